Source: an optimization exercise on an open RTL-to-GDS flow (aim: small area). Production flows keep margins and buffers that such runs may drop. In this exercise RTL edits were held to simulation tests only and were not proved equivalent to the original. Runs are listed by start time; runs that overlapped did not see each other's results, and the first one shown may already differ from the original design. Not every run is shown, and edits may drop behaviour that the tests do not exercise. Power figures rest on the tool's default switching activity, not on a simulated workload.

==> run.sh <==
#!/bin/bash
# synth_recipe.tcl (not shown) runs the flow's synth.tcl, then flattens the netlist and writes it again
# the make line also repeats each setting of config.mk as NAME=value (left out here)
make -C /OpenROAD-flow-scripts/flow DESIGN_CONFIG=/design/flow/config.mk WORK_HOME=/design/flow/orfs CLKGATE_MAP_FILE= SYNTH_SCRIPT=/design/flow/synth_recipe.tcl finish
==> config.mk <==
export PLATFORM = sky130hd
export DESIGN_NAME = mhi_ac_codec
export DESIGN_NICKNAME = mhi_ac_codec
export VERILOG_FILES = /design/flow/design.v
export SDC_FILE = /design/flow/constraint.sdc
export NUM_CORES = 4
export LEC_CHECK = 0
export CAP_MARGIN = 20
export CORE_MARGIN = 2
export CORE_UTILIZATION = 40
export SLEW_MARGIN = 20
==> constraint.sdc <==
create_clock -name core_clock -period 20.0 [get_ports {clk}]
set_input_delay 4.0000 -clock core_clock [delete_from_list [all_inputs] [get_ports {clk}]]
set_output_delay 4.0000 -clock core_clock [all_outputs]
set_load 0.01 [all_outputs]
==> design.v <==
module mhi_ac_codec #(
    parameter        P_CK_ORDER_LE = 0,            
    parameter [23:0] P_DL_HEADER   = 24'h000000    
) (
    input  wire        clk,
    input  wire        rst,
    input  wire        cmd_valid,
    input  wire [63:0] cmd,
    output reg         rsp_valid,
    output reg         rsp_ok,
    output reg  [3:0]  rsp_err,
    output reg  [63:0] rsp_data
);
    localparam [7:0] OP_NOP             = 8'h00;
    localparam [7:0] OP_CREATE          = 8'h01;
    localparam [7:0] OP_DESTROY         = 8'h02;
    localparam [7:0] OP_SET_POWER       = 8'h10;
    localparam [7:0] OP_SET_MODE        = 8'h11;
    localparam [7:0] OP_SET_SETPOINT    = 8'h12;
    localparam [7:0] OP_SET_ROOMTEMP    = 8'h13;
    localparam [7:0] OP_SET_FAN         = 8'h14;
    localparam [7:0] OP_SET_VVANE       = 8'h15;
    localparam [7:0] OP_SET_VVANE_SWING = 8'h16;
    localparam [7:0] OP_SET_HVANE       = 8'h17;
    localparam [7:0] OP_SET_HVANE_SWING = 8'h18;
    localparam [7:0] OP_SET_PARAMS      = 8'h19;
    localparam [7:0] OP_UL_WRITE        = 8'h20;
    localparam [7:0] OP_UL_COMMIT       = 8'h21;
    localparam [7:0] OP_DL_SNAPSHOT     = 8'h22;
    localparam [7:0] OP_DL_READ         = 8'h23;
    localparam [7:0] OP_GET_PARAMS      = 8'h30;
    localparam [7:0] OP_GET_DL_CHECKSUM = 8'h31;
    localparam [7:0] OP_GET_UL_CHECKSUM = 8'h32;
    localparam [3:0] E_OK          = 4'd0;
    localparam [3:0] E_ILLEGAL_OP  = 4'd1;
    localparam [3:0] E_RESERVED    = 4'd2;
    localparam [3:0] E_NO_INSTANCE = 4'd3;
    localparam [3:0] E_BAD_ENUM    = 4'd4;
    localparam [3:0] E_RANGE       = 4'd5;
    localparam [3:0] E_INDEX       = 4'd6;
    localparam [3:0] E_EXISTS      = 4'd7;
    reg              inst;
    reg              ulv;
    reg [17:0][7:0]  dl;
    reg [19:0][7:0]  ul;
    reg [19:0][7:0]  uls;
    reg [19:0][7:0]  tx;
    wire [7:0]         op  = cmd[7:0];
    wire [7:0]         sel = cmd[15:8];
    wire signed [15:0] num = cmd[31:16];
    wire [7:0]         val = cmd[23:16];
    wire [5:0]         pres    = cmd[37:32];
    wire [3:0]         power_v = cmd[43:40];
    wire [3:0]         mode_v  = cmd[47:44];
    wire [3:0]         fan_v   = cmd[51:48];
    wire [3:0]         vvane_v = cmd[55:52];
    wire [3:0]         hvane_v = cmd[59:56];
    reg        legal;
    reg [63:0] rz;
    always @(*) begin
        legal = 1'b1;
        rz    = 64'h0;
        case (op)
            OP_NOP, OP_CREATE, OP_DESTROY,
            OP_SET_VVANE_SWING, OP_SET_HVANE_SWING,
            OP_UL_COMMIT, OP_DL_SNAPSHOT,
            OP_GET_PARAMS, OP_GET_DL_CHECKSUM, OP_GET_UL_CHECKSUM:
                rz = 64'hFFFFFFFFFFFFFF00;
            OP_SET_POWER, OP_SET_MODE, OP_SET_FAN,
            OP_SET_VVANE, OP_SET_HVANE, OP_DL_READ:
                rz = 64'hFFFFFFFFFFFF0000;
            OP_SET_SETPOINT, OP_SET_ROOMTEMP:
                rz = 64'hFFFFFFFF0000FF00;
            OP_SET_PARAMS:
                rz = 64'hF00000C00000FF00;
            OP_UL_WRITE:
                rz = 64'hFFFFFFFFFF000000;
            default:
                legal = 1'b0;
        endcase
    end
    reg [15:0] ck_dl, ck_ul, ck_uls;
    integer i;
    always @(*) begin
        ck_dl  = 16'd0;
        ck_ul  = 16'd0;
        ck_uls = 16'd0;
        for (i = 0; i < 18; i = i + 1) begin
            ck_dl  = ck_dl  + {8'd0, dl[i]};
            ck_ul  = ck_ul  + {8'd0, ul[i]};
            ck_uls = ck_uls + {8'd0, uls[i]};
        end
    end
    wire [15:0] tr_ul  = P_CK_ORDER_LE ? {ul[19], ul[18]}   : {ul[18], ul[19]};
    wire [15:0] tr_uls = P_CK_ORDER_LE ? {uls[19], uls[18]} : {uls[18], uls[19]};
    wire        ck_ok_ul  = (ck_ul == tr_ul);
    wire        ck_ok_uls = (ck_uls == tr_uls);
    wire signed [31:0] num32    = num;
    wire               sp_in    = (num32 >= 32'sd1000)  && (num32 <= 32'sd3100);
    wire               rt_in    = (num32 >= -32'sd1525) && (num32 <= 32'sd4825);
    wire signed [31:0] sp_quot  = (2 * num32 + 32'sd50) / 32'sd100;
    wire signed [31:0] rt_quot  = (2 * num32 + 32'sd3075) / 32'sd50;
    wire [7:0]         sp_byte  = {1'b1, sp_quot[6:0]};
    wire [7:0]         rt_byte  = rt_quot[7:0];
    wire [7:0] u0 = ul[3];
    wire [7:0] u1 = ul[4];
    wire [7:0] u2 = ul[5];
    wire [7:0] u3 = ul[6];
    wire [7:0] u6 = ul[9];
    wire [2:0] dec_mode  = (u0[4:2] <= 3'd4) ? u0[4:2] : 3'd0;
    wire [1:0] dec_fan   = u6[6] ? 2'd3 : ((u1[1:0] == 2'd3) ? 2'd1 : u1[1:0]);
    wire [2:0] dec_hvane = u0[6] ? 3'd4 : {1'b0, u1[5:4]};
    wire [7:0] dec_sp    = u2 & 8'hBF;
    wire [7:0] dec_rt    = {1'b0, u3[6:0]} - 8'd61;
    wire       dec_stale = ~u0[7] & ~u1[7];
    wire [63:0] status_word = {
        24'd0,        
        ulv,          
        1'b0,         
        1'b0,         
        1'b0,         
        1'b0,         
        1'b1,         
        ck_ok_ul,     
        dec_stale,    
        dec_rt,       
        dec_sp,       
        1'b0,         
        dec_hvane,    
        1'b0,         
        3'd0,         
        1'b0,         
        dec_fan,      
        dec_mode,     
        u0[0],        
        u0[0]         
    };
    reg              inst_n, ulv_n;
    reg [17:0][7:0]  dl_n;
    reg [19:0][7:0]  ul_n, uls_n, tx_n;
    reg              ok_n;
    reg [3:0]        err_n;
    reg [63:0]       data_n;
    reg [5:0]        okb;
    always @(*) begin
        inst_n = inst;
        ulv_n  = ulv;
        dl_n   = dl;
        ul_n   = ul;
        uls_n  = uls;
        tx_n   = tx;
        err_n  = E_OK;
        data_n = 64'd0;
        okb    = 6'd0;
        if (!legal) begin
            err_n = E_ILLEGAL_OP;
        end else if ((cmd & rz) != 64'd0) begin
            err_n = E_RESERVED;
        end else if (op != OP_NOP && op != OP_CREATE && !inst) begin
            err_n = E_NO_INSTANCE;
        end else begin
            case (op)
                OP_NOP: ;
                OP_CREATE: begin
                    if (inst) begin
                        err_n = E_EXISTS;
                    end else begin
                        inst_n = 1'b1;
                        ulv_n  = 1'b0;
                        dl_n   = '0;
                        dl_n[0] = P_DL_HEADER[23:16];
                        dl_n[1] = P_DL_HEADER[15:8];
                        dl_n[2] = P_DL_HEADER[7:0];
                        ul_n   = '0;
                        uls_n  = '0;
                        tx_n   = '0;
                    end
                end
                OP_DESTROY: begin
                    inst_n = 1'b0;
                    ulv_n  = 1'b0;
                    dl_n   = '0;
                    ul_n   = '0;
                    uls_n  = '0;
                    tx_n   = '0;
                end
                OP_SET_POWER: begin
                    if (sel > 8'd1) begin
                        err_n = E_BAD_ENUM;
                    end else begin
                        dl_n[3][0] = sel[0];
                        dl_n[3][1] = 1'b1;
                    end
                end
                OP_SET_MODE: begin
                    if (sel > 8'd4) begin
                        err_n = E_BAD_ENUM;
                    end else begin
                        dl_n[3][4:2] = sel[2:0];
                        dl_n[3][5]   = 1'b1;
                    end
                end
                OP_SET_SETPOINT: begin
                    if (!sp_in) err_n = E_RANGE;
                    else        dl_n[5] = sp_byte;
                end
                OP_SET_ROOMTEMP: begin
                    if (!rt_in) err_n = E_RANGE;
                    else        dl_n[6] = rt_byte;
                end
                OP_SET_FAN: begin
                    if (sel > 8'd3) begin
                        err_n = E_BAD_ENUM;
                    end else if (sel == 8'd3) begin
                        dl_n[9][4] = 1'b1;
                    end else begin
                        dl_n[4][1:0] = sel[1:0];
                        dl_n[4][3]   = 1'b1;
                    end
                end
                OP_SET_VVANE: begin
                    if (sel > 8'd6) err_n = E_BAD_ENUM;
                    else            dl_n[4][7] = 1'b1;
                end
                OP_SET_VVANE_SWING, OP_SET_HVANE_SWING: begin
                    dl_n[3][7:6] = 2'b11;
                end
                OP_SET_HVANE: begin
                    if (sel > 8'd3) begin
                        err_n = E_BAD_ENUM;
                    end else begin
                        dl_n[4][5:4] = sel[1:0];
                        dl_n[4][7]   = 1'b1;
                    end
                end
                OP_SET_PARAMS: begin
                    if (pres[0]) begin
                        if (power_v <= 4'd1) begin
                            dl_n[3][0] = power_v[0];
                            dl_n[3][1] = 1'b1;
                            okb[0] = 1'b1;
                        end else if (err_n == E_OK) begin
                            err_n = E_BAD_ENUM;
                        end
                    end
                    if (pres[1]) begin
                        if (mode_v <= 4'd4) begin
                            dl_n[3][4:2] = mode_v[2:0];
                            dl_n[3][5]   = 1'b1;
                            okb[1] = 1'b1;
                        end else if (err_n == E_OK) begin
                            err_n = E_BAD_ENUM;
                        end
                    end
                    if (pres[2]) begin
                        if (sp_in) begin
                            dl_n[5] = sp_byte;
                            okb[2] = 1'b1;
                        end else if (err_n == E_OK) begin
                            err_n = E_RANGE;
                        end
                    end
                    if (pres[3]) begin
                        if (fan_v <= 4'd3) begin
                            if (fan_v == 4'd3) begin
                                dl_n[9][4] = 1'b1;
                            end else begin
                                dl_n[4][1:0] = fan_v[1:0];
                                dl_n[4][3]   = 1'b1;
                            end
                            okb[3] = 1'b1;
                        end else if (err_n == E_OK) begin
                            err_n = E_BAD_ENUM;
                        end
                    end
                    if (pres[4]) begin
                        if (vvane_v <= 4'd7) begin
                            if (vvane_v == 4'd7) dl_n[3][7:6] = 2'b11;
                            else                 dl_n[4][7]   = 1'b1;
                            okb[4] = 1'b1;
                        end else if (err_n == E_OK) begin
                            err_n = E_BAD_ENUM;
                        end
                    end
                    if (pres[5]) begin
                        if (hvane_v <= 4'd4) begin
                            if (hvane_v == 4'd4) begin
                                dl_n[3][7:6] = 2'b11;
                            end else begin
                                dl_n[4][5:4] = hvane_v[1:0];
                                dl_n[4][7]   = 1'b1;
                            end
                            okb[5] = 1'b1;
                        end else if (err_n == E_OK) begin
                            err_n = E_BAD_ENUM;
                        end
                    end
                    data_n = {50'd0, pres, 2'b00, okb};
                end
                OP_UL_WRITE: begin
                    if (sel > 8'd19) err_n = E_INDEX;
                    else             uls_n[sel[4:0]] = val;
                end
                OP_UL_COMMIT: begin
                    ul_n   = uls;
                    ulv_n  = 1'b1;
                    data_n = {63'd0, ck_ok_uls};
                end
                OP_DL_SNAPSHOT: begin
                    for (i = 0; i < 18; i = i + 1)
                        tx_n[i] = dl[i];
                    if (P_CK_ORDER_LE) begin
                        tx_n[18] = ck_dl[7:0];
                        tx_n[19] = ck_dl[15:8];
                    end else begin
                        tx_n[18] = ck_dl[15:8];
                        tx_n[19] = ck_dl[7:0];
                    end
                    data_n = {48'd0, ck_dl};
                end
                OP_DL_READ: begin
                    if (sel > 8'd19) err_n = E_INDEX;
                    else             data_n = {56'd0, tx[sel[4:0]]};
                end
                OP_GET_PARAMS: begin
                    data_n = status_word;
                end
                OP_GET_DL_CHECKSUM: begin
                    data_n = {48'd0, ck_dl};
                end
                OP_GET_UL_CHECKSUM: begin
                    data_n = {31'd0, ck_ok_ul, tr_ul, ck_ul};
                end
                default: ;
            endcase
        end
        ok_n = (err_n == E_OK);
        if (!ok_n && !(op == OP_SET_PARAMS && legal && (cmd & rz) == 64'd0 && inst)) begin
            inst_n = inst;
            ulv_n  = ulv;
            dl_n   = dl;
            ul_n   = ul;
            uls_n  = uls;
            tx_n   = tx;
            data_n = 64'd0;
        end
    end
    always @(posedge clk) begin
        if (rst) begin
            inst      <= 1'b0;
            ulv       <= 1'b0;
            dl        <= '0;
            ul        <= '0;
            uls       <= '0;
            tx        <= '0;
            rsp_valid <= 1'b0;
            rsp_ok    <= 1'b0;
            rsp_err   <= 4'd0;
            rsp_data  <= 64'd0;
        end else if (cmd_valid) begin
            inst      <= inst_n;
            ulv       <= ulv_n;
            dl        <= dl_n;
            ul        <= ul_n;
            uls       <= uls_n;
            tx        <= tx_n;
            rsp_valid <= 1'b1;
            rsp_ok    <= ok_n;
            rsp_err   <= err_n;
            rsp_data  <= data_n;
        end else begin
            rsp_valid <= 1'b0;
        end
    end
endmodule
==> flow_summary.yaml, run 1 <==
timing:
  setup_slack_ns: 5.46
  fin_crit_sh_pct: 72.7
  hold_violations: 0
  relSlewSlack_pct: 15.9
  rsz0062_at_grt: "no"
  setup_tns_ns: 0
  finalCriticalPeriod_ns: 14.54
  fmax_mhz: 68.8
  fin_skew_ns: 0.0610
  setup_violations: 0
  slew_violations: 0
  tightestPinTransition_ns: 1.26
yosys:
  ys_seq_elements: 435
  synth_edf_count: 0
  syn_area_um2: 31600
  ys_seq_area_share_pct: 27.6
  yosysWarningCount: 1
  postSynthAreaPerCell_um2: 8.51
  syn_inst: 3709
  ys.flop_type: "dfxtp_1"
  synth.distinct_cells: 123
  async_reset_ff_share_pct: 0
cells_and_area:
  drive_gt1_share_pct: 5.42
  stdcell_area_um2: 34900
  num-nets-final: 4097
  area_delta_synth_final_pct: 10.6
  final_common_cell: "dfxtp_1"
  final_cell_mix: "dfxtp_1 (435), nor2_1 (403), nand2_1 (306), a21oi_1 (289), inv_1 (279)"
  antenna_cells: 0
  final_core_util_pct: 44.9
critical_path:
  rr_worst_depth: 20
  worst_path_max_delay_cell: "a211oi_2"
  critPathMaxFanout: 14
  critPathLaunch: "cmd[16]"
  critPathTopFamily: "compound AO/OA/AOI/OAI gates"
  cp.depth: 35
  arrival_ns: 15.02
  critical_path.endpoint_type: "flop"
  max_stage_delay_ns: 0.90
  start_kind: "input pin"
  timing.rr.end: "rsp_data[32]"
  cp.required_ns: 20.48
  rr_startpoint: "ul[27]"
  path_class: "in -> reg"
  rrSetupSlack_ns: 12.87
  crit_end: "dl[46]"
  path_buf_inv: 1
clock_network:
  root_buffer: "clkbuf_16"
  cts_hold_buf: 0
  post-cts-setup-buffer-count: 0
  clkLatencyLatePin_ns: 0.64
  cts_buffer_depth: 3
  ctsResizeCount: 0
  htreeDepth: 2
  cts_tree: "done"
  clock_sinks: 435
  clk_pin_slew_ns: 0.06
  cts_buffers: 50
global_routing:
  grtUsageTotal_pct: 24.5
  grt_max_degree: 232
  grt_overflow: 0
  antenna_found_initial: 0
  grt_pass1_vias: 26100
  grt_pass1_wl_um: 158000
flow_run:
  drv_cap: 0
placed_design:
  gp_congestion: 0.924
  pre_cts_slack_ns: 4.85
  post-dp-hpwl_um: 75700
  postPlaceCellArea_um2: 33200
  io_buffers: 106
detailed_routing:
  ant_nets: 0
  drt_iter0_drc: 2945
  drc: 0
  drtPass1Iterations: 6
  wl_per_cell_um: 21.2
  viasPerCell: 5.82
  num_vias: 27700
  wirelength_um: 101000
floorplanning:
  die_area_um2: 81100
  io_pins: 137
  die_height_um: 285
  rows: 102
  die_w_um: 285
  core-area_um2: 77700
  start_util_pct: 40.6
power_and_ir_drop:
  leakagePower_nw: 12.2
  power.density_nw_per_um2: 93.7
  ir_drop_uv: 110
run_status:
  status: "finished clean"
worst_hold_path:
  hp-class: "reg -> reg"
[cell usage after synthesis, drive strengths merged, types with 12 or more instances]
cell type / n / area [µm²]
a2111oi: 12 / 140
a211o: 14 / 123
a211oi: 35 / 290
a21o: 31 / 233
a21oi: 298 / 1530
a222oi: 16 / 160
a22o: 17 / 149
a22oi: 232 / 1750
a31oi: 29 / 194
and2: 34 / 215
and3: 23 / 144
buf: 72 / 500
clkbuf: 166 / 623
dfxtp: 435 / 8710
fa: 263 / 5270
ha: 80 / 1000
inv: 280 / 1050
mux2i: 38 / 393
nand2: 306 / 1150
nand2b: 14 / 87.6
nand3: 221 / 1120
nand4: 26 / 184
nor2: 407 / 1540
nor2b: 14 / 87.6
nor3: 55 / 285
nor4: 27 / 175
o211ai: 36 / 270
o21a: 18 / 135
o21ai: 133 / 684
o21bai: 15 / 113
o22ai: 12 / 75.1
o31ai: 14 / 129
or2: 15 / 93.8
or3: 21 / 131
xnor2: 88 / 778
xor2: 45 / 394
[worst register-to-register path, delay by kind of cell, from the launching register on]
family	cells	cell delay (ns)
adders and majority gates	7	3.58
and+or+nand+nor	4	1.27
AOI/OAI and AO/OA	5	0.83
xor gates and xnor gates	2	0.67
DFF	1	0.48
buffers and inverters	2	0.24
[metrics by stage]
step                      instances  power, W  hold WS (ns)
after detailed placement       4675   0.00229         0.442
after floorplan                3738   0.00205         0.436
after CTS                      4764   0.00325         0.456
after global placement         4675   0.00230         0.437
after global routing           4764   0.00347         0.474
final                          4764   0.00327         0.451
[registers in the layout, summed over array words and instances (netlist names), 3 cells and up]
name      cells
dl           31
rsp_data     35
ul          160
uls         160
rsp_err       3
tx           42
[metal layers]
layer	track usage (%)	wire (µm)	up-vias	share of wire [%]
met3	3.66	6780	120	6.7
li1	-	-	13000	-
met4	4.42	1610	0	1.6
met5	0	0	-	0
met2	36.7	43700	939	43
met1	37.4	48600	13700	48
[logic make-up (layout without fill, tap and decap cells)]
kind of cell | Yosys count | after routing | share of synthesized area [%]
other cells | 1 | 30 | 0.0119
buf+inv | 519 | 505 | 6.90
flops | 435 | 435 | 27.6
fa+ha+maj | 349 | 349 | 20.1
simple gates | 1186 | 1186 | 17.1
mux | 49 | 49 | 1.66
xor+xnor | 134 | 134 | 3.79
compound gates | 1036 | 1036 | 22.8
[how the worst min path moves through the flow]
| stage | slack [ns] | cells after the start | from | end |
|---|---|---|---|---|
| after detailed placement | 0.44 | 2 | rsp_data[7] | rsp_data[7] |
| after global placement | 0.44 | 2 | rsp_data[9] | rsp_data[9] |
| after floorplan | 0.44 | 2 | ulv | ulv |
| after global routing | 0.47 | 2 | rsp_data[9] | rsp_data[9] |
| after CTS | 0.46 | 2 | rsp_data[7] | rsp_data[7] |
| final | 0.45 | 2 | rsp_data[7] | rsp_data[7] |
[where the power goes]
group / internal, W / switching (W)
Clock: 0.000562 / 0.000394
Combinational: 0.000545 / 0.000902
Sequential: 0.000867 / 0.000000116
Total: 0.00197 / 0.00130
[layout make-up]
cell class	instances	area, µm²
clock inverter	14	215
timing repair buffer	135	1300
multi-input combinational	2784	20900
sequential	435	8710
clock buffer	75	1480
fill	7642	42800
inverter	281	1050
tap	1040	1300
==> run 2, diff against run 1 <==
==> design.v (replaced) <==
module mhi_ac_codec #(
    parameter        P_CK_ORDER_LE = 0,            
    parameter [23:0] P_DL_HEADER   = 24'h000000    
) (
    input  wire        clk,
    input  wire        rst,
    input  wire        cmd_valid,
    input  wire [63:0] cmd,
    output reg         rsp_valid,
    output reg         rsp_ok,
    output wire [3:0]  rsp_err,
    output reg  [63:0] rsp_data
);
    localparam [3:0] E_OK          = 4'd0;
    localparam [3:0] E_ILLEGAL_OP  = 4'd1;
    localparam [3:0] E_RESERVED    = 4'd2;
    localparam [3:0] E_NO_INSTANCE = 4'd3;
    localparam [3:0] E_BAD_ENUM    = 4'd4;
    localparam [3:0] E_RANGE       = 4'd5;
    localparam [3:0] E_INDEX       = 4'd6;
    localparam [3:0] E_EXISTS      = 4'd7;
    localparam [2:0] K_ZERO   = 3'd0;
    localparam [2:0] K_COMMIT = 3'd1;    
    localparam [2:0] K_DLCK   = 3'd2;    
    localparam [2:0] K_READ   = 3'd3;    
    localparam [2:0] K_STATUS = 3'd4;    
    localparam [2:0] K_ULCK   = 3'd5;    
    localparam [2:0] K_PARAMS = 3'd6;    
    reg         inst, ulv;
    reg         dl_pw, dl_pf, dl_mf, dl_sw, dl_ff, dl_vf, dl_tb;
    reg  [2:0]  dl_mode;
    reg  [1:0]  dl_fan, dl_hv;
    reg  [5:0]  dl_sq;
    reg  [7:0]  dl_rt;
    reg         tx_h;
    reg         tx_pw, tx_pf, tx_mf, tx_sw, tx_ff, tx_vf, tx_tb;
    reg  [2:0]  tx_mode;
    reg  [1:0]  tx_fan, tx_hv;
    reg  [5:0]  tx_sq;
    reg  [7:0]  tx_rt;
    reg  [19:0][7:0] uls;
    reg  [12:0] uls_sum;
    reg         ul_pw, ul_nstale;
    reg  [2:0]  ul_mode, ul_hv;
    reg  [1:0]  ul_fan;
    reg  [6:0]  ul_sp, ul_rt;
    reg  [12:0] ul_ck;
    reg  [15:0] ul_tr;
    reg  [2:0]  rk;
    reg  [11:0] ro;
    reg  [2:0]  rerr;
    wire [7:0]  op      = cmd[7:0];
    wire [7:0]  sel     = cmd[15:8];
    wire [15:0] num     = cmd[31:16];
    wire [7:0]  val     = cmd[23:16];
    wire [5:0]  pres    = cmd[37:32];
    wire [3:0]  power_v = cmd[43:40];
    wire [3:0]  mode_v  = cmd[47:44];
    wire [3:0]  fan_v   = cmd[51:48];
    wire [3:0]  vvane_v = cmd[55:52];
    wire [3:0]  hvane_v = cmd[59:56];
    reg        legal;
    reg [63:0] rz;
    always @(*) begin
        legal = 1'b1;
        rz    = 64'h0;
        case (op)
            8'h00, 8'h01, 8'h02, 8'h16, 8'h18, 8'h21, 8'h22, 8'h30, 8'h31, 8'h32:
                rz = 64'hFFFFFFFFFFFFFF00;
            8'h10, 8'h11, 8'h14, 8'h15, 8'h17, 8'h23:
                rz = 64'hFFFFFFFFFFFF0000;
            8'h12, 8'h13:
                rz = 64'hFFFFFFFF0000FF00;
            8'h19:
                rz = 64'hF00000C00000FF00;
            8'h20:
                rz = 64'hFFFFFFFFFF000000;
            default:
                legal = 1'b0;
        endcase
    end
    wire        is_rt  = op[0] & op[1];
    wire [15:0] nu     = {~num[15], num[14:0]};    
    wire        sp_in  = (nu[15] & (nu[14] | (nu[13] | (nu[12] | (nu[11] | (nu[10] | (nu[9] & (nu[8] & (nu[7] & (nu[6] & (nu[5] & (nu[4] | (nu[3] & (nu[2] | (nu[1] | (nu[0] | 1'b1))))))))))))))))
                   & (~nu[15] | (~nu[14] & (~nu[13] & (~nu[12] & (~nu[11] | (~nu[10] | (~nu[9] & (~nu[8] & (~nu[7] & (~nu[6] & (~nu[5] & (~nu[4] | (~nu[3] | (~nu[2] | (~nu[1] & (~nu[0] & 1'b1))))))))))))))));
    wire        rt_in  = (nu[15] | (nu[14] & (nu[13] & (nu[12] & (nu[11] & (nu[10] | (nu[9] & (nu[8] | (nu[7] | (nu[6] | (nu[5] | (nu[4] | (nu[3] & (nu[2] | (nu[1] & (nu[0] & 1'b1))))))))))))))))
                   & (~nu[15] | (~nu[14] & (~nu[13] & (~nu[12] | (~nu[11] & (~nu[10] & (~nu[9] | (~nu[8] & (~nu[7] | (~nu[6] | (~nu[5] & (~nu[4] | (~nu[3] | (~nu[2] & (~nu[1] & (~nu[0] | 1'b1))))))))))))))));
    wire [1:0]  rt2    = {is_rt, is_rt};
    wire dva_s0 = num[0] ^ 1'b1;
    wire dva_k0 = num[0] & 1'b1;
    wire dva_s1 = num[1] ^ dva_k0;
    wire dva_k1 = num[1] & dva_k0;
    wire dva_s2 = num[2] ^ 1'b1 ^ rt2[0];
    wire dva_k2 = (num[2] & 1'b1) | (num[2] & rt2[0]) | (1'b1 & rt2[0]);
    wire dva_s3 = dva_k1 ^ dva_s2;
    wire dva_k3 = dva_k1 & dva_s2;
    wire dva_s4 = num[3] ^ rt2[1] ^ dva_k2;
    wire dva_k4 = (num[3] & rt2[1]) | (num[3] & dva_k2) | (rt2[1] & dva_k2);
    wire dva_s5 = dva_k3 ^ dva_s4;
    wire dva_k5 = dva_k3 & dva_s4;
    wire dva_s6 = num[4] ^ 1'b1 ^ dva_k4;
    wire dva_k6 = (num[4] & 1'b1) | (num[4] & dva_k4) | (1'b1 & dva_k4);
    wire dva_s7 = dva_k5 ^ dva_s6;
    wire dva_k7 = dva_k5 & dva_s6;
    wire dva_s8 = num[5] ^ 1'b1 ^ dva_k6;
    wire dva_k8 = (num[5] & 1'b1) | (num[5] & dva_k6) | (1'b1 & dva_k6);
    wire dva_s9 = dva_k7 ^ dva_s8;
    wire dva_k9 = dva_k7 & dva_s8;
    wire dva_s10 = num[6] ^ 1'b1 ^ dva_k8;
    wire dva_k10 = (num[6] & 1'b1) | (num[6] & dva_k8) | (1'b1 & dva_k8);
    wire dva_s11 = dva_k9 ^ dva_s10;
    wire dva_k11 = dva_k9 & dva_s10;
    wire dva_s12 = num[7] ^ 1'b1 ^ dva_k10;
    wire dva_k12 = (num[7] & 1'b1) | (num[7] & dva_k10) | (1'b1 & dva_k10);
    wire dva_s13 = dva_k11 ^ dva_s12;
    wire dva_k13 = dva_k11 & dva_s12;
    wire dva_s14 = num[8] ^ 1'b1 ^ dva_k12;
    wire dva_k14 = (num[8] & 1'b1) | (num[8] & dva_k12) | (1'b1 & dva_k12);
    wire dva_s15 = dva_k13 ^ dva_s14;
    wire dva_k15 = dva_k13 & dva_s14;
    wire dva_s16 = num[9] ^ dva_k14 ^ dva_k15;
    wire dva_k16 = (num[9] & dva_k14) | (num[9] & dva_k15) | (dva_k14 & dva_k15);
    wire dva_s17 = num[10] ^ 1'b1 ^ dva_k16;
    wire dva_k17 = (num[10] & 1'b1) | (num[10] & dva_k16) | (1'b1 & dva_k16);
    wire dva_s18 = num[11] ^ dva_k17;
    wire dva_k18 = num[11] & dva_k17;
    wire dva_s19 = num[12] ^ dva_k18;
    wire dva_k19 = num[12] & dva_k18;
    wire [12:0] ty = {dva_s19, dva_s18, dva_s17, dva_s16, dva_s15, dva_s13, dva_s11, dva_s9, dva_s7, dva_s5, dva_s3, dva_s1, dva_s0};
    wire [4:0]  tH     = ty[12:8];
    wire [7:0]  tL     = ty[7:0];
    wire dvb_s0 = tL[1] ^ tH[0];
    wire dvb_k0 = tL[1] & tH[0];
    wire dvb_s1 = tL[2] ^ tH[0] ^ tH[1];
    wire dvb_k1 = (tL[2] & tH[0]) | (tL[2] & tH[1]) | (tH[0] & tH[1]);
    wire dvb_s2 = dvb_k0 ^ dvb_s1;
    wire dvb_k2 = dvb_k0 & dvb_s1;
    wire dvb_s3 = tL[3] ^ tH[1] ^ tH[2];
    wire dvb_k3 = (tL[3] & tH[1]) | (tL[3] & tH[2]) | (tH[1] & tH[2]);
    wire dvb_s4 = dvb_k1 ^ dvb_k2 ^ dvb_s3;
    wire dvb_k4 = (dvb_k1 & dvb_k2) | (dvb_k1 & dvb_s3) | (dvb_k2 & dvb_s3);
    wire dvb_s5 = tL[4] ^ tH[2] ^ tH[3];
    wire dvb_k5 = (tL[4] & tH[2]) | (tL[4] & tH[3]) | (tH[2] & tH[3]);
    wire dvb_s6 = dvb_k3 ^ dvb_k4 ^ dvb_s5;
    wire dvb_k6 = (dvb_k3 & dvb_k4) | (dvb_k3 & dvb_s5) | (dvb_k4 & dvb_s5);
    wire dvb_s7 = tL[5] ^ tH[3] ^ tH[4];
    wire dvb_k7 = (tL[5] & tH[3]) | (tL[5] & tH[4]) | (tH[3] & tH[4]);
    wire dvb_s8 = dvb_k5 ^ dvb_k6 ^ dvb_s7;
    wire dvb_k8 = (dvb_k5 & dvb_k6) | (dvb_k5 & dvb_s7) | (dvb_k6 & dvb_s7);
    wire dvb_s9 = tL[6] ^ tH[4] ^ dvb_k7;
    wire dvb_k9 = (tL[6] & tH[4]) | (tL[6] & dvb_k7) | (tH[4] & dvb_k7);
    wire dvb_s10 = dvb_k8 ^ dvb_s9;
    wire dvb_k10 = dvb_k8 & dvb_s9;
    wire dvb_s11 = tL[7] ^ dvb_k9 ^ dvb_k10;
    wire dvb_k11 = (tL[7] & dvb_k9) | (tL[7] & dvb_k10) | (dvb_k9 & dvb_k10);
    wire [8:0] tu = {dvb_k11, dvb_s11, dvb_s10, dvb_s8, dvb_s6, dvb_s4, dvb_s2, dvb_s0, tL[0]};
    wire [3:0]  tU     = tu[8:5];
    wire [4:0]  tV     = tu[4:0];
    wire dvc_s0 = tV[0] ^ ~tU[0] ^ 1'b1;
    wire dvc_k0 = (tV[0] & ~tU[0]) | (tV[0] & 1'b1) | (~tU[0] & 1'b1);
    wire dvc_s1 = tV[1] ^ ~tU[1] ^ dvc_k0;
    wire dvc_k1 = (tV[1] & ~tU[1]) | (tV[1] & dvc_k0) | (~tU[1] & dvc_k0);
    wire dvc_s2 = tV[2] ^ ~tU[2] ^ dvc_k1;
    wire dvc_k2 = (tV[2] & ~tU[2]) | (tV[2] & dvc_k1) | (~tU[2] & dvc_k1);
    wire dvc_s3 = tU[0] ^ tV[3] ^ ~tU[3];
    wire dvc_k3 = (tU[0] & tV[3]) | (tU[0] & ~tU[3]) | (tV[3] & ~tU[3]);
    wire dvc_s4 = dvc_k2 ^ dvc_s3;
    wire dvc_k4 = dvc_k2 & dvc_s3;
    wire dvc_s5 = tU[1] ^ tV[4] ^ 1'b1;
    wire dvc_k5 = (tU[1] & tV[4]) | (tU[1] & 1'b1) | (tV[4] & 1'b1);
    wire dvc_s6 = dvc_k3 ^ dvc_k4 ^ dvc_s5;
    wire dvc_k6 = (dvc_k3 & dvc_k4) | (dvc_k3 & dvc_s5) | (dvc_k4 & dvc_s5);
    wire dvc_s7 = tU[2] ^ 1'b1 ^ dvc_k5;
    wire dvc_k7 = (tU[2] & 1'b1) | (tU[2] & dvc_k5) | (1'b1 & dvc_k5);
    wire dvc_s8 = dvc_k6 ^ dvc_s7;
    wire dvc_k8 = dvc_k6 & dvc_s7;
    wire dvc_s9 = tU[3] ^ 1'b1 ^ dvc_k7;
    wire dvc_k9 = (tU[3] & 1'b1) | (tU[3] & dvc_k7) | (1'b1 & dvc_k7);
    wire dvc_s10 = dvc_k8 ^ dvc_s9;
    wire dvc_k10 = dvc_k8 & dvc_s9;
    wire [6:0] tt = {dvc_s10, dvc_s8, dvc_s6, dvc_s4, dvc_s2, dvc_s1, dvc_s0};
    wire [2:0]  tk     = (tt >= 7'd100) ? 3'd4 : (tt >= 7'd75) ? 3'd3 :
                         (tt >= 7'd50)  ? 3'd2 : (tt >= 7'd25) ? 3'd1 : 3'd0;
    wire dvd_s0 = tU[0] ^ tk[0];
    wire dvd_k0 = tU[0] & tk[0];
    wire dvd_s1 = tH[0] ^ tU[1] ^ tk[1];
    wire dvd_k1 = (tH[0] & tU[1]) | (tH[0] & tk[1]) | (tU[1] & tk[1]);
    wire dvd_s2 = dvd_k0 ^ dvd_s1;
    wire dvd_k2 = dvd_k0 & dvd_s1;
    wire dvd_s3 = tH[1] ^ tU[2] ^ tk[2];
    wire dvd_k3 = (tH[1] & tU[2]) | (tH[1] & tk[2]) | (tU[2] & tk[2]);
    wire dvd_s4 = dvd_k1 ^ dvd_k2 ^ dvd_s3;
    wire dvd_k4 = (dvd_k1 & dvd_k2) | (dvd_k1 & dvd_s3) | (dvd_k2 & dvd_s3);
    wire dvd_s5 = tH[0] ^ tH[2] ^ tU[3];
    wire dvd_k5 = (tH[0] & tH[2]) | (tH[0] & tU[3]) | (tH[2] & tU[3]);
    wire dvd_s6 = dvd_k3 ^ dvd_k4 ^ dvd_s5;
    wire dvd_k6 = (dvd_k3 & dvd_k4) | (dvd_k3 & dvd_s5) | (dvd_k4 & dvd_s5);
    wire dvd_s7 = tH[1] ^ tH[3] ^ dvd_k5;
    wire dvd_k7 = (tH[1] & tH[3]) | (tH[1] & dvd_k5) | (tH[3] & dvd_k5);
    wire dvd_s8 = dvd_k6 ^ dvd_s7;
    wire dvd_k8 = dvd_k6 & dvd_s7;
    wire dvd_s9 = tH[2] ^ tH[4] ^ dvd_k7;
    wire dvd_k9 = (tH[2] & tH[4]) | (tH[2] & dvd_k7) | (tH[4] & dvd_k7);
    wire dvd_s10 = dvd_k8 ^ dvd_s9;
    wire dvd_k10 = dvd_k8 & dvd_s9;
    wire dvd_s11 = tH[3] ^ dvd_k9 ^ dvd_k10;
    wire dvd_k11 = (tH[3] & dvd_k9) | (tH[3] & dvd_k10) | (dvd_k9 & dvd_k10);
    wire dvd_s12 = tH[4] ^ dvd_k11;
    wire dvd_k12 = tH[4] & dvd_k11;
    wire [7:0] td = {dvd_s12, dvd_s11, dvd_s10, dvd_s8, dvd_s6, dvd_s4, dvd_s2, dvd_s0};
    wire [5:0]  sq_new = td[6:1] - 6'd30;
    reg  [3:0] err_n;
    reg  [2:0] rk_n;
    reg  [5:0] okb;
    reg        do_create, do_destroy, do_write, do_commit, do_snap;
    reg        w_pw, w_mode, w_sp, w_rt, w_fan, w_turbo, w_vf, w_sw, w_hv;
    reg        v_pw;
    reg  [2:0] v_mode;
    reg  [1:0] v_fan, v_hv;
    always @(*) begin
        err_n = E_OK;
        rk_n  = K_ZERO;
        okb   = 6'd0;
        do_create = 1'b0; do_destroy = 1'b0; do_write = 1'b0;
        do_commit = 1'b0; do_snap = 1'b0;
        w_pw = 1'b0; w_mode = 1'b0; w_sp = 1'b0; w_rt = 1'b0; w_fan = 1'b0;
        w_turbo = 1'b0; w_vf = 1'b0; w_sw = 1'b0; w_hv = 1'b0;
        v_pw   = sel[0];
        v_mode = sel[2:0];
        v_fan  = sel[1:0];
        v_hv   = sel[1:0];
        if (!legal) begin
            err_n = E_ILLEGAL_OP;
        end else if ((cmd & rz) != 64'd0) begin
            err_n = E_RESERVED;
        end else if (op != 8'h00 && op != 8'h01 && !inst) begin
            err_n = E_NO_INSTANCE;
        end else begin
            case (op)
                8'h01: if (inst) err_n = E_EXISTS; else do_create = 1'b1;
                8'h02: do_destroy = 1'b1;
                8'h10: if (sel > 8'd1) err_n = E_BAD_ENUM; else w_pw = 1'b1;
                8'h11: if (sel > 8'd4) err_n = E_BAD_ENUM; else w_mode = 1'b1;
                8'h12: if (!sp_in) err_n = E_RANGE; else w_sp = 1'b1;
                8'h13: if (!rt_in) err_n = E_RANGE; else w_rt = 1'b1;
                8'h14: begin
                    if (sel > 8'd3)       err_n = E_BAD_ENUM;
                    else if (sel == 8'd3) w_turbo = 1'b1;
                    else                  w_fan = 1'b1;
                end
                8'h15: if (sel > 8'd6) err_n = E_BAD_ENUM; else w_vf = 1'b1;
                8'h16, 8'h18: w_sw = 1'b1;
                8'h17: begin
                    if (sel > 8'd3) err_n = E_BAD_ENUM;
                    else begin w_hv = 1'b1; w_vf = 1'b1; end
                end
                8'h19: begin
                    rk_n   = K_PARAMS;
                    v_pw   = power_v[0];
                    v_mode = mode_v[2:0];
                    v_fan  = fan_v[1:0];
                    v_hv   = hvane_v[1:0];
                    if (pres[0]) begin
                        if (power_v <= 4'd1) begin w_pw = 1'b1; okb[0] = 1'b1; end
                        else if (err_n == E_OK) err_n = E_BAD_ENUM;
                    end
                    if (pres[1]) begin
                        if (mode_v <= 4'd4) begin w_mode = 1'b1; okb[1] = 1'b1; end
                        else if (err_n == E_OK) err_n = E_BAD_ENUM;
                    end
                    if (pres[2]) begin
                        if (sp_in) begin w_sp = 1'b1; okb[2] = 1'b1; end
                        else if (err_n == E_OK) err_n = E_RANGE;
                    end
                    if (pres[3]) begin
                        if (fan_v <= 4'd3) begin
                            if (fan_v == 4'd3) w_turbo = 1'b1;
                            else               w_fan = 1'b1;
                            okb[3] = 1'b1;
                        end else if (err_n == E_OK) err_n = E_BAD_ENUM;
                    end
                    if (pres[4]) begin
                        if (vvane_v <= 4'd7) begin
                            if (vvane_v == 4'd7) w_sw = 1'b1;
                            else                 w_vf = 1'b1;
                            okb[4] = 1'b1;
                        end else if (err_n == E_OK) err_n = E_BAD_ENUM;
                    end
                    if (pres[5]) begin
                        if (hvane_v <= 4'd4) begin
                            if (hvane_v == 4'd4) w_sw = 1'b1;
                            else begin w_hv = 1'b1; w_vf = 1'b1; end
                            okb[5] = 1'b1;
                        end else if (err_n == E_OK) err_n = E_BAD_ENUM;
                    end
                end
                8'h20: if (sel > 8'd19) err_n = E_INDEX; else do_write = 1'b1;
                8'h21: begin do_commit = 1'b1; rk_n = K_COMMIT; end
                8'h22: begin do_snap = 1'b1; rk_n = K_DLCK; end
                8'h23: if (sel > 8'd19) err_n = E_INDEX; else rk_n = K_READ;
                8'h30: rk_n = K_STATUS;
                8'h31: rk_n = K_DLCK;
                8'h32: rk_n = K_ULCK;
                default: ;
            endcase
        end
        if (err_n != E_OK && rk_n != K_PARAMS) rk_n = K_ZERO;
    end
    wire acc = cmd_valid & ~rst;
    wire clr = rst | (cmd_valid & (do_create | do_destroy));
    always @(posedge clk) begin
        if (rst) begin
            rsp_valid <= 1'b0;
            rsp_ok    <= 1'b0;
            rerr      <= 3'd0;
            rk        <= K_ZERO;
            ro        <= 12'd0;
        end else if (cmd_valid) begin
            rsp_valid <= 1'b1;
            rsp_ok    <= (err_n == E_OK);
            rerr      <= err_n[2:0];
            rk        <= rk_n;
            ro        <= (rk_n == K_PARAMS) ? {pres, okb} : {7'd0, sel[4:0]};
        end else begin
            rsp_valid <= 1'b0;
        end
    end
    always @(posedge clk) begin
        if (rst) inst <= 1'b0;
        else if (cmd_valid & do_create) inst <= 1'b1;
        else if (cmd_valid & do_destroy) inst <= 1'b0;
    end
    always @(posedge clk) begin
        if (clr) begin
            dl_pw <= 1'b0; dl_pf <= 1'b0; dl_mf <= 1'b0; dl_sw <= 1'b0;
            dl_ff <= 1'b0; dl_vf <= 1'b0; dl_tb <= 1'b0;
            dl_mode <= 3'd0; dl_fan <= 2'd0; dl_hv <= 2'd0;
            dl_sq <= 6'd0; dl_rt <= 8'd0;
        end else if (acc) begin
            if (w_pw)    begin dl_pw <= v_pw; dl_pf <= 1'b1; end
            if (w_mode)  begin dl_mode <= v_mode; dl_mf <= 1'b1; end
            if (w_sp)    dl_sq <= sq_new;
            if (w_rt)    dl_rt <= td;
            if (w_fan)   begin dl_fan <= v_fan; dl_ff <= 1'b1; end
            if (w_turbo) dl_tb <= 1'b1;
            if (w_vf)    dl_vf <= 1'b1;
            if (w_sw)    dl_sw <= 1'b1;
            if (w_hv)    dl_hv <= v_hv;
        end
    end
    always @(posedge clk) begin
        if (clr) begin
            tx_h <= 1'b0;
            tx_pw <= 1'b0; tx_pf <= 1'b0; tx_mf <= 1'b0; tx_sw <= 1'b0;
            tx_ff <= 1'b0; tx_vf <= 1'b0; tx_tb <= 1'b0;
            tx_mode <= 3'd0; tx_fan <= 2'd0; tx_hv <= 2'd0;
            tx_sq <= 6'd0; tx_rt <= 8'd0;
        end else if (acc & do_snap) begin
            tx_h <= 1'b1;
            tx_pw <= dl_pw; tx_pf <= dl_pf; tx_mf <= dl_mf; tx_sw <= dl_sw;
            tx_ff <= dl_ff; tx_vf <= dl_vf; tx_tb <= dl_tb;
            tx_mode <= dl_mode; tx_fan <= dl_fan; tx_hv <= dl_hv;
            tx_sq <= dl_sq; tx_rt <= dl_rt;
        end
    end
    wire [7:0] uls_wv = clr ? 8'd0 : val;
    wire [19:0] sel_hot;
    reg  [7:0]  uls_old;
    genvar g;
    generate
        for (g = 0; g < 20; g = g + 1) begin : g_uls
            assign sel_hot[g] = (sel[4:0] == g);
            wire we = clr | (acc & do_write & sel_hot[g]);
            always @(posedge clk)
                if (we) uls[g] <= uls_wv;
        end
    endgenerate
    integer j;
    always @(*) begin
        uls_old = 8'd0;
        for (j = 0; j < 18; j = j + 1)
            uls_old = uls_old | (uls[j] & {8{sel_hot[j]}});
    end
    wire us_s0 = uls_sum[0] ^ val[0] ^ ~uls_old[0];
    wire us_k0 = (uls_sum[0] & val[0]) | (uls_sum[0] & ~uls_old[0]) | (val[0] & ~uls_old[0]);
    wire us_s1 = 1'b1 ^ us_s0;
    wire us_k1 = 1'b1 & us_s0;
    wire us_s2 = uls_sum[1] ^ val[1] ^ ~uls_old[1];
    wire us_k2 = (uls_sum[1] & val[1]) | (uls_sum[1] & ~uls_old[1]) | (val[1] & ~uls_old[1]);
    wire us_s3 = us_k0 ^ us_k1 ^ us_s2;
    wire us_k3 = (us_k0 & us_k1) | (us_k0 & us_s2) | (us_k1 & us_s2);
    wire us_s4 = uls_sum[2] ^ val[2] ^ ~uls_old[2];
    wire us_k4 = (uls_sum[2] & val[2]) | (uls_sum[2] & ~uls_old[2]) | (val[2] & ~uls_old[2]);
    wire us_s5 = us_k2 ^ us_k3 ^ us_s4;
    wire us_k5 = (us_k2 & us_k3) | (us_k2 & us_s4) | (us_k3 & us_s4);
    wire us_s6 = uls_sum[3] ^ val[3] ^ ~uls_old[3];
    wire us_k6 = (uls_sum[3] & val[3]) | (uls_sum[3] & ~uls_old[3]) | (val[3] & ~uls_old[3]);
    wire us_s7 = us_k4 ^ us_k5 ^ us_s6;
    wire us_k7 = (us_k4 & us_k5) | (us_k4 & us_s6) | (us_k5 & us_s6);
    wire us_s8 = uls_sum[4] ^ val[4] ^ ~uls_old[4];
    wire us_k8 = (uls_sum[4] & val[4]) | (uls_sum[4] & ~uls_old[4]) | (val[4] & ~uls_old[4]);
    wire us_s9 = us_k6 ^ us_k7 ^ us_s8;
    wire us_k9 = (us_k6 & us_k7) | (us_k6 & us_s8) | (us_k7 & us_s8);
    wire us_s10 = uls_sum[5] ^ val[5] ^ ~uls_old[5];
    wire us_k10 = (uls_sum[5] & val[5]) | (uls_sum[5] & ~uls_old[5]) | (val[5] & ~uls_old[5]);
    wire us_s11 = us_k8 ^ us_k9 ^ us_s10;
    wire us_k11 = (us_k8 & us_k9) | (us_k8 & us_s10) | (us_k9 & us_s10);
    wire us_s12 = uls_sum[6] ^ val[6] ^ ~uls_old[6];
    wire us_k12 = (uls_sum[6] & val[6]) | (uls_sum[6] & ~uls_old[6]) | (val[6] & ~uls_old[6]);
    wire us_s13 = us_k10 ^ us_k11 ^ us_s12;
    wire us_k13 = (us_k10 & us_k11) | (us_k10 & us_s12) | (us_k11 & us_s12);
    wire us_s14 = uls_sum[7] ^ val[7] ^ ~uls_old[7];
    wire us_k14 = (uls_sum[7] & val[7]) | (uls_sum[7] & ~uls_old[7]) | (val[7] & ~uls_old[7]);
    wire us_s15 = us_k12 ^ us_k13 ^ us_s14;
    wire us_k15 = (us_k12 & us_k13) | (us_k12 & us_s14) | (us_k13 & us_s14);
    wire us_s16 = uls_sum[8] ^ 1'b1 ^ us_k14;
    wire us_k16 = (uls_sum[8] & 1'b1) | (uls_sum[8] & us_k14) | (1'b1 & us_k14);
    wire us_s17 = us_k15 ^ us_s16;
    wire us_k17 = us_k15 & us_s16;
    wire us_s18 = uls_sum[9] ^ 1'b1 ^ us_k16;
    wire us_k18 = (uls_sum[9] & 1'b1) | (uls_sum[9] & us_k16) | (1'b1 & us_k16);
    wire us_s19 = us_k17 ^ us_s18;
    wire us_k19 = us_k17 & us_s18;
    wire us_s20 = uls_sum[10] ^ 1'b1 ^ us_k18;
    wire us_k20 = (uls_sum[10] & 1'b1) | (uls_sum[10] & us_k18) | (1'b1 & us_k18);
    wire us_s21 = us_k19 ^ us_s20;
    wire us_k21 = us_k19 & us_s20;
    wire us_s22 = uls_sum[11] ^ 1'b1 ^ us_k20;
    wire us_k22 = (uls_sum[11] & 1'b1) | (uls_sum[11] & us_k20) | (1'b1 & us_k20);
    wire us_s23 = us_k21 ^ us_s22;
    wire us_k23 = us_k21 & us_s22;
    wire us_s24 = uls_sum[12] ^ 1'b1 ^ us_k22;
    wire us_k24 = (uls_sum[12] & 1'b1) | (uls_sum[12] & us_k22) | (1'b1 & us_k22);
    wire us_s25 = us_k23 ^ us_s24;
    wire us_k25 = us_k23 & us_s24;
    wire [12:0] uls_sum_n = {us_s25, us_s23, us_s21, us_s19, us_s17, us_s15, us_s13, us_s11, us_s9, us_s7, us_s5, us_s3, us_s1};
    always @(posedge clk) begin
        if (clr) uls_sum <= 13'd0;
        else if (acc & do_write & ~sel_hot[18] & ~sel_hot[19])
            uls_sum <= uls_sum_n;
    end
    wire [7:0] s0 = uls[3];
    wire [7:0] s1 = uls[4];
    wire [7:0] s2 = uls[5];
    wire [7:0] s3 = uls[6];
    wire [7:0] s6 = uls[9];
    always @(posedge clk) begin
        if (clr) begin
            ulv <= 1'b0;
            ul_pw <= 1'b0; ul_nstale <= 1'b0;
            ul_mode <= 3'd0; ul_hv <= 3'd0; ul_fan <= 2'd0;
            ul_sp <= 7'd0; ul_rt <= 7'd0;
            ul_ck <= 13'd0; ul_tr <= 16'd0;
        end else if (acc & do_commit) begin
            ulv       <= 1'b1;
            ul_pw     <= s0[0];
            ul_nstale <= s0[7] | s1[7];
            ul_mode   <= (s0[4:2] <= 3'd4) ? s0[4:2] : 3'd0;
            ul_fan    <= s6[6] ? 2'd3 : ((s1[1:0] == 2'd3) ? 2'd1 : s1[1:0]);
            ul_hv     <= s0[6] ? 3'd4 : {1'b0, s1[5:4]};
            ul_sp     <= {s2[7], s2[5:0]};
            ul_rt     <= s3[6:0];
            ul_ck     <= uls_sum;
            ul_tr     <= P_CK_ORDER_LE ? {uls[19], uls[18]} : {uls[18], uls[19]};
        end
    end
    assign rsp_err = {1'b0, rerr};
    wire        ck_ok_ul = ({3'd0, ul_ck} == ul_tr);
    wire        use_tx = (rk == K_READ);
    wire        c_pw   = use_tx ? tx_pw   : dl_pw;
    wire        c_pf   = use_tx ? tx_pf   : dl_pf;
    wire        c_mf   = use_tx ? tx_mf   : dl_mf;
    wire        c_sw   = use_tx ? tx_sw   : dl_sw;
    wire        c_ff   = use_tx ? tx_ff   : dl_ff;
    wire        c_vf   = use_tx ? tx_vf   : dl_vf;
    wire        c_tb   = use_tx ? tx_tb   : dl_tb;
    wire [2:0]  c_mode = use_tx ? tx_mode : dl_mode;
    wire [1:0]  c_fan  = use_tx ? tx_fan  : dl_fan;
    wire [1:0]  c_hv   = use_tx ? tx_hv   : dl_hv;
    wire [5:0]  c_sq   = use_tx ? tx_sq   : dl_sq;
    wire [7:0]  c_rt   = use_tx ? tx_rt   : dl_rt;
    wire        c_inst = use_tx ? tx_h : inst;
    wire [7:0]  c_d0 = {c_sw, c_sw, c_mf, c_mode, c_pf, c_pw};
    wire [7:0]  c_d1 = {c_vf, 1'b0, c_hv, c_ff, 1'b0, c_fan};
    wire [7:0]  c_d2 = {|c_sq, 1'b0, c_sq};
    wire [7:0]  c_d6 = {3'd0, c_tb, 4'd0};
    wire [10:0] ck_hdr = c_inst ? (P_DL_HEADER[23:16] + P_DL_HEADER[15:8] + P_DL_HEADER[7:0]) : 11'd0;
    wire        c_w = |c_sq;
    wire ck_s0 = c_pw ^ c_fan[0] ^ c_sq[0];
    wire ck_k0 = (c_pw & c_fan[0]) | (c_pw & c_sq[0]) | (c_fan[0] & c_sq[0]);
    wire ck_s1 = c_rt[0] ^ ck_s0;
    wire ck_k1 = c_rt[0] & ck_s0;
    wire ck_s2 = c_pf ^ c_fan[1] ^ c_sq[1];
    wire ck_k2 = (c_pf & c_fan[1]) | (c_pf & c_sq[1]) | (c_fan[1] & c_sq[1]);
    wire ck_s3 = c_rt[1] ^ ck_k0 ^ ck_k1;
    wire ck_k3 = (c_rt[1] & ck_k0) | (c_rt[1] & ck_k1) | (ck_k0 & ck_k1);
    wire ck_s4 = ck_s2 ^ ck_s3;
    wire ck_k4 = ck_s2 & ck_s3;
    wire ck_s5 = c_mode[0] ^ c_sq[2] ^ c_rt[2];
    wire ck_k5 = (c_mode[0] & c_sq[2]) | (c_mode[0] & c_rt[2]) | (c_sq[2] & c_rt[2]);
    wire ck_s6 = ck_k2 ^ ck_k3 ^ ck_k4;
    wire ck_k6 = (ck_k2 & ck_k3) | (ck_k2 & ck_k4) | (ck_k3 & ck_k4);
    wire ck_s7 = ck_s5 ^ ck_s6;
    wire ck_k7 = ck_s5 & ck_s6;
    wire ck_s8 = c_mode[1] ^ c_ff ^ c_sq[3];
    wire ck_k8 = (c_mode[1] & c_ff) | (c_mode[1] & c_sq[3]) | (c_ff & c_sq[3]);
    wire ck_s9 = c_rt[3] ^ ck_k5 ^ ck_k6;
    wire ck_k9 = (c_rt[3] & ck_k5) | (c_rt[3] & ck_k6) | (ck_k5 & ck_k6);
    wire ck_s10 = ck_k7 ^ ck_s8 ^ ck_s9;
    wire ck_k10 = (ck_k7 & ck_s8) | (ck_k7 & ck_s9) | (ck_s8 & ck_s9);
    wire ck_s11 = c_mode[2] ^ c_hv[0] ^ c_sq[4];
    wire ck_k11 = (c_mode[2] & c_hv[0]) | (c_mode[2] & c_sq[4]) | (c_hv[0] & c_sq[4]);
    wire ck_s12 = c_rt[4] ^ c_tb ^ ck_k8;
    wire ck_k12 = (c_rt[4] & c_tb) | (c_rt[4] & ck_k8) | (c_tb & ck_k8);
    wire ck_s13 = ck_k9 ^ ck_k10 ^ ck_s11;
    wire ck_k13 = (ck_k9 & ck_k10) | (ck_k9 & ck_s11) | (ck_k10 & ck_s11);
    wire ck_s14 = ck_s12 ^ ck_s13;
    wire ck_k14 = ck_s12 & ck_s13;
    wire ck_s15 = c_mf ^ c_hv[1] ^ c_sq[5];
    wire ck_k15 = (c_mf & c_hv[1]) | (c_mf & c_sq[5]) | (c_hv[1] & c_sq[5]);
    wire ck_s16 = c_rt[5] ^ ck_k11 ^ ck_k12;
    wire ck_k16 = (c_rt[5] & ck_k11) | (c_rt[5] & ck_k12) | (ck_k11 & ck_k12);
    wire ck_s17 = ck_k13 ^ ck_k14 ^ ck_s15;
    wire ck_k17 = (ck_k13 & ck_k14) | (ck_k13 & ck_s15) | (ck_k14 & ck_s15);
    wire ck_s18 = ck_s16 ^ ck_s17;
    wire ck_k18 = ck_s16 & ck_s17;
    wire ck_s19 = c_sw ^ c_rt[6] ^ ck_k15;
    wire ck_k19 = (c_sw & c_rt[6]) | (c_sw & ck_k15) | (c_rt[6] & ck_k15);
    wire ck_s20 = ck_k16 ^ ck_k17 ^ ck_k18;
    wire ck_k20 = (ck_k16 & ck_k17) | (ck_k16 & ck_k18) | (ck_k17 & ck_k18);
    wire ck_s21 = ck_s19 ^ ck_s20;
    wire ck_k21 = ck_s19 & ck_s20;
    wire ck_s22 = c_sw ^ c_vf ^ c_w;
    wire ck_k22 = (c_sw & c_vf) | (c_sw & c_w) | (c_vf & c_w);
    wire ck_s23 = c_rt[7] ^ ck_k19 ^ ck_k20;
    wire ck_k23 = (c_rt[7] & ck_k19) | (c_rt[7] & ck_k20) | (ck_k19 & ck_k20);
    wire ck_s24 = ck_k21 ^ ck_s22 ^ ck_s23;
    wire ck_k24 = (ck_k21 & ck_s22) | (ck_k21 & ck_s23) | (ck_s22 & ck_s23);
    wire ck_s25 = ck_k22 ^ ck_k23 ^ ck_k24;
    wire ck_k25 = (ck_k22 & ck_k23) | (ck_k22 & ck_k24) | (ck_k23 & ck_k24);
    wire [9:0] ck_base = {ck_k25, ck_s25, ck_s24, ck_s21, ck_s18, ck_s14, ck_s10, ck_s7, ck_s4, ck_s1};
    wire [10:0] ck = {1'b0, ck_base} + ck_hdr;
    wire [15:0] ck16 = {5'd0, ck};
    wire [7:0]  hdr0 = tx_h ? P_DL_HEADER[23:16] : 8'd0;
    wire [7:0]  hdr1 = tx_h ? P_DL_HEADER[15:8]  : 8'd0;
    wire [7:0]  hdr2 = tx_h ? P_DL_HEADER[7:0]   : 8'd0;
    reg  [7:0]  txb;
    always @(*) begin
        case (ro[4:0])
            5'd0:  txb = hdr0;
            5'd1:  txb = hdr1;
            5'd2:  txb = hdr2;
            5'd3:  txb = {tx_sw, tx_sw, tx_mf, tx_mode, tx_pf, tx_pw};
            5'd4:  txb = {tx_vf, 1'b0, tx_hv, tx_ff, 1'b0, tx_fan};
            5'd5:  txb = {|tx_sq, 1'b0, tx_sq};
            5'd6:  txb = tx_rt;
            5'd9:  txb = {3'd0, tx_tb, 4'd0};
            5'd18: txb = P_CK_ORDER_LE ? ck16[7:0] : ck16[15:8];
            5'd19: txb = P_CK_ORDER_LE ? ck16[15:8] : ck16[7:0];
            default: txb = 8'd0;
        endcase
    end
    wire [7:0] dec_rt = {1'b0, ul_rt} - 8'd61;
    wire [63:0] status_word = {
        24'd0, ulv, 4'd0, 1'b1, ck_ok_ul, ~ul_nstale,
        dec_rt, ul_sp[6], 1'b0, ul_sp[5:0],
        1'b0, ul_hv, 4'd0, 1'b0, ul_fan, ul_mode, ul_pw, ul_pw
    };
    always @(*) begin
        case (rk)
            K_COMMIT: rsp_data = {63'd0, ck_ok_ul};
            K_DLCK:   rsp_data = {48'd0, ck16};
            K_READ:   rsp_data = {56'd0, txb};
            K_STATUS: rsp_data = status_word;
            K_ULCK:   rsp_data = {31'd0, ck_ok_ul, ul_tr, 3'd0, ul_ck};
            K_PARAMS: rsp_data = {50'd0, ro[11:6], 2'b00, ro[5:0]};
            default:  rsp_data = 64'd0;
        endcase
    end
endmodule
--- a/config.mk
+++ b/config.mk
@@ -5,6 +5,7 @@
 export SDC_FILE = /design/flow/constraint.sdc
 export NUM_CORES = 4
 export LEC_CHECK = 0
+export ABC_AREA = 1
 export CAP_MARGIN = 20
 export CORE_MARGIN = 2
 export CORE_UTILIZATION = 40
==> run 2 against run 1 <==
  * Worst setup slack improved by 0.013 ns
  * Fmax about the same
  * Area after synthesis is 47% lower
  * First-iteration DRC count decreased by 57%
  * Die area decreased by 47%
  * Power decreased by 39%
  * Register-to-register slack improved by 0.99 ns
  * Sequential share of layout area rose by 15 points
  * Critical path type unchanged
  * Largest power group is now sequential cells
==> flow_summary.yaml, run 2 <==
timing:
  slew_violations: 0
  hold_violations: 0
  fin_crit_sh_pct: 72.6
  fmax_mhz: 68.8
  rsz0062_at_grt: "no"
  tightestPinTransition_ns: 1.17
  finalCriticalPeriod_ns: 14.52
  fin_skew_ns: 0.0238
  setup_tns_ns: 0
  relSlewSlack_pct: 22.0
  setup_slack_ns: 5.48
  timing.hold.ws_ns: 0.455
  setup_violations: 0
global_routing:
  grt_pass1_wl_um: 78000
  antenna_found_initial: 1
  grt_overflow: 0
  grt_max_degree: 82
  grt_pass1_vias: 13300
  grtUsageTotal_pct: 23.4
power_and_ir_drop:
  switching_share_pct: 32.2
  p_int_w: 0.00135
  comb_power_share_pct: 31.7
  leakagePower_nw: 7.77
  ir_drop_uv: 137
  pwr-share-clk_pct: 33.1
  seq_power_share_pct: 35.1
  power.density_nw_per_um2: 102
  p_switching_w: 0.000640
critical_path:
  critical_path.endpoint_type: "flop"
  crit_top_cell: "ha_1"
  path_class: "in -> reg"
  arrival_ns: 14.99
  cp.required_ns: 20.46
  rr_startpoint: "uls[24]"
  crit_end: "dl_sq[5]"
  rrSetupSlack_ns: 13.86
  max_stage_delay_ns: 0.71
  critPathMaxFanout: 5
  worst_path_max_delay_cell: "o311ai_0"
  start_kind: "input pin"
  rr_worst_depth: 20
  critPathLaunch: "cmd[1]"
  timing.rr.end: "uls_sum[12]"
clock_network:
  clk_pin_slew_ns: 0.06
  clock_sinks: 304
  root_buffer: "clkbuf_16"
  cts_buffer_depth: 3
  cts_hold_buf: 0
  post-cts-setup-buffer-count: 0
  clkLatencyLatePin_ns: 0.54
  cts_buffers: 34
  cts_tree: "done"
  htreeDepth: 2
  ctsResizeCount: 0
yosys:
  syn_inst: 2018
  synth_commonest_cells: "nand2_1 (515), inv_1 (261), nor2_1 (226), edfxtp_1 (160), dfxtp_1 (144)"
  synth.most_common_cell: "nand2_1"
  ys_seq_area_share_pct: 46.1
  yosys.area_share.simple_pct: 23.5
  async_reset_ff_share_pct: 0
  synth-xor-area-share_pct: 0.787
  yosysTopAreaCell: "edfxtp_1"
  muxShareOfSynthArea_pct: 0
  postSynthAreaPerCell_um2: 8.27
  synth.distinct_cells: 54
  yosysWarningCount: 1
  synth_edf_count: 160
  ys.flop_type: "edfxtp_1"
  yosys-top-cells-area: "edfxtp_1 (29%), dfxtp_1 (17%), nand2_1 (12%)"
  syn_area_um2: 16700
  synth_compound_area_share_pct: 9.86
  synth_comb_area_leader: "simple AND/OR/NAND/NOR gates"
  ys_seq_elements: 304
  yosysTopAreaCellShare_pct: 28.8
  synth-adder-area-share_pct: 10.7
placed_design:
  gp_congestion: 0.928
  io_buffers: 106
  dp.cells: 2615
  post-dp-hpwl_um: 38600
  pre_cts_slack_ns: 4.88
cells_and_area:
  regMostFlops: "uls"
  final_cells: 2678
  drive_gt1_share_pct: 5.03
  largest_reg_flops: 160
  num-nets-final: 2294
  final_common_cell: "nand2_1"
  final_cell_mix: "nand2_1 (515), inv_1 (261), nor2_1 (221), edfxtp_1 (160), dfxtp_1 (144)"
  final_core_util_pct: 47.3
  area_delta_synth_final_pct: 16.3
  top_regs: "uls x160, ul_tr x16"
floorplanning:
  die_w_um: 208
  rows: 74
  io_pins: 137
  core-area_um2: 41000
  die_height_um: 208
  start_util_pct: 40.7
  die_area_um2: 43400
detailed_routing:
  ant_nets: 0
  wl_per_cell_um: 19.1
  viasPerCell: 5.27
  drc: 0
  num_vias: 14100
  drt_iter0_drc: 1273
  drtPass1Iterations: 5
  wirelength_um: 51200
run_status:
  status: "finished clean"
worst_hold_path:
  hp-class: "reg -> reg"
flow_run:
  drv_cap: 0
[run 2: cell types whose count changed in the layout (fill, tap and decap cells not counted), moves of 33 or more]
cell	previous run	this run
dfxtp_1	435	144
nand2_1	306	515
a22oi_1	230	2
o211ai_1	36	3
xor2_1	45	6
fa_1	263	57
nand3_1	220	114
nor2_1	403	221
mux2i_1	37	0
edfxtp_1	0	160
xnor2_1	87	9
a21oi_1	289	100
[run 2: worst min-delay path by stage]
stage | from | end | slack [ns] | cells after the start
after floorplan | ro[10] | ro[10] | 0.43 | 2
after global placement | ulv | ulv | 0.44 | 2
after detailed placement | ro[10] | ro[10] | 0.45 | 2
after CTS | ro[6] | ro[6] | 0.46 | 2
after global routing | ul_sp[2] | ul_sp[2] | 0.48 | 2
final | ulv | ulv | 0.46 | 2
[run 2: kinds of logic after synthesis]
| kind of cell | count (synthesis) |
|---|---|
| buf+inv | 360 |
| other cells | 1 |
| simple gates | 946 |
| fa+ha+maj | 108 |
| xor+xnor | 15 |
| compound gates | 284 |
| flops | 304 |
[run 2: cell type report]
| cell class | instances | area (µm²) |
|---|---|---|
| fillers | 3986 | 21600 |
| flip-flops and latches | 304 | 7690 |
| multi-input cells | 1383 | 7650 |
| repair buffers | 121 | 1170 |
| inverters | 275 | 1030 |
| clock buffers | 45 | 1010 |
| well taps | 532 | 666 |
| clock inverters | 17 | 189 |
| diodes | 1 | 2.50 |
[run 2: per-stage QoR]
stage | area (µm²) | power (W)
after floorplan | 16800 | 0.00117
after global placement | 18200 | 0.00132
after detailed placement | 18200 | 0.00134
after CTS | 19400 | 0.00200
after global routing | 19400 | 0.00212
final | 19400 | 0.00199
[run 2: power groups by stage]
| stage | Clock, W | Sequential, W | Combinational [W] |
|---|---|---|---|
| global placement | 0 | 0.000710 | 0.000613 |
| detailed placement | 0 | 0.000710 | 0.000630 |
| CTS | 0.000669 | 0.000697 | 0.000634 |
| global route | 0.000691 | 0.000699 | 0.000725 |
| finish | 0.000658 | 0.000697 | 0.000630 |
| floorplan | 0 | 0.000706 | 0.000464 |
[run 2: worst max-delay path, delay by kind of cell]
family	cells	cell delay (ns)
AOI/OAI and AO/OA	3	0.95
and+or+nand+nor	3	0.27
adders and majority gates	26	8.09
buffers and inverters	10	1.39
xor gates and xnor gates	2	0.30
[run 2: metal layers]
metal  GRT usage, %  part of all wire [%]  up-vias
li1               -                     -     6780
met1           32.9                    45     6691
met2           35.2                    43      553
met3           5.75                   8.6       94
met4           7.94                   3.0        0
met5              0                     0        -
==> run 3, diff against run 2 <==
==> flow/run.sh (new file) <==
#!/bin/bash
# Own layout flow: the standard layout (standard.sh), with
#  - an area-oriented ABC script for the combinational logic (synth.tcl
#    swaps it in for the -script that synth.tcl passes to abc; registers,
#    names and everything else are the standard synthesis's),
#  - port buffers of the smallest buffer cell.
# Each tool's output goes to logs under orfs/logs/ (ORFS) and the make log here.
set -euo pipefail
W=$(cd "$(dirname "${BASH_SOURCE[0]}")/.." && pwd)
export OWN_ABC_SCRIPT="$W/flow/abc_area.script"
export OWN_WORK="$W"
export BUFFER_PORTS_ARGS="-buffer_cell sky130_fd_sc_hd__buf_1"
bash "$W/standard.sh" SYNTH_SCRIPT="$W/flow/synth.tcl" finish > "$W/flow_make.log" 2>&1
==> flow/abc_area.script (new file) <==
strash
&get -n
&deepsyn -T 30
&dch -f
&nf -a -R 1000
&put
topo
dnsize -c
==> flow/synth.tcl (new file) <==
# The standard synthesis (synth_recipe.tcl), with abc given this flow's
# area script in place of ORFS's.
proc abc {args} {
  set i [lsearch -exact $args -script]
  if {$i >= 0} { lset args [expr {$i + 1}] $::env(OWN_ABC_SCRIPT) }
  yosys abc {*}$args
}
source [file join $::env(OWN_WORK) synth_recipe.tcl]
==> standard.sh (new file) <==
#!/bin/bash
# synth_recipe.tcl (not shown) runs the flow's synth.tcl, then flattens the netlist and writes it again
# the make line also repeats each setting of config.mk as NAME=value (left out here)
make -C /OpenROAD-flow-scripts/flow DESIGN_CONFIG=/design/flow/config.mk WORK_HOME=/design/flow/orfs CLKGATE_MAP_FILE= SYNTH_SCRIPT=/design/flow/synth_recipe.tcl "${@:-finish}"
--- a/config.mk
+++ b/config.mk
@@ -9,4 +9,5 @@
 export CAP_MARGIN = 20
 export CORE_MARGIN = 2
 export CORE_UTILIZATION = 40
+export CTS_BUF_LIST = sky130_fd_sc_hd__clkbuf_4
 export SLEW_MARGIN = 20
removed: run.sh
==> run 3 against run 2 <==
  * Still clean on timing, DRC and antenna
  * Global-route usage grew 0.21 points
  * Non-clock buffer count grew 15
  * Register-to-register slack is essentially flat
  * Hold slack lost 0.024 ns
  * Sequential cell count is the same
  * Die area shrank 12%
  * Cell count shrank 23%
  * Sequential share of layout area grew 6.1 points
  * Via count shrank 17%
  * Wire length shrank 12%
  * Worst setup slack gained 0.35 ns
  * Critical path type unchanged
  * Critical endpoint unchanged
  * Largest power group unchanged
==> flow_summary.yaml, run 3 <==
global_routing:
  grt_pass1_wl_um: 67800
  antenna_found_initial: 2
  grt_use_met2_pct: 37.7
  grtUsageTotal_pct: 23.6
  grt_max_degree: 39
  grtUsageMet1_pct: 31.2
  grt.busiest_layer: "met2"
  use_met3_pct: 5.13
  grt_overflow: 0
  grt_pass1_vias: 11400
power_and_ir_drop:
  p_switching_w: 0.000635
  ir_drop_uv: 154
  pwr-share-clk_pct: 28.6
  switching_share_pct: 33.9
  seq_power_share_pct: 37.2
  comb_power_share_pct: 34.2
  p_int_w: 0.00124
  fin_total_pwr_w: 0.00187
  leakagePower_nw: 6.38
  power.density_nw_per_um2: 111
yosys:
  synth_edf_count: 160
  ys.flop_type: "edfxtp_1"
  synth_commonest_cells: "nand2_1 (182), edfxtp_1 (160), dfxtp_1 (144), clkinv_1 (112), nor2_1 (99)"
  yosys-top-cells-area: "edfxtp_1 (33%), dfxtp_1 (20%), fa_1 (7.8%)"
  yosysTopAreaCellShare_pct: 32.8
  synth.most_common_cell: "nand2_1"
  postSynthAreaPerCell_um2: 11.1
  syn_area_um2: 14700
  async_reset_ff_share_pct: 0
  synth.distinct_cells: 58
  yosysTopAreaCell: "edfxtp_1"
  ys_seq_area_share_pct: 52.4
  yosysWarningCount: 1
  ys_seq_elements: 304
  syn_inst: 1319
critical_path:
  worst_path_max_delay_cell: "fa_1"
  crit_top_cell: "ha_1"
  arrival_ns: 14.85
  max_stage_delay_ns: 0.63
  critPathLaunch: "cmd[1]"
  critPathMaxFanout: 8
  start_kind: "input pin"
  critical_path.endpoint_type: "flop"
  cp.required_ns: 20.67
  path_class: "in -> reg"
  critPathTopFamily: "adder cells"
  rr_startpoint: "uls[1]"
  path_buf_inv: 9
floorplanning:
  rows: 70
  die_height_um: 195
  io_pins: 137
  start_util_pct: 40.3
  core-area_um2: 36300
  die_w_um: 195
  die_area_um2: 38200
timing:
  tightestPinTransition_ns: 1.09
  fin_skew_ns: 0.0631
  finalCriticalPeriod_ns: 14.18
  setup_violations: 0
  setup_slack_ns: 5.82
  timing.hold.ws_ns: 0.432
  slew_violations: 0
  rsz0062_at_grt: "no"
  fin_crit_sh_pct: 70.9
  relSlewSlack_pct: 26.5
  hold_violations: 0
  fmax_mhz: 70.5
  setup_tns_ns: 0
detailed_routing:
  wirelength_um: 45000
  wl_per_cell_um: 21.8
  drt_iter0_drc: 1231
  num_vias: 11700
  ant_nets: 0
  viasPerCell: 5.69
  drc: 0
  drtPass1Iterations: 8
cells_and_area:
  final_common_cell: "nand2_1"
  area_delta_synth_final_pct: 14.7
  regMostFlops: "uls"
  final_cell_mix: "nand2_1 (182), edfxtp_1 (160), dfxtp_1 (144), clkinv_1 (128), clkbuf_4 (117)"
  largest_reg_flops: 160
  num-nets-final: 1710
  top_regs: "uls x160, ul_tr x16"
  drive_gt1_share_pct: 10.1
placed_design:
  gp_congestion: 0.913
  post-dp-hpwl_um: 32700
  pre_cts_slack_ns: 5.05
  io_buffers: 106
clock_network:
  cts_tree: "done"
  ctsResizeCount: 0
  post-cts-setup-buffer-count: 0
  clkLatencyLatePin_ns: 0.75
  cts_hold_buf: 0
  cts_buffer_depth: 3
  cts_buffers: 79
  htreeDepth: 3
  clk_pin_slew_ns: 0.07
  root_buffer: "clkbuf_4"
  clock_sinks: 304
flow_run:
  drv_cap: 0
run_status:
  status: "finished clean"
worst_hold_path:
  hp-class: "reg -> reg"
  min_from: "uls[158]"
-- run 3: changes by cell type after synthesis, sizes merged, moves of 22 or more --
cell    delta
nand2    -335
buf       -33
nand3     -84
a22o      +90
a22oi     +23
inv      -272
clkinv   +109
clkbuf    -22
nor2     -135
o21ai     -42
a21oi     -70
a222oi    +40
-- run 3: logic make-up (layout without fill, tap and decap cells) --
group,Yosys count,count (layout),share of synthesized area [%]
other,1,32,0.0256
AND/OR/NAND/NOR,422,422,13.0
XOR/XNOR,17,17,1.02
adder cells (fa/ha/maj),108,108,12.1
flip-flops,304,304,52.4
AO/OA/AOI/OAI,308,308,15.9
buffers and inverters,142,386,4.40
multiplexers,17,17,1.16
-- run 3: path summary, 6_finish.rpt --
kind	to	slack [ns]	cells after the start
worst max register to register	uls_sum[12]	13.85	22
worst min-delay path	ul_tr[6]	0.43	1
worst min register to register	ul_tr[6]	0.43	1
worst max-delay path	dl_sq[5]	5.82	44
-- run 3: power by group through the flow --
stage                     Combinational, W  Sequential (W)  Clock (W)
final                             0.000640        0.000698   0.000536
after floorplan                   0.000464        0.000706          0
after global routing              0.000720        0.000700   0.000582
after global placement            0.000606        0.000711          0
after detailed placement          0.000627        0.000711          0
after CTS                         0.000635        0.000698   0.000547
-- run 3: routing by layer --
| layer | share of wire [%] | vias up |
|---|---|---|
| met2 | 46 | 574 |
| met5 | 0 | - |
| li1 | - | 5341 |
| met4 | 3.3 | 0 |
| met1 | 42 | 5734 |
| met3 | 8.2 | 91 |
-- run 3: metrics by stage --
stage / utilization, % / cell area [µm²] / instances
2_1_floorplan: - / 14800 / 1348
3_3_place_gp: 43.4 / 15800 / 1920
3_5_place_dp: 43.5 / 15800 / 1922
4_1_cts: 46.2 / 16800 / 2060
5_1_grt: 46.3 / 16800 / 2062
6_report: 46.3 / 16800 / 2062
-- run 3: area by class of cell --
class                   instances  area (µm²)
clock inverters                21         116
fillers                      3422       19500
inverters                     112         420
repair buffers                136         643
diodes                          2        5.00
multi-input cells             902        6480
well taps                     468         586
clock buffers                 117         878
flip-flops and latches        304        7690
-- run 3: worst register-to-register path: stages (launching register included) --
cell and delay [ns]:
edfxtp_1 0.37, a222oi_1 0.53, nand4_1 0.21, nor2_1 0.21, nand3_1 0.17, fa_1 0.48, clkinv_1 0.07, fa_1 0.16
clkinv_1 0.08, fa_1 0.42, fa_1 0.43, fa_1 0.48, fa_1 0.46, fa_1 0.44, fa_1 0.45, clkinv_1 0.07
ha_1 0.16, ha_1 0.16, ha_1 0.15, ha_1 0.15, xor2_1 0.16, and3_1 0.17, nor3_1 0.04
==> run 4, diff against run 3 <==
--- a/config.mk
+++ b/config.mk
@@ -9,5 +9,5 @@
 export CAP_MARGIN = 20
 export CORE_MARGIN = 2
 export CORE_UTILIZATION = 40
-export CTS_BUF_LIST = sky130_fd_sc_hd__clkbuf_4
+export CTS_BUF_LIST = sky130_fd_sc_hd__clkbuf_8
 export SLEW_MARGIN = 20
==> run 4 against run 3 <==
  * Still clean
  * Clock-buffer cell count decreased by 64
  * Clock power decreased by 5.0%
  * First-iteration DRC count increased by 17%
  * Non-clock buffer count unchanged
  * Critical path depth unchanged
  * Worst setup slack got worse by 0.18 ns
  * Via count decreased by 2.3%
  * Core utilization decreased by 0.20 points
  * Combinational power increased by 0.6%
  * Sequential power about the same
  * Hold slack improved by 0.017 ns
  * Die area unchanged
  * Critical endpoint unchanged
==> flow_summary.yaml, run 4 <==
power_and_ir_drop:
  comb_power_share_pct: 34.8
  fin_total_pwr_w: 0.00185
  power.density_nw_per_um2: 111
  p_switching_w: 0.000631
  p_int_w: 0.00122
  leakagePower_nw: 6.34
  ir_drop_uv: 156
  seq_power_share_pct: 37.7
  pwr-share-clk_pct: 27.5
  switching_share_pct: 34.1
cells_and_area:
  largest_reg_flops: 160
  antenna_cells: 0
  final_cell_mix: "nand2_1 (182), edfxtp_1 (160), dfxtp_1 (144), clkinv_1 (120), buf_1 (106)"
  regMostFlops: "uls"
  final_common_cell: "nand2_1"
  top_regs: "uls x160, ul_tr x16"
  area_delta_synth_final_pct: 14.2
  num-nets-final: 1681
  drive_gt1_share_pct: 6.48
timing:
  fin_crit_sh_pct: 71.8
  fmax_mhz: 69.7
  slew_violations: 0
  fin_skew_ns: 0.0461
  setup_tns_ns: 0
  tightestPinTransition_ns: 1.14
  relSlewSlack_pct: 23.6
  hold_violations: 0
  rsz0062_at_grt: "no"
  finalCriticalPeriod_ns: 14.36
  setup_violations: 0
yosys:
  async_reset_ff_share_pct: 0
  yosys-top-cells-area: "edfxtp_1 (33%), dfxtp_1 (20%), fa_1 (7.8%)"
  muxShareOfSynthArea_pct: 1.16
  synth-xor-area-share_pct: 1.02
  synth_commonest_cells: "nand2_1 (182), edfxtp_1 (160), dfxtp_1 (144), clkinv_1 (112), nor2_1 (99)"
  syn_area_um2: 14700
  yosys.area_share.simple_pct: 13.0
  synth.most_common_cell: "nand2_1"
  yosysWarningCount: 1
  postSynthAreaPerCell_um2: 11.1
  synth_edf_count: 160
  synth_compound_area_share_pct: 15.9
  ys.flop_type: "edfxtp_1"
  syn_inst: 1319
  ys_seq_elements: 304
  synth_comb_area_leader: "compound AO/OA/AOI/OAI gates"
  ys_seq_area_share_pct: 52.4
  yosysTopAreaCell: "edfxtp_1"
  synth.distinct_cells: 58
  yosysTopAreaCellShare_pct: 32.8
  synth-adder-area-share_pct: 12.1
placed_design:
  gp_congestion: 0.913
  post-dp-hpwl_um: 32700
  io_buffers: 106
floorplanning:
  rows: 70
  start_util_pct: 40.3
  die_w_um: 195
  die_area_um2: 38200
  core-area_um2: 36300
  io_pins: 137
  die_height_um: 195
detailed_routing:
  drtPass1Iterations: 10
  ant_nets: 0
  drt_iter0_drc: 1442
  wirelength_um: 44400
  drc: 0
  wl_per_cell_um: 22.1
  viasPerCell: 5.70
  num_vias: 11500
worst_hold_path:
  hp-class: "reg -> reg"
  min_from: "rsp_ok"
global_routing:
  grtUsageMet1_pct: 31.3
  antenna_found_initial: 0
  grt_overflow: 0
  grt.busiest_layer: "met2"
  grt_use_met2_pct: 37.6
  grt_max_degree: 39
  grt_pass1_vias: 11100
  grtUsageTotal_pct: 23.1
  grt_pass1_wl_um: 66800
  use_met3_pct: 3.90
critical_path:
  crit_top_cell: "ha_1"
  critPathLaunch: "cmd[1]"
  cp.required_ns: 20.50
  worst_path_max_delay_cell: "fa_1"
  path_class: "in -> reg"
  arrival_ns: 14.86
  start_kind: "input pin"
  critPathMaxFanout: 8
  critical_path.endpoint_type: "flop"
  max_stage_delay_ns: 0.62
  rr_startpoint: "uls[1]"
clock_network:
  htreeDepth: 2
  clk_pin_slew_ns: 0.06
  post-cts-setup-buffer-count: 0
  cts_buffers: 50
  cts_buffer_depth: 3
  cts_tree: "done"
  cts_hold_buf: 0
  clkLatencyLatePin_ns: 0.62
  clock_sinks: 304
  root_buffer: "clkbuf_8"
  ctsResizeCount: 0
run_status:
  status: "finished clean"
flow_run:
  drv_cap: 0
## run 4: worst max-delay path: cells and delay by family
kind,cells,cell delay [ns]
xor gates and xnor gates,3,0.61
buffers and inverters,9,0.91
adders and majority gates,27,8.47
AOI/OAI and AO/OA,4,0.74
and+or+nand+nor,1,0.11
## run 4: kinds of logic (layout without fill, tap and decap cells)
logic type,count (synthesis),in the layout
DFF,304,304
adders and majority gates,108,108
xor gates and xnor gates,17,17
AOI/OAI and AO/OA,308,308
other,1,30
buffers and inverters,142,337
and+or+nand+nor,422,422
muxes,17,17
## run 4: worst paths after layout
kind | to | slack, ns | depth (start not counted)
min reg2reg | rsp_ok | 0.45 | 2
max | dl_sq[5] | 5.64 | 44
max reg2reg | uls_sum[12] | 13.87 | 22
min | rsp_ok | 0.45 | 2
## run 4: layout make-up
class / count / area, µm²
well taps: 468 / 586
fillers: 3386 / 19600
repair buffers: 136 / 643
flip-flops and latches: 304 / 7690
inverters: 112 / 420
clock buffers: 53 / 729
multi-input cells: 902 / 6480
clock inverters: 36 / 196
## run 4: layer usage
metal | vias to the layer above | part of all wire (%)
li1 | 5248 | -
met1 | 5626 | 42
met2 | 524 | 47
met3 | 70 | 8.1
met4 | 0 | 2.9
met5 | - | 0
## run 4: power by group through the flow
stage | registers (W) | logic (W) | clock network [W]
detailed placement | 0.000711 | 0.000627 | 0
CTS | 0.000698 | 0.000635 | 0.000518
floorplan | 0.000706 | 0.000464 | 0
global placement | 0.000711 | 0.000606 | 0
global route | 0.000700 | 0.000720 | 0.000543
finish | 0.000698 | 0.000644 | 0.000509
## run 4: metrics by stage
| step | hold WS [ns] | setup slack, ns | instances | cell area (µm²) | utilization (%) |
|---|---|---|---|---|---|
| CTS | 0.446 | 5.63 | 2011 | 16700 | 46.1 |
| global placement | 0.435 | 5.32 | 1920 | 15800 | 43.4 |
| global route | 0.470 | 4.93 | 2011 | 16700 | 46.1 |
| finish | 0.449 | 5.64 | 2011 | 16700 | 46.1 |
| floorplan | 0.422 | 6.06 | 1348 | 14800 | - |
| detailed placement | 0.436 | 5.05 | 1922 | 15800 | 43.5 |
==> run 5, diff against run 4 <==
==> flow/run.sh (replaced) <==
#!/bin/bash
# Own layout flow: the standard layout (standard.sh), with
#  - an area-oriented ABC script for the combinational logic (synth.tcl
#    swaps it in for the -script that synth.tcl passes to abc; registers,
#    names and everything else are the standard synthesis's),
#  - port buffers of the smallest buffer cell,
#  - a clock tree of fewer, larger clusters without dummy loads.
# Each tool's output goes to logs under orfs/logs/ (ORFS) and the make log here.
set -euo pipefail
W=$(cd "$(dirname "${BASH_SOURCE[0]}")/.." && pwd)
export OWN_ABC_SCRIPT="$W/flow/abc_area.script"
export OWN_WORK="$W"
export BUFFER_PORTS_ARGS="-buffer_cell sky130_fd_sc_hd__buf_1"
# clock tree: clkbuf_8 buffers over clusters of at most 16 registers, no dummy loads
export CTS_ARGS="-sink_clustering_enable -repair_clock_nets -dont_use_dummy_load -sink_clustering_size 16 -sink_clustering_max_diameter 60 -buf_list sky130_fd_sc_hd__clkbuf_8"
bash "$W/standard.sh" SYNTH_SCRIPT="$W/flow/synth.tcl" finish > "$W/flow_make.log" 2>&1
--- a/config.mk
+++ b/config.mk
@@ -9,5 +9,4 @@
 export CAP_MARGIN = 20
 export CORE_MARGIN = 2
 export CORE_UTILIZATION = 40
-export CTS_BUF_LIST = sky130_fd_sc_hd__clkbuf_8
 export SLEW_MARGIN = 20
==> run 5 against run 4 <==
  * Still clean
  * Register-to-register slack about the same
  * Clock power shrank 39%
  * Power shrank 11%
  * Core utilization fell by 1.6 points
  * Sequential cell count stayed put
  * Cell count decreased by 3.1%
  * Die area unchanged
  * Largest power group unchanged
==> flow_summary.yaml, run 5 <==
critical_path:
  path_buf_inv: 9
  rr_worst_depth: 22
  critPathTopFamily: "adder cells"
  cp.required_ns: 20.49
  rrSetupSlack_ns: 13.86
  crit_top_cell: "ha_1"
  timing.rr.end: "uls_sum[12]"
  rr_startpoint: "uls[1]"
  start_kind: "input pin"
  arrival_ns: 14.87
  critPathMaxFanout: 8
  worst_path_max_delay_cell: "fa_1"
  critical_path.endpoint_type: "flop"
  max_stage_delay_ns: 0.62
  path_class: "in -> reg"
detailed_routing:
  ant_nets: 0
  wirelength_um: 44100
  num_vias: 11300
  drt_iter0_drc: 1352
  drtPass1Iterations: 8
  wl_per_cell_um: 22.6
  drc: 0
  viasPerCell: 5.81
worst_hold_path:
  hp-class: "reg -> reg"
  min_to: "ul_tr[0]"
  min_from: "uls[152]"
  worstHoldPathCells: 1
cells_and_area:
  top_regs: "uls x160, ul_tr x16"
  final_common_cell: "nand2_1"
  drive_gt1_share_pct: 4.39
  final_cell_mix: "nand2_1 (182), edfxtp_1 (160), dfxtp_1 (144), clkinv_1 (112), buf_1 (106)"
  antenna_cells: 0
  final_cells: 1948
  largest_reg_flops: 160
  area_delta_synth_final_pct: 10.3
  fillers: 3405
  num-nets-final: 1657
  regMostFlops: "uls"
clock_network:
  clk_pin_slew_ns: 0.10
  clock_sinks: 304
  cts_tree: "done"
  cts_buffer_depth: 3
  clkLatencyLatePin_ns: 0.62
  htreeDepth: 1
  post-cts-setup-buffer-count: 0
  ctsResizeCount: 0
  root_buffer: "clkbuf_8"
  cts_hold_buf: 0
  cts_buffers: 26
yosys:
  synth.distinct_cells: 58
  yosysTopAreaCell: "edfxtp_1"
  yosysWarningCount: 1
  synth.most_common_cell: "nand2_1"
  syn_inst: 1319
  async_reset_ff_share_pct: 0
  synth_edf_count: 160
  synth_commonest_cells: "nand2_1 (182), edfxtp_1 (160), dfxtp_1 (144), clkinv_1 (112), nor2_1 (99)"
  yosys-top-cells-area: "edfxtp_1 (33%), dfxtp_1 (20%), fa_1 (7.8%)"
  ys_seq_area_share_pct: 52.4
  postSynthAreaPerCell_um2: 11.1
  yosysTopAreaCellShare_pct: 32.8
  ys_seq_elements: 304
  syn_area_um2: 14700
  ys.flop_type: "edfxtp_1"
power_and_ir_drop:
  leakagePower_nw: 5.98
  p_int_w: 0.00107
  p_switching_w: 0.000571
  seq_power_share_pct: 42.4
  switching_share_pct: 34.7
  ir_drop_uv: 152
  fin_total_pwr_w: 0.00164
  pwr-share-clk_pct: 18.9
  comb_power_share_pct: 38.6
  power.density_nw_per_um2: 102
placed_design:
  io_buffers: 106
  dp.cells: 1922
  gp_congestion: 0.913
  post-dp-hpwl_um: 32700
  pre_cts_slack_ns: 5.05
floorplanning:
  die_height_um: 195
  core-area_um2: 36300
  io_pins: 137
  start_util_pct: 40.3
  die_area_um2: 38200
  die_w_um: 195
  rows: 70
timing:
  fmax_mhz: 69.6
  setup_tns_ns: 0
  fin_skew_ns: 0.0577
  hold_violations: 0
  slew_violations: 0
  setup_violations: 0
  rsz0062_at_grt: "no"
  relSlewSlack_pct: 23.9
  finalCriticalPeriod_ns: 14.38
  fin_crit_sh_pct: 71.9
  setup_slack_ns: 5.62
  timing.hold.ws_ns: 0.443
  tightestPinTransition_ns: 1.13
global_routing:
  grt_pass1_wl_um: 66400
  antenna_found_initial: 0
  grtUsageTotal_pct: 22.9
  grt_pass1_vias: 10800
  grt_overflow: 0
  grt_max_degree: 39
flow_run:
  drv_cap: 0
run_status:
  status: "finished clean"
[run 5: cell counts after synthesis]
Identical to the previous run, type by type.
[run 5: power groups by stage]
stage	sequential [W]	clock [W]	combinational, W
global route	0.000699	0.000339	0.000720
floorplan	0.000706	0	0.000464
CTS	0.000697	0.000316	0.000635
detailed placement	0.000711	0	0.000627
finish	0.000697	0.000311	0.000635
global placement	0.000711	0	0.000606
[run 5: how the worst max path moves through the flow]
stage	start	to	slack, ns	cells after the start
detailed placement	cmd[1]	dl_sq[5]	5.05	44
CTS	cmd[1]	dl_sq[5]	5.64	44
global route	cmd[1]	dl_sq[5]	4.93	44
finish	cmd[1]	dl_sq[5]	5.62	44
global placement	cmd[1]	dl_sq[5]	5.32	44
floorplan	cmd[0]	dl_sq[5]	6.06	41
[run 5: kinds of logic after synthesis]
group | count (synthesis) | share of synthesized area, %
compound gates | 308 | 15.9
mux | 17 | 1.16
xor+xnor | 17 | 1.02
flops | 304 | 52.4
simple gates | 422 | 13.0
other cells | 1 | 0.0256
fa+ha+maj | 108 | 12.1
buf+inv | 142 | 4.40
[run 5: metal layers]
metal  global-route usage, %  wire length (µm)
met1                    31.4             18600
met2                    37.2             20300
met3                    3.35              3630
met4                    8.20              1530
met5                       0                 0
[run 5: final cells by class]
type                       count  area (µm²)  area share [%]
clock buffer                  26         358            2.21
inverter                     112         420            2.60
multi-input combinational    902        6480            40.1
sequential                   304        7690            47.5
tap                          468         586            3.62
timing repair buffer         136         643            3.98
[run 5: worst register-to-register path: stages, from the launching register on]
cell	delay, ns
edfxtp_1	0.37
a222oi_1	0.50
nand4_1	0.20
nor2_1	0.20
nand3_1	0.18
fa_1	0.48
clkinv_1	0.07
fa_1	0.16
clkinv_1	0.08
fa_1	0.42
fa_1	0.43
fa_1	0.48
fa_1	0.46
fa_1	0.44
fa_1	0.46
clkinv_1	0.07
ha_1	0.15
ha_1	0.16
ha_1	0.15
ha_1	0.15
xor2_1	0.16
and3_1	0.17
nor3_1	0.04
[run 5: per-stage QoR]
step                      area (µm²)  utilization (%)
final                          16200             44.5
after global routing           16200             44.5
after CTS                      16200             44.5
after detailed placement       15800             43.5
after global placement         15800             43.4
after floorplan                14800                -
==> run 6, diff against run 5 <==
--- a/config.mk
+++ b/config.mk
@@ -8,5 +8,5 @@
 export ABC_AREA = 1
 export CAP_MARGIN = 20
 export CORE_MARGIN = 2
-export CORE_UTILIZATION = 40
+export CORE_UTILIZATION = 65
 export SLEW_MARGIN = 20
==> run 6 against run 5 <==
  * Still clean on timing, DRC and antenna
  * First-iteration DRC count rose by 25%
  * Non-clock buffer count down 4
  * Via count rose by 1.3%
  * Register-to-register slack improved by 0.22 ns
  * Core utilization is 28 points higher
  * Worst setup slack got worse by 0.030 ns
  * Power is 0.15% higher
  * Die area down 38%
  * Largest power group unchanged
  * Highest routed layer unchanged
==> flow_summary.yaml, run 6 <==
clock_network:
  clk_pin_slew_ns: 0.10
  clock_sinks: 304
  htreeDepth: 1
  post-cts-setup-buffer-count: 0
  root_buffer: "clkbuf_8"
  cts_buffer_depth: 3
  clkLatencyLatePin_ns: 0.58
  cts_hold_buf: 0
  cts_tree: "done"
  ctsResizeCount: 0
  cts_buffers: 27
yosys:
  synth.most_common_cell: "nand2_1"
  ys_seq_elements: 304
  postSynthAreaPerCell_um2: 11.1
  yosysTopAreaCell: "edfxtp_1"
  synth.distinct_cells: 58
  ys.flop_type: "edfxtp_1"
  synth_edf_count: 160
  ys_seq_area_share_pct: 52.4
  async_reset_ff_share_pct: 0
  syn_area_um2: 14700
  synth_commonest_cells: "nand2_1 (182), edfxtp_1 (160), dfxtp_1 (144), clkinv_1 (112), nor2_1 (99)"
  yosysTopAreaCellShare_pct: 32.8
  yosys-top-cells-area: "edfxtp_1 (33%), dfxtp_1 (20%), fa_1 (7.8%)"
  yosysWarningCount: 1
  syn_inst: 1319
cells_and_area:
  final_common_cell: "nand2_1"
  area_delta_synth_final_pct: 8.51
  antenna_cells: 0
  drive_gt1_share_pct: 4.20
  largest_reg_flops: 160
  num-nets-final: 1654
  final_cell_mix: "nand2_1 (182), edfxtp_1 (160), dfxtp_1 (144), clkinv_1 (112), buf_1 (106)"
  regMostFlops: "uls"
  top_regs: "uls x160, ul_tr x16"
critical_path:
  rrSetupSlack_ns: 14.08
  rr_worst_depth: 22
  start_kind: "input pin"
  rr_startpoint: "uls[1]"
  crit_top_cell: "ha_1"
  timing.rr.end: "uls_sum[12]"
  max_stage_delay_ns: 0.62
  path_class: "in -> reg"
  worst_path_max_delay_cell: "fa_1"
  critical_path.endpoint_type: "flop"
  arrival_ns: 14.90
  cp.required_ns: 20.50
  critPathMaxFanout: 8
timing:
  timing.hold.ws_ns: 0.439
  slew_violations: 0
  fmax_mhz: 69.4
  relSlewSlack_pct: 24.4
  hold_violations: 0
  fin_crit_sh_pct: 72.0
  fin_skew_ns: 0.0738
  tightestPinTransition_ns: 1.13
  setup_violations: 0
  rsz0062_at_grt: "no"
  setup_tns_ns: 0
  finalCriticalPeriod_ns: 14.41
run_status:
  status: "finished clean"
placed_design:
  gp_congestion: 0.973
  io_buffers: 106
  post-dp-hpwl_um: 29700
detailed_routing:
  drt_iter0_drc: 1694
  num_vias: 11500
  wl_per_cell_um: 23.1
  drc: 0
  wirelength_um: 40600
  viasPerCell: 6.52
  ant_nets: 0
  drtPass1Iterations: 7
global_routing:
  antenna_found_initial: 0
  grt_pass1_vias: 10700
  grt_max_degree: 39
  grt_pass1_wl_um: 62200
  grtUsageTotal_pct: 34.2
  grt_overflow: 0
floorplanning:
  start_util_pct: 66.8
  die_w_um: 154
  rows: 54
  io_pins: 137
  core-area_um2: 22000
  die_height_um: 154
  die_area_um2: 23800
power_and_ir_drop:
  ir_drop_uv: 290
  power.density_nw_per_um2: 103
  fin_total_pwr_w: 0.00165
  leakagePower_nw: 5.96
worst_hold_path:
  min_to: "ul_tr[11]"
  hp-class: "reg -> reg"
  min_from: "uls[147]"
  worstHoldPathCells: 1
flow_run:
  drv_cap: 0
-- run 6: cell counts after synthesis --
Identical to the previous run, type by type.
-- run 6: report_power, final --
part	total [W]	internal, W	switching [W]
Clock	0.000308	0.000120	0.000188
Sequential	0.000698	0.000686	0.0000120
Combinational	0.000641	0.000274	0.000366
-- run 6: critical path, delay by kind of cell --
kind	cells	cell delay, ns
AOI/OAI and AO/OA	4	0.72
buffers and inverters	9	0.94
xor gates and xnor gates	3	0.60
and+or+nand+nor	1	0.12
adders and majority gates	27	8.49
-- run 6: cells by family after synthesis --
logic type	count (synthesis)	share of synthesized area (%)
and+or+nand+nor	422	13.0
AOI/OAI and AO/OA	308	15.9
DFF	304	52.4
muxes	17	1.16
adders and majority gates	108	12.1
buffers and inverters	142	4.40
other	1	0.0256
xor gates and xnor gates	17	1.02
-- run 6: area by class of cell --
| cell class | instances | area (µm²) |
|---|---|---|
| fill | 1670 | 6040 |
| inverter | 112 | 420 |
| sequential | 304 | 7690 |
| clock buffer | 27 | 372 |
| tap | 280 | 350 |
| timing repair buffer | 132 | 613 |
| multi-input combinational | 902 | 6470 |
-- run 6: per-layer routing --
metal  vias up  GRT usage (%)  share of wire, %
met5         -              0                 0
met4         0           7.92               2.0
met3        61           6.89                13
met2       733           51.1                44
met1      5531           52.2                42
li1       5139              -                 -
-- run 6: through the flow --
stage / util (%) / std cells / setup slack [ns] / area, µm²
detailed placement: 70.8 / 1730 / 5.01 / 15500
finish: 72.5 / 1757 / 5.59 / 15900
global route: 72.5 / 1757 / 4.88 / 15900
floorplan: - / 1348 / 6.06 / 14800
global placement: 70.6 / 1729 / 5.38 / 15500
CTS: 72.5 / 1757 / 5.60 / 15900
-- run 6: how the worst max path moves through the flow --
stage	from	to	slack, ns	depth (start not counted)
6_report	cmd[1]	dl_sq[5]	5.59	44
5_1_grt	cmd[1]	dl_sq[5]	4.88	44
4_1_cts	cmd[1]	dl_sq[5]	5.60	44
3_5_place_dp	cmd[1]	dl_sq[5]	5.01	44
3_3_place_gp	cmd[1]	dl_sq[5]	5.38	44
2_1_floorplan	cmd[0]	dl_sq[5]	6.06	41
==> run 7, diff against run 6 <==
--- a/config.mk
+++ b/config.mk
@@ -9,4 +9,5 @@
 export CAP_MARGIN = 20
 export CORE_MARGIN = 2
 export CORE_UTILIZATION = 65
+export GPL_TIMING_DRIVEN = 0
 export SLEW_MARGIN = 20
==> run 7 against run 6 <==
  * Fmax decreased by 1.7%
  * Cell count is 0.80% higher
  * Hold slack gained 0.0041 ns
  * Still clean on timing, DRC and antenna
  * Worst setup slack lost 0.24 ns
  * Combinational power fell by 1%
  * Clock skew down 0.0071 ns
  * Synthesized cell count unchanged
  * Sequential share of layout area decreased by 0.55 points
  * Area after synthesis unchanged
  * Largest cell class unchanged
  * Clock power hardly changed
  * Non-clock buffer count grew 15
==> flow_summary.yaml, run 7 <==
cells_and_area:
  final_cell_mix: "nand2_1 (180), edfxtp_1 (160), dfxtp_1 (144), clkinv_1 (112), buf_1 (106)"
  final_common_cell: "nand2_1"
  largest_reg_flops: 160
  final_cells: 1771
  final_core_util_pct: 73.3
  regMostFlops: "uls"
  top_regs: "uls x160, ul_tr x16"
  fillers: 1603
  area_delta_synth_final_pct: 9.77
  antenna_cells: 0
  num-nets-final: 1668
  drive_gt1_share_pct: 6.04
detailed_routing:
  viasPerCell: 6.49
  wl_per_cell_um: 23.1
  drt_iter0_drc: 1324
  ant_nets: 0
  drtPass1Iterations: 6
  drc: 0
  num_vias: 11500
  wirelength_um: 40900
critical_path:
  max_stage_delay_ns: 0.63
  cp.required_ns: 20.49
  critPathTopFamily: "adder cells"
  critPathMaxFanout: 8
  path_class: "in -> reg"
  critical_path.endpoint_type: "flop"
  path_buf_inv: 9
  crit_top_cell: "ha_1"
  arrival_ns: 15.14
  worst_path_max_delay_cell: "fa_1"
  start_kind: "input pin"
clock_network:
  cts_buffer_depth: 3
  clk_pin_slew_ns: 0.10
  post-cts-setup-buffer-count: 0
  ctsResizeCount: 0
  htreeDepth: 1
  cts_buffers: 26
  root_buffer: "clkbuf_8"
  cts_tree: "done"
  clkLatencyLatePin_ns: 0.59
  clock_sinks: 304
  cts_hold_buf: 0
power_and_ir_drop:
  power.density_nw_per_um2: 102
  ir_drop_uv: 162
  fin_total_pwr_w: 0.00164
  leakagePower_nw: 6.06
yosys:
  syn_area_um2: 14700
  yosys-top-cells-area: "edfxtp_1 (33%), dfxtp_1 (20%), fa_1 (7.8%)"
  postSynthAreaPerCell_um2: 11.1
  ys_seq_elements: 304
  ys.flop_type: "edfxtp_1"
  yosysTopAreaCell: "edfxtp_1"
  ys_seq_area_share_pct: 52.4
  synth.most_common_cell: "nand2_1"
  syn_inst: 1319
  yosysWarningCount: 1
  synth_edf_count: 160
  async_reset_ff_share_pct: 0
  synth_commonest_cells: "nand2_1 (182), edfxtp_1 (160), dfxtp_1 (144), clkinv_1 (112), nor2_1 (99)"
  synth.distinct_cells: 58
  yosysTopAreaCellShare_pct: 32.8
timing:
  hold_violations: 0
  fin_skew_ns: 0.0667
  timing.hold.ws_ns: 0.443
  slew_violations: 0
  tightestPinTransition_ns: 1.20
  fin_crit_sh_pct: 73.3
  finalCriticalPeriod_ns: 14.65
  setup_violations: 0
  rsz0062_at_grt: "no"
  fmax_mhz: 68.3
  relSlewSlack_pct: 19.8
  setup_tns_ns: 0
global_routing:
  grt_pass1_vias: 10700
  grt_pass1_wl_um: 62500
  grt_overflow: 0
  use_met3_pct: 7.17
  grtUsageTotal_pct: 34.4
  grt_use_met2_pct: 51.2
  grtUsageMet1_pct: 51.8
  antenna_found_initial: 0
  grt.busiest_layer: "met1"
  grt_max_degree: 36
floorplanning:
  start_util_pct: 66.8
  core-area_um2: 22000
  io_pins: 137
  die_area_um2: 23800
  die_height_um: 154
  die_w_um: 154
  rows: 54
placed_design:
  post-dp-hpwl_um: 30400
  io_buffers: 106
  dp.cells: 1745
  gp_congestion: 0.939
worst_hold_path:
  hp-class: "reg -> reg"
flow_run:
  drv_cap: 0
run_status:
  status: "finished clean"
[run 7: cell counts after synthesis]
Identical to the previous run, type by type.
[run 7: final cells by class]
| type | instances | area, µm² | share of cell area, % |
|---|---|---|---|
| repair buffers | 117 | 531 | 3.30 |
| multi-input cells | 902 | 6530 | 40.5 |
| flip-flops and latches | 304 | 7690 | 47.8 |
| inverters | 112 | 420 | 2.61 |
| well taps | 280 | 350 | 2.18 |
| clock buffers | 26 | 358 | 2.22 |
| plain buffers | 30 | 225 | 1.40 |
[run 7: metrics by stage]
stage / cell area [µm²] / setup WS (ns)
final: 16100 / 5.35
after detailed placement: 15700 / 4.79
after global routing: 16100 / 4.68
after global placement: 15500 / 5.02
after CTS: 16100 / 5.36
after floorplan: 14800 / 6.06
[run 7: routing by layer]
layer  vias to the layer above  part of all wire [%]
met5                         -                     0
met4                         0                   2.8
met3                        73                    11
met1                      5544                    42
li1                       5202                     -
met2                       672                    44
[run 7: where the power goes]
part	switching, W	internal [W]
Combinational	0.000363	0.000271
Sequential	0.0000122	0.000686
Clock	0.000189	0.000116
[run 7: final timing paths]
kind	startpoint	end	slack, ns	cells after the start
worst max-delay path	cmd[1]	dl_sq[5]	5.35	44
worst max register to register	uls[1]	uls_sum[12]	13.93	22
worst min register to register	rsp_ok	rsp_ok	0.44	2
worst min-delay path	rsp_ok	rsp_ok	0.44	2
[run 7: kinds of logic after synthesis]
family,after synthesis,share of synthesized area [%]
flops,304,52.4
buf+inv,142,4.40
other cells,1,0.0256
fa+ha+maj,108,12.1
xor+xnor,17,1.02
compound gates,308,15.9
simple gates,422,13.0
mux,17,1.16
[run 7: worst reg2reg max path, delay by kind of cell, from the launching register on]
family          cells  cell delay (ns)
compound gates      1             0.39
xor+xnor            1             0.18
fa+ha+maj          12             3.90
buf+inv             3             0.23
flops               1             0.39
simple gates        5             0.79
==> run 8, diff against run 7 <==
--- a/design.v
+++ b/design.v
@@ -7,7 +7,7 @@
     input  wire        cmd_valid,
     input  wire [63:0] cmd,
     output reg         rsp_valid,
-    output reg         rsp_ok,
+    output wire        rsp_ok,
     output wire [3:0]  rsp_err,
     output reg  [63:0] rsp_data
 );
@@ -26,6 +26,7 @@
     localparam [2:0] K_STATUS = 3'd4;    
     localparam [2:0] K_ULCK   = 3'd5;    
     localparam [2:0] K_PARAMS = 3'd6;    
+    localparam [2:0] K_RESET  = 3'd7;    
     reg         inst, ulv;
     reg         dl_pw, dl_pf, dl_mf, dl_sw, dl_ff, dl_vf, dl_tb;
     reg  [2:0]  dl_mode;
@@ -59,26 +60,23 @@
     wire [3:0]  fan_v   = cmd[51:48];
     wire [3:0]  vvane_v = cmd[55:52];
     wire [3:0]  hvane_v = cmd[59:56];
-    reg        legal;
-    reg [63:0] rz;
-    always @(*) begin
-        legal = 1'b1;
-        rz    = 64'h0;
-        case (op)
-            8'h00, 8'h01, 8'h02, 8'h16, 8'h18, 8'h21, 8'h22, 8'h30, 8'h31, 8'h32:
-                rz = 64'hFFFFFFFFFFFFFF00;
-            8'h10, 8'h11, 8'h14, 8'h15, 8'h17, 8'h23:
-                rz = 64'hFFFFFFFFFFFF0000;
-            8'h12, 8'h13:
-                rz = 64'hFFFFFFFF0000FF00;
-            8'h19:
-                rz = 64'hF00000C00000FF00;
-            8'h20:
-                rz = 64'hFFFFFFFFFF000000;
-            default:
-                legal = 1'b0;
-        endcase
-    end
+    wire [3:0] olo = op[3:0];
+    wire       og0 = (op[7:4] == 4'h0);
+    wire       og1 = (op[7:4] == 4'h1);
+    wire       og2 = (op[7:4] == 4'h2);
+    wire       og3 = (op[7:4] == 4'h3);
+    wire       legal = (og0 & (olo <= 4'd2)) | (og1 & (olo <= 4'd9)) |
+                       (og2 & (olo <= 4'd3)) | (og3 & (olo <= 4'd2));
+    wire       is_par = og1 & (olo == 4'h9);
+    wire       is_num = og1 & (olo[3:1] == 3'b001);                
+    wire       is_ulw = og2 & (olo == 4'h0);
+    wire       is_sel = (og1 & (olo == 4'h0 | olo == 4'h1 | olo == 4'h4 |
+                                olo == 4'h5 | olo == 4'h7)) | (og2 & (olo == 4'h3));
+    wire       resv = (|cmd[63:60]) | (|cmd[39:38]) |
+                      ((|cmd[59:40] | |cmd[37:32]) & ~is_par) |
+                      ((|cmd[31:24]) & ~(is_num | is_par)) |
+                      ((|cmd[23:16]) & ~(is_num | is_par | is_ulw)) |
+                      ((|cmd[15:8]) & ~(is_sel | is_ulw));
     wire        is_rt  = op[0] & op[1];
     wire [15:0] nu     = {~num[15], num[14:0]};    
     wire        sp_in  = (nu[15] & (nu[14] | (nu[13] | (nu[12] | (nu[11] | (nu[10] | (nu[9] & (nu[8] & (nu[7] & (nu[6] & (nu[5] & (nu[4] | (nu[3] & (nu[2] | (nu[1] | (nu[0] | 1'b1))))))))))))))))
@@ -127,87 +125,7 @@
     wire dva_s19 = num[12] ^ dva_k18;
     wire dva_k19 = num[12] & dva_k18;
     wire [12:0] ty = {dva_s19, dva_s18, dva_s17, dva_s16, dva_s15, dva_s13, dva_s11, dva_s9, dva_s7, dva_s5, dva_s3, dva_s1, dva_s0};
-    wire [4:0]  tH     = ty[12:8];
-    wire [7:0]  tL     = ty[7:0];
-    wire dvb_s0 = tL[1] ^ tH[0];
-    wire dvb_k0 = tL[1] & tH[0];
-    wire dvb_s1 = tL[2] ^ tH[0] ^ tH[1];
-    wire dvb_k1 = (tL[2] & tH[0]) | (tL[2] & tH[1]) | (tH[0] & tH[1]);
-    wire dvb_s2 = dvb_k0 ^ dvb_s1;
-    wire dvb_k2 = dvb_k0 & dvb_s1;
-    wire dvb_s3 = tL[3] ^ tH[1] ^ tH[2];
-    wire dvb_k3 = (tL[3] & tH[1]) | (tL[3] & tH[2]) | (tH[1] & tH[2]);
-    wire dvb_s4 = dvb_k1 ^ dvb_k2 ^ dvb_s3;
-    wire dvb_k4 = (dvb_k1 & dvb_k2) | (dvb_k1 & dvb_s3) | (dvb_k2 & dvb_s3);
-    wire dvb_s5 = tL[4] ^ tH[2] ^ tH[3];
-    wire dvb_k5 = (tL[4] & tH[2]) | (tL[4] & tH[3]) | (tH[2] & tH[3]);
-    wire dvb_s6 = dvb_k3 ^ dvb_k4 ^ dvb_s5;
-    wire dvb_k6 = (dvb_k3 & dvb_k4) | (dvb_k3 & dvb_s5) | (dvb_k4 & dvb_s5);
-    wire dvb_s7 = tL[5] ^ tH[3] ^ tH[4];
-    wire dvb_k7 = (tL[5] & tH[3]) | (tL[5] & tH[4]) | (tH[3] & tH[4]);
-    wire dvb_s8 = dvb_k5 ^ dvb_k6 ^ dvb_s7;
-    wire dvb_k8 = (dvb_k5 & dvb_k6) | (dvb_k5 & dvb_s7) | (dvb_k6 & dvb_s7);
-    wire dvb_s9 = tL[6] ^ tH[4] ^ dvb_k7;
-    wire dvb_k9 = (tL[6] & tH[4]) | (tL[6] & dvb_k7) | (tH[4] & dvb_k7);
-    wire dvb_s10 = dvb_k8 ^ dvb_s9;
-    wire dvb_k10 = dvb_k8 & dvb_s9;
-    wire dvb_s11 = tL[7] ^ dvb_k9 ^ dvb_k10;
-    wire dvb_k11 = (tL[7] & dvb_k9) | (tL[7] & dvb_k10) | (dvb_k9 & dvb_k10);
-    wire [8:0] tu = {dvb_k11, dvb_s11, dvb_s10, dvb_s8, dvb_s6, dvb_s4, dvb_s2, dvb_s0, tL[0]};
-    wire [3:0]  tU     = tu[8:5];
-    wire [4:0]  tV     = tu[4:0];
-    wire dvc_s0 = tV[0] ^ ~tU[0] ^ 1'b1;
-    wire dvc_k0 = (tV[0] & ~tU[0]) | (tV[0] & 1'b1) | (~tU[0] & 1'b1);
-    wire dvc_s1 = tV[1] ^ ~tU[1] ^ dvc_k0;
-    wire dvc_k1 = (tV[1] & ~tU[1]) | (tV[1] & dvc_k0) | (~tU[1] & dvc_k0);
-    wire dvc_s2 = tV[2] ^ ~tU[2] ^ dvc_k1;
-    wire dvc_k2 = (tV[2] & ~tU[2]) | (tV[2] & dvc_k1) | (~tU[2] & dvc_k1);
-    wire dvc_s3 = tU[0] ^ tV[3] ^ ~tU[3];
-    wire dvc_k3 = (tU[0] & tV[3]) | (tU[0] & ~tU[3]) | (tV[3] & ~tU[3]);
-    wire dvc_s4 = dvc_k2 ^ dvc_s3;
-    wire dvc_k4 = dvc_k2 & dvc_s3;
-    wire dvc_s5 = tU[1] ^ tV[4] ^ 1'b1;
-    wire dvc_k5 = (tU[1] & tV[4]) | (tU[1] & 1'b1) | (tV[4] & 1'b1);
-    wire dvc_s6 = dvc_k3 ^ dvc_k4 ^ dvc_s5;
-    wire dvc_k6 = (dvc_k3 & dvc_k4) | (dvc_k3 & dvc_s5) | (dvc_k4 & dvc_s5);
-    wire dvc_s7 = tU[2] ^ 1'b1 ^ dvc_k5;
-    wire dvc_k7 = (tU[2] & 1'b1) | (tU[2] & dvc_k5) | (1'b1 & dvc_k5);
-    wire dvc_s8 = dvc_k6 ^ dvc_s7;
-    wire dvc_k8 = dvc_k6 & dvc_s7;
-    wire dvc_s9 = tU[3] ^ 1'b1 ^ dvc_k7;
-    wire dvc_k9 = (tU[3] & 1'b1) | (tU[3] & dvc_k7) | (1'b1 & dvc_k7);
-    wire dvc_s10 = dvc_k8 ^ dvc_s9;
-    wire dvc_k10 = dvc_k8 & dvc_s9;
-    wire [6:0] tt = {dvc_s10, dvc_s8, dvc_s6, dvc_s4, dvc_s2, dvc_s1, dvc_s0};
-    wire [2:0]  tk     = (tt >= 7'd100) ? 3'd4 : (tt >= 7'd75) ? 3'd3 :
-                         (tt >= 7'd50)  ? 3'd2 : (tt >= 7'd25) ? 3'd1 : 3'd0;
-    wire dvd_s0 = tU[0] ^ tk[0];
-    wire dvd_k0 = tU[0] & tk[0];
-    wire dvd_s1 = tH[0] ^ tU[1] ^ tk[1];
-    wire dvd_k1 = (tH[0] & tU[1]) | (tH[0] & tk[1]) | (tU[1] & tk[1]);
-    wire dvd_s2 = dvd_k0 ^ dvd_s1;
-    wire dvd_k2 = dvd_k0 & dvd_s1;
-    wire dvd_s3 = tH[1] ^ tU[2] ^ tk[2];
-    wire dvd_k3 = (tH[1] & tU[2]) | (tH[1] & tk[2]) | (tU[2] & tk[2]);
-    wire dvd_s4 = dvd_k1 ^ dvd_k2 ^ dvd_s3;
-    wire dvd_k4 = (dvd_k1 & dvd_k2) | (dvd_k1 & dvd_s3) | (dvd_k2 & dvd_s3);
-    wire dvd_s5 = tH[0] ^ tH[2] ^ tU[3];
-    wire dvd_k5 = (tH[0] & tH[2]) | (tH[0] & tU[3]) | (tH[2] & tU[3]);
-    wire dvd_s6 = dvd_k3 ^ dvd_k4 ^ dvd_s5;
-    wire dvd_k6 = (dvd_k3 & dvd_k4) | (dvd_k3 & dvd_s5) | (dvd_k4 & dvd_s5);
-    wire dvd_s7 = tH[1] ^ tH[3] ^ dvd_k5;
-    wire dvd_k7 = (tH[1] & tH[3]) | (tH[1] & dvd_k5) | (tH[3] & dvd_k5);
-    wire dvd_s8 = dvd_k6 ^ dvd_s7;
-    wire dvd_k8 = dvd_k6 & dvd_s7;
-    wire dvd_s9 = tH[2] ^ tH[4] ^ dvd_k7;
-    wire dvd_k9 = (tH[2] & tH[4]) | (tH[2] & dvd_k7) | (tH[4] & dvd_k7);
-    wire dvd_s10 = dvd_k8 ^ dvd_s9;
-    wire dvd_k10 = dvd_k8 & dvd_s9;
-    wire dvd_s11 = tH[3] ^ dvd_k9 ^ dvd_k10;
-    wire dvd_k11 = (tH[3] & dvd_k9) | (tH[3] & dvd_k10) | (dvd_k9 & dvd_k10);
-    wire dvd_s12 = tH[4] ^ dvd_k11;
-    wire dvd_k12 = tH[4] & dvd_k11;
-    wire [7:0] td = {dvd_s12, dvd_s11, dvd_s10, dvd_s8, dvd_s6, dvd_s4, dvd_s2, dvd_s0};
+    wire [7:0]  td     = ty / 13'd25;
     wire [5:0]  sq_new = td[6:1] - 6'd30;
     reg  [3:0] err_n;
     reg  [2:0] rk_n;
@@ -231,7 +149,7 @@
         v_hv   = sel[1:0];
         if (!legal) begin
             err_n = E_ILLEGAL_OP;
-        end else if ((cmd & rz) != 64'd0) begin
+        end else if (resv) begin
             err_n = E_RESERVED;
         end else if (op != 8'h00 && op != 8'h01 && !inst) begin
             err_n = E_NO_INSTANCE;
@@ -306,21 +224,21 @@
         end
         if (err_n != E_OK && rk_n != K_PARAMS) rk_n = K_ZERO;
     end
+    wire [19:0] sel_hot;
     wire acc = cmd_valid & ~rst;
     wire clr = rst | (cmd_valid & (do_create | do_destroy));
     always @(posedge clk) begin
         if (rst) begin
             rsp_valid <= 1'b0;
-            rsp_ok    <= 1'b0;
             rerr      <= 3'd0;
-            rk        <= K_ZERO;
+            rk        <= K_RESET;
             ro        <= 12'd0;
         end else if (cmd_valid) begin
             rsp_valid <= 1'b1;
-            rsp_ok    <= (err_n == E_OK);
             rerr      <= err_n[2:0];
             rk        <= rk_n;
-            ro        <= (rk_n == K_PARAMS) ? {pres, okb} : {7'd0, sel[4:0]};
+            ro        <= (rk_n == K_PARAMS) ? {pres, okb} :
+                         {2'd0, sel_hot[19:18], sel_hot[9], sel_hot[6:0]};
         end else begin
             rsp_valid <= 1'b0;
         end
@@ -364,7 +282,6 @@
         end
     end
     wire [7:0] uls_wv = clr ? 8'd0 : val;
-    wire [19:0] sel_hot;
     reg  [7:0]  uls_old;
     genvar g;
     generate
@@ -465,6 +382,7 @@
         end
     end
     assign rsp_err = {1'b0, rerr};
+    assign rsp_ok  = (rerr == 3'd0) & (rk != K_RESET);
     wire        ck_ok_ul = ({3'd0, ul_ck} == ul_tr);
     wire        use_tx = (rk == K_READ);
     wire        c_pw   = use_tx ? tx_pw   : dl_pw;
@@ -544,22 +462,14 @@
     wire [7:0]  hdr0 = tx_h ? P_DL_HEADER[23:16] : 8'd0;
     wire [7:0]  hdr1 = tx_h ? P_DL_HEADER[15:8]  : 8'd0;
     wire [7:0]  hdr2 = tx_h ? P_DL_HEADER[7:0]   : 8'd0;
-    reg  [7:0]  txb;
-    always @(*) begin
-        case (ro[4:0])
-            5'd0:  txb = hdr0;
-            5'd1:  txb = hdr1;
-            5'd2:  txb = hdr2;
-            5'd3:  txb = {tx_sw, tx_sw, tx_mf, tx_mode, tx_pf, tx_pw};
-            5'd4:  txb = {tx_vf, 1'b0, tx_hv, tx_ff, 1'b0, tx_fan};
-            5'd5:  txb = {|tx_sq, 1'b0, tx_sq};
-            5'd6:  txb = tx_rt;
-            5'd9:  txb = {3'd0, tx_tb, 4'd0};
-            5'd18: txb = P_CK_ORDER_LE ? ck16[7:0] : ck16[15:8];
-            5'd19: txb = P_CK_ORDER_LE ? ck16[15:8] : ck16[7:0];
-            default: txb = 8'd0;
-        endcase
-    end
+    wire [7:0]  txb = ({8{ro[0]}} & hdr0) | ({8{ro[1]}} & hdr1) | ({8{ro[2]}} & hdr2) |
+                      ({8{ro[3]}} & {tx_sw, tx_sw, tx_mf, tx_mode, tx_pf, tx_pw}) |
+                      ({8{ro[4]}} & {tx_vf, 1'b0, tx_hv, tx_ff, 1'b0, tx_fan}) |
+                      ({8{ro[5]}} & {|tx_sq, 1'b0, tx_sq}) |
+                      ({8{ro[6]}} & tx_rt) |
+                      ({8{ro[7]}} & {3'd0, tx_tb, 4'd0}) |
+                      ({8{ro[8]}} & (P_CK_ORDER_LE ? ck16[7:0] : ck16[15:8])) |
+                      ({8{ro[9]}} & (P_CK_ORDER_LE ? ck16[15:8] : ck16[7:0]));
     wire [7:0] dec_rt = {1'b0, ul_rt} - 8'd61;
     wire [63:0] status_word = {
         24'd0, ulv, 4'd0, 1'b1, ck_ok_ul, ~ul_nstale,
--- a/config.mk
+++ b/config.mk
@@ -9,5 +9,4 @@
 export CAP_MARGIN = 20
 export CORE_MARGIN = 2
 export CORE_UTILIZATION = 65
-export GPL_TIMING_DRIVEN = 0
 export SLEW_MARGIN = 20
==> run 8 against run 7 <==
  * Sequential power hardly changed
  * Sequential share of layout area rose by 1.1 points
  * Still clean on timing, DRC and antenna
  * Largest power group unchanged
  * Fmax down 4.2%
  * Synthesized cell count decreased by 1.9%
  * Highest routed layer unchanged
  * Power decreased by 18%
  * Non-clock buffer count fell by 9
  * Register-to-register slack worse by 0.07 ns
==> flow_summary.yaml, run 8 <==
critical_path:
  arrival_ns: 15.75
  cp.required_ns: 20.46
  path_class: "in -> reg"
  max_stage_delay_ns: 0.62
  worst_path_max_delay_cell: "a21boi_0"
  critPathLaunch: "cmd[1]"
  crit_top_cell: "ha_1"
  critPathMaxFanout: 11
  rr_startpoint: "uls[26]"
  critical_path.endpoint_type: "flop"
  start_kind: "input pin"
timing:
  finalCriticalPeriod_ns: 15.29
  tightestPinTransition_ns: 1.07
  slew_violations: 0
  setup_tns_ns: 0
  fin_skew_ns: 0.0523
  fin_crit_sh_pct: 76.5
  relSlewSlack_pct: 28.5
  fmax_mhz: 65.4
  setup_violations: 0
  hold_violations: 0
  rsz0062_at_grt: "no"
cells_and_area:
  final_cell_mix: "edfxtp_1 (160), dfxtp_1 (143), nand2_1 (122), nor2_1 (118), buf_1 (106)"
  area_delta_synth_final_pct: 9.32
  multi_input_comb_area_um2: 6300
  antenna_cells: 0
  drive_gt1_share_pct: 5.08
  regArea_um2: 7670
  num-nets-final: 1597
  stdcell_area_um2: 15700
  final_common_cell: "edfxtp_1"
  largest_reg_flops: 160
  fillers: 1620
  regMostFlops: "uls"
  top_regs: "uls x160, ul_tr x16"
clock_network:
  cts_tree: "done"
  root_buffer: "clkbuf_8"
  post-cts-setup-buffer-count: 0
  ctsResizeCount: 0
  clk_pin_slew_ns: 0.10
  cts_buffer_depth: 3
  cts_buffers: 25
  cts_hold_buf: 0
  clock_sinks: 303
  htreeDepth: 1
  clkLatencyLatePin_ns: 0.58
floorplanning:
  core-area_um2: 21800
  start_util_pct: 66.0
  rows: 54
  io_pins: 137
  die_w_um: 153
  die_height_um: 153
  die_area_um2: 23300
power_and_ir_drop:
  power.density_nw_per_um2: 85.6
  leakagePower_nw: 5.62
  ir_drop_uv: 213
yosys:
  syn_area_um2: 14400
  ys.flop_type: "edfxtp_1"
  synth_compound_area_share_pct: 19.0
  synth_comb_area_leader: "compound AO/OA/AOI/OAI gates"
  yosysWarningCount: 1
  synth_commonest_cells: "edfxtp_1 (160), dfxtp_1 (143), nor2_1 (123), nand2_1 (122), clkinv_1 (100)"
  ys_seq_area_share_pct: 53.4
  yosys-top-cells-area: "edfxtp_1 (33%), dfxtp_1 (20%), a22o_1 (5.9%)"
  postSynthAreaPerCell_um2: 11.1
  yosys.area_share.simple_pct: 11.6
  syn_inst: 1294
  ys_seq_elements: 303
  async_reset_ff_share_pct: 0
  synth.most_common_cell: "edfxtp_1"
  synth_edf_count: 160
  muxShareOfSynthArea_pct: 1.84
  synth-adder-area-share_pct: 8.22
  synth-xor-area-share_pct: 1.77
  yosysTopAreaCell: "edfxtp_1"
  synth.distinct_cells: 58
  yosysTopAreaCellShare_pct: 33.5
detailed_routing:
  ant_nets: 0
  drtPass1Iterations: 7
  num_vias: 11600
  drc: 0
  drt_iter0_drc: 1634
  wirelength_um: 41900
  wl_per_cell_um: 24.1
  viasPerCell: 6.66
placed_design:
  post-dp-hpwl_um: 30800
  io_buffers: 106
  gp_congestion: 0.985
  postPlaceCellArea_um2: 15300
run_status:
  status: "finished clean"
worst_hold_path:
  hp-class: "reg -> reg"
  min_from: "uls_sum[12]"
global_routing:
  grt_max_degree: 54
  grt_pass1_wl_um: 63800
  antenna_found_initial: 0
  grt_overflow: 0
  grtUsageTotal_pct: 35.4
  grt_pass1_vias: 11000
flow_run:
  drv_cap: 0
run 8: cell types whose count changed in the layout (fill, tap and decap cells not counted), sizes merged, moves of 12 or more:
cell,change
nor2,+24
xnor2,+15
o31ai,+18
ha,-15
a21oi,+17
fa,-21
clkinv,-12
nand2,-60
run 8: cell type report:
type	instances	area share, %
well taps	280	2.23
repair buffers	138	4.24
clock buffers	25	2.19
multi-input cells	890	40.1
flip-flops and latches	303	48.8
inverters	100	2.39
run 8: kinds of logic after synthesis:
group	after synthesis
and+or+nand+nor	370
muxes	25
DFF	303
other	1
AOI/OAI and AO/OA	363
xor gates and xnor gates	29
adders and majority gates	73
buffers and inverters	130
run 8: final timing paths:
| path | to | slack [ns] | cells past startpoint |
|---|---|---|---|
| setup / recovery | dl_rt[0] | 4.71 | 53 |
| hold / removal | uls_sum[12] | 0.47 | 1 |
| setup reg to reg | uls_sum[12] | 13.86 | 20 |
| hold reg to reg | uls_sum[12] | 0.47 | 1 |
run 8: report_power, final:
| group | internal [W] | switching, W | leakage (nW) |
|---|---|---|---|
| clock network | 0.000112 | 0.000185 | 0.180 |
| registers | 0.000684 | 0.0000119 | 2.69 |
| logic | 0.000125 | 0.000225 | 2.75 |
| total | 0.000921 | 0.000423 | 5.62 |
run 8: through the flow:
| step | utilization, % | total power [W] | cells | hold slack [ns] | setup slack [ns] |
|---|---|---|---|---|---|
| 3_3_place_gp | 70.3 | 0.00104 | 1708 | 0.438 | 4.90 |
| 6_report | 72.2 | 0.00134 | 1736 | 0.465 | 4.71 |
| 5_1_grt | 72.2 | 0.00141 | 1736 | 0.486 | 3.67 |
| 2_1_floorplan | - | 0.000959 | 1323 | 0.423 | 6.17 |
| 3_5_place_dp | 70.3 | 0.00105 | 1708 | 0.443 | 4.29 |
| 4_1_cts | 71.9 | 0.00134 | 1733 | 0.457 | 4.82 |
run 8: routing by layer:
layer	vias up	share of wire (%)	GRT usage, %
met2	736	43	53.0
met3	96	12	8.85
li1	5166	-	-
met5	-	0	0
met4	0	2.7	9.70
met1	5562	42	52.1
run 8: critical path, delay by kind of cell:
family | cells | cell delay [ns]
buffers and inverters | 7 | 0.89
and+or+nand+nor | 20 | 4.62
AOI/OAI and AO/OA | 7 | 1.71
xor gates and xnor gates | 6 | 1.43
adders and majority gates | 13 | 3.10
==> run 9, diff against run 8 <==
==> flow/abc_area.script (replaced) <==
strash
&get -n
&deepsyn -T 30
&dch -f
&nf -a -R 1000
&put
mfs3 -a
topo
dnsize -c
--- a/config.mk
+++ b/config.mk
@@ -8,5 +8,5 @@
 export ABC_AREA = 1
 export CAP_MARGIN = 20
 export CORE_MARGIN = 2
-export CORE_UTILIZATION = 65
+export CORE_UTILIZATION = 75
 export SLEW_MARGIN = 20
==> run 9 against run 8 <==
  * First-iteration DRC count grew 38%
  * Synthesized cell count shrank 0.31%
  * Sequential cell count is the same
  * Global-route usage grew 7.0 points
  * Power shrank 0.90%
  * Die area shrank 13%
  * Area after synthesis shrank 0.25%
  * Wire length grew 2.1%
  * Register-to-register slack is essentially flat
==> flow_summary.yaml, run 9 <==
yosys:
  postSynthAreaPerCell_um2: 11.1
  ys.flop_type: "edfxtp_1"
  synth.most_common_cell: "edfxtp_1"
  yosysTopAreaCellShare_pct: 33.5
  synth_edf_count: 160
  ys_seq_area_share_pct: 53.5
  syn_area_um2: 14300
  synth.distinct_cells: 57
  async_reset_ff_share_pct: 0
  syn_inst: 1290
  ys_seq_elements: 303
  synth_commonest_cells: "edfxtp_1 (160), dfxtp_1 (143), nand2_1 (124), nor2_1 (123), clkinv_1 (99)"
  yosysTopAreaCell: "edfxtp_1"
  yosysWarningCount: 1
  yosys-top-cells-area: "edfxtp_1 (34%), dfxtp_1 (20%), a22o_1 (5.9%)"
timing:
  setup_tns_ns: 0
  slew_violations: 0
  hold_violations: 0
  setup_violations: 0
  relSlewSlack_pct: 23.3
  fin_skew_ns: 0.0540
  rsz0062_at_grt: "no"
  fin_crit_sh_pct: 76.4
  tightestPinTransition_ns: 1.15
  finalCriticalPeriod_ns: 15.28
  fmax_mhz: 65.4
  setup_slack_ns: 4.72
cells_and_area:
  regArea_um2: 7670
  largest_reg_flops: 160
  final_core_util_pct: 83.5
  fillers: 1054
  multi_input_comb_area_um2: 6250
  regMostFlops: "uls"
  num-nets-final: 1598
  final_cell_mix: "edfxtp_1 (160), dfxtp_1 (143), nand2_1 (124), nor2_1 (120), buf_1 (106)"
  drive_gt1_share_pct: 5.01
  area_delta_synth_final_pct: 9.06
  final_common_cell: "edfxtp_1"
  top_regs: "uls x160, ul_tr x16"
run_status:
  status: "finished clean"
critical_path:
  max_stage_delay_ns: 0.72
  critical_path.endpoint_type: "flop"
  rr_worst_depth: 20
  start_kind: "input pin"
  path_class: "in -> reg"
  critPathMaxFanout: 11
  rrSetupSlack_ns: 13.86
  cp.required_ns: 20.54
  timing.rr.end: "uls_sum[12]"
  crit_top_cell: "ha_1"
  rr_startpoint: "uls[26]"
  worst_path_max_delay_cell: "o311ai_0"
  arrival_ns: 15.82
clock_network:
  clock_sinks: 303
  cts_tree: "done"
  cts_buffers: 25
  clk_pin_slew_ns: 0.09
  post-cts-setup-buffer-count: 0
  htreeDepth: 1
  clkLatencyLatePin_ns: 0.60
  cts_buffer_depth: 3
  cts_hold_buf: 0
  ctsResizeCount: 0
  root_buffer: "clkbuf_8"
placed_design:
  gp_congestion: 1.01
  io_buffers: 106
  post-dp-hpwl_um: 30900
  pre_cts_slack_ns: 4.40
power_and_ir_drop:
  ir_drop_uv: 192
  power.density_nw_per_um2: 85.2
  leakagePower_nw: 5.63
  p_switching_w: 0.000420
  comb_power_share_pct: 25.1
  seq_power_share_pct: 52.3
  switching_share_pct: 31.6
  p_int_w: 0.000911
  fin_total_pwr_w: 0.00133
  pwr-share-clk_pct: 22.6
floorplanning:
  die_height_um: 142
  rows: 50
  die_area_um2: 20200
  die_w_um: 142
  io_pins: 137
  start_util_pct: 76.6
  core-area_um2: 18700
global_routing:
  grt_pass1_wl_um: 64900
  grt_overflow: 0
  grt_max_degree: 54
  grt_pass1_vias: 11500
  antenna_found_initial: 0
  grtUsageTotal_pct: 42.4
detailed_routing:
  num_vias: 12100
  drc: 0
  wirelength_um: 42800
  viasPerCell: 7.16
  ant_nets: 0
  drt_iter0_drc: 2263
  wl_per_cell_um: 25.3
  drtPass1Iterations: 9
worst_hold_path:
  min_from: "ulv"
  worstHoldPathCells: 2
  min_to: "ulv"
  hp-class: "reg -> reg"
flow_run:
  drv_cap: 0
-- run 9: routing by layer --
| layer | vias to the layer above | global-route usage (%) | routed length, µm | share of wire, % |
|---|---|---|---|---|
| met2 | 1153 | 65.3 | 18900 | 44 |
| li1 | 5171 | - | - | - |
| met1 | 5608 | 58.3 | 15200 | 35 |
| met3 | 185 | 12.1 | 6820 | 16 |
| met4 | 0 | 14.8 | 1850 | 4.3 |
| met5 | - | 0 | 0 | 0 |
-- run 9: kinds of logic after synthesis --
family,count (synthesis),synth area share [%]
buffers and inverters,129,4.17
adders and majority gates,73,8.24
AOI/OAI and AO/OA,366,19.1
xor gates and xnor gates,26,1.59
and+or+nand+nor,367,11.5
muxes,25,1.84
DFF,303,53.5
other,1,0.0262
-- run 9: through the flow --
| step | instance area [µm²] | std cells | hold slack (ns) |
|---|---|---|---|
| after floorplan | 14400 | 1319 | 0.423 |
| after global placement | 15200 | 1664 | 0.431 |
| after detailed placement | 15200 | 1664 | 0.453 |
| after CTS | 15600 | 1689 | 0.475 |
| after global routing | 15600 | 1691 | 0.482 |
| final | 15600 | 1692 | 0.470 |
-- run 9: worst max path at each step --
stage / from / endpoint / depth (start not counted)
after floorplan: cmd[18] / dl_rt[0] / 51
after global placement: cmd[0] / dl_rt[0] / 52
after detailed placement: cmd[0] / dl_rt[0] / 52
after CTS: cmd[0] / dl_rt[0] / 52
after global routing: cmd[1] / dl_rt[0] / 52
final: cmd[1] / dl_rt[0] / 52
-- run 9: worst max-delay path: cells and delay by family --
kind | cells | cell delay (ns)
and+or+nand+nor | 19 | 4.40
xor gates and xnor gates | 5 | 1.09
AOI/OAI and AO/OA | 11 | 2.88
buffers and inverters | 6 | 0.82
adders and majority gates | 11 | 2.60
-- run 9: layout make-up --
class	instances	area share, %
Antenna cell	1	0.0160
Clock buffer	25	2.20
Inverter	99	2.38
Multi-Input combinational cell	887	40.0
Sequential cell	303	49.1
Tap cell	234	1.87
Timing Repair Buffer	143	4.48
-- run 9: power groups by stage --
stage | sequential, W | combinational, W | clock (W)
after global placement | 0.000708 | 0.000304 | 0
after CTS | 0.000696 | 0.000320 | 0.000299
after global routing | 0.000699 | 0.000364 | 0.000316
final | 0.000697 | 0.000334 | 0.000301
after detailed placement | 0.000710 | 0.000319 | 0
after floorplan | 0.000705 | 0.000234 | 0
==> run 10, diff against run 9 <==
==> flow/abc_area.script (replaced) <==
strash
&get -n
&deepsyn -T 30
&dch -f
&nf -a -R 1000
&put
topo
dnsize -c
--- a/config.mk
+++ b/config.mk
@@ -6,7 +6,7 @@
 export NUM_CORES = 4
 export LEC_CHECK = 0
 export ABC_AREA = 1
-export CAP_MARGIN = 20
+export CAP_MARGIN = 5
 export CORE_MARGIN = 2
-export CORE_UTILIZATION = 75
-export SLEW_MARGIN = 20
+export CORE_UTILIZATION = 65
+export SLEW_MARGIN = 5
==> run 10 against run 9 <==
  * Critical endpoint unchanged
  * Highest routed layer unchanged
  * Clock power about the same
  * Clock skew down 0.0017 ns
  * Design area about the same
  * Register-to-register slack gained 0.03 ns
  * Largest cell class unchanged
  * Largest power group unchanged
==> flow_summary.yaml, run 10 <==
run_status:
  status: "finished clean"
timing:
  slew_violations: 0
  relSlewSlack_pct: 18.9
  finalCriticalPeriod_ns: 15.29
  setup_violations: 0
  setup_tns_ns: 0
  rsz0062_at_grt: "no"
  fin_skew_ns: 0.0523
  fmax_mhz: 65.4
  fin_crit_sh_pct: 76.5
  tightestPinTransition_ns: 1.21
  hold_violations: 0
clock_network:
  clk_pin_slew_ns: 0.10
  ctsResizeCount: 0
  cts_tree: "done"
  cts_hold_buf: 0
  post-cts-setup-buffer-count: 0
  cts_buffer_depth: 3
  htreeDepth: 1
  cts_buffers: 25
  root_buffer: "clkbuf_8"
  clkLatencyLatePin_ns: 0.57
  clock_sinks: 303
cells_and_area:
  num-nets-final: 1594
  final_common_cell: "edfxtp_1"
  top_regs: "uls x160, ul_tr x16"
  final_cell_mix: "edfxtp_1 (160), dfxtp_1 (143), nand2_1 (122), nor2_1 (118), buf_1 (106)"
  stdcell_area_um2: 15600
  antenna_cells: 0
  regMostFlops: "uls"
  largest_reg_flops: 160
  drive_gt1_share_pct: 4.89
  area_delta_synth_final_pct: 8.85
yosys:
  syn_inst: 1294
  ys_seq_elements: 303
  yosysWarningCount: 1
  yosys-top-cells-area: "edfxtp_1 (33%), dfxtp_1 (20%), a22o_1 (5.9%)"
  synth.most_common_cell: "edfxtp_1"
  syn_area_um2: 14400
  ys.flop_type: "edfxtp_1"
  async_reset_ff_share_pct: 0
  postSynthAreaPerCell_um2: 11.1
  yosysTopAreaCellShare_pct: 33.5
  ys_seq_area_share_pct: 53.4
  synth.distinct_cells: 58
  yosysTopAreaCell: "edfxtp_1"
  synth_commonest_cells: "edfxtp_1 (160), dfxtp_1 (143), nor2_1 (123), nand2_1 (122), clkinv_1 (100)"
  synth_edf_count: 160
critical_path:
  critical_path.endpoint_type: "flop"
  cp.depth: 50
  worst_path_max_delay_cell: "o311ai_0"
  critPathMaxFanout: 11
  rr_worst_depth: 20
  arrival_ns: 15.75
  crit_top_cell: "ha_1"
  path_buf_inv: 7
  start_kind: "input pin"
  cp.required_ns: 20.45
  critPathTopFamily: "simple AND/OR/NAND/NOR gates"
  path_class: "in -> reg"
  max_stage_delay_ns: 0.72
detailed_routing:
  viasPerCell: 6.69
  ant_nets: 0
  drt_iter0_drc: 1563
  wirelength_um: 41800
  drtPass1Iterations: 9
  num_vias: 11600
  drc: 0
  wl_per_cell_um: 24.1
floorplanning:
  io_pins: 137
  die_area_um2: 23300
  core-area_um2: 21800
  die_height_um: 153
  start_util_pct: 66.0
  die_w_um: 153
  rows: 54
global_routing:
  grt_overflow: 0
  grtUsageTotal_pct: 35.4
  grt_max_degree: 54
  grt_pass1_vias: 11000
  grt_pass1_wl_um: 63800
  antenna_found_initial: 0
power_and_ir_drop:
  power.density_nw_per_um2: 85.9
  pwr-share-clk_pct: 22.2
  p_int_w: 0.000920
  leakagePower_nw: 5.59
  seq_power_share_pct: 51.8
  ir_drop_uv: 214
  switching_share_pct: 31.5
  comb_power_share_pct: 26.1
  p_switching_w: 0.000423
placed_design:
  post-dp-hpwl_um: 30800
  postPlaceCellArea_um2: 15300
  gp_congestion: 0.985
  io_buffers: 106
flow_run:
  drv_cap: 0
worst_hold_path:
  hp-class: "reg -> reg"
  worstHoldPathCells: 1
[run 10: logic make-up (layout without fill, tap and decap cells)]
kind of cell,count (synthesis),count (layout),synth area share [%]
and+or+nand+nor,370,370,11.6
AOI/OAI and AO/OA,363,363,19.0
DFF,303,303,53.4
buffers and inverters,130,260,4.18
adders and majority gates,73,73,8.22
xor gates and xnor gates,29,29,1.77
muxes,25,25,1.84
other,1,30,0.0261
[run 10: metrics by stage]
stage	worst slack [ns]	total power, W	hold WS (ns)	util [%]	std cells
CTS	4.82	0.00134	0.457	71.9	1733
global route	3.67	0.00141	0.486	71.9	1733
finish	4.71	0.00134	0.467	71.9	1733
global placement	4.90	0.00104	0.438	70.3	1708
detailed placement	4.29	0.00105	0.443	70.3	1708
floorplan	6.17	0.000959	0.423	-	1323
[run 10: area by class of cell]
cell class	instances	area [µm²]
Fill cell	1629	6120
Sequential cell	303	7670
Inverter	100	375
Clock buffer	25	344
Tap cell	280	350
Multi-Input combinational cell	890	6280
Timing Repair Buffer	135	616
[run 10: power by group through the flow]
stage	clock network (W)	registers (W)	logic, W
2_1_floorplan	0	0.000704	0.000255
3_3_place_gp	0	0.000708	0.000328
3_5_place_dp	0	0.000709	0.000339
4_1_cts	0.000299	0.000695	0.000342
5_1_grt	0.000319	0.000698	0.000390
6_report	0.000298	0.000696	0.000350
[run 10: final timing paths]
kind                                  start           to  slack, ns
worst min register to register  uls_sum[12]  uls_sum[12]       0.47
worst max register to register      uls[26]  uls_sum[12]      13.89
worst max-delay path                 cmd[1]     dl_rt[0]       4.71
worst min-delay path            uls_sum[12]  uls_sum[12]       0.47
[run 10: per-layer routing]
metal | wire length [µm] | vias up | GRT usage, %
li1 | - | 5165 | -
met1 | 17100 | 5537 | 52.1
met2 | 17900 | 799 | 53.0
met3 | 5620 | 91 | 8.85
met4 | 1180 | 0 | 9.70
met5 | 0 | - | 0
==> run 11, diff against run 10 <==
--- a/design.v
+++ b/design.v
@@ -83,50 +83,36 @@
                    & (~nu[15] | (~nu[14] & (~nu[13] & (~nu[12] & (~nu[11] | (~nu[10] | (~nu[9] & (~nu[8] & (~nu[7] & (~nu[6] & (~nu[5] & (~nu[4] | (~nu[3] | (~nu[2] | (~nu[1] & (~nu[0] & 1'b1))))))))))))))));
     wire        rt_in  = (nu[15] | (nu[14] & (nu[13] & (nu[12] & (nu[11] & (nu[10] | (nu[9] & (nu[8] | (nu[7] | (nu[6] | (nu[5] | (nu[4] | (nu[3] & (nu[2] | (nu[1] & (nu[0] & 1'b1))))))))))))))))
                    & (~nu[15] | (~nu[14] & (~nu[13] & (~nu[12] | (~nu[11] & (~nu[10] & (~nu[9] | (~nu[8] & (~nu[7] | (~nu[6] | (~nu[5] & (~nu[4] | (~nu[3] | (~nu[2] & (~nu[1] & (~nu[0] | 1'b1))))))))))))))));
-    wire [1:0]  rt2    = {is_rt, is_rt};
-    wire dva_s0 = num[0] ^ 1'b1;
-    wire dva_k0 = num[0] & 1'b1;
-    wire dva_s1 = num[1] ^ dva_k0;
-    wire dva_k1 = num[1] & dva_k0;
-    wire dva_s2 = num[2] ^ 1'b1 ^ rt2[0];
-    wire dva_k2 = (num[2] & 1'b1) | (num[2] & rt2[0]) | (1'b1 & rt2[0]);
-    wire dva_s3 = dva_k1 ^ dva_s2;
-    wire dva_k3 = dva_k1 & dva_s2;
-    wire dva_s4 = num[3] ^ rt2[1] ^ dva_k2;
-    wire dva_k4 = (num[3] & rt2[1]) | (num[3] & dva_k2) | (rt2[1] & dva_k2);
-    wire dva_s5 = dva_k3 ^ dva_s4;
-    wire dva_k5 = dva_k3 & dva_s4;
-    wire dva_s6 = num[4] ^ 1'b1 ^ dva_k4;
-    wire dva_k6 = (num[4] & 1'b1) | (num[4] & dva_k4) | (1'b1 & dva_k4);
-    wire dva_s7 = dva_k5 ^ dva_s6;
-    wire dva_k7 = dva_k5 & dva_s6;
-    wire dva_s8 = num[5] ^ 1'b1 ^ dva_k6;
-    wire dva_k8 = (num[5] & 1'b1) | (num[5] & dva_k6) | (1'b1 & dva_k6);
-    wire dva_s9 = dva_k7 ^ dva_s8;
-    wire dva_k9 = dva_k7 & dva_s8;
-    wire dva_s10 = num[6] ^ 1'b1 ^ dva_k8;
-    wire dva_k10 = (num[6] & 1'b1) | (num[6] & dva_k8) | (1'b1 & dva_k8);
-    wire dva_s11 = dva_k9 ^ dva_s10;
-    wire dva_k11 = dva_k9 & dva_s10;
-    wire dva_s12 = num[7] ^ 1'b1 ^ dva_k10;
-    wire dva_k12 = (num[7] & 1'b1) | (num[7] & dva_k10) | (1'b1 & dva_k10);
-    wire dva_s13 = dva_k11 ^ dva_s12;
-    wire dva_k13 = dva_k11 & dva_s12;
-    wire dva_s14 = num[8] ^ 1'b1 ^ dva_k12;
-    wire dva_k14 = (num[8] & 1'b1) | (num[8] & dva_k12) | (1'b1 & dva_k12);
-    wire dva_s15 = dva_k13 ^ dva_s14;
-    wire dva_k15 = dva_k13 & dva_s14;
-    wire dva_s16 = num[9] ^ dva_k14 ^ dva_k15;
-    wire dva_k16 = (num[9] & dva_k14) | (num[9] & dva_k15) | (dva_k14 & dva_k15);
-    wire dva_s17 = num[10] ^ 1'b1 ^ dva_k16;
-    wire dva_k17 = (num[10] & 1'b1) | (num[10] & dva_k16) | (1'b1 & dva_k16);
-    wire dva_s18 = num[11] ^ dva_k17;
-    wire dva_k18 = num[11] & dva_k17;
-    wire dva_s19 = num[12] ^ dva_k18;
-    wire dva_k19 = num[12] & dva_k18;
-    wire [12:0] ty = {dva_s19, dva_s18, dva_s17, dva_s16, dva_s15, dva_s13, dva_s11, dva_s9, dva_s7, dva_s5, dva_s3, dva_s1, dva_s0};
+    wire [12:0] toff   = is_rt ? 13'd1537 : 13'd25;
+    wire dva_s0 = num[0] ^ toff[0];
+    wire dva_k0 = num[0] & toff[0];
+    wire dva_s1 = num[1] ^ toff[1] ^ dva_k0;
+    wire dva_k1 = (num[1] & toff[1]) | (num[1] & dva_k0) | (toff[1] & dva_k0);
+    wire dva_s2 = num[2] ^ toff[2] ^ dva_k1;
+    wire dva_k2 = (num[2] & toff[2]) | (num[2] & dva_k1) | (toff[2] & dva_k1);
+    wire dva_s3 = num[3] ^ toff[3] ^ dva_k2;
+    wire dva_k3 = (num[3] & toff[3]) | (num[3] & dva_k2) | (toff[3] & dva_k2);
+    wire dva_s4 = num[4] ^ toff[4] ^ dva_k3;
+    wire dva_k4 = (num[4] & toff[4]) | (num[4] & dva_k3) | (toff[4] & dva_k3);
+    wire dva_s5 = num[5] ^ toff[5] ^ dva_k4;
+    wire dva_k5 = (num[5] & toff[5]) | (num[5] & dva_k4) | (toff[5] & dva_k4);
+    wire dva_s6 = num[6] ^ toff[6] ^ dva_k5;
+    wire dva_k6 = (num[6] & toff[6]) | (num[6] & dva_k5) | (toff[6] & dva_k5);
+    wire dva_s7 = num[7] ^ toff[7] ^ dva_k6;
+    wire dva_k7 = (num[7] & toff[7]) | (num[7] & dva_k6) | (toff[7] & dva_k6);
+    wire dva_s8 = num[8] ^ toff[8] ^ dva_k7;
+    wire dva_k8 = (num[8] & toff[8]) | (num[8] & dva_k7) | (toff[8] & dva_k7);
+    wire dva_s9 = num[9] ^ toff[9] ^ dva_k8;
+    wire dva_k9 = (num[9] & toff[9]) | (num[9] & dva_k8) | (toff[9] & dva_k8);
+    wire dva_s10 = num[10] ^ toff[10] ^ dva_k9;
+    wire dva_k10 = (num[10] & toff[10]) | (num[10] & dva_k9) | (toff[10] & dva_k9);
+    wire dva_s11 = num[11] ^ toff[11] ^ dva_k10;
+    wire dva_k11 = (num[11] & toff[11]) | (num[11] & dva_k10) | (toff[11] & dva_k10);
+    wire dva_s12 = num[12] ^ toff[12] ^ dva_k11;
+    wire dva_k12 = (num[12] & toff[12]) | (num[12] & dva_k11) | (toff[12] & dva_k11);
+    wire [12:0] ty = {dva_s12, dva_s11, dva_s10, dva_s9, dva_s8, dva_s7, dva_s6, dva_s5, dva_s4, dva_s3, dva_s2, dva_s1, dva_s0};
     wire [7:0]  td     = ty / 13'd25;
-    wire [5:0]  sq_new = td[6:1] - 6'd30;
+    wire [5:0]  sq_new = td[6:1];
     reg  [3:0] err_n;
     reg  [2:0] rk_n;
     reg  [5:0] okb;
==> run 11 against run 10 <==
  * Power increased by 1.5%
  * Hold slack got worse by 0.017 ns
  * Synthesized cell count decreased by 1.1%
  * Area after synthesis decreased by 1.1%
  * Global-route usage increased by 0.41 points
  * Critical path depth increased by 4
  * Wire length decreased by 1.1%
  * Worst setup slack improved by 1.1 ns
  * Die area decreased by 1.1%
  * Clock power increased by 5%
  * Sequential cell count unchanged
==> flow_summary.yaml, run 11 <==
timing:
  rsz0062_at_grt: "no"
  hold_violations: 0
  fin_crit_sh_pct: 71.2
  setup_violations: 0
  timing.hold.ws_ns: 0.450
  relSlewSlack_pct: 14.3
  fin_skew_ns: 0.0599
  slew_violations: 0
  setup_tns_ns: 0
  fmax_mhz: 70.2
  finalCriticalPeriod_ns: 14.24
  tightestPinTransition_ns: 1.28
cells_and_area:
  top_regs: "uls x160, ul_tr x16"
  antenna_cells: 0
  num-nets-final: 1575
  largest_reg_flops: 160
  drive_gt1_share_pct: 5.14
  regMostFlops: "uls"
  final_common_cell: "edfxtp_1"
  fillers: 1658
  final_cell_mix: "edfxtp_1 (160), dfxtp_1 (143), nand2_1 (128), nor2_1 (113), buf_1 (106)"
  area_delta_synth_final_pct: 9.19
power_and_ir_drop:
  leakagePower_nw: 5.58
  power.density_nw_per_um2: 88.0
  ir_drop_uv: 82.5
clock_network:
  clkLatencyLatePin_ns: 0.58
  clock_sinks: 303
  cts_tree: "done"
  cts_buffers: 27
  htreeDepth: 1
  clk_pin_slew_ns: 0.10
  ctsResizeCount: 0
  post-cts-setup-buffer-count: 0
  cts_buffer_depth: 3
  root_buffer: "clkbuf_8"
  cts_hold_buf: 0
floorplanning:
  die_area_um2: 23000
  die_w_um: 152
  rows: 54
  die_height_um: 152
  io_pins: 137
  start_util_pct: 65.7
  core-area_um2: 21600
critical_path:
  worst_path_max_delay_cell: "fa_1"
  arrival_ns: 14.73
  max_stage_delay_ns: 0.48
  cp.required_ns: 20.49
  start_kind: "input pin"
  critical_path.endpoint_type: "flop"
  path_class: "in -> reg"
  critPathMaxFanout: 11
  crit_top_cell: "nor2_1"
global_routing:
  grt_pass1_vias: 10200
  grt_pass1_wl_um: 60800
  grtUsageTotal_pct: 35.8
  antenna_found_initial: 0
  grt_max_degree: 54
  grt_overflow: 0
yosys:
  yosysTopAreaCell: "edfxtp_1"
  synth_edf_count: 160
  synth_commonest_cells: "edfxtp_1 (160), dfxtp_1 (143), nand2_1 (128), nor2_1 (118), clkinv_1 (92)"
  yosysTopAreaCellShare_pct: 33.8
  yosys-top-cells-area: "edfxtp_1 (34%), dfxtp_1 (20%), fa_1 (5.5%)"
  postSynthAreaPerCell_um2: 11.1
  async_reset_ff_share_pct: 0
  ys.flop_type: "edfxtp_1"
  syn_area_um2: 14200
  syn_inst: 1280
  synth.most_common_cell: "edfxtp_1"
  ys_seq_area_share_pct: 54.0
  yosysWarningCount: 1
  synth.distinct_cells: 59
  ys_seq_elements: 303
detailed_routing:
  viasPerCell: 6.61
  num_vias: 11400
  met1_length_um: 16600
  drtPass1Iterations: 6
  wirelength_um: 41300
  dr_wl_met3_um: 5360
  dr_wl_met2_um: 18200
  drc: 0
  wl_per_cell_um: 24.0
  top_layer: "met4"
  drt_iter0_drc: 1515
  ant_nets: 0
placed_design:
  gp_congestion: 0.971
  post-dp-hpwl_um: 30100
  io_buffers: 106
flow_run:
  drv_cap: 0
worst_hold_path:
  hp-class: "reg -> reg"
run_status:
  status: "finished clean"
-- run 11: cell count changes after synthesis, moves of 5 or more --
cell      previous run  this run
clkinv_1           100        92
nor2_1             123       118
a222oi_1            47        42
nand3_1             24        32
nand2_1            122       128
o21ai_0             59        75
nand4_1             18        13
a22o_1              96        83
ha_1                36        27
xnor2_1             20        10
-- run 11: per-layer routing --
metal | track usage (%) | vias up
met5 | 0 | -
met4 | 9.91 | 0
met3 | 5.96 | 89
met2 | 54.6 | 746
met1 | 53.5 | 5434
li1 | - | 5106
-- run 11: final timing paths --
check        startpoint          end  slack (ns)  depth (start not counted)
min            ul_hv[2]     ul_hv[2]        0.45                          2
min reg2reg    ul_hv[2]     ul_hv[2]        0.45                          2
max              cmd[0]     dl_rt[0]        5.76                         54
max reg2reg     uls[81]  uls_sum[12]       13.98                         23
-- run 11: power by group --
group	internal (W)	switching [W]	leakage [nW]
logic	0.000126	0.000229	2.69
registers	0.000684	0.0000122	2.69
clock network	0.000120	0.000192	0.194
-- run 11: kinds of logic after synthesis --
logic type      after synthesis  synth area share, %
mux                          25                 1.86
simple gates                383                 12.3
other cells                   1               0.0264
buf+inv                     122                 4.02
compound gates              358                 18.5
flops                       303                 54.0
fa+ha+maj                    66                 7.88
xor+xnor                     22                 1.36
-- run 11: critical path, delay by kind of cell --
kind	cells	cell delay, ns
AOI/OAI and AO/OA	6	1.17
xor gates and xnor gates	3	0.89
adders and majority gates	10	2.59
buffers and inverters	7	0.82
and+or+nand+nor	28	5.25
-- run 11: metrics by stage --
stage	total power (W)	instance area [µm²]	util, %	std cells	setup WS (ns)
detailed placement	0.00105	15100	70.0	1693	5.28
finish	0.00136	15500	71.7	1720	5.76
CTS	0.00136	15500	71.7	1720	5.84
global placement	0.00104	15100	70.0	1693	5.83
floorplan	0.000975	14300	-	1309	6.80
global route	0.00142	15500	71.7	1720	4.91
-- run 11: area by class of cell --
cell class                      count  area [µm²]  share of cell area, %
Tap cell                          280         350                   2.26
Clock buffer                       27         372                   2.40
Multi-Input combinational cell    884        6160                   39.7
Sequential cell                   303        7670                   49.5
Timing Repair Buffer              134         608                   3.92
Inverter                           92         345                   2.23
==> run 12, diff against run 11 <==
--- a/flow/run.sh
+++ b/flow/run.sh
@@ -11,6 +11,8 @@
 export OWN_ABC_SCRIPT="$W/flow/abc_area.script"
 export OWN_WORK="$W"
 export BUFFER_PORTS_ARGS="-buffer_cell sky130_fd_sc_hd__buf_1"
+# constant outputs share one tie cell
+export SKIP_REPAIR_TIE_FANOUT=1
 # clock tree: clkbuf_8 buffers over clusters of at most 16 registers, no dummy loads
 export CTS_ARGS="-sink_clustering_enable -repair_clock_nets -dont_use_dummy_load -sink_clustering_size 16 -sink_clustering_max_diameter 60 -buf_list sky130_fd_sc_hd__clkbuf_8"
 bash "$W/standard.sh" SYNTH_SCRIPT="$W/flow/synth.tcl" finish > "$W/flow_make.log" 2>&1
==> run 12 against run 11 <==
  * Die area is 0.16% higher
  * Via count is 0.46% higher
  * Design area decreased by 0.73%
  * Wire length increased by 1.8%
  * Core utilization shrank 0.53 points
  * Area after synthesis grew 0.17%
  * Largest power group unchanged
  * Largest cell class unchanged
  * Still clean on timing, DRC and antenna
  * Highest routed layer unchanged
  * First-iteration DRC count is 1.7% higher
==> flow_summary.yaml, run 12 <==
detailed_routing:
  ant_nets: 0
  drt_iter0_drc: 1540
  drc: 0
  wirelength_um: 42000
  viasPerCell: 6.78
  drtPass1Iterations: 6
  num_vias: 11400
  wl_per_cell_um: 24.9
global_routing:
  grt_overflow: 0
  grtUsageTotal_pct: 36.0
  grt_pass1_wl_um: 64100
  grt_max_degree: 53
  grt_pass1_vias: 10600
  antenna_found_initial: 0
timing:
  setup_tns_ns: 0
  fin_crit_sh_pct: 72.1
  fin_skew_ns: 0.0461
  finalCriticalPeriod_ns: 14.42
  tightestPinTransition_ns: 1.38
  rsz0062_at_grt: "no"
  relSlewSlack_pct: 7.62
  setup_violations: 0
  slew_violations: 0
  fmax_mhz: 69.3
  hold_violations: 0
yosys:
  synth.distinct_cells: 58
  yosysWarningCount: 1
  yosys-top-cells-area: "edfxtp_1 (34%), dfxtp_1 (20%), fa_1 (5.5%)"
  yosysTopAreaCell: "edfxtp_1"
  synth_edf_count: 160
  postSynthAreaPerCell_um2: 11.1
  synth_commonest_cells: "edfxtp_1 (160), dfxtp_1 (143), nand2_1 (131), nor2_1 (114), clkinv_1 (85)"
  ys_seq_elements: 303
  async_reset_ff_share_pct: 0
  ys.flop_type: "edfxtp_1"
  synth.most_common_cell: "edfxtp_1"
  syn_area_um2: 14200
  ys_seq_area_share_pct: 53.9
  yosysTopAreaCellShare_pct: 33.8
  syn_inst: 1279
power_and_ir_drop:
  comb_power_share_pct: 25.4
  switching_share_pct: 31.6
  ir_drop_uv: 77.8
  seq_power_share_pct: 51.9
  leakagePower_nw: 5.46
  p_int_w: 0.000917
  pwr-share-clk_pct: 22.6
  power.density_nw_per_um2: 87.1
  p_switching_w: 0.000424
placed_design:
  io_buffers: 106
  gp_congestion: 0.974
  postPlaceCellArea_um2: 15000
  dp.cells: 1660
  post-dp-hpwl_um: 30700
critical_path:
  start_kind: "input pin"
  rrSetupSlack_ns: 13.96
  path_class: "in -> reg"
  crit_top_cell: "nor2_1"
  worst_path_max_delay_cell: "fa_1"
  arrival_ns: 14.91
  critical_path.endpoint_type: "flop"
  rr_worst_depth: 21
  cp.required_ns: 20.49
  critPathMaxFanout: 12
  max_stage_delay_ns: 0.49
worst_hold_path:
  worstHoldPathCells: 2
  hp-class: "reg -> reg"
floorplanning:
  die_height_um: 152
  io_pins: 137
  die_area_um2: 23100
  rows: 54
  start_util_pct: 65.8
  die_w_um: 152
  core-area_um2: 21600
cells_and_area:
  largest_reg_flops: 160
  final_common_cell: "edfxtp_1"
  num-nets-final: 1541
  area_delta_synth_final_pct: 8.21
  top_regs: "uls x160, ul_tr x16"
  final_core_util_pct: 71.2
  final_cells: 1686
  stdcell_area_um2: 15400
  fillers: 1627
  regMostFlops: "uls"
  antenna_cells: 0
  final_cell_mix: "edfxtp_1 (160), dfxtp_1 (143), nand2_1 (131), nor2_1 (110), buf_1 (106)"
  drive_gt1_share_pct: 5.12
clock_network:
  cts_tree: "done"
  post-cts-setup-buffer-count: 0
  root_buffer: "clkbuf_8"
  ctsResizeCount: 0
  clkLatencyLatePin_ns: 0.58
  cts_hold_buf: 0
  clk_pin_slew_ns: 0.10
  htreeDepth: 1
  clock_sinks: 303
  cts_buffer_depth: 3
  cts_buffers: 26
run_status:
  status: "finished clean"
flow_run:
  drv_cap: 0
[run 12: cell count changes after synthesis, moves of 5 or more]
cell | before | now
a222oi_1 | 42 | 48
o31ai_1 | 19 | 24
a32o_1 | 6 | 1
or4_1 | 4 | 9
nand3_1 | 32 | 26
clkinv_1 | 92 | 85
a221o_1 | 7 | 1
[run 12: critical path: cells and delay by family]
family,cells,cell delay (ns)
and+or+nand+nor,23,4.77
adders and majority gates,11,3.08
AOI/OAI and AO/OA,6,1.30
buffers and inverters,5,0.76
xor gates and xnor gates,4,1.00
[run 12: power groups by stage]
stage,Sequential (W),Combinational (W),Clock [W]
after floorplan,0.000705,0.000253,0
after global placement,0.000708,0.000326,0
after detailed placement,0.000710,0.000333,0
after CTS,0.000695,0.000335,0.000305
after global routing,0.000698,0.000383,0.000324
final,0.000696,0.000341,0.000303
[run 12: routing by layer]
| layer | share of wire (%) | global-route usage (%) |
|---|---|---|
| met3 | 12 | 6.96 |
| met2 | 43 | 53.6 |
| met1 | 41 | 54.6 |
| met5 | 0 | 0 |
| met4 | 3.5 | 10.3 |
[run 12: worst paths after layout]
path	from	endpoint
worst min-delay path	ul_nstale	ul_nstale
worst max register to register	uls[57]	uls_sum[12]
worst min register to register	ul_nstale	ul_nstale
worst max-delay path	cmd[1]	dl_rt[0]
[run 12: cells by family after synthesis]
kind of cell	Yosys count	synth area share, %
AOI/OAI and AO/OA	358	18.4
adders and majority gates	68	8.01
buffers and inverters	115	3.83
xor gates and xnor gates	25	1.54
other	1	0.0264
DFF	303	53.9
and+or+nand+nor	384	12.4
muxes	25	1.86
[run 12: cell type report]
type	count	area, µm²	share of cell area (%)
repair buffers	131	586	3.81
inverters	85	319	2.07
flip-flops and latches	303	7670	49.8
multi-input cells	861	6110	39.7
clock buffers	26	358	2.33
well taps	280	350	2.28
[run 12: through the flow]
step                hold WS, ns  power (W)  setup WS (ns)
floorplan                 0.416   0.000958           6.77
global placement          0.440    0.00103           5.45
detailed placement        0.446    0.00104           5.23
CTS                       0.457    0.00134           5.83
global route              0.475    0.00141           4.67
finish                    0.465    0.00134           5.58
==> run 13, diff against run 12 <==
--- a/flow/run.sh
+++ b/flow/run.sh
@@ -13,6 +13,8 @@
 export BUFFER_PORTS_ARGS="-buffer_cell sky130_fd_sc_hd__buf_1"
 # constant outputs share one tie cell
 export SKIP_REPAIR_TIE_FANOUT=1
+# weak drivers of high-fanout nets are upsized before global placement
+export PRE_GLOBAL_PLACE_TCL="$W/flow/pre_gpl.tcl"
 # clock tree: clkbuf_8 buffers over clusters of at most 16 registers, no dummy loads
 export CTS_ARGS="-sink_clustering_enable -repair_clock_nets -dont_use_dummy_load -sink_clustering_size 16 -sink_clustering_max_diameter 60 -buf_list sky130_fd_sc_hd__clkbuf_8"
 bash "$W/standard.sh" SYNTH_SCRIPT="$W/flow/synth.tcl" finish > "$W/flow_make.log" 2>&1
==> flow/pre_gpl.tcl (new file) <==
# Before global placement: give the drivers of high-fanout nets the next
# drive strength of their own cell family, so that repair fixes their slew
# and capacitance by sizing rather than with extra buffers. Registers and
# port nets are left alone.
set db [ord::get_db]
set block [ord::get_db_block]
set swapped 0
foreach net [$block getNets] {
  if {[$net getSigType] != "SIGNAL"} { continue }
  if {[llength [$net getBTerms]] > 0} { continue }
  set iterms [$net getITerms]
  if {[llength $iterms] < 8} { continue }
  foreach it $iterms {
    if {![$it isOutputSignal]} { continue }
    set inst [$it getInst]
    set name [[$inst getMaster] getName]
    if {[string match "*df*" $name] || [string match "*conb*" $name] || [string match "*buf*" $name]} { continue }
    if {![regexp {^(.*)_(0|1)$} $name -> base sz]} { continue }
    set new [$db findMaster "${base}_2"]
    if {$new == "NULL" || $new == ""} { continue }
    if {[$inst swapMaster $new]} { incr swapped }
  }
}
puts "pre_gpl: upsized $swapped high-fanout drivers"
==> run 13 against run 12 <==
  * Still clean on timing, DRC and antenna
  * Non-clock buffer count fell by 19
  * Design area about the same
  * Die area decreased by 0.16%
  * Register-to-register slack is essentially flat
  * Critical path type unchanged
  * Largest cell class unchanged
==> flow_summary.yaml, run 13 <==
run_status:
  status: "finished clean"
placed_design:
  gp_congestion: 0.972
  post-dp-hpwl_um: 30300
  io_buffers: 106
timing:
  fin_skew_ns: 0.0566
  rsz0062_at_grt: "no"
  fmax_mhz: 69.9
  fin_crit_sh_pct: 71.6
  finalCriticalPeriod_ns: 14.31
  tightestPinTransition_ns: 1.28
  hold_violations: 0
  relSlewSlack_pct: 14.4
  setup_violations: 0
  slew_violations: 0
  setup_tns_ns: 0
yosys:
  synth_edf_count: 160
  postSynthAreaPerCell_um2: 11.1
  synth.most_common_cell: "edfxtp_1"
  yosysTopAreaCell: "edfxtp_1"
  synth_commonest_cells: "edfxtp_1 (160), dfxtp_1 (143), nand2_1 (128), nor2_1 (118), clkinv_1 (92)"
  syn_inst: 1280
  yosysTopAreaCellShare_pct: 33.8
  synth.distinct_cells: 59
  ys.flop_type: "edfxtp_1"
  syn_area_um2: 14200
  yosys-top-cells-area: "edfxtp_1 (34%), dfxtp_1 (20%), fa_1 (5.5%)"
  ys_seq_area_share_pct: 54.0
  ys_seq_elements: 303
  yosysWarningCount: 1
  async_reset_ff_share_pct: 0
global_routing:
  grt_overflow: 0
  grtUsageMet1_pct: 53.2
  use_met3_pct: 7.87
  grt_pass1_vias: 10300
  antenna_found_initial: 0
  grt_pass1_wl_um: 61500
  grt_max_degree: 54
  grt_use_met2_pct: 55.8
  grtUsageTotal_pct: 36.2
  grt.busiest_layer: "met2"
detailed_routing:
  num_vias: 11300
  drt_iter0_drc: 1520
  viasPerCell: 6.80
  drtPass1Iterations: 9
  drc: 0
  wirelength_um: 41400
  wl_per_cell_um: 24.8
  ant_nets: 0
floorplanning:
  rows: 54
  die_area_um2: 23000
  die_height_um: 152
  core-area_um2: 21600
  start_util_pct: 65.7
  die_w_um: 152
  io_pins: 137
worst_hold_path:
  hp-class: "reg -> reg"
cells_and_area:
  final_common_cell: "edfxtp_1"
  largest_reg_flops: 160
  top_regs: "uls x160, ul_tr x16"
  drive_gt1_share_pct: 7.78
  regMostFlops: "uls"
  num-nets-final: 1523
  area_delta_synth_final_pct: 8.30
  final_cell_mix: "edfxtp_1 (160), dfxtp_1 (143), nand2_1 (125), buf_1 (106), clkinv_1 (90)"
  final_core_util_pct: 71.1
power_and_ir_drop:
  ir_drop_uv: 207
  leakagePower_nw: 5.39
  power.density_nw_per_um2: 88.7
flow_run:
  drv_cap: 0
critical_path:
  rrSetupSlack_ns: 13.95
  max_stage_delay_ns: 0.48
  crit_top_cell: "nor2_1"
  path_class: "in -> reg"
  critPathMaxFanout: 11
  arrival_ns: 14.76
  cp.required_ns: 20.45
  worst_path_max_delay_cell: "fa_1"
  start_kind: "input pin"
  critical_path.endpoint_type: "flop"
clock_network:
  root_buffer: "clkbuf_8"
  clk_pin_slew_ns: 0.08
  cts_buffer_depth: 3
  cts_tree: "done"
  cts_hold_buf: 0
  post-cts-setup-buffer-count: 0
  htreeDepth: 1
  clock_sinks: 303
  ctsResizeCount: 0
  clkLatencyLatePin_ns: 0.58
  cts_buffers: 26
-- run 13: cell count changes after synthesis, sizes merged, moves of 5 or more --
cell and delta:
clkinv +7, a221o +6, a222oi -6, nand3 +6, a32o +5, o31ai -5, or4 -5
-- run 13: area by class of cell --
type	instances	area (µm²)
multi-input cells	855	6210
well taps	280	350
flip-flops and latches	303	7670
diodes	1	2.50
clock buffers	26	358
repair buffers	112	443
fillers	1615	6240
inverters	92	348
-- run 13: kinds of logic after synthesis --
kind of cell / after synthesis / share of synthesized area, %
adder cells (fa/ha/maj): 66 / 7.88
buffers and inverters: 122 / 4.02
flip-flops: 303 / 54.0
AO/OA/AOI/OAI: 358 / 18.5
multiplexers: 25 / 1.86
XOR/XNOR: 22 / 1.36
other: 1 / 0.0264
AND/OR/NAND/NOR: 383 / 12.3
-- run 13: path summary, 6_finish.rpt --
kind / start / to / cells past startpoint
setup / recovery: cmd[0] / dl_rt[0] / 54
hold / removal: ul_nstale / ul_nstale / 2
setup reg to reg: uls[81] / uls_sum[12] / 23
hold reg to reg: ul_nstale / ul_nstale / 2
-- run 13: report_power, final --
group / switching [W] / leakage, nW / total (W) / internal, W
sequential: 0.0000123 / 2.69 / 0.000696 / 0.000684
clock: 0.000187 / 0.187 / 0.000303 / 0.000116
combinational: 0.000239 / 2.51 / 0.000365 / 0.000125
total: 0.000439 / 5.39 / 0.00136 / 0.000925
-- run 13: metrics by stage --
step	worst slack, ns	cells	hold WS, ns	total power (W)	cell area (µm²)
3_5_place_dp	5.27	1642	0.431	0.00106	15000
4_1_cts	5.82	1668	0.444	0.00135	15400
6_report	5.69	1669	0.444	0.00136	15400
2_1_floorplan	6.80	1280	0.416	0.000975	14200
3_3_place_gp	5.71	1642	0.429	0.00104	15000
5_1_grt	4.69	1668	0.462	0.00142	15400
-- run 13: critical path, delay by kind of cell --
kind / cells / cell delay (ns)
buf+inv: 7 / 0.87
simple gates: 28 / 5.22
fa+ha+maj: 10 / 2.58
xor+xnor: 3 / 0.85
compound gates: 6 / 1.22
-- run 13: metal layers --
layer  part of all wire, %  vias up
met3                    12       79
met1                    41     5496
met5                     0        -
li1                      -     5033
met4                   2.5        0
met2                    45      735
==> run 14, diff against run 13 <==
--- a/flow/run.sh
+++ b/flow/run.sh
@@ -13,8 +13,6 @@
 export BUFFER_PORTS_ARGS="-buffer_cell sky130_fd_sc_hd__buf_1"
 # constant outputs share one tie cell
 export SKIP_REPAIR_TIE_FANOUT=1
-# weak drivers of high-fanout nets are upsized before global placement
-export PRE_GLOBAL_PLACE_TCL="$W/flow/pre_gpl.tcl"
 # clock tree: clkbuf_8 buffers over clusters of at most 16 registers, no dummy loads
 export CTS_ARGS="-sink_clustering_enable -repair_clock_nets -dont_use_dummy_load -sink_clustering_size 16 -sink_clustering_max_diameter 60 -buf_list sky130_fd_sc_hd__clkbuf_8"
 bash "$W/standard.sh" SYNTH_SCRIPT="$W/flow/synth.tcl" finish > "$W/flow_make.log" 2>&1
--- a/config.mk
+++ b/config.mk
@@ -9,4 +9,5 @@
 export CAP_MARGIN = 5
 export CORE_MARGIN = 2
 export CORE_UTILIZATION = 65
+export PLACE_DENSITY = 0.85
 export SLEW_MARGIN = 5
removed: flow/pre_gpl.tcl
==> run 14 against run 13 <==
  * Non-clock buffer count rose by 24
  * Combinational power decreased by 2%
  * Largest power group unchanged
  * Sequential share of layout area hardly changed
  * Clock-buffer cell count is 1 lower
  * Critical path depth unchanged
  * Critical path type unchanged
  * Clock power fell by 3%
  * Register-to-register slack better by 0.22 ns
  * Highest routed layer unchanged
==> flow_summary.yaml, run 14 <==
run_status:
  status: "finished clean"
yosys:
  synth_commonest_cells: "edfxtp_1 (160), dfxtp_1 (143), nand2_1 (128), nor2_1 (118), clkinv_1 (92)"
  syn_area_um2: 14200
  yosysTopAreaCellShare_pct: 33.8
  synth.most_common_cell: "edfxtp_1"
  syn_inst: 1280
  yosys-top-cells-area: "edfxtp_1 (34%), dfxtp_1 (20%), fa_1 (5.5%)"
  yosysTopAreaCell: "edfxtp_1"
  synth_edf_count: 160
  ys.flop_type: "edfxtp_1"
  async_reset_ff_share_pct: 0
  postSynthAreaPerCell_um2: 11.1
  ys_seq_area_share_pct: 54.0
  ys_seq_elements: 303
  synth.distinct_cells: 59
  yosysWarningCount: 1
critical_path:
  start_kind: "input pin"
  critical_path.endpoint_type: "flop"
  crit_top_cell: "nor2_1"
  path_class: "in -> reg"
  cp.required_ns: 20.43
  arrival_ns: 14.58
  max_stage_delay_ns: 0.48
  worst_path_max_delay_cell: "fa_1"
  critPathMaxFanout: 11
placed_design:
  io_buffers: 106
  pre_cts_slack_ns: 5.37
  gp_congestion: 0.965
  dp.cells: 1666
  post-dp-hpwl_um: 31000
clock_network:
  cts_hold_buf: 0
  post-cts-setup-buffer-count: 0
  ctsResizeCount: 0
  cts_buffer_depth: 3
  clock_sinks: 303
  clk_pin_slew_ns: 0.09
  clkLatencyLatePin_ns: 0.56
  cts_buffers: 25
  htreeDepth: 1
  cts_tree: "done"
  root_buffer: "clkbuf_8"
detailed_routing:
  num_vias: 11500
  wl_per_cell_um: 24.9
  drc: 0
  ant_nets: 0
  drt_iter0_drc: 1852
  viasPerCell: 6.82
  wirelength_um: 42000
  drtPass1Iterations: 8
timing:
  tightestPinTransition_ns: 1.21
  fin_crit_sh_pct: 70.7
  hold_violations: 0
  relSlewSlack_pct: 19.4
  fmax_mhz: 70.7
  fin_skew_ns: 0.0397
  setup_violations: 0
  slew_violations: 0
  setup_tns_ns: 0
  rsz0062_at_grt: "no"
  setup_slack_ns: 5.85
  finalCriticalPeriod_ns: 14.15
cells_and_area:
  final_cells: 1691
  area_delta_synth_final_pct: 8.25
  largest_reg_flops: 160
  drive_gt1_share_pct: 4.96
  top_regs: "uls x160, ul_tr x16"
  final_common_cell: "edfxtp_1"
  fillers: 1577
  antenna_cells: 0
  final_cell_mix: "edfxtp_1 (160), dfxtp_1 (143), nand2_1 (128), nor2_1 (116), buf_1 (106)"
  regMostFlops: "uls"
  num-nets-final: 1546
power_and_ir_drop:
  ir_drop_uv: 83.3
  leakagePower_nw: 5.48
  power.density_nw_per_um2: 87.6
floorplanning:
  core-area_um2: 21600
  rows: 54
  die_area_um2: 23000
  die_height_um: 152
  die_w_um: 152
  start_util_pct: 65.7
  io_pins: 137
global_routing:
  grt_overflow: 0
  grt_pass1_wl_um: 63600
  grtUsageTotal_pct: 37.0
  grt_pass1_vias: 10900
  antenna_found_initial: 0
  grt_max_degree: 54
flow_run:
  drv_cap: 0
worst_hold_path:
  hp-class: "reg -> reg"
## run 14: worst max-delay path, delay by kind of cell
| family | cells | cell delay (ns) |
|---|---|---|
| AOI/OAI and AO/OA | 6 | 1.12 |
| buffers and inverters | 7 | 0.79 |
| adders and majority gates | 10 | 2.62 |
| and+or+nand+nor | 28 | 5.16 |
| xor gates and xnor gates | 3 | 0.87 |
## run 14: report_power, final
part | total, W | switching [W] | internal [W] | leakage [nW]
sequential | 0.000697 | 0.0000128 | 0.000684 | 2.69
combinational | 0.000356 | 0.000229 | 0.000126 | 2.60
clock | 0.000294 | 0.000182 | 0.000112 | 0.180
total | 0.00135 | 0.000424 | 0.000922 | 5.48
## run 14: area by class of cell
| type | instances | area (µm²) | area share, % |
|---|---|---|---|
| Clock buffer | 25 | 344 | 2.24 |
| Tap cell | 280 | 350 | 2.28 |
| Inverter | 92 | 345 | 2.25 |
| Sequential cell | 303 | 7670 | 49.9 |
| Multi-Input combinational cell | 855 | 6040 | 39.3 |
| Timing Repair Buffer | 136 | 623 | 4.05 |
## run 14: metrics by stage
step | power [W] | cell area (µm²) | utilization (%) | hold WS, ns
2_1_floorplan | 0.000975 | 14200 | - | 0.416
3_3_place_gp | 0.00104 | 15000 | 69.5 | 0.433
3_5_place_dp | 0.00106 | 15000 | 69.5 | 0.437
4_1_cts | 0.00134 | 15400 | 71.1 | 0.451
5_1_grt | 0.00141 | 15400 | 71.1 | 0.474
6_report | 0.00135 | 15400 | 71.1 | 0.453
## run 14: cell families (layout without fill, tap and decap cells)
group / Yosys count / after routing / share of synthesized area (%)
AOI/OAI and AO/OA: 358 / 358 / 18.5
xor gates and xnor gates: 22 / 22 / 1.36
adders and majority gates: 66 / 66 / 7.88
buffers and inverters: 122 / 253 / 4.02
DFF: 303 / 303 / 54.0
muxes: 25 / 25 / 1.86
other: 1 / 1 / 0.0264
and+or+nand+nor: 383 / 383 / 12.3
## run 14: path summary, 6_finish.rpt
| kind | slack, ns | endpoint | depth (start not counted) | startpoint |
|---|---|---|---|---|
| min | 0.45 | ul_nstale | 2 | ul_nstale |
| max reg2reg | 14.17 | uls_sum[12] | 23 | uls[89] |
| max | 5.85 | dl_rt[0] | 54 | cmd[0] |
| min reg2reg | 0.45 | ul_nstale | 2 | ul_nstale |
## run 14: per-layer routing
metal  vias to the layer above  global-route usage [%]  wire length [µm]
li1                       5065                       -                 -
met2                       895                    56.4             18500
met3                       132                    7.75              5600
met5                         -                       0                 0
met1                      5439                    53.2             16400
met4                         0                    12.6              1620
==> run 15, diff against run 14 <==
--- a/config.mk
+++ b/config.mk
@@ -9,5 +9,5 @@
 export CAP_MARGIN = 5
 export CORE_MARGIN = 2
 export CORE_UTILIZATION = 65
-export PLACE_DENSITY = 0.85
+export GPL_ROUTABILITY_DRIVEN = 0
 export SLEW_MARGIN = 5
==> run 15 against run 14 <==
  * Synthesized cell count did not move
  * Critical endpoint unchanged
  * Die area did not move
  * Critical path type unchanged
  * Core utilization barely moved
  * Power rose by 1.5%
  * Cell count did not move
  * Clock-buffer cell count rose by 2
  * Register-to-register slack got worse by 0.26 ns
  * Wire length fell by 0.96%
  * Hold slack got worse by 0.019 ns
  * Sequential power barely moved
==> flow_summary.yaml, run 15 <==
clock_network:
  cts_buffers: 27
  cts_hold_buf: 0
  clkLatencyLatePin_ns: 0.61
  clock_sinks: 303
  root_buffer: "clkbuf_8"
  clk_pin_slew_ns: 0.10
  ctsResizeCount: 0
  post-cts-setup-buffer-count: 0
  htreeDepth: 1
  cts_buffer_depth: 3
  cts_tree: "done"
floorplanning:
  die_area_um2: 23000
  rows: 54
  io_pins: 137
  die_w_um: 152
  core-area_um2: 21600
  start_util_pct: 65.7
  die_height_um: 152
critical_path:
  path_class: "in -> reg"
  arrival_ns: 14.75
  critical_path.endpoint_type: "flop"
  max_stage_delay_ns: 0.50
  start_kind: "input pin"
  cp.required_ns: 20.45
  critPathMaxFanout: 11
  worst_path_max_delay_cell: "fa_1"
  crit_top_cell: "nor2_1"
run_status:
  status: "finished clean"
power_and_ir_drop:
  switching_share_pct: 31.9
  ir_drop_uv: 89.8
  pwr-share-clk_pct: 22.8
  seq_power_share_pct: 50.9
  p_switching_w: 0.000437
  p_int_w: 0.000930
  leakagePower_nw: 5.48
  comb_power_share_pct: 26.3
  power.density_nw_per_um2: 88.9
cells_and_area:
  regMostFlops: "uls"
  largest_reg_flops: 160
  drive_gt1_share_pct: 5.03
  final_common_cell: "edfxtp_1"
  fillers: 1606
  antenna_cells: 0
  area_delta_synth_final_pct: 8.30
  final_cell_mix: "edfxtp_1 (160), dfxtp_1 (143), nand2_1 (128), nor2_1 (112), buf_1 (106)"
  top_regs: "uls x160, ul_tr x16"
  multi_input_comb_area_um2: 6030
  regArea_um2: 7670
  num-nets-final: 1546
yosys:
  synth.distinct_cells: 59
  yosysTopAreaCell: "edfxtp_1"
  syn_inst: 1280
  async_reset_ff_share_pct: 0
  postSynthAreaPerCell_um2: 11.1
  ys.flop_type: "edfxtp_1"
  ys_seq_area_share_pct: 54.0
  synth_commonest_cells: "edfxtp_1 (160), dfxtp_1 (143), nand2_1 (128), nor2_1 (118), clkinv_1 (92)"
  syn_area_um2: 14200
  synth.most_common_cell: "edfxtp_1"
  yosysWarningCount: 1
  ys_seq_elements: 303
  synth_edf_count: 160
  yosysTopAreaCellShare_pct: 33.8
  yosys-top-cells-area: "edfxtp_1 (34%), dfxtp_1 (20%), fa_1 (5.5%)"
global_routing:
  grt_pass1_wl_um: 61900
  grt_pass1_vias: 10400
  grt_overflow: 0
  use_met3_pct: 7.46
  grt.busiest_layer: "met2"
  grt_use_met2_pct: 55.6
  grt_max_degree: 54
  grtUsageMet1_pct: 53.9
  antenna_found_initial: 1
  grtUsageTotal_pct: 36.4
timing:
  relSlewSlack_pct: 15.5
  timing.hold.ws_ns: 0.434
  fin_crit_sh_pct: 71.5
  finalCriticalPeriod_ns: 14.30
  tightestPinTransition_ns: 1.26
  hold_violations: 0
  rsz0062_at_grt: "no"
  fmax_mhz: 69.9
  setup_tns_ns: 0
  fin_skew_ns: 0.0702
  slew_violations: 0
  setup_violations: 0
detailed_routing:
  wl_per_cell_um: 24.6
  ant_nets: 0
  num_vias: 11400
  drc: 0
  viasPerCell: 6.73
  drtPass1Iterations: 8
  wirelength_um: 41600
  drt_iter0_drc: 1542
placed_design:
  post-dp-hpwl_um: 30300
  io_buffers: 106
flow_run:
  drv_cap: 0
worst_hold_path:
  hp-class: "reg -> reg"
-- run 15: critical path, delay by kind of cell --
| kind | cells | cell delay [ns] |
|---|---|---|
| AOI/OAI and AO/OA | 6 | 1.24 |
| xor gates and xnor gates | 3 | 0.84 |
| adders and majority gates | 10 | 2.63 |
| buffers and inverters | 7 | 0.84 |
| and+or+nand+nor | 28 | 5.19 |
-- run 15: per-layer routing --
layer / part of all wire [%] / wire length (µm)
met3: 12 / 5170
met5: 0 / 0
met2: 44 / 18200
met4: 2.6 / 1100
met1: 41 / 17200
-- run 15: kinds of logic after synthesis --
kind of cell	share of synthesized area [%]
other cells	0.0264
xor+xnor	1.36
mux	1.86
simple gates	12.3
fa+ha+maj	7.88
buf+inv	4.02
compound gates	18.5
flops	54.0
-- run 15: layout make-up --
class / instances / share of cell area [%]
flip-flops and latches: 303 / 49.9
multi-input cells: 855 / 39.2
repair buffers: 134 / 3.95
clock buffers: 27 / 2.42
well taps: 280 / 2.28
inverters: 92 / 2.25
-- run 15: power groups by stage --
| stage | logic (W) | clock network, W | registers (W) |
|---|---|---|---|
| after global routing | 0.000394 | 0.000332 | 0.000699 |
| final | 0.000359 | 0.000312 | 0.000696 |
| after CTS | 0.000347 | 0.000313 | 0.000696 |
| after floorplan | 0.000270 | 0 | 0.000705 |
| after detailed placement | 0.000346 | 0 | 0.000710 |
| after global placement | 0.000330 | 0 | 0.000709 |
-- run 15: worst paths after layout --
check           start  slack [ns]     endpoint  depth (start not counted)
max            cmd[0]        5.70     dl_rt[0]                         54
min          uls[151]        0.43    ul_tr[15]                          1
max reg2reg   uls[81]       13.91  uls_sum[12]                         23
min reg2reg  uls[151]        0.43    ul_tr[15]                          1
-- run 15: per-stage QoR --
stage	instance area, µm²	utilization [%]	total power, W	instances	setup WS, ns
after floorplan	14200	-	0.000975	1280	6.80
after global routing	15400	71.1	0.00142	1691	4.65
after global placement	15000	69.4	0.00104	1664	5.82
after CTS	15400	71.1	0.00136	1691	5.80
after detailed placement	15000	69.4	0.00106	1664	5.26
final	15400	71.1	0.00137	1691	5.70

## port drivers added, routing unchanged
The flow's constraints put no driver on any port. The routed layouts listed below were extracted and timed again, unchanged, in two steps.
Step 1 sets driving cells, clkbuf_16 on the clock port and buf_2 on the other inputs (assumed; they add their load-dependent delay and slew).
Step 2 moves the port delays by t, midway between the first and last clock arrival at a register: inputs arrive t later, outputs are due t later. That takes back most of the time a late clock gives input paths.
Three values: no drivers, after step 1, after step 2; two values: the first two.
run	shift t [ns]	setup WS [ns]	hold WS [ns]	worst data-port slew with drivers (ns)	cell pins on the clock port's net
run 1	0.671	5.463 / 5.503 / 4.832	0.451 / 0.451 / 0.451	0.08	1
run 2	0.577	5.475 / 5.502 / 4.925	0.455 / 0.455 / 0.455	0.08	1
run 3	0.778	5.824 / 5.854 / 5.076	0.432 / 0.432 / 0.432	0.06	1
run 4	0.649	5.644 / 5.675 / 5.026	0.449 / 0.449 / 0.449	0.06	1
run 5	0.623	5.622 / 5.653 / 5.030	0.443 / 0.443 / 0.443	0.06	1
run 6	0.590	5.592 / 5.591 / 5.001	0.439 / 0.439 / 0.439	0.05	1
run 7	0.609	5.349 / 5.359 / 4.750	0.443 / 0.443 / 0.443	0.04	1
run 8	0.597	4.707 / 4.710 / 4.113	0.465 / 0.465 / 0.465	0.05	1
run 9	0.613	4.718 / 4.705 / 4.092	0.470 / 0.470 / 0.470	0.09	1
run 10	0.591	4.709 / 4.708 / 4.116	0.467 / 0.467 / 0.467	0.05	1
run 11	0.612	5.761 / 5.787 / 5.175	0.450 / 0.450 / 0.450	0.06	1
run 12	0.610	5.580 / 5.598 / 4.988	0.465 / 0.465 / 0.465	0.05	1
run 13	0.596	5.686 / 5.705 / 5.109	0.444 / 0.444 / 0.444	0.04	1
run 14	0.582	5.853 / 5.868 / 5.286	0.453 / 0.453 / 0.453	0.05	1
run 15	0.609	5.697 / 5.720 / 5.111	0.434 / 0.434 / 0.434	0.04	1
After both steps every run listed still meets setup and hold. For run 3, which loses most, drivers alone change the setup slack by +0.030 ns; drivers and shift together by -0.748 ns.
